This design comes from an exercise in tuning for small area and few clock cycles on the open sky130 flow, not from production work.
RTL that was checked went through simulation tests only; none was proved equivalent to the original.
The runs stand in the order in which they began. Some may have run side by side, so a run need not build on the results above it, and the first need not be the original design.
Not every run is shown, and edits may drop behaviour that the tests do not exercise.
No functional check of the RTL was part of runs 5 and 6.
No activity file was given, so power comes from the tool's default toggle rates.

[design/flow/constraint.sdc]
create_clock -name core_clock -period 10.0 [get_ports {clk}]
set_input_delay 2.0000 -clock core_clock [delete_from_list [all_inputs] [get_ports {clk}]]
set_output_delay 2.0000 -clock core_clock [all_outputs]
set_load 0.01 [all_outputs]
[design/flow/config.mk]
export PLATFORM = sky130hd
export DESIGN_NAME = flash_ctrl
export DESIGN_NICKNAME = flash_ctrl
export VERILOG_FILES = /design/flow/design.v
export SDC_FILE = /design/flow/constraint.sdc
export NUM_CORES = 4
export LEC_CHECK = 0
export CAP_MARGIN = 20
export CORE_MARGIN = 2
export CORE_UTILIZATION = 40
export PLACE_DENSITY = 0.6
export SLEW_MARGIN = 20
[design/flow/run.sh]
#!/bin/bash
# synth_recipe.tcl (not shown) runs the flow's synth.tcl, then flattens the netlist and writes it again
# the make line also repeats each setting of config.mk as NAME=value (left out here)
make -C /OpenROAD-flow-scripts/flow DESIGN_CONFIG=/design/flow/config.mk WORK_HOME=/design/flow/orfs CLKGATE_MAP_FILE= SYNTH_SCRIPT=/design/flow/synth_recipe.tcl finish
[design/flow/design.v]
module flash_ctrl (
    input  wire        clk,
    input  wire        rst,
    input  wire        start,
    input  wire [4:0]  op,
    input  wire [31:0] arg0,
    input  wire [31:0] arg1,
    input  wire [31:0] arg2,
    input  wire [31:0] arg3,
    output reg         busy,
    output reg         done,
    output reg         ok,
    output reg  [31:0] res_lo,
    output reg  [31:0] res_hi,
    output reg         bus_cs,
    output wire        bus_req,
    output reg  [7:0]  bus_tx,
    input  wire        bus_ack,
    input  wire [7:0]  bus_rx,
    output wire        ram_req,
    output wire        ram_we,
    output reg  [31:0] ram_addr,
    output wire [7:0]  ram_wdata,
    input  wire        ram_ack,
    input  wire [7:0]  ram_rdata
);
    localparam [7:0]  DUMMY_TX     = 8'hFF;
    localparam [23:0] KNOWN_ID     = 24'hEF4018;
    localparam [31:0] ADDR_MASK    = 32'h00FF_FFFF;
    localparam [31:0] PAGE_SIZE    = 32'd256;
    localparam [31:0] SECTOR_SIZE  = 32'd4096;
    localparam [31:0] BURST_BYTES  = 32'd16;
    localparam [4:0] OP_INITIALIZE   = 5'd1;
    localparam [4:0] OP_IDENTIFY     = 5'd2;
    localparam [4:0] OP_READ_STATUS  = 5'd3;
    localparam [4:0] OP_WRITE_ENABLE = 5'd4;
    localparam [4:0] OP_WRITE_DISABLE= 5'd5;
    localparam [4:0] OP_PROGRAM      = 5'd6;
    localparam [4:0] OP_ERASE_SECTOR = 5'd7;
    localparam [4:0] OP_ERASE_B32    = 5'd8;
    localparam [4:0] OP_ERASE_B64    = 5'd9;
    localparam [4:0] OP_ERASE_CHIP   = 5'd10;
    localparam [4:0] OP_DEEP_PD      = 5'd11;
    localparam [4:0] OP_READ_RANGE   = 5'd12;
    localparam [4:0] OP_WRITE_RANGE  = 5'd13;
    localparam [4:0] OP_ERASE_RANGE  = 5'd14;
    localparam [4:0] OP_MASS_ERASE   = 5'd15;
    localparam [4:0] OP_CHECKSUM     = 5'd16;
    localparam [4:0] OP_VERIFY       = 5'd17;
    localparam [7:0] CMD_WREN = 8'h06;
    localparam [7:0] CMD_WRDI = 8'h04;
    localparam [7:0] CMD_RDSR = 8'h05;
    localparam [7:0] CMD_READ = 8'h03;
    localparam [7:0] CMD_PP   = 8'h02;
    localparam [7:0] CMD_SE   = 8'h20;
    localparam [7:0] CMD_BE32 = 8'h52;
    localparam [7:0] CMD_BE64 = 8'hD8;
    localparam [7:0] CMD_CE   = 8'hC7;
    localparam [7:0] CMD_RDID = 8'h9F;
    localparam [7:0] CMD_DP   = 8'hB9;
    localparam [2:0] C_IDLE   = 3'd0;
    localparam [2:0] C_INIT   = 3'd1;   
    localparam [2:0] C_WREN   = 3'd2;   
    localparam [2:0] C_CMD    = 3'd3;   
    localparam [2:0] C_POLL   = 3'd4;   
    localparam [2:0] C_RD_CS  = 3'd5;   
    localparam [2:0] C_RD_CMP = 3'd6;   
    localparam [2:0] C_CMP    = 3'd7;   
    localparam [2:0] F_BEGIN = 3'd0;
    localparam [2:0] F_OP    = 3'd1;
    localparam [2:0] F_A2    = 3'd2;
    localparam [2:0] F_A1    = 3'd3;
    localparam [2:0] F_A0    = 3'd4;
    localparam [2:0] F_DATA  = 3'd5;    
    localparam [2:0] F_RAM   = 3'd6;    
    localparam [2:0] F_END   = 3'd7;
    reg  [2:0]  ctl;
    reg  [2:0]  fr;
    reg         identified;
    reg  [4:0]  op_q;
    reg  [31:0] arg0_q, arg1_q, arg2_q, arg3_q;    
    reg  [31:0] a_q;        
    reg  [31:0] rem_q;      
    reg  [31:0] p_q;        
    reg  [8:0]  n_q;        
    reg  [31:0] e_q;        
    reg  [31:0] cnt_q;      
    reg  [7:0]  byte_q;     
    reg  [7:0]  s_q;        
    reg  [23:0] id_q;       
    reg  [31:0] acc_q;
    reg  [33:0] lo_q;       
    reg  [33:0] hi_q;       
    reg  [33:0] w_q;        
    reg  [31:0] words_q;    
    reg  [31:0] m_q;        
    reg  [31:0] r_q;        
    reg  [33:0] b_q;        
    reg  [33:0] k_q;        
    reg  [31:0] cs_q;       
    reg  [4:0]  j_q;        
    reg  [7:0]  buf_q [0:15];
    localparam [1:0] D_NONE = 2'd0;   
    localparam [1:0] D_RX   = 2'd1;   
    localparam [1:0] D_TX   = 2'd2;   
    reg  [7:0]  f_opcode;
    reg         f_addr;       
    reg  [23:0] f_a;
    reg  [1:0]  f_dkind;
    reg  [31:0] f_ndata;
    wire [31:0] m0_q = m_q & ADDR_MASK;
    always @(*) begin
        f_opcode = CMD_RDSR;
        f_addr   = 1'b0;
        f_a      = a_q[23:0];
        f_dkind  = D_NONE;
        f_ndata  = 32'd0;
        case (ctl)
            C_WREN: f_opcode = CMD_WREN;
            C_POLL: begin
                f_opcode = CMD_RDSR;
                f_dkind  = D_RX;
                f_ndata  = 32'd1;
            end
            C_RD_CS: begin
                f_opcode = CMD_READ;
                f_addr   = 1'b1;
                f_a      = w_q[23:0] + 24'd1;     
                f_dkind  = D_RX;
                f_ndata  = 32'd4;
            end
            C_RD_CMP: begin
                f_opcode = CMD_READ;
                f_addr   = 1'b1;
                f_a      = m0_q[23:0] + k_q[23:0];
                f_dkind  = D_RX;
                f_ndata  = BURST_BYTES;
            end
            default: begin   
                case (op_q)
                    OP_INITIALIZE, OP_IDENTIFY: begin
                        f_opcode = CMD_RDID;
                        f_dkind  = D_RX;
                        f_ndata  = 32'd3;
                    end
                    OP_READ_STATUS: begin
                        f_opcode = CMD_RDSR;
                        f_dkind  = D_RX;
                        f_ndata  = 32'd1;
                    end
                    OP_WRITE_ENABLE:  f_opcode = CMD_WREN;
                    OP_WRITE_DISABLE: f_opcode = CMD_WRDI;
                    OP_DEEP_PD:       f_opcode = CMD_DP;
                    OP_ERASE_CHIP, OP_MASS_ERASE: f_opcode = CMD_CE;
                    OP_PROGRAM, OP_WRITE_RANGE: begin
                        f_opcode = CMD_PP;
                        f_addr   = 1'b1;
                        f_dkind  = D_TX;
                        f_ndata  = {23'd0, n_q};
                    end
                    OP_ERASE_SECTOR, OP_ERASE_RANGE: begin
                        f_opcode = CMD_SE;
                        f_addr   = 1'b1;
                    end
                    OP_ERASE_B32: begin
                        f_opcode = CMD_BE32;
                        f_addr   = 1'b1;
                    end
                    OP_ERASE_B64: begin
                        f_opcode = CMD_BE64;
                        f_addr   = 1'b1;
                    end
                    OP_READ_RANGE: begin
                        f_opcode = CMD_READ;
                        f_addr   = 1'b1;
                        f_dkind  = D_RX;
                        f_ndata  = rem_q;
                    end
                    default: f_opcode = CMD_RDSR;
                endcase
            end
        endcase
    end
    wire [2:0] after_addr = (f_ndata == 32'd0) ? F_END :
                            (f_dkind == D_TX)  ? F_RAM : F_DATA;
    wire [2:0] after_op   = f_addr ? F_A2 : after_addr;
    wire in_frame = (ctl != C_IDLE) && (ctl != C_INIT) && (ctl != C_CMP);
    assign bus_req = in_frame && ((fr == F_OP) || (fr == F_A2) || (fr == F_A1) ||
                                  (fr == F_A0) || (fr == F_DATA));
    always @(*) begin
        case (fr)
            F_OP:    bus_tx = f_opcode;
            F_A2:    bus_tx = f_a[23:16];
            F_A1:    bus_tx = f_a[15:8];
            F_A0:    bus_tx = f_a[7:0];
            F_DATA:  bus_tx = (f_dkind == D_TX) ? byte_q : DUMMY_TX;
            default: bus_tx = DUMMY_TX;
        endcase
    end
    wire is_read_range = (op_q == OP_READ_RANGE);
    assign ram_req   = (in_frame && fr == F_RAM) || (ctl == C_CMP);
    assign ram_we    = (ctl != C_CMP) && is_read_range;
    assign ram_wdata = byte_q;
    always @(*) begin
        if (ctl == C_CMP)
            ram_addr = r_q + k_q[31:0];
        else if (is_read_range)
            ram_addr = p_q + cnt_q - 32'd1;    
        else
            ram_addr = p_q + cnt_q;            
    end
    function [8:0] chunk_len;
        input [31:0] addr;
        input [31:0] rem;
        reg   [31:0] room;
        begin
            room = PAGE_SIZE - {24'd0, addr[7:0]};
            chunk_len = (rem < room) ? rem[8:0] : room[8:0];
        end
    endfunction
    wire [33:0] lane_addr = w_q + {2'd0, cnt_q};
    wire        lane_in   = (lane_addr >= lo_q) && (lane_addr < hi_q);
    wire [33:0] vf_b     = {arg2_q, 2'b00};
    wire [3:0]  vf_lead  = arg3_q[3:0];
    wire [3:0]  vf_trail = arg3_q[7:4];
    wire [33:0] vf_n     = vf_b - {30'd0, vf_lead} - {30'd0, vf_trail};
    wire [33:0] vf_lo    = {2'd0, arg0_q & ADDR_MASK} + {30'd0, vf_lead};
    wire [33:0] ck_n     = {2'd0, arg1_q};
    wire [33:0] ck_lo    = {2'd0, arg0_q & ADDR_MASK};
    wire [31:0] er_s     = (arg0_q & ADDR_MASK) & ~(SECTOR_SIZE - 32'd1);
    wire [31:0] er_e     = arg1_q & ADDR_MASK;
    wire        gated_op = (op_q == OP_PROGRAM) || (op_q == OP_WRITE_RANGE) ||
                           (op_q == OP_ERASE_SECTOR) || (op_q == OP_ERASE_B32) ||
                           (op_q == OP_ERASE_B64) || (op_q == OP_ERASE_CHIP) ||
                           (op_q == OP_ERASE_RANGE) || (op_q == OP_MASS_ERASE);
    wire        valid_op = (op_q >= OP_INITIALIZE) && (op_q <= OP_VERIFY);
    wire        bus_step = bus_req && bus_ack;
    wire        ram_step = ram_req && ram_ack;
    always @(posedge clk) begin
        if (rst) begin
            ctl        <= C_IDLE;
            fr         <= F_BEGIN;
            bus_cs     <= 1'b0;
            busy       <= 1'b0;
            done       <= 1'b0;
            identified <= 1'b0;
        end else begin
            case (ctl)
            C_IDLE: begin
                if (start) begin
                    op_q   <= op;
                    arg0_q <= arg0;
                    arg1_q <= arg1;
                    arg2_q <= arg2;
                    arg3_q <= arg3;
                    busy   <= 1'b1;
                    done   <= 1'b0;
                    ctl    <= C_INIT;
                end
            end
            C_INIT: begin
                fr <= F_BEGIN;
                if (!valid_op || (gated_op && !identified)) begin
                    ok     <= 1'b0;
                    res_lo <= 32'd0;
                    res_hi <= 32'd0;
                    busy   <= 1'b0;
                    done   <= 1'b1;
                    ctl    <= C_IDLE;
                end else begin
                    case (op_q)
                        OP_PROGRAM, OP_WRITE_RANGE: begin
                            a_q   <= (op_q == OP_WRITE_RANGE) ? (arg0_q & ADDR_MASK) : arg0_q;
                            rem_q <= arg1_q;
                            p_q   <= arg2_q;
                            n_q   <= chunk_len((op_q == OP_WRITE_RANGE) ? (arg0_q & ADDR_MASK) : arg0_q,
                                               arg1_q);
                            if (arg1_q == 32'd0) begin
                                ok     <= 1'b1;
                                res_lo <= 32'd0;
                                res_hi <= 32'd0;
                                busy   <= 1'b0;
                                done   <= 1'b1;
                                ctl    <= C_IDLE;
                            end else begin
                                ctl <= C_WREN;
                            end
                        end
                        OP_ERASE_SECTOR: begin
                            a_q <= arg0_q * SECTOR_SIZE;
                            ctl <= C_WREN;
                        end
                        OP_ERASE_B32: begin
                            a_q <= arg0_q * 32'd32768;
                            ctl <= C_WREN;
                        end
                        OP_ERASE_B64: begin
                            a_q <= arg0_q * 32'd65536;
                            ctl <= C_WREN;
                        end
                        OP_ERASE_CHIP, OP_MASS_ERASE: begin
                            ctl <= C_WREN;
                        end
                        OP_ERASE_RANGE: begin
                            a_q <= er_s;
                            e_q <= er_e;
                            if (er_s > er_e) begin
                                ok     <= 1'b1;
                                res_lo <= 32'd0;
                                res_hi <= 32'd0;
                                busy   <= 1'b0;
                                done   <= 1'b1;
                                ctl    <= C_IDLE;
                            end else begin
                                ctl <= C_WREN;
                            end
                        end
                        OP_READ_RANGE: begin
                            a_q   <= arg0_q & ADDR_MASK;
                            rem_q <= arg1_q;
                            p_q   <= arg2_q;
                            ctl   <= C_CMD;
                        end
                        OP_CHECKSUM: begin
                            acc_q   <= arg2_q;
                            lo_q    <= ck_lo;
                            hi_q    <= ck_lo + ck_n;
                            w_q     <= ck_lo & ~34'd3;
                            words_q <= (arg1_q >> 2) + {31'd0, (arg1_q[1:0] != 2'd0)};
                            if (arg1_q == 32'd0) begin
                                ok     <= 1'b1;
                                res_lo <= arg2_q;
                                res_hi <= 32'd0;
                                busy   <= 1'b0;
                                done   <= 1'b1;
                                ctl    <= C_IDLE;
                            end else begin
                                ctl <= C_RD_CS;
                            end
                        end
                        OP_VERIFY: begin
                            m_q     <= arg0_q;
                            r_q     <= arg1_q;
                            b_q     <= vf_b;
                            k_q     <= 34'd0;
                            acc_q   <= 32'd0;
                            lo_q    <= vf_lo;
                            hi_q    <= vf_lo + vf_n;
                            w_q     <= vf_lo & ~34'd3;
                            words_q <= vf_n[33:2] + {31'd0, (vf_n[1:0] != 2'd0)};
                            if (vf_b == 34'd0) begin
                                ok     <= 1'b1;
                                res_lo <= 32'd0;
                                res_hi <= 32'd0;
                                busy   <= 1'b0;
                                done   <= 1'b1;
                                ctl    <= C_IDLE;
                            end else if (vf_n == 34'd0) begin
                                cs_q <= 32'd0;
                                ctl  <= C_RD_CMP;
                            end else begin
                                ctl <= C_RD_CS;
                            end
                        end
                        default: ctl <= C_CMD;   
                    endcase
                end
            end
            C_CMP: begin
                if (ram_step) begin
                    if (buf_q[j_q[3:0]] != ram_rdata) begin
                        ok     <= 1'b1;
                        res_lo <= m_q + k_q[31:0];
                        res_hi <= cs_q;
                        busy   <= 1'b0;
                        done   <= 1'b1;
                        ctl    <= C_IDLE;
                    end else begin
                        k_q <= k_q + 34'd1;
                        j_q <= j_q + 5'd1;
                        if (k_q + 34'd1 >= b_q) begin
                            ok     <= 1'b1;
                            res_lo <= 32'd0;
                            res_hi <= cs_q;
                            busy   <= 1'b0;
                            done   <= 1'b1;
                            ctl    <= C_IDLE;
                        end else if (j_q + 5'd1 == BURST_BYTES[4:0]) begin
                            fr  <= F_BEGIN;
                            ctl <= C_RD_CMP;
                        end
                    end
                end
            end
            default: begin
                case (fr)
                    F_BEGIN: begin
                        bus_cs <= 1'b1;
                        cnt_q  <= 32'd0;
                        fr     <= F_OP;
                    end
                    F_OP: if (bus_step) fr <= after_op;
                    F_A2: if (bus_step) fr <= F_A1;
                    F_A1: if (bus_step) fr <= F_A0;
                    F_A0: if (bus_step) fr <= after_addr;
                    F_DATA: if (bus_step) begin
                        cnt_q <= cnt_q + 32'd1;
                        if (f_dkind == D_RX) begin
                            case (ctl)
                                C_POLL: s_q <= bus_rx;
                                C_RD_CS: if (lane_in) acc_q <= acc_q + {24'd0, bus_rx};
                                C_RD_CMP: buf_q[cnt_q[3:0]] <= bus_rx;
                                default: begin
                                    if (op_q == OP_READ_STATUS) s_q <= bus_rx;
                                    id_q   <= {id_q[15:0], bus_rx};
                                    byte_q <= bus_rx;
                                end
                            endcase
                            if (ctl == C_CMD && is_read_range)
                                fr <= F_RAM;             
                            else if (cnt_q + 32'd1 < f_ndata)
                                fr <= F_DATA;
                            else
                                fr <= F_END;
                        end else begin
                            if (cnt_q + 32'd1 < f_ndata)
                                fr <= F_RAM;             
                            else
                                fr <= F_END;
                        end
                    end
                    F_RAM: if (ram_step) begin
                        if (is_read_range && ctl == C_CMD) begin
                            fr <= (cnt_q < f_ndata) ? F_DATA : F_END;
                        end else begin
                            byte_q <= ram_rdata;
                            fr     <= F_DATA;
                        end
                    end
                    F_END: begin
                        bus_cs <= 1'b0;
                        fr     <= F_BEGIN;
                        case (ctl)
                            C_WREN: ctl <= C_CMD;
                            C_CMD: begin
                                if (gated_op) begin
                                    ctl <= C_POLL;
                                end else begin
                                    ok     <= 1'b1;
                                    res_lo <= 32'd0;
                                    res_hi <= 32'd0;
                                    if (op_q == OP_READ_STATUS)
                                        res_lo <= {24'd0, s_q};
                                    if (op_q == OP_INITIALIZE || op_q == OP_IDENTIFY) begin
                                        identified <= (id_q == KNOWN_ID);
                                        ok         <= (id_q == KNOWN_ID);
                                        res_lo     <= (id_q == KNOWN_ID) ? {8'd0, id_q} : 32'd0;
                                    end
                                    busy <= 1'b0;
                                    done <= 1'b1;
                                    ctl  <= C_IDLE;
                                end
                            end
                            C_POLL: begin
                                if (s_q[0]) begin
                                    ctl <= C_POLL;           
                                end else if ((op_q == OP_PROGRAM || op_q == OP_WRITE_RANGE) &&
                                             (rem_q != {23'd0, n_q})) begin
                                    a_q   <= a_q + {23'd0, n_q};
                                    p_q   <= p_q + {23'd0, n_q};
                                    rem_q <= rem_q - {23'd0, n_q};
                                    n_q   <= chunk_len(a_q + {23'd0, n_q}, rem_q - {23'd0, n_q});
                                    ctl   <= C_WREN;
                                end else if (op_q == OP_ERASE_RANGE &&
                                             ({1'b0, a_q} + {1'b0, SECTOR_SIZE} <= {1'b0, e_q})) begin
                                    a_q <= a_q + SECTOR_SIZE;
                                    ctl <= C_WREN;
                                end else begin
                                    ok     <= 1'b1;
                                    res_lo <= 32'd0;
                                    res_hi <= 32'd0;
                                    busy   <= 1'b0;
                                    done   <= 1'b1;
                                    ctl    <= C_IDLE;
                                end
                            end
                            C_RD_CS: begin
                                w_q     <= w_q + 34'd4;
                                words_q <= words_q - 32'd1;
                                if (words_q != 32'd1) begin
                                    ctl <= C_RD_CS;
                                end else if (op_q == OP_CHECKSUM) begin
                                    ok     <= 1'b1;
                                    res_lo <= acc_q;
                                    res_hi <= 32'd0;
                                    busy   <= 1'b0;
                                    done   <= 1'b1;
                                    ctl    <= C_IDLE;
                                end else begin
                                    cs_q <= acc_q;
                                    ctl  <= C_RD_CMP;
                                end
                            end
                            C_RD_CMP: begin
                                j_q <= 5'd0;
                                ctl <= C_CMP;
                            end
                            default: ctl <= C_IDLE;
                        endcase
                    end
                    default: fr <= F_BEGIN;
                endcase
            end
            endcase
        end
    end
endmodule
==> summary.md, run 1 <==
| Metric | Value |
|---|---|
| DRT Wirelength | `226 mm` |
| Register area share after synthesis | `0.441` |
| Port buffer count | `248` |
| PD cells | `187 nW/um^2` |
| Grt total ovfl | `0` |
| Total internal power | `7710 uW` |
| Met1 Use GR | `0.412` |
| Wire length per cell | `28.8 microns` |
| Final Max Slew Viols | `0` |
| Most area-hungry cell type in the Yosys netlist | `edfxtp_1` |
| Worst Setup Start Kind | `register` |
| R2R setup slack | `3.09 ns` |
| Number of fillers in the final layout | `13400` |
| Met2 global-route usage | `0.461` |
| Worst hold path type | `register to register` |
| Post-Layout Inst Area | `65300 sq um` |
| Setup crit end kind | `output port` |
| DPL Wire Length | `175 mm` |
| Placed instance area | `62100 sq um` |
| Commonest cells in the netlist | `825 x edfxtp_1, 476 x nand2_1, 441 x ha_1` |
| Period utilization | `0.877` |
| Synth top area share | `0.436` |
| Crit path kind | `register to output port` |
| Reg-to-reg critical path startpoint | `arg2_q[0]` |
| DR iter-0 viols | `5431` |
| Worst slew margin | `0.106` |
| Routed Antenna Nets | `0` |
| Clock share of power | `0.298` |
| Avg Inst Size Synth | `10.1 sq um` |
| First-pass GRT wire length | `318 mm` |
| Gr usage total | `0.305` |
| TritonCTS clock tree | `done` |
| Fin. Hold Viols | `0` |
| Post-CTS sizing | `0` |
| Skew final | `0.0691 ns` |
| Vias per inst | `5.95` |
| Dpl cells | `7684` |
| Async S/R FF share, synth | `0` |
| Area of the die | `145000 sq um` |
| Post-synthesis cell area | `56800 sq um` |
| Longest Clk Path Bufs | `3` |
| Worst Path Buf+Inv | `1` |
| Switching Share | `0.368` |
| R2r worst-path depth | `21` |
| Layout Cells excl Fill | `7864` |
| Worst Max-Slew Pin Slew | `1.33 ns` |
| Synthesis Warnings | `1` |
| Synth-to-Final Area Change | `15.0%` |
| Clk latency of the worst-skew pair | `0.77 ns` |
| Most frequent cell after synthesis | `edfxtp_1` |
| Via count | `46800` |
| Largest net degree at the start of global routing | `204` |
| Static leakage | `0.0245 uW` |
| CTS sink count | `839` |
| #FFs+latches synth | `839` |
| Maxcap violations | `0` |
| Max reg flops | `128` |
| Slowest stage delay, CP | `0.85 ns` |
| Ys flop type | `edfxtp_1` |
| Die Width | `381 microns` |
| Logic pwr share | `0.341` |
| CP required | `8.00 ns` |
| Critical Path AT | `6.77 ns` |
| Postcts setup bufs | `0` |
| Finish-stage setup viols | `0` |
| Routability-driven placement congestion ratio | `1.05` |
| Htree depth | `3` |
| Number of global-route vias before repair | `44400` |
| Busiest layer in global routing | `met2` |
| 1st-pass router iterations | `9` |
| Min cycle time layout | `8.77 ns` |
| CP max FO | `9` |
| Hold Buf Count CTS | `0` |
| Setup TNS | `0 ns` |
| Worst-path clk slew | `0.06 ns` |
| Critical path startpoint | `cnt_q[0]` |
| Synth Instances | `5625` |
| Fin nets | `6500` |
| Initial Utilization | `0.402` |
| Synth top area cells | `edfxtp_1 44%, ha_1 9.7%, xnor2_1 5.3%, xor2_1 3.5%, nand2_1 3.1%` |
| Worst setup path endpoint | `ram_addr[26]` |
| Top Family by Delay on Critical Path | `simple AND/OR/NAND/NOR gates` |
| Worst vdd ir | `0.144 mV` |
| Number of enable flip-flop cells after synthesis | `825` |
| Yosys cell types | `101` |
| Num CTS Buffers | `95` |
| Post-Syn Nets | `6234` |
| Worst path slowest cell | `mux2i_1` |
| CTS root buf | `clkbuf_16` |
| RSZ-0062 raised after global routing | `false` |
| R2R Path End | `hi_q[30]` |
| Row count | `138` |
| Worst-path cell chain | `ha_1, fa_1, a211o_1, a21boi_2, nor3_1, o31ai_2, nand2_1, a311oi_1, or4b_1, or2_1, or4_4, nor4_2, xor2_1, mux2i_1, clkdlybuf4s50_1` |
| I/O pin cnt | `273` |
| Initial antenna violation count | `29` |
| Die Height | `381 microns` |
| Share of cells above drive strength 1 | `0.0736` |
| WP depth | `15` |
| DRC | `0` |
| Run status | `timing/DRC/antenna clean` |
| Met3 Use GR | `0.0531` |
| Psw | `4490 uW` |
| Fmax | `0.114 GHz` |
| Core Area | `141000 sq um` |
| Seq pwr share | `0.362` |
## routing by layer
metal | routed length (microns) | vias up
met5 | 148 | -
met4 | 15700 | 20
met3 | 19900 | 490
met2 | 96900 | 2228
met1 | 93600 | 22700
li1 | - | 21300
## placed cells by master, fill, tap and decap left out, types with 19 or more instances in the layout
cell type          n
edfxtp_1         825
nand2_1          475
ha_1             441
nor2_1           409
xnor2_1          344
a21oi_1          339
o21ai_0          307
inv_1            300
clkdlybuf4s50_1  247
xor2_1           229
a21o_1           143
buf_4            140
nand3_1          139
nor3_1           130
and2_1           129
nand4_1          105
clkbuf_16         95
nor2b_1           92
and3_1            69
nand2b_1          59
nor4_1            54
o21a_1            48
a31oi_1           46
a211oi_1          40
o22ai_1           39
or3_1             37
o21bai_1          36
mux4_2            35
a22oi_1           28
or2_2             27
mux2i_1           27
o211ai_1          26
a222oi_1          25
or4_1             22
a221oi_1          22
o31ai_1           20
clkbuf_1          19
## through the flow
step	setup WS, ns	total power [uW]	util	hold WS, ns
after CTS	1.19	12200	0.462	0.447
after global routing	1.05	12700	0.462	0.456
after detailed placement	1.97	8550	0.439	0.430
final	1.23	12200	0.462	0.447
after floorplan	2.17	6840	-	0.417
after global placement	1.99	8500	0.439	0.426
## worst min path at each step
| stage | startpoint | endpoint | slack [ns] | cells after the start |
|---|---|---|---|---|
| after floorplan | id_q[3] | id_q[11] | 0.42 | 0 |
| after global placement | id_q[0] | id_q[8] | 0.43 | 0 |
| after detailed placement | id_q[4] | id_q[12] | 0.43 | 0 |
| after CTS | id_q[4] | id_q[12] | 0.45 | 0 |
| after global routing | id_q[1] | id_q[9] | 0.46 | 0 |
| final | id_q[14] | id_q[22] | 0.45 | 0 |
## power groups by stage
stage                     Combinational (uW)  Sequential (uW)  Clock (uW)
after floorplan                         2430             4410           0
after global placement                  4020             4480           0
after detailed placement                4060             4480           0
after CTS                               4090             4410        3690
after global routing                    4460             4430        3810
final                                   4160             4410        3630
## area by class of cell
cell class                      count  area [sq um]  area share
Tap cell                         1890          2360      0.0362
Inverter                          300          1130      0.0172
Clock inverter                     57           727      0.0111
Multi-Input combinational cell   4264         29900       0.459
Sequential cell                   839         25100       0.384
Clock buffer                      116          2480      0.0379
Timing Repair Buffer              391          3570      0.0547
Antenna cell                        7          17.5    0.000268
## cells by family (layout without fill, tap and decap cells)
| group | Yosys count | after routing | synth area share |
|---|---|---|---|
| flops | 839 | 839 | 0.441 |
| buf+inv | 522 | 864 | 0.0348 |
| mux | 80 | 80 | 0.0222 |
| simple gates | 1856 | 1856 | 0.164 |
| fa+ha+maj | 455 | 455 | 0.102 |
| other cells | 0 | 7 | 0 |
| compound gates | 1300 | 1300 | 0.148 |
| xor+xnor | 573 | 573 | 0.0884 |
Testbench counts, summed over its fixed seeds: cycles 620,751.
==> run 2, diff against run 1 <==
==> design/flow/design.v (replaced) <==
module flash_ctrl (
    input  wire        clk,
    input  wire        rst,
    input  wire        start,
    input  wire [4:0]  op,
    input  wire [31:0] arg0,
    input  wire [31:0] arg1,
    input  wire [31:0] arg2,
    input  wire [31:0] arg3,
    output reg         busy,
    output reg         done,
    output reg         ok,
    output reg  [31:0] res_lo,
    output reg  [31:0] res_hi,
    output reg         bus_cs,
    output wire        bus_req,
    output reg  [7:0]  bus_tx,
    input  wire        bus_ack,
    input  wire [7:0]  bus_rx,
    output wire        ram_req,
    output wire        ram_we,
    output wire [31:0] ram_addr,
    output wire [7:0]  ram_wdata,
    input  wire        ram_ack,
    input  wire [7:0]  ram_rdata
);
    localparam [2:0] PH_INIT  = 3'd0;   
    localparam [2:0] PH_WR    = 3'd1;   
    localparam [2:0] PH_CMD   = 3'd2;   
    localparam [2:0] PH_POLL  = 3'd3;   
    localparam [2:0] PH_CSW   = 3'd4;   
    localparam [2:0] PH_BURST = 3'd5;   
    localparam [2:0] FS_GAP = 3'd0;     
    localparam [2:0] FS_OPC = 3'd1;
    localparam [2:0] FS_A2  = 3'd2;
    localparam [2:0] FS_A1  = 3'd3;
    localparam [2:0] FS_A0  = 3'd4;
    localparam [2:0] FS_DAT = 3'd5;
    reg  [4:0]  op_q;
    reg  [2:0]  ph;
    reg  [2:0]  fs;
    reg  [3:0]  dc;         
    reg         identified;
    reg  [23:0] ra;
    reg  [31:0] rp;
    reg  [24:0] cnt;
    reg  [22:0] xb;
    reg  [7:0]  pb, qb;
    reg         pbv, qbv;
    reg         first;      
    reg         wip;        
    reg         mism;       
    reg         match;      
    wire o_id    = (op_q == 5'd1) || (op_q == 5'd2);
    wire o_rdsr  = (op_q == 5'd3);
    wire o_prog  = (op_q == 5'd6) || (op_q == 5'd13);
    wire o_ers   = (op_q == 5'd7) || (op_q == 5'd8) || (op_q == 5'd9) || (op_q == 5'd14);
    wire o_erng  = (op_q == 5'd14);
    wire o_ce    = (op_q == 5'd10) || (op_q == 5'd15);
    wire o_read  = (op_q == 5'd12);
    wire o_cks   = (op_q == 5'd16);
    wire o_ver   = (op_q == 5'd17);
    wire o_gated = o_prog || o_ers || o_ce;
    wire o_valid = (op_q != 5'd0) && (op_q <= 5'd17);
    reg [7:0] opcode;
    always @(*) begin
        case (ph)
            PH_WR:    opcode = 8'h06;
            PH_POLL:  opcode = 8'h05;
            PH_CSW,
            PH_BURST: opcode = 8'h03;
            default: begin
                case (op_q)
                    5'd1, 5'd2:   opcode = 8'h9F;
                    5'd3:         opcode = 8'h05;
                    5'd4:         opcode = 8'h06;
                    5'd5:         opcode = 8'h04;
                    5'd6, 5'd13:  opcode = 8'h02;
                    5'd7, 5'd14:  opcode = 8'h20;
                    5'd8:         opcode = 8'h52;
                    5'd9:         opcode = 8'hD8;
                    5'd11:        opcode = 8'hB9;
                    5'd12:        opcode = 8'h03;
                    default:      opcode = 8'hC7;    
                endcase
            end
        endcase
    end
    wire cmd   = (ph == PH_CMD);
    wire has_addr = (ph == PH_CSW) || (ph == PH_BURST) ||
                    (cmd && (o_prog || o_ers || o_read));
    wire cnt_nz   = (cnt != 25'd0);
    wire data_after_addr = (ph != PH_CMD) || o_prog || (o_read && cnt_nz);
    wire data_after_opc  = (ph == PH_POLL) || (cmd && (o_id || o_rdsr));
    wire [23:0] faddr = (ph == PH_BURST) ? res_lo[23:0] :
                        (ph == PH_CSW)   ? {ra[23:2], 2'b01} : ra;
    always @(*) begin
        case (fs)
            FS_OPC:  bus_tx = opcode;
            FS_A2:   bus_tx = faddr[23:16];
            FS_A1:   bus_tx = faddr[15:8];
            FS_A0:   bus_tx = faddr[7:0];
            default: bus_tx = (cmd && o_prog) ? pb : 8'hFF;
        endcase
    end
    wire dat_ok = o_prog ? (pbv || !cmd) : !qbv;
    assign bus_req = bus_cs && (fs != FS_GAP) && ((fs != FS_DAT) || dat_ok);
    wire cnt_gt_pbv = (cnt[24:1] != 24'd0) || (cnt[0] && !pbv);
    wire ram_prog = o_prog && (ph != PH_INIT) && !qbv && cnt_gt_pbv;
    wire ram_rd   = o_read && pbv;
    wire ram_ver  = (ph == PH_BURST) && !pbv && cnt_nz && !mism;
    assign ram_req   = busy && (ram_prog || ram_rd || ram_ver);
    assign ram_we    = o_read;
    assign ram_addr  = rp;
    assign ram_wdata = o_read ? pb : 8'h00;
    wire bus_step = bus_req && bus_ack;
    wire ram_step = ram_req && ram_ack;
    wire dat_step = bus_step && (fs == FS_DAT);
    wire lane_in = !(first && (dc[1:0] < ra[1:0])) && cnt_nz;
    wire        acc_hi  = o_ver && (ph == PH_CSW);
    wire [31:0] add_a   = acc_hi ? res_hi : res_lo;
    wire [7:0]  add_b   = (ph == PH_BURST) ? 8'd1 : bus_rx;
    wire [31:0] add_o   = add_a + {24'd0, add_b};
    wire need_b  = dat_step && (ph == PH_BURST) && cnt_nz && !mism;
    wire have_r  = pbv || ram_step;
    wire have_b  = qbv || need_b;
    wire [7:0] cmp_r = pbv ? pb : ram_rdata;
    wire [7:0] cmp_b = qbv ? qb : bus_rx;
    wire do_cmp  = (ph == PH_BURST) && have_r && have_b;
    wire cmp_eq  = (cmp_r == cmp_b);
    wire [7:0] id_exp = (dc[1:0] == 2'd0) ? 8'hEF : (dc[1:0] == 2'd1) ? 8'h40 : 8'h18;
    reg dat_last;
    always @(*) begin
        case (ph)
            PH_CSW:   dat_last = (dc[1:0] == 2'd3);
            PH_BURST: dat_last = (dc == 4'd15);
            PH_POLL:  dat_last = 1'b1;
            default:  dat_last = o_id ? (dc[1:0] == 2'd2) :
                                 (o_prog || o_read) ? (cnt == 25'd1) || (o_prog && ra[7:0] == 8'hFF) :
                                 1'b1;
        endcase
    end
    wire cks_more = (cnt[24:2] != 23'd0) || (cnt[1:0] > ra[1:0]);
    wire [11:0] e12 = cnt[11:0];
    wire [4:0]  lt_sum  = {1'b0, arg3[3:0]} + {1'b0, arg3[7:4]};
    wire [24:0] ver_c   = {arg2[22:0], 2'b00} - {20'd0, lt_sum};
    wire [23:0] ver_lo  = arg0[23:0] + {20'd0, arg3[3:0]};
    always @(posedge clk) begin
        if (rst) begin
            busy       <= 1'b0;
            done       <= 1'b0;
            bus_cs     <= 1'b0;
            identified <= 1'b0;
        end else if (!busy) begin
            if (start) begin
                busy   <= 1'b1;
                done   <= 1'b0;
                op_q   <= op;
                ph     <= PH_INIT;
                fs     <= FS_GAP;
                ok     <= 1'b1;
                res_hi <= 32'd0;
                res_lo <= (op == 5'd16) ? arg2 : (op == 5'd17) ? arg0 : 32'd0;
                pbv    <= 1'b0;
                qbv    <= 1'b0;
                first  <= 1'b1;
                mism   <= 1'b0;
                match  <= 1'b1;
                xb     <= arg2[22:0];
                rp     <= (op == 5'd17) ? arg1 : arg2;
                case (op)
                    5'd7:    ra <= {arg0[11:0], 12'd0};
                    5'd8:    ra <= {arg0[8:0], 15'd0};
                    5'd9:    ra <= {arg0[7:0], 16'd0};
                    5'd14:   ra <= {arg0[23:12], 12'd0};
                    5'd17:   ra <= ver_lo;
                    default: ra <= arg0[23:0];
                endcase
                case (op)
                    5'd14:   cnt <= {13'd0, arg1[23:12]};
                    5'd17:   cnt <= ver_c;
                    default: cnt <= arg1[24:0];
                endcase
            end
        end else begin
            if (ram_step) rp <= rp + 32'd1;
            if (o_prog || o_read) begin : fifo
                reg push, pop;
                reg [7:0] din;
                push = o_prog ? ram_step : (dat_step && cmd);
                pop  = o_prog ? (dat_step && cmd) : ram_step;
                din  = o_prog ? ram_rdata : bus_rx;
                if (push && pop) begin
                    if (qbv) begin pb <= qb; qb <= din; end
                    else     pb <= din;
                end else if (pop) begin
                    pb  <= qb;
                    pbv <= qbv;
                    qbv <= 1'b0;
                end else if (push) begin
                    if (!pbv) begin pb <= din; pbv <= 1'b1; end
                    else      begin qb <= din; qbv <= 1'b1; end
                end
            end
            if (ph == PH_BURST) begin
                if (do_cmp) begin
                    pbv <= 1'b0;
                    qbv <= 1'b0;
                    if (cmp_eq) begin
                        cnt    <= cnt - 25'd1;
                        res_lo <= add_o;
                    end else begin
                        mism <= 1'b1;
                    end
                end else begin
                    if (ram_step) begin pb <= ram_rdata; pbv <= 1'b1; end
                    if (need_b)   begin qb <= bus_rx;    qbv <= 1'b1; end
                end
            end
            case (fs)
                FS_GAP: begin : gap
                    reg go, fin;
                    go  = 1'b0;
                    fin = 1'b0;
                    case (ph)
                        PH_INIT: begin
                            if (!o_valid || (o_gated && !identified)) begin
                                ok  <= 1'b0;
                                fin = 1'b1;
                            end else if (o_gated) begin
                                if ((o_prog && !cnt_nz) || (o_erng && (ra[23:12] > e12)))
                                    fin = 1'b1;
                                else begin
                                    ph <= PH_WR;
                                    go = 1'b1;
                                end
                            end else if (o_cks || o_ver) begin
                                if (cnt_nz) begin
                                    ph <= PH_CSW;
                                    go = 1'b1;
                                end else if (o_ver && xb != 23'd0) begin
                                    ph  <= PH_BURST;
                                    cnt <= {xb, 2'b00};
                                    go = 1'b1;
                                end else begin
                                    if (o_ver) res_lo <= 32'd0;
                                    fin = 1'b1;
                                end
                            end else begin
                                ph <= PH_CMD;
                                go = 1'b1;
                            end
                        end
                        PH_WR: begin
                            ph <= PH_CMD;
                            go = 1'b1;
                        end
                        PH_CMD: begin
                            if (o_gated) begin
                                ph <= PH_POLL;
                                go = 1'b1;
                            end else if (!pbv) begin
                                fin = 1'b1;
                                if (o_id) begin
                                    identified <= match;
                                    ok         <= match;
                                    res_lo     <= match ? 32'h00EF4018 : 32'd0;
                                end
                            end
                        end
                        PH_POLL: begin
                            if (wip) begin
                                go = 1'b1;
                            end else if (o_prog && cnt_nz) begin
                                ph <= PH_WR;
                                go = 1'b1;
                            end else if (o_erng && (ra[23:12] != e12)) begin
                                ra <= ra + 24'h001000;
                                ph <= PH_WR;
                                go = 1'b1;
                            end else begin
                                fin = 1'b1;
                            end
                        end
                        PH_CSW: begin
                            if (cks_more) begin
                                go = 1'b1;
                            end else if (o_cks) begin
                                fin = 1'b1;
                            end else begin
                                ph  <= PH_BURST;
                                cnt <= {xb, 2'b00};
                                go = 1'b1;
                            end
                        end
                        default: begin   
                            if (mism || !cnt_nz) begin
                                if (!mism) res_lo <= 32'd0;
                                fin = 1'b1;
                            end else if (!qbv) begin
                                go = 1'b1;
                            end
                        end
                    endcase
                    if (go) begin
                        bus_cs <= 1'b1;
                        fs     <= FS_OPC;
                        dc     <= 4'd0;
                    end
                    if (fin) begin
                        busy <= 1'b0;
                        done <= 1'b1;
                    end
                end
                FS_OPC: if (bus_step) begin
                    if (has_addr) fs <= FS_A2;
                    else if (data_after_opc) fs <= FS_DAT;
                    else begin
                        fs     <= FS_GAP;
                        bus_cs <= 1'b0;
                    end
                end
                FS_A2: if (bus_step) fs <= FS_A1;
                FS_A1: if (bus_step) fs <= FS_A0;
                FS_A0: if (bus_step) begin
                    if (data_after_addr) fs <= FS_DAT;
                    else begin
                        fs     <= FS_GAP;
                        bus_cs <= 1'b0;
                    end
                end
                default: if (bus_step) begin   
                    dc <= dc + 4'd1;
                    case (ph)
                        PH_POLL: wip <= bus_rx[0];
                        PH_CSW: begin
                            if (lane_in) begin
                                cnt <= cnt - 25'd1;
                                if (o_ver) res_hi <= add_o;
                                else       res_lo <= add_o;
                            end
                            if (dc[1:0] == 2'd3) begin
                                ra    <= ra + 24'd4;
                                first <= 1'b0;
                            end
                        end
                        PH_CMD: begin
                            if (o_id && bus_rx != id_exp) match <= 1'b0;
                            if (o_rdsr) res_lo <= {24'd0, bus_rx};
                            if (o_prog) ra <= ra + 24'd1;
                            if (o_prog || o_read) cnt <= cnt - 25'd1;
                        end
                        default: ;
                    endcase
                    if (dat_last) begin
                        fs     <= FS_GAP;
                        bus_cs <= 1'b0;
                    end
                end
            endcase
        end
    end
endmodule
==> run 2 against run 1 <==
  * Die area shrank 67%
  * Hold slack gained 0.072 ns
  * Synthesized area shrank 67%
  * Power shrank 77%
  * Combinational power shrank 85%
  * Clock power shrank 71%
  * Non-clock buffer count shrank 104
  * Flip-flop and latch count shrank 621
  * Design area shrank 66%
  * Critical endpoint is now bus_tx[4]
  * Highest routed layer unchanged
==> summary.md, run 2 <==
| Metric | Value |
|---|---|
| Run status | `timing/DRC/antenna clean` |
| Commonest cells after routing, fill and taps aside | `260 x nand2_1, 248 x clkdlybuf4s50_1, 211 x nor2_1` |
| DPL Wire Length | `57.8 mm (-67%)` |
| Longest Clk Path Bufs | `3 (unchanged)` |
| DR iter-0 viols | `2667 (-51%)` |
| DRC | `0 (unchanged)` |
| Register area share after synthesis | `0.347 (-0.0942)` |
| Maxcap violations | `0 (unchanged)` |
| CTS sink count | `218 (-74%)` |
| Area of the multi-input gates | `11400 sq um (-62%)` |
| Power Total | `2830 uW (-77%)` |
| Row count | `78 (-43%)` |
| Hold Buf Count CTS | `0 (unchanged)` |
| Port buffer count | `248 (unchanged)` |
| Setup TNS | `0 ns (unchanged)` |
| #FFs+latches synth | `218 (-74%)` |
| Die Height | `219 microns (-42%)` |
| Initial antenna violation count | `3 (-90%)` |
| Avg Inst Size Synth | `8.63 sq um (-14%)` |
| Fin. Hold Viols | `0 (unchanged)` |
| Final design utilization | `0.493 (+0.0308)` |
| Skew final | `0.0185 ns (-0.0506 ns)` |
| Critical Path AT | `4.12 ns (-2.65 ns)` |
| CTS root buf | `clkbuf_16` |
| Crit path kind | `register to output port` |
| Routability-driven placement congestion ratio | `1.00 (-4.4%)` |
| Die Width | `219 microns (-42%)` |
| Postcts setup bufs | `0 (unchanged)` |
| RSZ-0062 raised after global routing | `false` |
| Period utilization | `0.612 (-0.266)` |
| Via count | `19000 (-59%)` |
| Worst-path clk slew | `0.07 ns (about the same)` |
| Post-synthesis compound-gate area fraction | `0.232 (+0.0849)` |
| Static leakage | `0.00782 uW (-68%)` |
| Fin nets | `2538 (-61%)` |
| PD cells | `126 nW/um^2 (-33%)` |
| Worst hold path type | `register to register` |
| Simple-Gate Fraction of Synth Area | `0.224 (+0.0606)` |
| Main combinational cell family by area after synthesis | `compound AO/OA/AOI/OAI gates` |
| Ys flop type | `edfxtp_1` |
| Post-Syn Nets | `2352 (-62%)` |
| Synth-to-Final Area Change | `21.4%` |
| Wire length per cell | `26.2 microns (-8.8%)` |
| Number of fillers in the final layout | `4367 (-67%)` |
| Worst Max-Slew Pin Slew | `1.18 ns (-0.143 ns)` |
| Finish-stage setup viols | `0 (unchanged)` |
| Synth top area share | `0.334 (-0.102)` |
| Worst vdd ir | `0.117 mV (-19%)` |
| Yosys cell types | `97 (-4.0%)` |
| Initial Utilization | `0.406 (+0.00424)` |
| Area of the die | `48000 sq um (-67%)` |
| 1st-pass router iterations | `6 (-3)` |
| Number of global-route vias before repair | `18100 (-59%)` |
| Post-synthesis cell area | `18500 sq um (-67%)` |
| Post-synthesis xor/xnor area fraction | `0.0705 (-0.0179)` |
| Commonest non-fill, non-tap cell in the layout | `nand2_1` |
| Final Max Slew Viols | `0 (unchanged)` |
| Gr usage total | `0.316 (+0.0110)` |
| Register area | `6430 sq um (-74%)` |
| Synthesis Warnings | `1 (unchanged)` |
| Largest net degree at the start of global routing | `84 (-59%)` |
| Synth Instances | `2145 (-62%)` |
| Fraction of synthesized area in multiplexers | `0.0470 (+0.0248)` |
| Setup crit end kind | `output port` |
| Clk latency of the worst-skew pair | `0.58 ns (-0.19 ns)` |
| CP max FO | `17 (+8)` |
| Worst Setup Start Kind | `register` |
| Htree depth | `1 (-2)` |
| TritonCTS clock tree | `done` |
| First-pass GRT wire length | `115 mm (-64%)` |
| Worst slew margin | `0.190 (+0.0845)` |
| Most area-hungry cell type in the Yosys netlist | `edfxtp_1` |
| I/O pin cnt | `273 (unchanged)` |
| CP required | `8.00 ns (about the same)` |
| Synth top area cells | `edfxtp_1 33%, nand2_1 5.3%, nor2_1 4.3%, mux2i_1 4.2%, xor2_1 3.7%` |
| Num CTS Buffers | `28 (-71%)` |
| Min cycle time layout | `6.12 ns (-2.66 ns)` |
| Share of cells above drive strength 1 | `0.0578 (-0.0158)` |
| Grt total ovfl | `0 (unchanged)` |
| Fmax | `0.163 GHz (+43%)` |
| Commonest cells in the netlist | `260 x nand2_1, 213 x nor2_1, 206 x edfxtp_1` |
| DRT Wirelength | `77.5 mm (-66%)` |
| Routed Antenna Nets | `0 (unchanged)` |
| Worst hold margin | `0.519 ns (+0.0720 ns)` |
| Vias per inst | `6.43 (+8.1%)` |
| Most frequent cell after synthesis | `nand2_1` |
| R2R setup slack | `4.32 ns (+1.23 ns)` |
| Fraction of the mapped netlist area in adder cells | `0.0378 (-0.0643)` |
| Diodes inserted | `0 (-7)` |
| Number of enable flip-flop cells after synthesis | `206 (-75%)` |
| Async S/R FF share, synth | `0 (unchanged)` |
| Post-CTS sizing | `0 (unchanged)` |
| Core Area | `45600 sq um (-68%)` |
[run 2: cell types whose count changed after synthesis, moves of 150 or more]
| cell | previous run | this run |
|---|---|---|
| edfxtp_1 | 825 | 206 |
| a21oi_1 | 341 | 125 |
| xnor2_1 | 344 | 70 |
| nor2_1 | 418 | 213 |
| xor2_1 | 229 | 79 |
| o21ai_0 | 307 | 93 |
| inv_1 | 300 | 51 |
| nand2_1 | 476 | 260 |
| ha_1 | 441 | 48 |
[run 2: worst paths after layout]
| kind | depth (start not counted) | endpoint | from |
|---|---|---|---|
| setup reg to reg | 15 | res_lo[14] | ph[2] |
| hold / removal | 2 | done | done |
| hold reg to reg | 2 | done | done |
| setup / recovery | 7 | bus_tx[4] | fs[1] |
[run 2: area by class of cell]
| cell class | count | area share |
|---|---|---|
| multi-input combinational | 1744 | 0.507 |
| sequential | 218 | 0.286 |
| timing repair buffer | 287 | 0.124 |
| clock buffer | 44 | 0.0352 |
| tap | 600 | 0.0334 |
| inverter | 52 | 0.00869 |
| clock inverter | 8 | 0.00551 |
[run 2: critical path, cell delays in order, from the launching register on]
cell             delay [ns]
edfxtp_1               0.80
nor2_1                 0.20
nor2b_1                0.74
nor2_1                 0.31
or3_1                  0.62
nor2_1                 0.24
a21oi_1                0.11
clkdlybuf4s50_1        0.51
[run 2: metal layers]
layer / global-route usage / part of all wire / up-vias
li1: - / - / 8509
met1: 0.425 / 0.40 / 9096
met2: 0.508 / 0.45 / 1164
met3: 0.0581 / 0.10 / 203
met4: 0.114 / 0.042 / 4
met5: 0 / 0.00031 / -
[run 2: report_power, final]
part	internal (uW)	switching, uW
Sequential	1080	86.4
Clock	619	431
Combinational	260	357
Total	1960	875
[run 2: per-stage QoR]
stage / worst slack [ns] / cells / area, sq um
4_1_cts: 4.02 / 2951 / 22400
6_report: 3.88 / 2953 / 22500
3_3_place_gp: 3.62 / 2899 / 21500
5_1_grt: 3.82 / 2953 / 22500
3_5_place_dp: 3.55 / 2899 / 21500
2_1_floorplan: 4.66 / 2145 / 18500
[run 2: kinds of logic (layout without fill, tap and decap cells)]
kind of cell | Yosys count | in the layout
multiplexers | 85 | 85
AND/OR/NAND/NOR | 842 | 842
adder cells (fa/ha/maj) | 53 | 53
XOR/XNOR | 149 | 149
AO/OA/AOI/OAI | 615 | 615
flip-flops | 218 | 218
buffers and inverters | 183 | 391
Testbench counts for the RTL of run 2, summed over its fixed seeds: cycles 502,877.
==> run 3, diff against run 2 <==
==> design/flow/design.v (replaced) <==
module flash_ctrl (
    input  wire        clk,
    input  wire        rst,
    input  wire        start,
    input  wire [4:0]  op,
    input  wire [31:0] arg0,
    input  wire [31:0] arg1,
    input  wire [31:0] arg2,
    input  wire [31:0] arg3,
    output reg         busy,
    output reg         done,
    output reg         ok,
    output reg  [31:0] res_lo,
    output reg  [31:0] res_hi,
    output reg         bus_cs,
    output wire        bus_req,
    output reg  [7:0]  bus_tx,
    input  wire        bus_ack,
    input  wire [7:0]  bus_rx,
    output wire        ram_req,
    output wire        ram_we,
    output wire [31:0] ram_addr,
    output wire [7:0]  ram_wdata,
    input  wire        ram_ack,
    input  wire [7:0]  ram_rdata
);
    localparam [2:0] PH_INIT  = 3'd0;   
    localparam [2:0] PH_WR    = 3'd1;   
    localparam [2:0] PH_CMD   = 3'd2;   
    localparam [2:0] PH_POLL  = 3'd3;   
    localparam [2:0] PH_CSW   = 3'd4;   
    localparam [2:0] PH_BURST = 3'd5;   
    localparam [2:0] FS_GAP = 3'd0;     
    localparam [2:0] FS_OPC = 3'd1;
    localparam [2:0] FS_A2  = 3'd2;
    localparam [2:0] FS_A1  = 3'd3;
    localparam [2:0] FS_A0  = 3'd4;
    localparam [2:0] FS_DAT = 3'd5;
    reg  [4:0]  op_q;
    reg  [2:0]  ph;
    reg  [2:0]  fs;
    reg  [3:0]  dc;         
    reg         identified;
    reg  [23:0] ra;
    reg  [31:0] rp;
    reg  [24:0] cnt;
    reg  [22:0] xb;
    reg  [7:0]  pb, qb;
    reg         pbv, qbv;
    reg         first;      
    reg         wip;        
    reg         mism;       
    reg         match;      
    wire o_id    = (op_q == 5'd1) || (op_q == 5'd2);
    wire o_rdsr  = (op_q == 5'd3);
    wire o_prog  = (op_q == 5'd6) || (op_q == 5'd13);
    wire o_se    = (op_q == 5'd7);
    wire o_b32   = (op_q == 5'd8);
    wire o_b64   = (op_q == 5'd9);
    wire o_erng  = (op_q == 5'd14);
    wire o_ers   = o_se || o_b32 || o_b64 || o_erng;
    wire o_ce    = (op_q == 5'd10) || (op_q == 5'd15);
    wire o_read  = (op_q == 5'd12);
    wire o_cks   = (op_q == 5'd16);
    wire o_ver   = (op_q == 5'd17);
    wire o_gated = o_prog || o_ers || o_ce;
    wire o_valid = (op_q != 5'd0) && (op_q <= 5'd17);
    wire p_init  = (ph == PH_INIT);
    wire p_wr    = (ph == PH_WR);
    wire p_cmd   = (ph == PH_CMD);
    wire p_poll  = (ph == PH_POLL);
    wire p_csw   = (ph == PH_CSW);
    wire p_burst = (ph == PH_BURST);
    wire f_gap = (fs == FS_GAP);
    wire f_opc = (fs == FS_OPC);
    wire f_a2  = (fs == FS_A2);
    wire f_a1  = (fs == FS_A1);
    wire f_a0  = (fs == FS_A0);
    wire f_dat = (fs == FS_DAT);
    reg [7:0] opcode;
    always @(*) begin
        case (ph)
            PH_WR:    opcode = 8'h06;
            PH_POLL:  opcode = 8'h05;
            PH_CSW,
            PH_BURST: opcode = 8'h03;
            default: begin
                case (op_q)
                    5'd1, 5'd2:   opcode = 8'h9F;
                    5'd3:         opcode = 8'h05;
                    5'd4:         opcode = 8'h06;
                    5'd5:         opcode = 8'h04;
                    5'd6, 5'd13:  opcode = 8'h02;
                    5'd7, 5'd14:  opcode = 8'h20;
                    5'd8:         opcode = 8'h52;
                    5'd9:         opcode = 8'hD8;
                    5'd11:        opcode = 8'hB9;
                    5'd12:        opcode = 8'h03;
                    default:      opcode = 8'hC7;    
                endcase
            end
        endcase
    end
    wire cnt_nz   = (cnt != 25'd0);
    wire has_addr = p_csw || p_burst || (p_cmd && (o_prog || o_ers || o_read));
    wire data_after_addr = !p_cmd || o_prog || (o_read && cnt_nz);
    wire data_after_opc  = p_poll || (p_cmd && (o_id || o_rdsr));
    wire a_sh12 = p_cmd && o_se;
    wire a_sh15 = p_cmd && o_b32;
    wire a_sh16 = p_cmd && o_b64;
    wire a_sec  = p_cmd && o_erng;
    wire a_plain = !(a_sh12 || a_sh15 || a_sh16 || p_burst);
    wire [7:0] tx_a2 = ({8{a_plain}} & ra[23:16]) | ({8{p_burst}} & res_lo[23:16]) |
                       ({8{a_sh12}} & ra[11:4]) | ({8{a_sh15}} & ra[8:1]) |
                       ({8{a_sh16}} & ra[7:0]);
    wire [7:0] tx_a1 = ({8{a_plain}} & {ra[15:12], ra[11:8] & {4{!a_sec}}}) |
                       ({8{p_burst}} & res_lo[15:8]) |
                       ({8{a_sh12}} & {ra[3:0], 4'h0}) | ({8{a_sh15}} & {ra[0], 7'h0});
    wire [7:0] tx_a0 = ({8{a_plain && !a_sec}} & {ra[7:2], p_csw ? 2'b01 : ra[1:0]}) |
                       ({8{p_burst}} & res_lo[7:0]);
    always @(*) begin
        case (fs)
            FS_OPC:  bus_tx = opcode;
            FS_A2:   bus_tx = tx_a2;
            FS_A1:   bus_tx = tx_a1;
            FS_A0:   bus_tx = tx_a0;
            default: bus_tx = (p_cmd && o_prog) ? pb : 8'hFF;
        endcase
    end
    wire dat_ok = o_prog ? (pbv || !p_cmd) : !qbv;
    assign bus_req = bus_cs && !f_gap && (!f_dat || dat_ok);
    wire cnt_gt_pbv = (cnt[24:1] != 24'd0) || (cnt[0] && !pbv);
    wire ram_prog = o_prog && !p_init && !qbv && cnt_gt_pbv;
    wire ram_rd   = o_read && pbv;
    wire ram_ver  = p_burst && !pbv && cnt_nz && !mism;
    assign ram_req   = busy && (ram_prog || ram_rd || ram_ver);
    assign ram_we    = o_read;
    assign ram_addr  = rp;
    assign ram_wdata = o_read ? pb : 8'h00;
    wire st       = start && !busy;
    wire bus_step = bus_req && bus_ack;
    wire ram_step = ram_req && ram_ack;
    wire dstep    = bus_step && f_dat;
    wire lane_in  = !(first && (dc[1:0] < ra[1:0])) && cnt_nz;
    wire csw_sum  = dstep && p_csw && lane_in;
    wire csw_end  = dstep && p_csw && (dc[1:0] == 2'd3);
    wire need_b  = dstep && p_burst && cnt_nz && !mism;
    wire have_r  = pbv || ram_step;
    wire have_b  = qbv || need_b;
    wire [7:0] cmp_r = pbv ? pb : ram_rdata;
    wire [7:0] cmp_b = qbv ? qb : bus_rx;
    wire do_cmp  = p_burst && have_r && have_b;
    wire cmp_eq  = (cmp_r == cmp_b);
    wire cmp_ok  = do_cmp && cmp_eq;
    wire        acc_hi = o_ver && p_csw;
    wire [31:0] add_a  = acc_hi ? res_hi : res_lo;
    wire [7:0]  add_b  = p_burst ? 8'd1 : bus_rx;
    wire [31:0] add_o  = add_a + {24'd0, add_b};
    wire [7:0] id_exp = (dc[1:0] == 2'd0) ? 8'hEF : (dc[1:0] == 2'd1) ? 8'h40 : 8'h18;
    wire cnt_one = (cnt == 25'd1);
    reg dat_last;
    always @(*) begin
        case (ph)
            PH_CSW:   dat_last = (dc[1:0] == 2'd3);
            PH_BURST: dat_last = (dc == 4'd15);
            PH_POLL:  dat_last = 1'b1;
            default:  dat_last = o_id ? (dc[1:0] == 2'd2) :
                                 (o_prog || o_read) ? (cnt_one || (o_prog && ra[7:0] == 8'hFF)) :
                                 1'b1;
        endcase
    end
    wire cks_more = (cnt[24:2] != 23'd0) || (cnt[1:0] > ra[1:0]);
    wire sec_gt   = (ra[23:12] > cnt[23:12]);
    wire sec_ne   = (ra[23:12] != cnt[23:12]);
    wire xb_nz    = (xb != 23'd0);
    wire rej      = !o_valid || (o_gated && !identified);
    reg       g_go, g_fin, g_tob, g_sec;
    reg [2:0] g_ph;
    always @(*) begin
        g_go  = 1'b0;
        g_fin = 1'b0;
        g_tob = 1'b0;    
        g_sec = 1'b0;    
        g_ph  = ph;
        case (ph)
            PH_INIT: begin
                if (rej || (o_prog && !cnt_nz) || (o_erng && sec_gt)) begin
                    g_fin = 1'b1;
                end else if (o_gated) begin
                    g_go = 1'b1; g_ph = PH_WR;
                end else if (o_cks || o_ver) begin
                    if (cnt_nz) begin
                        g_go = 1'b1; g_ph = PH_CSW;
                    end else if (o_ver && xb_nz) begin
                        g_go = 1'b1; g_ph = PH_BURST; g_tob = 1'b1;
                    end else begin
                        g_fin = 1'b1;
                    end
                end else begin
                    g_go = 1'b1; g_ph = PH_CMD;
                end
            end
            PH_WR: begin
                g_go = 1'b1; g_ph = PH_CMD;
            end
            PH_CMD: begin
                if (o_gated) begin
                    g_go = 1'b1; g_ph = PH_POLL;
                end else if (!pbv) begin
                    g_fin = 1'b1;
                end
            end
            PH_POLL: begin
                if (wip) begin
                    g_go = 1'b1;
                end else if (o_prog && cnt_nz) begin
                    g_go = 1'b1; g_ph = PH_WR;
                end else if (o_erng && sec_ne) begin
                    g_go = 1'b1; g_ph = PH_WR; g_sec = 1'b1;
                end else begin
                    g_fin = 1'b1;
                end
            end
            PH_CSW: begin
                if (cks_more) begin
                    g_go = 1'b1;
                end else if (o_cks) begin
                    g_fin = 1'b1;
                end else begin
                    g_go = 1'b1; g_ph = PH_BURST; g_tob = 1'b1;
                end
            end
            default: begin   
                if (mism || !cnt_nz) begin
                    g_fin = 1'b1;
                end else if (!qbv) begin
                    g_go = 1'b1;
                end
            end
        endcase
    end
    wire gap = busy && f_gap;
    wire go  = gap && g_go;
    wire fin = gap && g_fin;
    wire f_end = bus_step && ((f_opc && !has_addr && !data_after_opc) ||
                              (f_a0 && !data_after_addr) ||
                              (f_dat && dat_last));
    reg [2:0] fs_next;
    always @(*) begin
        case (fs)
            FS_OPC:  fs_next = has_addr ? FS_A2 : data_after_opc ? FS_DAT : FS_GAP;
            FS_A2:   fs_next = FS_A1;
            FS_A1:   fs_next = FS_A0;
            FS_A0:   fs_next = data_after_addr ? FS_DAT : FS_GAP;
            default: fs_next = dat_last ? FS_GAP : FS_DAT;
        endcase
    end
    wire op_v = (op == 5'd17);
    wire op_c = (op == 5'd16);
    wire [4:0]  lt_sum = {1'b0, arg3[3:0]} + {1'b0, arg3[7:4]};
    wire [24:0] ver_c  = {arg2[22:0], 2'b00} - {20'd0, lt_sum};
    wire ra_p1  = dstep && p_cmd && o_prog;
    wire [23:0] ra_add = ra + {11'd0, g_sec, 9'd0, csw_end, 1'b0, ra_p1};
    wire [23:0] ra_st  = arg0[23:0] + {20'd0, arg3[3:0] & {4{op_v}}};
    wire ld_ra = st || ra_p1 || csw_end || (go && g_sec);
    wire cnt_dec = (dstep && p_cmd && (o_prog || o_read)) || csw_sum || cmp_ok;
    wire ld_cnt  = st || cnt_dec || (go && g_tob);
    wire [24:0] cnt_d = st ? (op_v ? ver_c : arg1[24:0]) :
                        cnt_dec ? cnt - 25'd1 : {xb, 2'b00};
    wire rl_st   = st;
    wire rl_add  = (csw_sum && !o_ver) || cmp_ok;
    wire rl_rx   = dstep && p_cmd && o_rdsr;
    wire rl_id   = fin && p_cmd && o_id;
    wire rl_clr  = fin && o_ver && !mism;
    wire ld_rl   = rl_st || rl_add || rl_rx || rl_id || rl_clr;
    wire [31:0] rl_d = ({32{rl_st && op_c}} & arg2) |
                       ({32{rl_st && op_v}} & arg0) |
                       ({32{rl_add}} & add_o) |
                       ({32{rl_rx}} & {24'd0, bus_rx}) |
                       ({32{rl_id && match}} & 32'h00EF4018);
    wire rh_add = csw_sum && o_ver;
    wire ld_rh  = st || rh_add;
    wire [31:0] rh_d = {32{rh_add}} & add_o;
    reg [7:0] pb_d, qb_d;
    reg       pbv_d, qbv_d;
    always @(*) begin : bufs
        reg push, pop;
        reg [7:0] din;
        pb_d  = pb;
        qb_d  = qb;
        pbv_d = pbv;
        qbv_d = qbv;
        push = o_prog ? ram_step : (dstep && p_cmd);
        pop  = o_prog ? (dstep && p_cmd) : ram_step;
        din  = o_prog ? ram_rdata : bus_rx;
        if (st) begin
            pbv_d = 1'b0;
            qbv_d = 1'b0;
        end else if (p_burst) begin
            if (do_cmp) begin
                pbv_d = 1'b0;
                qbv_d = 1'b0;
            end else begin
                if (ram_step) begin pb_d = ram_rdata; pbv_d = 1'b1; end
                if (need_b)   begin qb_d = bus_rx;    qbv_d = 1'b1; end
            end
        end else if (o_prog || o_read) begin
            if (push && pop) begin
                if (qbv) begin pb_d = qb; qb_d = din; end
                else     pb_d = din;
            end else if (pop) begin
                pb_d  = qb;
                pbv_d = qbv;
                qbv_d = 1'b0;
            end else if (push) begin
                if (!pbv) begin pb_d = din; pbv_d = 1'b1; end
                else      begin qb_d = din; qbv_d = 1'b1; end
            end
        end
    end
    always @(posedge clk) begin
        if (rst) begin
            busy       <= 1'b0;
            done       <= 1'b0;
            bus_cs     <= 1'b0;
            identified <= 1'b0;
        end else begin
            if (st) begin
                busy <= 1'b1;
                done <= 1'b0;
            end else if (fin) begin
                busy <= 1'b0;
                done <= 1'b1;
            end
            if (go)
                bus_cs <= 1'b1;
            else if (f_end)
                bus_cs <= 1'b0;
            if (rl_id)
                identified <= match;
        end
        if (st)       op_q <= op;
        if (st)       ph <= PH_INIT;
        else if (go)  ph <= g_ph;
        if (st)            fs <= FS_GAP;
        else if (go)       fs <= FS_OPC;
        else if (bus_step) fs <= fs_next;
        if (go)         dc <= 4'd0;
        else if (dstep) dc <= dc + 4'd1;
        if (ld_ra)  ra  <= st ? ra_st : ra_add;
        if (st)     rp  <= op_v ? arg1 : arg2;
        else if (ram_step) rp <= rp + 32'd1;
        if (ld_cnt) cnt <= cnt_d;
        if (st)     xb  <= arg2[22:0];
        if (ld_rl)  res_lo <= rl_d;
        if (ld_rh)  res_hi <= rh_d;
        pb  <= pb_d;
        qb  <= qb_d;
        pbv <= pbv_d;
        qbv <= qbv_d;
        if (st)          ok <= 1'b1;
        else if (fin)    ok <= !(p_init && rej) && match;
        if (st)          first <= 1'b1;
        else if (csw_end) first <= 1'b0;
        if (dstep && p_poll) wip <= bus_rx[0];
        if (st)          mism <= 1'b0;
        else if (do_cmp && !cmp_eq) mism <= 1'b1;
        if (st)          match <= 1'b1;
        else if (dstep && p_cmd && o_id && bus_rx != id_exp) match <= 1'b0;
    end
endmodule
==> run 3 against run 2 <==
  * Critical path depth increased by 4
  * Worst setup slack got worse by 0.61 ns
  * First-iteration DRC count decreased by 45%
  * Core utilization is 1.2 points higher
  * Hold slack got worse by 0.061 ns
  * Power decreased by 2.0%
  * Via count decreased by 21%
  * Flip-flop and latch count unchanged
  * Sequential power hardly changed
  * Routed wire length decreased by 24%
  * Still clean
  * Largest power group unchanged
  * Design area decreased by 11%
  * Die area is 13% lower
==> summary.md, run 3 <==
| Metric | Value |
|---|---|
| Run status | `timing/DRC/antenna clean` |
| Share of cells above drive strength 1 | `0.0606 (+0.00281)` |
| Die Height | `204 microns (-6.8%)` |
| Min cycle time layout | `6.73 ns (+0.612 ns)` |
| Hold EP | `done` |
| #FFs+latches synth | `218 (unchanged)` |
| DRT Wirelength | `58.7 mm (-24%)` |
| First-pass GRT wire length | `88.1 mm (-23%)` |
| Reg-to-reg critical path startpoint | `ph[2]` |
| Clk latency of the worst-skew pair | `0.59 ns (about the same)` |
| Core Area | `39600 sq um (-13%)` |
| Fin. Hold Viols | `0 (unchanged)` |
| Routed Antenna Nets | `0 (unchanged)` |
| Worst hold margin | `0.458 ns (-0.0606 ns)` |
| Yosys cell types | `89 (-8.2%)` |
| Period utilization | `0.673 (+0.0612)` |
| Most frequent cell after synthesis | `nand2_1` |
| Synth Instances | `1779 (-17%)` |
| Post-CTS sizing | `0 (unchanged)` |
| Fin nets | `2203 (-13%)` |
| Port buffer count | `248 (unchanged)` |
| DR iter-0 viols | `1464 (-45%)` |
| Clock share of power | `0.374 (+0.003)` |
| Worst Max-Slew Pin Slew | `1.10 ns (-0.0842 ns)` |
| Skew final | `0.0258 ns (+0.00725 ns)` |
| Worst vdd ir | `0.125 mV (+7.5%)` |
| Hold_sp | `done` |
| Worst-path clk slew | `0.06 ns (about the same)` |
| R2R setup slack | `4.72 ns (+0.40 ns)` |
| 1st-pass router iterations | `9 (+3)` |
| Placed instance area | `19100 sq um (-11%)` |
| Most area-hungry cell type in the Yosys netlist | `edfxtp_1` |
| Vias per inst | `5.92 (-7.8%)` |
| I/O pin cnt | `273 (unchanged)` |
| RSZ-0062 raised after global routing | `false` |
| Avg Inst Size Synth | `9.02 sq um (+4.4%)` |
| Static leakage | `0.00713 uW (-8.9%)` |
| Logic pwr share | `0.203 (-0.015)` |
| Number of enable flip-flop cells after synthesis | `190 (-7.8%)` |
| Wire length per cell | `23.1 microns (-12%)` |
| Gr usage total | `0.274 (-0.0419)` |
| Grt total ovfl | `0 (unchanged)` |
| DRC | `0 (unchanged)` |
| Maxcap violations | `0 (unchanged)` |
| CTS root buf | `clkbuf_16` |
| PD cells | `139 nW/um^2 (+10%)` |
| Register area | `6270 sq um (-2.5%)` |
| R2r worst-path depth | `12 (-3)` |
| Setup crit end kind | `output port` |
| Final Max Slew Viols | `0 (unchanged)` |
| R2R Path End | `res_lo[29]` |
| Commonest non-fill, non-tap cell in the layout | `clkdlybuf4s50_1` |
| Post-synthesis cell area | `16000 sq um (-13%)` |
| Dpl ws | `3.47 ns (-0.0796 ns)` |
| Largest net degree at the start of global routing | `92 (+9.5%)` |
| Number of fillers in the final layout | `3795 (-13%)` |
| Register area share after synthesis | `0.391 (+0.0436)` |
| Total internal power | `1950 uW (-0.52%)` |
| Async S/R FF share, synth | `0 (unchanged)` |
| Seq pwr share | `0.423 (+0.012)` |
| DPL Wire Length | `43.6 mm (-25%)` |
| CTS sink count | `218 (unchanged)` |
| Initial Utilization | `0.405 (-0.00164)` |
| Via count | `15000 (-21%)` |
| Num CTS Buffers | `28 (unchanged)` |
| Postcts setup bufs | `0 (unchanged)` |
| Synthesis Warnings | `1 (unchanged)` |
| Final design utilization | `0.505 (+0.0116)` |
| Area of the multi-input gates | `9280 sq um (-19%)` |
| Fmax | `0.149 GHz (-9.1%)` |
| Post-Layout Inst Area | `20000 sq um (-11%)` |
| Htree depth | `1 (unchanged)` |
| Die Width | `204 microns (-6.8%)` |
| CP max FO | `16 (-1)` |
| Crit path kind | `register to output port` |
| Worst hold path type | `register to register` |
| Row count | `73 (-6.4%)` |
| Switching Share | `0.298 (-0.0107)` |
| Post-Syn Nets | `1988 (-15%)` |
| Commonest cells after routing, fill and taps aside | `248 x clkdlybuf4s50_1, 242 x nand2_1, 190 x edfxtp_1` |
| Number of global-route vias before repair | `14700 (-19%)` |
| Hold Buf Count CTS | `0 (unchanged)` |
| Commonest cells in the netlist | `243 x nand2_1, 190 x edfxtp_1, 190 x nor2_1` |
| TritonCTS clock tree | `done` |
| Area of the die | `41700 sq um (-13%)` |
| Hold Path Cell Cnt | `2 (unchanged)` |
| Setup TNS | `0 ns (unchanged)` |
| Synth-to-Final Area Change | `24.7%` |
| Routability-driven placement congestion ratio | `0.924 (-7.9%)` |
| Initial antenna violation count | `4 (+1)` |
| Finish-stage setup viols | `0 (unchanged)` |
| Synth top area share | `0.356 (+0.0216)` |
| Critical Path AT | `4.73 ns (+0.61 ns)` |
| Worst Setup Slack, final | `3.27 ns (-0.612 ns)` |
| Worst Setup Start Kind | `register` |
| CP required | `8.00 ns (about the same)` |
| Ys flop type | `edfxtp_1` |
| Worst slew margin | `0.267 (+0.0765)` |
| Psw | `827 uW (-5.4%)` |
| Longest Clk Path Bufs | `3 (unchanged)` |
| Synth top area cells | `edfxtp_1 36%, xnor2_1 5.8%, nand2_1 5.7%, nor2_1 4.4%, mux2i_1 4.0%` |
## run 3: kinds of logic (layout without fill, tap and decap cells)
logic type,count (synthesis),count (layout),share of synthesized area
XOR/XNOR,167,167,0.0912
flip-flops,218,218,0.391
AO/OA/AOI/OAI,387,387,0.169
buffers and inverters,140,374,0.0335
AND/OR/NAND/NOR,734,734,0.220
multiplexers,78,78,0.0500
adder cells (fa/ha/maj),55,55,0.0452
other,0,1,0
## run 3: area by class of cell
cell class,count,share of cell area
Multi-Input combinational cell,1421,0.464
Sequential cell,218,0.313
Timing Repair Buffer,274,0.134
Clock buffer,32,0.0373
Tap cell,525,0.0328
Inverter,51,0.00970
Clock inverter,17,0.00913
Antenna cell,1,0.000125
## run 3: worst max-delay path by stage
stage,from,slack [ns],cells past startpoint,to
after global routing,ph[1],3.22,11,bus_tx[3]
after CTS,ph[1],3.35,11,bus_tx[3]
final,ph[1],3.27,11,bus_tx[3]
after floorplan,cnt[0],4.71,11,res_lo[0]
after detailed placement,op[2],3.47,15,ra[23]
after global placement,op[2],3.47,15,ra[21]
## run 3: per-stage QoR
step,instances,power (uW)
after floorplan,1779,1470
after global placement,2489,1740
after detailed placement,2489,1750
after CTS,2538,2780
after global routing,2538,2870
final,2539,2770
## run 3: per-layer routing
layer / track usage / part of all wire / up-vias
met2: 0.446 / 0.46 / 588
met4: 0.113 / 0.047 / 4
met3: 0.0496 / 0.068 / 124
met5: 0 / 0.00046 / -
met1: 0.360 / 0.42 / 7297
li1: - / - / 7024
## run 3: worst max-delay path: stages (launching register included)
cell and delay [ns]:
dfxtp_1 0.64, or3b_1 0.52, nor4_1 0.51, buf_4 0.31
nor4_1 0.08, buf_4 0.20, nand2_1 0.07, a31oi_1 0.18
a211oi_1 0.59, o221ai_1 0.35, o21a_1 0.22, clkdlybuf4s50_1 0.49
## run 3: power by group through the flow
stage	Combinational [uW]	Sequential, uW	Clock, uW
after global routing	612	1180	1080
after CTS	561	1170	1050
after global placement	549	1190	0
final	562	1170	1040
after detailed placement	557	1190	0
after floorplan	300	1170	0
Testbench counts for the RTL of run 3, summed over its fixed seeds: cycles 502,877.
==> run 4, diff against run 3 <==
==> design/flow/flow/run.sh (new file) <==
#!/bin/bash
# Layout flow: the standard flow (standard synthesis, floorplan, power
# grid, placement, CTS, routing) with two changes:
#  - port buffers use the smallest buffer cell instead of the default;
#  - clock tree synthesis inserts no dummy loads.
set -euo pipefail
export BUFFER_PORTS_ARGS="-buffer_cell sky130_fd_sc_hd__buf_1"
export CTS_ARGS="-sink_clustering_enable -repair_clock_nets -dont_use_dummy_load"
bash standard.sh finish > standard_flow.log 2>&1
==> design/flow/standard.sh (new file) <==
#!/bin/bash
# synth_recipe.tcl (not shown) runs the flow's synth.tcl, then flattens the netlist and writes it again
# the make line also repeats each setting of config.mk as NAME=value (left out here)
make -C /OpenROAD-flow-scripts/flow DESIGN_CONFIG=/design/flow/config.mk WORK_HOME=/design/flow/orfs CLKGATE_MAP_FILE= SYNTH_SCRIPT=/design/flow/synth_recipe.tcl "${@:-finish}"
removed: design/flow/run.sh
==> run 4 against run 3 <==
  * Still clean on timing, DRC and antenna
  * Non-clock buffer count is the same
  * Sequential power barely moved
  * Die area unchanged
  * Clock power decreased by 17%
  * Largest power group unchanged
==> summary.md, run 4 <==
| Metric | Value |
|---|---|
| R2R setup slack | `4.87 ns (+0.15 ns)` |
| Register area share after synthesis | `0.391 (unchanged)` |
| Commonest non-fill, non-tap cell in the layout | `buf_1` |
| Routability-driven placement congestion ratio | `0.950 (+2.9%)` |
| Synth Instances | `1779 (unchanged)` |
| Worst hold path type | `register to register` |
| RSZ-0062 raised after global routing | `false` |
| Period utilization | `0.630 (-0.0433)` |
| Critical Path AT | `4.30 ns (-0.43 ns)` |
| Hold Buf Count CTS | `0 (unchanged)` |
| Gr usage total | `0.269 (-0.00546)` |
| DR iter-0 viols | `1560 (+6.6%)` |
| Die Height | `204 microns (unchanged)` |
| Post-synthesis cell area | `16000 sq um (unchanged)` |
| Worst vdd ir | `0.119 mV (-5.3%)` |
| Via count | `15100 (+0.19%)` |
| Share of cells above drive strength 1 | `0.0537 (-0.00689)` |
| Row count | `73 (unchanged)` |
| Maxcap violations | `0 (unchanged)` |
| I/O pin cnt | `273 (unchanged)` |
| Fmax | `0.159 GHz (+6.9%)` |
| Run status | `timing/DRC/antenna clean` |
| Fin. Hold Viols | `0 (unchanged)` |
| Longest Clk Path Bufs | `3 (unchanged)` |
| Setup TNS | `0 ns (unchanged)` |
| Clk latency of the worst-skew pair | `0.59 ns (about the same)` |
| Static leakage | `0.00635 uW (-11%)` |
| Setup crit end kind | `output port` |
| Num CTS Buffers | `28 (unchanged)` |
| Core Area | `39600 sq um (unchanged)` |
| Post-Syn Nets | `1988 (unchanged)` |
| Commonest cells after routing, fill and taps aside | `248 x buf_1, 242 x nand2_1, 190 x edfxtp_1` |
| Min cycle time layout | `6.30 ns (-0.433 ns)` |
| Most frequent cell after synthesis | `nand2_1` |
| Ys flop type | `edfxtp_1` |
| Postcts setup bufs | `0 (unchanged)` |
| Async S/R FF share, synth | `0 (unchanged)` |
| Largest net degree at the start of global routing | `88 (-4.3%)` |
| Fin nets | `2203 (unchanged)` |
| Worst setup path endpoint | `bus_tx[2]` |
| Critical path startpoint | `ph[0]` |
| Port buffer count | `248 (unchanged)` |
| Die Width | `204 microns (unchanged)` |
| Most area-hungry cell type in the Yosys netlist | `edfxtp_1` |
| DPL Wire Length | `42.8 mm (-1.7%)` |
| Htree depth | `1 (unchanged)` |
| Dpl ws | `3.90 ns (+0.436 ns)` |
| Grt total ovfl | `0 (unchanged)` |
| Final Max Slew Viols | `0 (unchanged)` |
| R2R Path End | `res_lo[31]` |
| Commonest cells in the netlist | `243 x nand2_1, 190 x edfxtp_1, 190 x nor2_1` |
| Worst slew margin | `0.293 (+0.0269)` |
| DRT Wirelength | `57.5 mm (-2.0%)` |
| Number of fillers in the final layout | `3914 (+3.1%)` |
| Vias per inst | `5.98 (+1.0%)` |
| Post-Layout Inst Area | `18200 sq um (-8.9%)` |
| CP max FO | `18 (+2)` |
| Yosys cell types | `89 (unchanged)` |
| Post-CTS sizing | `0 (unchanged)` |
| 1st-pass router iterations | `7 (-2)` |
| PD cells | `138 nW/um^2 (-0.29%)` |
| DRC | `0 (unchanged)` |
| R2r worst-path depth | `14 (+2)` |
| Routed Antenna Nets | `0 (unchanged)` |
| Placed instance area | `17500 sq um (-8.1%)` |
| Worst Setup Slack, final | `3.70 ns (+0.433 ns)` |
| Avg Inst Size Synth | `9.02 sq um (unchanged)` |
| Initial antenna violation count | `2 (-2)` |
| Crit path kind | `register to output port` |
| Synthesis Warnings | `1 (unchanged)` |
| Wire length per cell | `22.8 microns (-1.2%)` |
| CTS sink count | `218 (unchanged)` |
| Worst Max-Slew Pin Slew | `1.06 ns (-0.0404 ns)` |
| Synth top area cells | `edfxtp_1 36%, xnor2_1 5.8%, nand2_1 5.7%, nor2_1 4.4%, mux2i_1 4.0%` |
| Initial Utilization | `0.405 (unchanged)` |
| CTS root buf | `clkbuf_16` |
| Skew final | `0.0720 ns (+0.0463 ns)` |
| Area of the die | `41700 sq um (unchanged)` |
| Number of global-route vias before repair | `14300 (-2.6%)` |
| Number of enable flip-flop cells after synthesis | `190 (unchanged)` |
| Reg-to-reg critical path startpoint | `ph[2]` |
| CP required | `8.00 ns (about the same)` |
| Finish-stage setup viols | `0 (unchanged)` |
| Synth top area share | `0.356 (unchanged)` |
| Final design utilization | `0.460 (-0.0448)` |
| #FFs+latches synth | `218 (unchanged)` |
| First-pass GRT wire length | `86.8 mm (-1.4%)` |
| Worst-path clk slew | `0.05 ns (about the same)` |
| Worst Setup Start Kind | `register` |
| TritonCTS clock tree | `done` |
| Synth-to-Final Area Change | `13.7%` |
[run 4: cell counts after synthesis]
No cell type changed its count.
[run 4: layer usage]
layer / GRT usage / up-vias / part of all wire
met5: 0 / - / 0.00028
met4: 0.0870 / 2 / 0.034
met3: 0.0461 / 112 / 0.074
met2: 0.440 / 639 / 0.47
met1: 0.361 / 7316 / 0.42
li1: - / 6996 / -
[run 4: critical path, stage by stage (launching register included)]
cell	delay [ns]
dfxtp_1	0.77
or3b_1	0.34
nor4_1	0.11
buf_4	0.23
nor4_1	0.34
a21boi_1	0.83
a22oi_1	0.24
nand2_1	0.13
o21ai_0	0.20
a211oi_1	0.39
buf_1	0.19
[run 4: cells by family after synthesis]
family / after synthesis / synth area share
and+or+nand+nor: 734 / 0.220
AOI/OAI and AO/OA: 387 / 0.169
DFF: 218 / 0.391
xor gates and xnor gates: 167 / 0.0912
buffers and inverters: 140 / 0.0335
muxes: 78 / 0.0500
adders and majority gates: 55 / 0.0452
[run 4: how the worst min path moves through the flow]
stage / endpoint / depth (start not counted) / start / slack, ns
after floorplan: match / 2 / match / 0.45
after global routing: done / 2 / done / 0.52
after CTS: done / 2 / done / 0.48
after detailed placement: done / 2 / done / 0.47
final: done / 2 / done / 0.47
after global placement: done / 2 / done / 0.46
[run 4: power by group]
part           internal, uW  switching [uW]  total, uW  leakage (uW)
Sequential             1080            92.1       1170       0.00206
Clock                   485             379        864      0.000345
Combinational           176             306        482       0.00394
Total                  1740             777       2520       0.00635
[run 4: layout make-up]
| class | count | area, sq um | share of cell area |
|---|---|---|---|
| Antenna cell | 1 | 2.50 | 0.000137 |
| Sequential cell | 218 | 6270 | 0.344 |
| Multi-Input combinational cell | 1421 | 9280 | 0.509 |
| Inverter | 51 | 194 | 0.0106 |
| Timing Repair Buffer | 274 | 1130 | 0.0618 |
| Clock buffer | 28 | 701 | 0.0384 |
| Tap cell | 525 | 657 | 0.0360 |
[run 4: through the flow]
stage / total power, uW / hold slack, ns / cells
finish: 2520 / 0.472 / 2518
global route: 2620 / 0.519 / 2517
CTS: 2530 / 0.476 / 2517
detailed placement: 1660 / 0.467 / 2489
global placement: 1660 / 0.457 / 2489
floorplan: 1470 / 0.448 / 1779
==> run 5, diff against run 4 <==
--- a/design/flow/design.v
+++ b/design/flow/design.v
@@ -10,5 +10,5 @@
     output reg         busy,
     output reg         done,
-    output reg         ok,
+    output wire        ok,
     output reg  [31:0] res_lo,
     output reg  [31:0] res_hi,
@@ -31,4 +31,5 @@
     localparam [2:0] PH_CSW   = 3'd4;   
     localparam [2:0] PH_BURST = 3'd5;   
+    localparam [2:0] PH_VSET  = 3'd6;   
     localparam [2:0] FS_GAP = 3'd0;     
     localparam [2:0] FS_OPC = 3'd1;
@@ -72,4 +73,5 @@
     wire p_csw   = (ph == PH_CSW);
     wire p_burst = (ph == PH_BURST);
+    wire p_vset  = (ph == PH_VSET);
     wire f_gap = (fs == FS_GAP);
     wire f_opc = (fs == FS_OPC);
@@ -153,8 +155,20 @@
     wire cmp_eq  = (cmp_r == cmp_b);
     wire cmp_ok  = do_cmp && cmp_eq;
-    wire        acc_hi = o_ver && p_csw;
-    wire [31:0] add_a  = acc_hi ? res_hi : res_lo;
     wire [7:0]  add_b  = p_burst ? 8'd1 : bus_rx;
-    wire [31:0] add_o  = add_a + {24'd0, add_b};
+    wire [31:0] add_o;
+    wire [32:0] add_c;
+    assign add_c[0] = 1'b0;
+    genvar ai;
+    generate
+        for (ai = 0; ai < 32; ai = ai + 1) begin : g_add
+            if (ai < 8) begin : g_full
+                assign add_o[ai]   = res_lo[ai] ^ add_b[ai] ^ add_c[ai];
+                assign add_c[ai+1] = (res_lo[ai] & add_b[ai]) | (add_c[ai] & (res_lo[ai] ^ add_b[ai]));
+            end else begin : g_half
+                assign add_o[ai]   = res_lo[ai] ^ add_c[ai];
+                assign add_c[ai+1] = res_lo[ai] & add_c[ai];
+            end
+        end
+    endgenerate
     wire [7:0] id_exp = (dc[1:0] == 2'd0) ? 8'hEF : (dc[1:0] == 2'd1) ? 8'h40 : 8'h18;
     wire cnt_one = (cnt == 25'd1);
@@ -171,8 +185,17 @@
     end
     wire cks_more = (cnt[24:2] != 23'd0) || (cnt[1:0] > ra[1:0]);
-    wire sec_gt   = (ra[23:12] > cnt[23:12]);
+    wire [12:0] sg_c;
+    assign sg_c[0] = 1'b0;
+    genvar si;
+    generate
+        for (si = 0; si < 12; si = si + 1) begin : g_sg
+            assign sg_c[si+1] = (ra[12+si] & !cnt[12+si]) | (sg_c[si] & !(ra[12+si] ^ cnt[12+si]));
+        end
+    endgenerate
+    wire sec_gt   = sg_c[12];
     wire sec_ne   = (ra[23:12] != cnt[23:12]);
     wire xb_nz    = (xb != 23'd0);
     wire rej      = !o_valid || (o_gated && !identified);
+    assign ok     = !rej && match;
     reg       g_go, g_fin, g_tob, g_sec;
     reg [2:0] g_ph;
@@ -189,5 +212,7 @@
                 end else if (o_gated) begin
                     g_go = 1'b1; g_ph = PH_WR;
-                end else if (o_cks || o_ver) begin
+                end else if (o_ver) begin
+                    g_ph = PH_VSET;
+                end else if (o_cks) begin
                     if (cnt_nz) begin
                         g_go = 1'b1; g_ph = PH_CSW;
@@ -204,4 +229,13 @@
                 g_go = 1'b1; g_ph = PH_CMD;
             end
+            PH_VSET: begin
+                if (cnt_nz) begin
+                    g_go = 1'b1; g_ph = PH_CSW;
+                end else if (xb_nz) begin
+                    g_go = 1'b1; g_ph = PH_BURST; g_tob = 1'b1;
+                end else begin
+                    g_fin = 1'b1;
+                end
+            end
             PH_CMD: begin
                 if (o_gated) begin
@@ -242,4 +276,5 @@
     wire gap = busy && f_gap;
     wire go  = gap && g_go;
+    wire init_v = gap && p_init && o_ver;    
     wire fin = gap && g_fin;
     wire f_end = bus_step && ((f_opc && !has_addr && !data_after_opc) ||
@@ -258,28 +293,65 @@
     wire op_v = (op == 5'd17);
     wire op_c = (op == 5'd16);
-    wire [4:0]  lt_sum = {1'b0, arg3[3:0]} + {1'b0, arg3[7:4]};
-    wire [24:0] ver_c  = {arg2[22:0], 2'b00} - {20'd0, lt_sum};
+    wire [4:0]  lt_sum;
+    wire [4:0]  lt_c;
+    assign lt_c[0] = 1'b0;
+    genvar li;
+    generate
+        for (li = 0; li < 4; li = li + 1) begin : g_lt
+            assign lt_sum[li] = arg3[li] ^ arg3[li+4] ^ lt_c[li];
+            if (li < 3) begin : g_c
+                assign lt_c[li+1] = (arg3[li] & arg3[li+4]) | (lt_c[li] & (arg3[li] ^ arg3[li+4]));
+            end
+        end
+        assign lt_sum[4] = (arg3[3] & arg3[7]) | (lt_c[3] & (arg3[3] ^ arg3[7]));
+    endgenerate
     wire ra_p1  = dstep && p_cmd && o_prog;
-    wire [23:0] ra_add = ra + {11'd0, g_sec, 9'd0, csw_end, 1'b0, ra_p1};
-    wire [23:0] ra_st  = arg0[23:0] + {20'd0, arg3[3:0] & {4{op_v}}};
-    wire ld_ra = st || ra_p1 || csw_end || (go && g_sec);
+    wire [3:0]  ra_lo4 = init_v ? res_lo[8:5] : {1'b0, csw_end, 1'b0, ra_p1};
+    wire [23:0] ra_inc = {11'd0, g_sec, 8'd0, ra_lo4};
+    wire [23:0] ra_add;
+    wire [24:0] ra_c;
+    assign ra_c[0] = 1'b0;
+    genvar ri;
+    generate
+        for (ri = 0; ri < 24; ri = ri + 1) begin : g_ra
+            assign ra_add[ri]  = ra[ri] ^ ra_inc[ri] ^ ra_c[ri];
+            assign ra_c[ri+1]  = (ra[ri] & ra_inc[ri]) | (ra_c[ri] & (ra[ri] ^ ra_inc[ri]));
+        end
+    endgenerate
+    wire ld_ra = st || ra_p1 || csw_end || (go && g_sec) || init_v;
+    wire        swap   = go && g_tob;    
+    wire        use_xb = init_v || swap;
+    wire [24:0] sub_a  = use_xb ? {xb, 2'b00} : cnt;
+    wire [4:0]  sub_b  = init_v ? res_lo[4:0] : {4'd0, !swap};
+    wire [24:0] cnt_m1;
+    wire [25:0] cnt_b;
+    assign cnt_b[0] = 1'b0;
+    genvar ci;
+    generate
+        for (ci = 0; ci < 25; ci = ci + 1) begin : g_dec
+            if (ci < 5) begin : g_full
+                assign cnt_m1[ci]  = sub_a[ci] ^ sub_b[ci] ^ cnt_b[ci];
+                assign cnt_b[ci+1] = (!sub_a[ci] & sub_b[ci]) | (cnt_b[ci] & !(sub_a[ci] ^ sub_b[ci]));
+            end else begin : g_half
+                assign cnt_m1[ci]  = sub_a[ci] ^ cnt_b[ci];
+                assign cnt_b[ci+1] = !sub_a[ci] & cnt_b[ci];
+            end
+        end
+    endgenerate
     wire cnt_dec = (dstep && p_cmd && (o_prog || o_read)) || csw_sum || cmp_ok;
-    wire ld_cnt  = st || cnt_dec || (go && g_tob);
-    wire [24:0] cnt_d = st ? (op_v ? ver_c : arg1[24:0]) :
-                        cnt_dec ? cnt - 25'd1 : {xb, 2'b00};
+    wire ld_cnt  = st || cnt_dec || use_xb;
+    wire [24:0] cnt_d = st ? arg1[24:0] : cnt_m1;
     wire rl_st   = st;
-    wire rl_add  = (csw_sum && !o_ver) || cmp_ok;
-    wire rl_rx   = dstep && p_cmd && o_rdsr;
+    wire rl_add  = csw_sum || cmp_ok || (dstep && p_cmd && o_rdsr);
     wire rl_id   = fin && p_cmd && o_id;
-    wire rl_clr  = fin && o_ver && !mism;
-    wire ld_rl   = rl_st || rl_add || rl_rx || rl_id || rl_clr;
+    wire rl_clr  = (fin && o_ver && !mism) || init_v;
+    wire ld_rl   = rl_st || rl_add || rl_id || rl_clr || swap;
     wire [31:0] rl_d = ({32{rl_st && op_c}} & arg2) |
-                       ({32{rl_st && op_v}} & arg0) |
+                       ({32{swap}} & res_hi) |
                        ({32{rl_add}} & add_o) |
-                       ({32{rl_rx}} & {24'd0, bus_rx}) |
+                       {23'd0, {9{rl_st && op_v}} & {arg3[3:0], lt_sum}} |
                        ({32{rl_id && match}} & 32'h00EF4018);
-    wire rh_add = csw_sum && o_ver;
-    wire ld_rh  = st || rh_add;
-    wire [31:0] rh_d = {32{rh_add}} & add_o;
+    wire ld_rh  = st || swap || (fin && p_vset);
+    wire [31:0] rh_d = ({32{st && op_v}} & arg0) | ({32{swap}} & res_lo);
     reg [7:0] pb_d, qb_d;
     reg       pbv_d, qbv_d;
@@ -319,4 +391,14 @@
         end
     end
+    wire [32:0] rp_c;
+    wire [31:0] rp_inc;
+    assign rp_c[0] = 1'b1;
+    genvar gi;
+    generate
+        for (gi = 0; gi < 32; gi = gi + 1) begin : g_rpinc
+            assign rp_inc[gi]  = rp[gi] ^ rp_c[gi];
+            assign rp_c[gi+1]  = rp[gi] & rp_c[gi];
+        end
+    endgenerate
     always @(posedge clk) begin
         if (rst) begin
@@ -342,5 +424,5 @@
         if (st)       op_q <= op;
         if (st)       ph <= PH_INIT;
-        else if (go)  ph <= g_ph;
+        else if (go || init_v) ph <= g_ph;
         if (st)            fs <= FS_GAP;
         else if (go)       fs <= FS_OPC;
@@ -348,7 +430,7 @@
         if (go)         dc <= 4'd0;
         else if (dstep) dc <= dc + 4'd1;
-        if (ld_ra)  ra  <= st ? ra_st : ra_add;
+        if (ld_ra)  ra  <= st ? arg0[23:0] : ra_add;
         if (st)     rp  <= op_v ? arg1 : arg2;
-        else if (ram_step) rp <= rp + 32'd1;
+        else if (ram_step) rp <= rp_inc;
         if (ld_cnt) cnt <= cnt_d;
         if (st)     xb  <= arg2[22:0];
@@ -359,6 +441,4 @@
         pbv <= pbv_d;
         qbv <= qbv_d;
-        if (st)          ok <= 1'b1;
-        else if (fin)    ok <= !(p_init && rej) && match;
         if (st)          first <= 1'b1;
         else if (csw_end) first <= 1'b0;
==> design/flow/flow/run.sh (replaced) <==
#!/bin/bash
# Layout flow: the standard flow (standard synthesis, floorplan, power
# grid, placement, CTS, routing) with these changes:
#  - port buffers use the smallest buffer cell instead of the default;
#  - clock tree synthesis uses smaller clock buffers and inserts no dummy loads.
set -euo pipefail
export BUFFER_PORTS_ARGS="-buffer_cell sky130_fd_sc_hd__buf_1"
export CTS_ARGS="-sink_clustering_enable -repair_clock_nets -dont_use_dummy_load -buf_list sky130_fd_sc_hd__clkbuf_4"
bash standard.sh finish > standard_flow.log 2>&1
==> run 5 against run 4 <==
  * Global-route usage grew 0.23 points
  * Cell count shrank 14%
  * Synthesized area shrank 9.4%
  * Highest routed layer is now met4
  * Flip-flop and latch count shrank 1
  * Largest cell class unchanged
  * Critical path type is now input pin to register
  * Largest power group unchanged
==> summary.md, run 5 <==
| Metric | Value |
|---|---|
| Synth Instances | `1437 (-19%)` |
| Number of fillers in the final layout | `3509 (-10%)` |
| Post-synthesis cell area | `14500 sq um (-9.4%)` |
| Period utilization | `0.892 (+0.262)` |
| Register area share after synthesis | `0.430 (+0.0393)` |
| Crit path kind | `input pin to register` |
| Routed Antenna Nets | `0 (unchanged)` |
| Die Width | `195 microns (-4.7%)` |
| Finish-stage setup viols | `0 (unchanged)` |
| Maxcap violations | `0 (unchanged)` |
| Clock share of power | `0.280 (-0.063)` |
| Wire length per cell | `24.1 microns (+5.7%)` |
| Most frequent cell after synthesis | `nand2_1` |
| Most area-hungry cell type in the Yosys netlist | `edfxtp_1` |
| Dpl ws | `0.420 ns (-3.48 ns)` |
| Static leakage | `0.00654 uW (+3.0%)` |
| Row count | `69 (-5.5%)` |
| Worst path slowest cell | `fa_1` |
| Synthesis Warnings | `1 (unchanged)` |
| Final design utilization | `0.461 (+0.00146)` |
| Worst Max-Slew Pin Slew | `1.08 ns (+0.0236 ns)` |
| Fin. Hold Viols | `0 (unchanged)` |
| RSZ-0062 raised after global routing | `false` |
| CTS root buf | `clkbuf_4` |
| Commonest cells in the netlist | `212 x nand2_1, 190 x edfxtp_1, 117 x ha_1` |
| CP max FO | `2 (-16)` |
| Most used cell, CP | `ha_1` |
| Async S/R FF share, synth | `0 (unchanged)` |
| Initial Utilization | `0.407 (+0.00279)` |
| Share of cells above drive strength 1 | `0.0874 (+0.0337)` |
| Slowest stage delay, CP | `0.44 ns (-0.39 ns)` |
| Ys flop type | `edfxtp_1` |
| DRT Wirelength | `52.1 mm (-9.5%)` |
| Hold Path Cell Cnt | `2 (unchanged)` |
| Run status | `timing/DRC/antenna clean` |
| Vias per inst | `6.08 (+1.6%)` |
| Worst Setup Start Kind | `input pin` |
| Avg Inst Size Synth | `10.1 sq um (+12%)` |
| Fmax | `0.112 GHz (-29%)` |
| DRC | `0 (unchanged)` |
| DR iter-0 viols | `1511 (-3.1%)` |
| Commonest non-fill, non-tap cell in the layout | `buf_1` |
| Longest Clk Path Bufs | `3 (unchanged)` |
| Post-synthesis xor/xnor area fraction | `0.00904 (-0.0822)` |
| Skew final | `0.0875 ns (+0.0155 ns)` |
| Routability-driven placement congestion ratio | `0.942 (-0.84%)` |
| Total internal power | `1570 uW (-9.6%)` |
| PD cells | `145 nW/um^2 (+5.0%)` |
| I/O pin cnt | `273 (unchanged)` |
| Synth-to-Final Area Change | `13.2%` |
| Number of enable flip-flop cells after synthesis | `190 (unchanged)` |
| 1st-pass router iterations | `6 (-1)` |
| Psw | `811 uW (+4.4%)` |
| Initial antenna violation count | `3 (+1)` |
| Grt total ovfl | `0 (unchanged)` |
| Clk latency of the worst-skew pair | `0.74 ns (+0.15 ns)` |
| Number of global-route vias before repair | `12600 (-12%)` |
| Worst-path clk slew | `0.05 ns (about the same)` |
| DPL Wire Length | `38.6 mm (-9.8%)` |
| Gr usage total | `0.271 (+0.00229)` |
| Worst Setup Slack, final | `1.08 ns (-2.62 ns)` |
| Critical Path AT | `9.39 ns (+5.09 ns)` |
| Num CTS Buffers | `66 (+140%)` |
| TritonCTS clock tree | `done` |
| Synth top area share | `0.393 (+0.0370)` |
| Logic pwr share | `0.215 (+0.024)` |
| Dpl cells | `2088 (-16%)` |
| Layout Cells excl Fill | `2157 (-14%)` |
| Worst vdd ir | `0.0678 mV (-43%)` |
| Post-synthesis compound-gate area fraction | `0.190 (+0.0209)` |
| Min cycle time layout | `8.92 ns (+2.62 ns)` |
| Worst hold margin | `0.456 ns (-0.0157 ns)` |
| Commonest cells after routing, fill and taps aside | `248 x buf_1, 211 x nand2_1, 190 x edfxtp_1` |
| Yosys cell types | `89 (unchanged)` |
| Core Area | `35700 sq um (-10%)` |
| Final Max Slew Viols | `0 (unchanged)` |
| Fraction of the mapped netlist area in adder cells | `0.126 (+0.0803)` |
| Simple-Gate Fraction of Synth Area | `0.152 (-0.0685)` |
| Area of the die | `37900 sq um (-9.2%)` |
| Setup TNS | `0 ns (unchanged)` |
| Post-Syn Nets | `1726 (-13%)` |
| #FFs+latches synth | `217 (-0.46%)` |
| Switching Share | `0.340 (+0.0315)` |
| Postcts setup bufs | `0 (unchanged)` |
| Worst hold path type | `register to register` |
| Main combinational cell family by area after synthesis | `compound AO/OA/AOI/OAI gates` |
| Htree depth | `3 (+2)` |
| Post-CTS sizing | `0 (unchanged)` |
| Die Height | `195 microns (-4.7%)` |
| Synth top area cells | `edfxtp_1 39%, ha_1 10%, nand2_1 5.5%, mux2i_1 4.2%, dfxtp_1 3.7%` |
| CP required | `10.47 ns (+2.47 ns)` |
| Fin nets | `1984 (-9.9%)` |
| Via count | `13100 (-13%)` |
| R2r worst-path depth | `38 (+24)` |
| Largest net degree at the start of global routing | `69 (-22%)` |
| Seq pwr share | `0.505 (+0.039)` |
| Fraction of synthesized area in multiplexers | `0.0521 (+0.00211)` |
| Worst slew margin | `0.268 (-0.0252)` |
| Hold Buf Count CTS | `0 (unchanged)` |
| First-pass GRT wire length | `77.7 mm (-11%)` |
| Port buffer count | `248 (unchanged)` |
| CTS sink count | `217 (-0.46%)` |
| Setup crit end kind | `register` |
run 5: kinds of logic (layout without fill, tap and decap cells):
| logic type | Yosys count | after routing |
|---|---|---|
| adder cells (fa/ha/maj) | 135 | 135 |
| buffers and inverters | 149 | 405 |
| other | 0 | 3 |
| AND/OR/NAND/NOR | 466 | 466 |
| multiplexers | 74 | 74 |
| flip-flops | 217 | 217 |
| AO/OA/AOI/OAI | 381 | 381 |
| XOR/XNOR | 15 | 15 |
run 5: final cells by class:
class | count | area, sq um | area share
multi-input combinational | 1071 | 7750 | 0.471
sequential | 217 | 6250 | 0.380
timing repair buffer | 275 | 1130 | 0.0689
tap | 461 | 577 | 0.0351
clock buffer | 66 | 495 | 0.0301
inverter | 64 | 240 | 0.0146
antenna | 3 | 7.51 | 0.000456
run 5: path summary, 6_finish.rpt:
kind             start          to  slack (ns)
max          bus_rx[0]  res_lo[31]        1.08
min              first       first        0.46
max reg2reg      ph[1]  res_lo[31]        1.36
min reg2reg      first       first        0.46
run 5: power by group through the flow:
stage | combinational [uW] | clock (uW) | sequential, uW
CTS | 510 | 694 | 1200
global route | 570 | 727 | 1210
detailed placement | 508 | 0 | 1220
global placement | 501 | 0 | 1220
finish | 513 | 668 | 1210
floorplan | 317 | 0 | 1190
run 5: worst max-delay path, delay by kind of cell:
kind	cells	cell delay [ns]
AO/OA/AOI/OAI	1	0.36
buffers and inverters	4	0.36
adder cells (fa/ha/maj)	31	6.46
XOR/XNOR	1	0.08
AND/OR/NAND/NOR	1	0.13
run 5: metrics by stage:
| stage | total power, uW | instance area, sq um |
|---|---|---|
| 6_report | 2390 | 16400 |
| 4_1_cts | 2400 | 16400 |
| 3_5_place_dp | 1730 | 15900 |
| 3_3_place_gp | 1720 | 15900 |
| 5_1_grt | 2510 | 16400 |
| 2_1_floorplan | 1510 | 14500 |
run 5: routing by layer:
metal  vias to the layer above  routed length (microns)  share of wire  global-route usage
met5                         -                        0              0                   0
met4                         0                     1840          0.035               0.109
met3                       111                     4810          0.092              0.0517
met2                       683                    23100           0.44               0.414
li1                       5979                        -              -                   -
met1                      6339                    22400           0.43               0.380
==> run 6, diff against run 5 <==
--- a/design/flow/flow/run.sh
+++ b/design/flow/flow/run.sh
@@ -6,4 +6,4 @@
 set -euo pipefail
 export BUFFER_PORTS_ARGS="-buffer_cell sky130_fd_sc_hd__buf_1"
-export CTS_ARGS="-sink_clustering_enable -repair_clock_nets -dont_use_dummy_load -buf_list sky130_fd_sc_hd__clkbuf_4"
+export CTS_ARGS="-sink_clustering_enable -repair_clock_nets -dont_use_dummy_load -buf_list sky130_fd_sc_hd__clkbuf_8 -sink_clustering_size 30"
 bash standard.sh finish > standard_flow.log 2>&1
==> run 6 against run 5 <==
  * Sequential power hardly changed
  * Core utilization up 0.13 points
  * Combinational power barely moved
  * Hold slack got worse by 0.0021 ns
  * Largest power group unchanged
==> summary.md, run 6 <==
| Metric | Value |
|---|---|
| Initial antenna violation count | `1 (-2)` |
| Vias per inst | `6.11 (+0.56%)` |
| Fin. Hold Viols | `0 (unchanged)` |
| Postcts setup bufs | `0 (unchanged)` |
| Layout Cells excl Fill | `2128 (-1.3%)` |
| Main combinational cell family by area after synthesis | `compound AO/OA/AOI/OAI gates` |
| Most area-hungry cell type in the Yosys netlist | `edfxtp_1` |
| CTS sink count | `217 (unchanged)` |
| Setup TNS | `0 ns (unchanged)` |
| DRT Wirelength | `51.8 mm (-0.60%)` |
| Core Area | `35700 sq um (unchanged)` |
| I/O pin cnt | `273 (unchanged)` |
| First-pass GRT wire length | `77.1 mm (-0.81%)` |
| Worst slew margin | `0.272 (+0.00417)` |
| Reg-to-reg critical path startpoint | `ph[1]` |
| Clk latency of the worst-skew pair | `0.55 ns (-0.19 ns)` |
| Routed Antenna Nets | `0 (unchanged)` |
| Number of global-route vias before repair | `12300 (-1.9%)` |
| Maxcap violations | `0 (unchanged)` |
| 1st-pass router iterations | `8 (+2)` |
| RSZ-0062 raised after global routing | `false` |
| Die Width | `195 microns (unchanged)` |
| Post-Syn Nets | `1726 (unchanged)` |
| Via count | `13000 (-0.79%)` |
| Async S/R FF share, synth | `0 (unchanged)` |
| Number of fillers in the final layout | `3511 (+0.057%)` |
| Synth top area cells | `edfxtp_1 39%, ha_1 10%, nand2_1 5.5%, mux2i_1 4.2%, dfxtp_1 3.7%` |
| #FFs+latches synth | `217 (unchanged)` |
| Routability-driven placement congestion ratio | `0.942 (unchanged)` |
| Synth Instances | `1437 (unchanged)` |
| Worst-path clk slew | `0.06 ns (about the same)` |
| Worst path slowest cell | `fa_1` |
| Post-synthesis compound-gate area fraction | `0.190 (unchanged)` |
| Largest net degree at the start of global routing | `69 (unchanged)` |
| Die Height | `195 microns (unchanged)` |
| Run status | `timing/DRC/antenna clean` |
| CTS root buf | `clkbuf_8` |
| Area of the die | `37900 sq um (unchanged)` |
| Crit path kind | `input pin to register` |
| DR iter-0 viols | `1524 (+0.86%)` |
| Ys flop type | `edfxtp_1` |
| Diodes inserted | `0 (-3)` |
| TritonCTS clock tree | `done` |
| Critical Path AT | `9.39 ns (about the same)` |
| Static leakage | `0.00652 uW (-0.25%)` |
| R2R setup slack | `1.37 ns (about the same)` |
| R2r worst-path depth | `38 (unchanged)` |
| CP required | `10.29 ns (-0.18 ns)` |
| Post-CTS sizing | `0 (unchanged)` |
| Longest Clk Path Bufs | `3 (unchanged)` |
| Commonest cells in the netlist | `212 x nand2_1, 190 x edfxtp_1, 117 x ha_1` |
| Simple-Gate Fraction of Synth Area | `0.152 (unchanged)` |
| Post-synthesis xor/xnor area fraction | `0.00904 (unchanged)` |
| Register area share after synthesis | `0.430 (unchanged)` |
| Synthesis Warnings | `1 (unchanged)` |
| Number of enable flip-flop cells after synthesis | `190 (unchanged)` |
| Worst Max-Slew Pin Slew | `1.08 ns (-0.00618 ns)` |
| Num CTS Buffers | `40 (-39%)` |
| Slowest stage delay, CP | `0.44 ns (about the same)` |
| Skew final | `0.0332 ns (-0.0544 ns)` |
| CP max FO | `2 (unchanged)` |
| Port buffer count | `248 (unchanged)` |
| Commonest cells after routing, fill and taps aside | `248 x buf_1, 211 x nand2_1, 190 x edfxtp_1` |
| Fin nets | `1958 (-1.3%)` |
| Wire length per cell | `24.3 microns (+0.76%)` |
| Min cycle time layout | `9.10 ns (+0.176 ns)` |
| Final Max Slew Viols | `0 (unchanged)` |
| Commonest non-fill, non-tap cell in the layout | `buf_1` |
| Period utilization | `0.910 (+0.0176)` |
| Gr usage total | `0.267 (-0.00429)` |
| Hold Buf Count CTS | `0 (unchanged)` |
| Avg Inst Size Synth | `10.1 sq um (unchanged)` |
| DPL Wire Length | `38.6 mm (unchanged)` |
| Most frequent cell after synthesis | `nand2_1` |
| Yosys cell types | `89 (unchanged)` |
| Worst Setup Start Kind | `input pin` |
| Critical path startpoint | `bus_rx[0]` |
| PD cells | `147 nW/um^2 (+1.4%)` |
| Post-synthesis cell area | `14500 sq um (unchanged)` |
| Setup crit end kind | `register` |
| Worst setup path endpoint | `res_lo[31]` |
| Finish-stage setup viols | `0 (unchanged)` |
| Row count | `69 (unchanged)` |
| Worst vdd ir | `0.0774 mV (+14%)` |
| Fmax | `0.110 GHz (-1.9%)` |
| Fraction of synthesized area in multiplexers | `0.0521 (unchanged)` |
| Final design utilization | `0.463 (+0.00133)` |
| R2R Path End | `res_lo[31]` |
| Most used cell, CP | `ha_1` |
| DRC | `0 (unchanged)` |
| Synth-to-Final Area Change | `13.6%` |
| Dpl cells | `2088 (unchanged)` |
| Worst hold path type | `register to register` |
| Post-Layout Inst Area | `16500 sq um (+0.29%)` |
| Htree depth | `2 (-1)` |
| Grt total ovfl | `0 (unchanged)` |
| Share of cells above drive strength 1 | `0.0732 (-0.0142)` |
| Synth top area share | `0.393 (unchanged)` |
| Fraction of the mapped netlist area in adder cells | `0.126 (unchanged)` |
| Placed instance area | `15900 sq um (unchanged)` |
| Initial Utilization | `0.407 (unchanged)` |
==> run 6: area by class of cell <==
| type | instances | area, sq um | share of cell area |
|---|---|---|---|
| multi-input cells | 1071 | 7750 | 0.470 |
| flip-flops and latches | 217 | 6250 | 0.379 |
| repair buffers | 275 | 1130 | 0.0687 |
| well taps | 461 | 577 | 0.0350 |
| clock buffers | 40 | 551 | 0.0334 |
| inverters | 64 | 240 | 0.0146 |
==> run 6: worst min path at each step <==
| stage | from | endpoint | depth (start not counted) |
|---|---|---|---|
| global route | first | first | 2 |
| finish | first | first | 2 |
| global placement | first | first | 2 |
| floorplan | first | first | 2 |
| detailed placement | first | first | 2 |
| CTS | first | first | 2 |
==> run 6: cells by family (layout without fill, tap and decap cells) <==
kind of cell,after synthesis,count (layout)
compound gates,381,381
xor+xnor,15,15
fa+ha+maj,135,135
buf+inv,149,379
flops,217,217
mux,74,74
simple gates,466,466
==> run 6: stage by stage <==
step | worst slack (ns) | hold WS, ns | power [uW]
2_1_floorplan | 1.35 | 0.423 | 1510
3_3_place_gp | 0.596 | 0.430 | 1720
3_5_place_dp | 0.420 | 0.445 | 1730
4_1_cts | 0.966 | 0.451 | 2440
5_1_grt | 0.569 | 0.475 | 2540
6_report | 0.904 | 0.454 | 2430
==> run 6: layer usage <==
layer  share of wire  track usage
met4           0.031       0.0846
met5         0.00021            0
met3           0.091       0.0436
met1            0.43        0.379
met2            0.45        0.417
==> run 6: where the power goes <==
| group | internal, uW | switching, uW | leakage, uW | total [uW] |
|---|---|---|---|---|
| Sequential | 1100 | 105 | 0.00206 | 1210 |
| Combinational | 176 | 336 | 0.00418 | 512 |
| Clock | 352 | 356 | 0.000288 | 708 |
==> run 6: worst max-delay path: cells and delay by family <==
kind	cells	cell delay, ns
XOR/XNOR	1	0.08
buffers and inverters	4	0.36
adder cells (fa/ha/maj)	31	6.45
AND/OR/NAND/NOR	1	0.13
AO/OA/AOI/OAI	1	0.36
==> run 7, diff against run 6 <==
--- a/design/flow/design.v
+++ b/design/flow/design.v
@@ -47,5 +47,6 @@
     reg  [24:0] cnt;
     reg  [22:0] xb;
-    reg  [7:0]  pb, qb;
+    wire [7:0]  pb = xb[7:0];
+    wire [7:0]  qb = xb[15:8];
     reg         pbv, qbv;
     reg         first;      
@@ -434,9 +435,7 @@
         else if (ram_step) rp <= rp_inc;
         if (ld_cnt) cnt <= cnt_d;
-        if (st)     xb  <= arg2[22:0];
+        xb  <= st ? arg2[22:0] : {xb[22:16], qb_d, pb_d};
         if (ld_rl)  res_lo <= rl_d;
         if (ld_rh)  res_hi <= rh_d;
-        pb  <= pb_d;
-        qb  <= qb_d;
         pbv <= pbv_d;
         qbv <= qbv_d;
--- a/design/flow/flow/run.sh
+++ b/design/flow/flow/run.sh
@@ -6,4 +6,4 @@
 set -euo pipefail
 export BUFFER_PORTS_ARGS="-buffer_cell sky130_fd_sc_hd__buf_1"
-export CTS_ARGS="-sink_clustering_enable -repair_clock_nets -dont_use_dummy_load -buf_list sky130_fd_sc_hd__clkbuf_8 -sink_clustering_size 30"
+export CTS_ARGS="-sink_clustering_enable -repair_clock_nets -dont_use_dummy_load -buf_list sky130_fd_sc_hd__clkbuf_4"
 bash standard.sh finish > standard_flow.log 2>&1
==> run 7 against run 6 <==
  * Synthesized area down 4.1%
  * Worst setup slack improved by 0.46 ns
  * Combinational power up about 20%
  * Core utilization decreased by 0.48 points
  * First-iteration DRC count shrank 12%
  * Design area decreased by 4.6%
  * Still clean
==> summary.md, run 7 <==
| Metric | Value |
|---|---|
| Run status | `timing/DRC/antenna clean` |
| Worst Max-Slew Pin Slew | `1.16 ns (+0.0817 ns)` |
| Worst hold path type | `register to register` |
| RSZ-0062 raised after global routing | `false` |
| Number of enable flip-flop cells after synthesis | `174 (-8.4%)` |
| Most used cell, CP | `ha_1` |
| Synth Instances | `1404 (-2.3%)` |
| Min cycle time layout | `8.64 ns (-0.457 ns)` |
| Most frequent cell after synthesis | `nand2_1` |
| Worst-path clk slew | `0.06 ns (about the same)` |
| Die Width | `191 microns (-2.0%)` |
| Total internal power | `1500 uW (-7.8%)` |
| #FFs+latches synth | `201 (-7.4%)` |
| Via count | `12700 (-2.7%)` |
| Async S/R FF share, synth | `0 (unchanged)` |
| Synth top area share | `0.375 (-0.0176)` |
| Largest net degree at the start of global routing | `98 (+42%)` |
| Htree depth | `2 (unchanged)` |
| Initial Utilization | `0.405 (-0.00227)` |
| Layout Cells excl Fill | `2107 (-0.99%)` |
| Routed Antenna Nets | `0 (unchanged)` |
| Slowest stage delay, CP | `0.44 ns (about the same)` |
| DPL Wire Length | `39.2 mm (+1.5%)` |
| Post-Layout Inst Area | `15700 sq um (-4.6%)` |
| PD cells | `150 nW/um^2 (+2.1%)` |
| Post-synthesis cell area | `13900 sq um (-4.1%)` |
| Gr usage total | `0.285 (+0.0178)` |
| Final design utilization | `0.458 (-0.00480)` |
| Worst slew margin | `0.207 (-0.0650)` |
| Maxcap violations | `0 (unchanged)` |
| Logic pwr share | `0.260 (+0.049)` |
| Post-CTS sizing | `0 (unchanged)` |
| Post-Syn Nets | `1693 (-1.9%)` |
| Initial antenna violation count | `1 (unchanged)` |
| Setup crit end kind | `register` |
| Ys flop type | `edfxtp_1` |
| Wire length per cell | `24.8 microns (+2.1%)` |
| Area of the die | `36300 sq um (-4.0%)` |
| Num CTS Buffers | `55 (+38%)` |
| CP required | `10.47 ns (+0.18 ns)` |
| Clk latency of the worst-skew pair | `0.73 ns (+0.18 ns)` |
| Clock share of power | `0.243 (-0.049)` |
| Seq pwr share | `0.497 (about the same)` |
| Row count | `68 (-1.4%)` |
| Synth top area cells | `edfxtp_1 38%, ha_1 11%, mux2i_1 5.8%, nand2_1 5.6%, dfxtp_1 3.9%` |
| Fin nets | `1942 (-0.82%)` |
| Critical Path AT | `9.11 ns (-0.28 ns)` |
| Commonest cells in the netlist | `208 x nand2_1, 174 x edfxtp_1, 117 x ha_1` |
| Placed instance area | `15300 sq um (-4.1%)` |
| Postcts setup bufs | `0 (unchanged)` |
| Share of cells above drive strength 1 | `0.0745 (+0.00131)` |
| Setup TNS | `0 ns (unchanged)` |
| TritonCTS clock tree | `done` |
| Commonest cells after routing, fill and taps aside | `248 x buf_1, 207 x nand2_1, 174 x edfxtp_1` |
| Finish-stage setup viols | `0 (unchanged)` |
| Hold Buf Count CTS | `0 (unchanged)` |
| DRC | `0 (unchanged)` |
| Avg Inst Size Synth | `9.92 sq um (-1.9%)` |
| Yosys cell types | `92 (+3.4%)` |
| Fmax | `0.116 GHz (+5.3%)` |
| Core Area | `34400 sq um (-3.6%)` |
| Skew final | `0.0803 ns (+0.0471 ns)` |
| Port buffer count | `248 (unchanged)` |
| Routability-driven placement congestion ratio | `0.969 (+2.8%)` |
| Worst vdd ir | `0.0801 mV (+3.5%)` |
| Register area share after synthesis | `0.414 (-0.0160)` |
| Worst path slowest cell | `fa_1` |
| Grt total ovfl | `0 (unchanged)` |
| Vias per inst | `6.00 (-1.8%)` |
| Number of global-route vias before repair | `12100 (-2.0%)` |
| CP max FO | `2 (unchanged)` |
| Worst Setup Start Kind | `input pin` |
| CTS sink count | `201 (-7.4%)` |
| CTS root buf | `clkbuf_4` |
| DR iter-0 viols | `1335 (-12%)` |
| 1st-pass router iterations | `10 (+2)` |
| Die Height | `191 microns (-2.0%)` |
| Most area-hungry cell type in the Yosys netlist | `edfxtp_1` |
| I/O pin cnt | `273 (unchanged)` |
| Crit path kind | `input pin to register` |
| Psw | `860 uW (+8.0%)` |
| R2R setup slack | `1.74 ns (+0.37 ns)` |
| Synth-to-Final Area Change | `13.0%` |
| Final Max Slew Viols | `0 (unchanged)` |
| Dpl cells | `2050 (-1.8%)` |
| Fin. Hold Viols | `0 (unchanged)` |
| Longest Clk Path Bufs | `3 (unchanged)` |
| First-pass GRT wire length | `76.4 mm (-0.95%)` |
| Synthesis Warnings | `1 (unchanged)` |
| Switching Share | `0.364 (+0.0358)` |
| DRT Wirelength | `52.3 mm (+1.1%)` |
| Period utilization | `0.864 (-0.0457)` |
| Static leakage | `0.00659 uW (+1.1%)` |
| Commonest non-fill, non-tap cell in the layout | `buf_1` |
## run 7: cell count changes in the layout (fill, tap and decap cells not counted), sizes merged, moves of 9 or more
cell    change
mux2       -10
mux2i      +19
a211oi     -11
nor2b       +9
a22oi      -34
o21ai      +17
edfxtp     -16
xnor2       +9
clkbuf     +15
## run 7: through the flow
stage / worst slack [ns] / power, uW / hold WS (ns)
after detailed placement: 0.648 / 1790 / 0.455
final: 1.36 / 2360 / 0.463
after CTS: 1.41 / 2370 / 0.468
after global routing: 0.829 / 2480 / 0.493
after global placement: 0.709 / 1780 / 0.449
after floorplan: 1.35 / 1510 / 0.451
## run 7: per-layer routing
metal  wire length [microns]  GRT usage  vias up
li1                        -          -     5753
met1                   21300      0.379     6055
met2                   23300      0.437      713
met3                    5460     0.0723      131
met4                    2320      0.125        0
met5                       0          0        -
## run 7: path summary, 6_finish.rpt
path | cells past startpoint | to | start
max | 38 | res_lo[31] | bus_rx[0]
min | 1 | done | done
max reg2reg | 42 | res_lo[31] | ph[1]
min reg2reg | 1 | done | done
## run 7: layout make-up
cell class / count / area [sq um]
diodes: 1 / 2.50
fillers: 3448 / 18600
repair buffers: 274 / 1150
multi-input cells: 1061 / 7620
clock buffers: 55 / 413
well taps: 455 / 569
inverters: 60 / 225
flip-flops and latches: 201 / 5770
## run 7: logic make-up (layout without fill, tap and decap cells)
kind of cell / after synthesis / in the layout / share of synthesized area
xor gates and xnor gates: 19 / 19 / 0.0120
buffers and inverters: 142 / 389 / 0.0430
other: 0 / 1 / 0
DFF: 201 / 201 / 0.414
muxes: 83 / 83 / 0.0599
and+or+nand+nor: 466 / 466 / 0.154
AOI/OAI and AO/OA: 358 / 358 / 0.186
adders and majority gates: 135 / 135 / 0.131
## run 7: power by group through the flow
stage | registers (uW) | clock network (uW) | logic, uW
CTS | 1170 | 591 | 606
floorplan | 1130 | 0 | 384
detailed placement | 1190 | 0 | 603
finish | 1170 | 575 | 613
global placement | 1180 | 0 | 595
global route | 1180 | 624 | 678
## run 7: worst max-delay path, delay by kind of cell
family | cells | cell delay (ns)
XOR/XNOR | 1 | 0.06
AO/OA/AOI/OAI | 1 | 0.31
AND/OR/NAND/NOR | 1 | 0.10
buffers and inverters | 4 | 0.30
adder cells (fa/ha/maj) | 31 | 6.33
Testbench counts for the RTL of run 7, summed over its fixed seeds: cycles 503,256.
==> run 8, diff against run 7 <==
--- a/design/flow/flow/run.sh
+++ b/design/flow/flow/run.sh
@@ -6,4 +6,4 @@
 set -euo pipefail
 export BUFFER_PORTS_ARGS="-buffer_cell sky130_fd_sc_hd__buf_1"
-export CTS_ARGS="-sink_clustering_enable -repair_clock_nets -dont_use_dummy_load -buf_list sky130_fd_sc_hd__clkbuf_4"
+export CTS_ARGS="-sink_clustering_enable -repair_clock_nets -dont_use_dummy_load -buf_list sky130_fd_sc_hd__clkbuf_2"
 bash standard.sh finish > standard_flow.log 2>&1
==> run 8 against run 7 <==
  * Non-clock buffer count unchanged
  * Flip-flop and latch count unchanged
  * First-iteration DRC count down 1.4%
  * Synthesized area unchanged
  * Critical path type unchanged
  * Largest cell class unchanged
  * Largest power group unchanged
==> summary.md, run 8 <==
| Metric | Value |
|---|---|
| Finish-stage setup viols | `0 (unchanged)` |
| Clock share of power | `0.207 (-0.036)` |
| Post-synthesis cell area | `13900 sq um (unchanged)` |
| PD cells | `144 nW/um^2 (-3.9%)` |
| Register area | `5770 sq um (unchanged)` |
| CP max FO | `2 (unchanged)` |
| Wire length per cell | `24.8 microns (-0.23%)` |
| Fin nets | `1941 (-0.051%)` |
| Die Height | `191 microns (unchanged)` |
| Share of cells above drive strength 1 | `0.0739 (-0.000561)` |
| Wl on met1 | `21.1 mm (-0.96%)` |
| Switching Share | `0.381 (+0.0167)` |
| TritonCTS clock tree | `done` |
| Port buffer count | `248 (unchanged)` |
| Number of enable flip-flop cells after synthesis | `174 (unchanged)` |
| Seq pwr share | `0.521 (+0.024)` |
| Worst path slowest cell | `fa_1` |
| Fin. Hold Viols | `0 (unchanged)` |
| Hold Buf Count CTS | `0 (unchanged)` |
| Vias per inst | `6.00 (about the same)` |
| Reg-to-reg critical path startpoint | `cnt[19]` |
| Worst hold margin | `0.469 ns (+0.00564 ns)` |
| Most used cell, CP | `ha_1` |
| Clk latency of the worst-skew pair | `0.89 ns (+0.16 ns)` |
| Final design utilization | `0.454 (-0.00415)` |
| CP required | `10.64 ns (+0.17 ns)` |
| Commonest non-fill, non-tap cell in the layout | `buf_1` |
| Worst vdd ir | `0.0675 mV (-16%)` |
| Via count | `12600 (-0.11%)` |
| #FFs+latches synth | `201 (unchanged)` |
| Worst hold path type | `register to register` |
| Longest Clk Path Bufs | `3 (unchanged)` |
| Psw | `857 uW (-0.41%)` |
| Worst Setup Slack, final | `1.51 ns (+0.145 ns)` |
| CTS root buf | `clkbuf_2` |
| Area of the die | `36300 sq um (unchanged)` |
| Hold Path Cell Cnt | `1 (unchanged)` |
| Top Family by Delay on Critical Path | `adder cells` |
| Yosys cell types | `92 (unchanged)` |
| Setup TNS | `0 ns (unchanged)` |
| Row count | `68 (unchanged)` |
| Fmax | `0.118 GHz (+1.7%)` |
| Synth-to-Final Area Change | `12.0%` |
| DR iter-0 viols | `1316 (-1.4%)` |
| Ys flop type | `edfxtp_1` |
| Maxcap violations | `0 (unchanged)` |
| Synth top area share | `0.375 (unchanged)` |
| Area of the multi-input gates | `7620 sq um (unchanged)` |
| R2R setup slack | `1.76 ns (+0.02 ns)` |
| Routability-driven placement congestion ratio | `0.969 (unchanged)` |
| DRC | `0 (unchanged)` |
| Num CTS Buffers | `54 (-1.8%)` |
| Initial Utilization | `0.405 (unchanged)` |
| Setup crit end kind | `register` |
| Critical Path AT | `9.13 ns (+0.02 ns)` |
| Async S/R FF share, synth | `0 (unchanged)` |
| RSZ-0062 raised after global routing | `false` |
| WL met2 | `23.1 mm (-0.97%)` |
| Logic pwr share | `0.272 (+0.012)` |
| CTS sink count | `201 (unchanged)` |
| Min cycle time layout | `8.49 ns (-0.145 ns)` |
| Register area share after synthesis | `0.414 (unchanged)` |
| Initial antenna violation count | `1 (unchanged)` |
| Die Width | `191 microns (unchanged)` |
| Final Max Slew Viols | `0 (unchanged)` |
| Hold_sp | `done` |
| R2r worst-path depth | `34 (-19%)` |
| Routed Antenna Nets | `0 (unchanged)` |
| Gr usage total | `0.285 (about the same)` |
| I/O pin cnt | `273 (unchanged)` |
| Static leakage | `0.00656 uW (-0.44%)` |
| DRT Wirelength | `52.2 mm (-0.28%)` |
| Worst slew margin | `0.182 (-0.0253)` |
| Synthesis Warnings | `1 (unchanged)` |
| Most area-hungry cell type in the Yosys netlist | `edfxtp_1` |
| First-pass GRT wire length | `76.3 mm (-0.12%)` |
| Commonest cells in the netlist | `208 x nand2_1, 174 x edfxtp_1, 117 x ha_1` |
| Hold EP | `done` |
| Post-Layout Inst Area | `15600 sq um (-0.91%)` |
| Most frequent cell after synthesis | `nand2_1` |
| Period utilization | `0.849 (-0.0145)` |
| Synth Instances | `1404 (unchanged)` |
| Largest net degree at the start of global routing | `98 (unchanged)` |
| Run status | `timing/DRC/antenna clean` |
| Postcts setup bufs | `0 (unchanged)` |
| Number of fillers in the final layout | `3468 (+0.58%)` |
| Post-Syn Nets | `1693 (unchanged)` |
| 1st-pass router iterations | `6 (-4)` |
| Total internal power | `1390 uW (-7.3%)` |
| Synth top area cells | `edfxtp_1 38%, ha_1 11%, mux2i_1 5.8%, nand2_1 5.6%, dfxtp_1 3.9%` |
| Dpl ws | `0.648 ns (unchanged)` |
| Top Metal Used | `met4` |
| Crit path kind | `input pin to register` |
| Avg Inst Size Synth | `9.92 sq um (unchanged)` |
| DPL Wire Length | `39.2 mm (unchanged)` |
| Grt total ovfl | `0 (unchanged)` |
| Htree depth | `2 (unchanged)` |
| Post-CTS sizing | `0 (unchanged)` |
| Met3 WL | `5.64 mm (+3.3%)` |
| Number of global-route vias before repair | `12100 (-0.050%)` |
| Worst Setup Start Kind | `input pin` |
| Worst Max-Slew Pin Slew | `1.20 ns (+0.0370 ns)` |
| Worst Path Buf+Inv | `4 (unchanged)` |
| Skew final | `0.113 ns (+0.0323 ns)` |
| Commonest cells after routing, fill and taps aside | `248 x buf_1, 207 x nand2_1, 174 x edfxtp_1` |
| Worst-path clk slew | `0.08 ns (+0.02 ns)` |
| R2R Path End | `cnt[24]` |
| Core Area | `34400 sq um (unchanged)` |
| Placed instance area | `15300 sq um (unchanged)` |
| Slowest stage delay, CP | `0.45 ns (about the same)` |
run 8: cell type report:
class / instances / area share
antenna: 1 / 0.000160
timing repair buffer: 274 / 0.0735
multi-input combinational: 1061 / 0.488
inverter: 60 / 0.0144
clock buffer: 54 / 0.0173
sequential: 201 / 0.370
tap: 455 / 0.0365
run 8: how the worst max path moves through the flow:
stage / endpoint / start / depth (start not counted)
after global placement: res_lo[31] / bus_rx[0] / 38
final: res_lo[31] / bus_rx[0] / 38
after CTS: res_lo[31] / bus_rx[0] / 38
after global routing: res_lo[31] / bus_rx[0] / 38
after floorplan: res_lo[30] / bus_rx[0] / 36
after detailed placement: res_lo[31] / bus_rx[0] / 38
run 8: metal layers:
metal  GRT usage  up-vias
met3      0.0753      125
met1       0.377     5991
li1            -     5751
met5           0        -
met4       0.130        0
met2       0.436      771
run 8: per-stage QoR:
stage | power, uW | instances
floorplan | 1510 | 1404
finish | 2250 | 2106
CTS | 2250 | 2104
global placement | 1780 | 2050
global route | 2370 | 2106
detailed placement | 1790 | 2050
run 8: power by group through the flow:
stage | Combinational (uW) | Clock (uW) | Sequential (uW)
3_5_place_dp | 603 | 0 | 1190
4_1_cts | 606 | 482 | 1170
3_3_place_gp | 595 | 0 | 1180
2_1_floorplan | 384 | 0 | 1130
6_report | 613 | 465 | 1170
5_1_grt | 678 | 516 | 1180
run 8: cell families after synthesis:
family,synth area share
mux,0.0599
buf+inv,0.0430
fa+ha+maj,0.131
xor+xnor,0.0120
compound gates,0.186
flops,0.414
simple gates,0.154
==> run 9, diff against run 8 <==
--- a/design/flow/flow/run.sh
+++ b/design/flow/flow/run.sh
@@ -6,4 +6,4 @@
 set -euo pipefail
 export BUFFER_PORTS_ARGS="-buffer_cell sky130_fd_sc_hd__buf_1"
-export CTS_ARGS="-sink_clustering_enable -repair_clock_nets -dont_use_dummy_load -buf_list sky130_fd_sc_hd__clkbuf_2"
+export CTS_ARGS="-sink_clustering_enable -repair_clock_nets -dont_use_dummy_load -buf_list {sky130_fd_sc_hd__clkbuf_2 sky130_fd_sc_hd__clkbuf_4}"
 bash standard.sh finish > standard_flow.log 2>&1
==> run 9 against run 8 <==
  * Hold slack worse by 0.0056 ns
  * Core utilization up 0.41 points
  * Sequential power about the same
  * Clock skew down 0.032 ns
  * Worst setup slack worse by 0.14 ns
  * First-iteration DRC count up 1.4%
  * Combinational power about the same
  * Register-to-register slack worse by 0.02 ns
  * Power up 5.0%
  * Flip-flop and latch count unchanged
  * Largest power group unchanged
==> summary.md, run 9 <==
| Metric | Value |
|---|---|
| Post-CTS sizing | `0 (unchanged)` |
| Longest Clk Path Bufs | `3 (unchanged)` |
| Fraction of synthesized area in multiplexers | `0.0599 (unchanged)` |
| Run status | `timing/DRC/antenna clean` |
| Die Width | `191 microns (unchanged)` |
| Row count | `68 (unchanged)` |
| Number of fillers in the final layout | `3448 (-0.58%)` |
| Area of the die | `36300 sq um (unchanged)` |
| Worst vdd ir | `0.0801 mV (+19%)` |
| Met2 global-route usage | `0.437 (+0.00196)` |
| DR iter-0 viols | `1335 (+1.4%)` |
| Most area-hungry cell type in the Yosys netlist | `edfxtp_1` |
| Met1 Use GR | `0.379 (+0.00270)` |
| Yosys cell types | `92 (unchanged)` |
| R2r worst-path depth | `42 (+24%)` |
| Final Max Slew Viols | `0 (unchanged)` |
| Synth Instances | `1404 (unchanged)` |
| Initial antenna violation count | `1 (unchanged)` |
| DRC | `0 (unchanged)` |
| CP max FO | `2 (unchanged)` |
| Hold_sp | `done` |
| TritonCTS clock tree | `done` |
| Hold Buf Count CTS | `0 (unchanged)` |
| CTS sink count | `201 (unchanged)` |
| I/O pin cnt | `273 (unchanged)` |
| Post-Syn Nets | `1693 (unchanged)` |
| Setup TNS | `0 ns (unchanged)` |
| Num CTS Buffers | `55 (+1.9%)` |
| Worst path slowest cell | `fa_1` |
| Number of enable flip-flop cells after synthesis | `174 (unchanged)` |
| Worst-path clk slew | `0.06 ns (-0.02 ns)` |
| RSZ-0062 raised after global routing | `false` |
| Initial Utilization | `0.405 (unchanged)` |
| Period utilization | `0.864 (+0.0145)` |
| Most used cell, CP | `ha_1` |
| Hold EP | `done` |
| Grt total ovfl | `0 (unchanged)` |
| Postcts setup bufs | `0 (unchanged)` |
| Fin nets | `1942 (+0.052%)` |
| R2R Path End | `res_lo[31]` |
| Synthesis Warnings | `1 (unchanged)` |
| Commonest cells in the netlist | `208 x nand2_1, 174 x edfxtp_1, 117 x ha_1` |
| Layout Cells excl Fill | `2107 (+0.047%)` |
| Synth top area cells | `edfxtp_1 38%, ha_1 11%, mux2i_1 5.8%, nand2_1 5.6%, dfxtp_1 3.9%` |
| Critical path startpoint | `bus_rx[0]` |
| Critical Path AT | `9.11 ns (-0.02 ns)` |
| Dpl cells | `2050 (unchanged)` |
| Most frequent cell after synthesis | `nand2_1` |
| CTS root buf | `clkbuf_4` |
| Fraction of the mapped netlist area in adder cells | `0.131 (unchanged)` |
| Main combinational cell family by area after synthesis | `compound AO/OA/AOI/OAI gates` |
| Worst slew margin | `0.207 (+0.0253)` |
| Crit path kind | `input pin to register` |
| Slowest stage delay, CP | `0.44 ns (about the same)` |
| Post-synthesis compound-gate area fraction | `0.186 (unchanged)` |
| PD cells | `150 nW/um^2 (+4.1%)` |
| R2R setup slack | `1.74 ns (-0.02 ns)` |
| Met3 Use GR | `0.0723 (-0.00294)` |
| Busiest layer in global routing | `met2` |
| Vias per inst | `6.00 (about the same)` |
| Worst Setup Slack, final | `1.36 ns (-0.145 ns)` |
| Finish-stage setup viols | `0 (unchanged)` |
| Maxcap violations | `0 (unchanged)` |
| Share of cells above drive strength 1 | `0.0745 (+0.000561)` |
| Number of global-route vias before repair | `12100 (+0.050%)` |
| Worst hold path type | `register to register` |
| Worst Setup Start Kind | `input pin` |
| 1st-pass router iterations | `10 (+4)` |
| First-pass GRT wire length | `76.4 mm (+0.12%)` |
| Post-synthesis xor/xnor area fraction | `0.0120 (unchanged)` |
| Register area share after synthesis | `0.414 (unchanged)` |
| Dpl ws | `0.648 ns (unchanged)` |
| Ys flop type | `edfxtp_1` |
| DRT Wirelength | `52.3 mm (+0.28%)` |
| Clk latency of the worst-skew pair | `0.73 ns (-0.16 ns)` |
| DPL Wire Length | `39.2 mm (unchanged)` |
| Skew final | `0.0803 ns (-0.0323 ns)` |
| Avg Inst Size Synth | `9.92 sq um (unchanged)` |
| Async S/R FF share, synth | `0 (unchanged)` |
| Gr usage total | `0.285 (about the same)` |
| Power Total | `2360 uW (+5.0%)` |
| Port buffer count | `248 (unchanged)` |
| Routed Antenna Nets | `0 (unchanged)` |
| Fmax | `0.116 GHz (-1.7%)` |
| Wire length per cell | `24.8 microns (+0.23%)` |
| Static leakage | `0.00659 uW (+0.44%)` |
| Commonest non-fill, non-tap cell in the layout | `buf_1` |
| Worst Max-Slew Pin Slew | `1.16 ns (-0.0370 ns)` |
| Worst hold margin | `0.463 ns (-0.00564 ns)` |
| CP required | `10.47 ns (-0.17 ns)` |
| Min cycle time layout | `8.64 ns (+0.145 ns)` |
| Htree depth | `2 (unchanged)` |
| Simple-Gate Fraction of Synth Area | `0.154 (unchanged)` |
| Synth top area share | `0.375 (unchanged)` |
| Post-synthesis cell area | `13900 sq um (unchanged)` |
| Setup crit end kind | `register` |
| Hold Path Cell Cnt | `1 (unchanged)` |
| Worst Path Buf+Inv | `4 (unchanged)` |
| Synth-to-Final Area Change | `13.0%` |
| Fin. Hold Viols | `0 (unchanged)` |
| Die Height | `191 microns (unchanged)` |
| Via count | `12700 (+0.11%)` |
| Top Family by Delay on Critical Path | `adder cells` |
| Largest net degree at the start of global routing | `98 (unchanged)` |
| #FFs+latches synth | `201 (unchanged)` |
| Routability-driven placement congestion ratio | `0.969 (unchanged)` |
| Commonest cells after routing, fill and taps aside | `248 x buf_1, 207 x nand2_1, 174 x edfxtp_1` |
| Reg-to-reg critical path startpoint | `ph[1]` |
| Core Area | `34400 sq um (unchanged)` |
==> run 9: cell types whose count changed in the layout (fill, tap and decap cells not counted), sizes merged <==
cell,before,now
clkbuf,54,55
==> run 9: layout make-up <==
| class | instances | area, sq um | share of cell area |
|---|---|---|---|
| multi-input cells | 1061 | 7620 | 0.484 |
| flip-flops and latches | 201 | 5770 | 0.366 |
| repair buffers | 274 | 1150 | 0.0728 |
| well taps | 455 | 569 | 0.0362 |
| clock buffers | 55 | 413 | 0.0262 |
| inverters | 60 | 225 | 0.0143 |
| diodes | 1 | 2.50 | 0.000159 |
==> run 9: report_power, final <==
part	switching [uW]	internal, uW
logic	396	218
registers	137	1040
clock network	328	247
==> run 9: logic make-up after synthesis <==
group | Yosys count
AND/OR/NAND/NOR | 466
AO/OA/AOI/OAI | 358
flip-flops | 201
buffers and inverters | 142
adder cells (fa/ha/maj) | 135
multiplexers | 83
XOR/XNOR | 19
==> run 9: stage by stage <==
stage / util / area [sq um]
after global placement: 0.445 / 15300
after detailed placement: 0.445 / 15300
after floorplan: - / 13900
final: 0.458 / 15700
after global routing: 0.458 / 15700
after CTS: 0.457 / 15700
==> run 9: worst max path at each step <==
stage | endpoint | cells after the start | slack, ns
5_1_grt | res_lo[31] | 38 | 0.83
3_5_place_dp | res_lo[31] | 38 | 0.65
3_3_place_gp | res_lo[31] | 38 | 0.71
2_1_floorplan | res_lo[30] | 36 | 1.35
6_report | res_lo[31] | 38 | 1.36
4_1_cts | res_lo[31] | 38 | 1.41
==> run 9: metal layers <==
metal  part of all wire  wire length, microns
met1               0.41                 21300
met2               0.44                 23300
met3               0.10                  5460
met4              0.044                  2320
met5                  0                     0
==> run 9: worst register-to-register path: cells and delay by family, from the launching register on <==
| family | cells | cell delay (ns) |
|---|---|---|
| and+or+nand+nor | 3 | 0.27 |
| AOI/OAI and AO/OA | 1 | 0.31 |
| xor gates and xnor gates | 1 | 0.06 |
| adders and majority gates | 31 | 6.34 |
| DFF | 1 | 0.30 |
| buffers and inverters | 6 | 0.77 |
==> run 10, diff against run 9 <==
--- a/design/flow/design.v
+++ b/design/flow/design.v
@@ -32,14 +32,8 @@
     localparam [2:0] PH_BURST = 3'd5;   
     localparam [2:0] PH_VSET  = 3'd6;   
-    localparam [2:0] FS_GAP = 3'd0;     
-    localparam [2:0] FS_OPC = 3'd1;
-    localparam [2:0] FS_A2  = 3'd2;
-    localparam [2:0] FS_A1  = 3'd3;
-    localparam [2:0] FS_A0  = 3'd4;
-    localparam [2:0] FS_DAT = 3'd5;
+    localparam [2:0] PH_PDONE = 3'd7;   
     reg  [4:0]  op_q;
     reg  [2:0]  ph;
-    reg  [2:0]  fs;
-    reg  [3:0]  dc;         
+    reg  [4:0]  fp;
     reg         identified;
     reg  [23:0] ra;
@@ -51,5 +45,4 @@
     reg         pbv, qbv;
     reg         first;      
-    reg         wip;        
     reg         mism;       
     reg         match;      
@@ -75,10 +68,8 @@
     wire p_burst = (ph == PH_BURST);
     wire p_vset  = (ph == PH_VSET);
-    wire f_gap = (fs == FS_GAP);
-    wire f_opc = (fs == FS_OPC);
-    wire f_a2  = (fs == FS_A2);
-    wire f_a1  = (fs == FS_A1);
-    wire f_a0  = (fs == FS_A0);
-    wire f_dat = (fs == FS_DAT);
+    wire f_gap = !bus_cs;
+    wire f_opc = (fp == 5'd0);
+    wire f_a0  = (fp == 5'd3);
+    wire f_dat = (fp[4:2] != 3'd0);
     reg [7:0] opcode;
     always @(*) begin
@@ -123,14 +114,14 @@
                        ({8{p_burst}} & res_lo[7:0]);
     always @(*) begin
-        case (fs)
-            FS_OPC:  bus_tx = opcode;
-            FS_A2:   bus_tx = tx_a2;
-            FS_A1:   bus_tx = tx_a1;
-            FS_A0:   bus_tx = tx_a0;
+        case (fp)
+            5'd0:    bus_tx = opcode;
+            5'd1:    bus_tx = tx_a2;
+            5'd2:    bus_tx = tx_a1;
+            5'd3:    bus_tx = tx_a0;
             default: bus_tx = (p_cmd && o_prog) ? pb : 8'hFF;
         endcase
     end
     wire dat_ok = o_prog ? (pbv || !p_cmd) : !qbv;
-    assign bus_req = bus_cs && !f_gap && (!f_dat || dat_ok);
+    assign bus_req = bus_cs && (!f_dat || dat_ok);
     wire cnt_gt_pbv = (cnt[24:1] != 24'd0) || (cnt[0] && !pbv);
     wire ram_prog = o_prog && !p_init && !qbv && cnt_gt_pbv;
@@ -145,7 +136,7 @@
     wire ram_step = ram_req && ram_ack;
     wire dstep    = bus_step && f_dat;
-    wire lane_in  = !(first && (dc[1:0] < ra[1:0])) && cnt_nz;
+    wire lane_in  = !(first && (fp[1:0] < ra[1:0])) && cnt_nz;
     wire csw_sum  = dstep && p_csw && lane_in;
-    wire csw_end  = dstep && p_csw && (dc[1:0] == 2'd3);
+    wire csw_end  = dstep && p_csw && (fp[1:0] == 2'd3);
     wire need_b  = dstep && p_burst && cnt_nz && !mism;
     wire have_r  = pbv || ram_step;
@@ -172,13 +163,13 @@
         end
     endgenerate
-    wire [7:0] id_exp = (dc[1:0] == 2'd0) ? 8'hEF : (dc[1:0] == 2'd1) ? 8'h40 : 8'h18;
+    wire [7:0] id_exp = (fp[1:0] == 2'd0) ? 8'hEF : (fp[1:0] == 2'd1) ? 8'h40 : 8'h18;
     wire cnt_one = (cnt == 25'd1);
     reg dat_last;
     always @(*) begin
         case (ph)
-            PH_CSW:   dat_last = (dc[1:0] == 2'd3);
-            PH_BURST: dat_last = (dc == 4'd15);
+            PH_CSW:   dat_last = (fp[1:0] == 2'd3);
+            PH_BURST: dat_last = (fp == 5'd19);
             PH_POLL:  dat_last = 1'b1;
-            default:  dat_last = o_id ? (dc[1:0] == 2'd2) :
+            default:  dat_last = o_id ? (fp[1:0] == 2'd2) :
                                  (o_prog || o_read) ? (cnt_one || (o_prog && ra[7:0] == 8'hFF)) :
                                  1'b1;
@@ -196,5 +187,4 @@
     wire sec_gt   = sg_c[12];
     wire sec_ne   = (ra[23:12] != cnt[23:12]);
-    wire xb_nz    = (xb != 23'd0);
     wire rej      = !o_valid || (o_gated && !identified);
     assign ok     = !rej && match;
@@ -218,6 +208,4 @@
                     if (cnt_nz) begin
                         g_go = 1'b1; g_ph = PH_CSW;
-                    end else if (o_ver && xb_nz) begin
-                        g_go = 1'b1; g_ph = PH_BURST; g_tob = 1'b1;
                     end else begin
                         g_fin = 1'b1;
@@ -231,11 +219,7 @@
             end
             PH_VSET: begin
-                if (cnt_nz) begin
-                    g_go = 1'b1; g_ph = PH_CSW;
-                end else if (xb_nz) begin
-                    g_go = 1'b1; g_ph = PH_BURST; g_tob = 1'b1;
-                end else begin
-                    g_fin = 1'b1;
-                end
+                g_go  = cnt_nz;
+                g_ph  = cnt_nz ? PH_CSW : PH_BURST;
+                g_tob = !cnt_nz;
             end
             PH_CMD: begin
@@ -247,7 +231,8 @@
             end
             PH_POLL: begin
-                if (wip) begin
-                    g_go = 1'b1;
-                end else if (o_prog && cnt_nz) begin
+                g_go = 1'b1;
+            end
+            PH_PDONE: begin
+                if (o_prog && cnt_nz) begin
                     g_go = 1'b1; g_ph = PH_WR;
                 end else if (o_erng && sec_ne) begin
@@ -282,14 +267,6 @@
                               (f_a0 && !data_after_addr) ||
                               (f_dat && dat_last));
-    reg [2:0] fs_next;
-    always @(*) begin
-        case (fs)
-            FS_OPC:  fs_next = has_addr ? FS_A2 : data_after_opc ? FS_DAT : FS_GAP;
-            FS_A2:   fs_next = FS_A1;
-            FS_A1:   fs_next = FS_A0;
-            FS_A0:   fs_next = data_after_addr ? FS_DAT : FS_GAP;
-            default: fs_next = dat_last ? FS_GAP : FS_DAT;
-        endcase
-    end
+    wire fp_hold = f_dat && p_cmd && (o_prog || o_read);
+    wire [4:0] fp_next = (f_opc && !has_addr) ? 5'd4 : fp + {4'd0, !fp_hold};
     wire op_v = (op == 5'd17);
     wire op_c = (op == 5'd16);
@@ -321,5 +298,5 @@
     endgenerate
     wire ld_ra = st || ra_p1 || csw_end || (go && g_sec) || init_v;
-    wire        swap   = go && g_tob;    
+    wire        swap   = gap && g_tob;   
     wire        use_xb = init_v || swap;
     wire [24:0] sub_a  = use_xb ? {xb, 2'b00} : cnt;
@@ -353,5 +330,5 @@
                        {23'd0, {9{rl_st && op_v}} & {arg3[3:0], lt_sum}} |
                        ({32{rl_id && match}} & 32'h00EF4018);
-    wire ld_rh  = st || swap || (fin && p_vset);
+    wire ld_rh  = st || swap;
     wire [31:0] rh_d = ({32{st && op_v}} & arg0) | ({32{swap}} & res_lo);
     reg [7:0] pb_d, qb_d;
@@ -425,10 +402,8 @@
         if (st)       op_q <= op;
         if (st)       ph <= PH_INIT;
-        else if (go || init_v) ph <= g_ph;
-        if (st)            fs <= FS_GAP;
-        else if (go)       fs <= FS_OPC;
-        else if (bus_step) fs <= fs_next;
-        if (go)         dc <= 4'd0;
-        else if (dstep) dc <= dc + 4'd1;
+        else if (go || init_v || swap) ph <= g_ph;
+        else if (dstep && p_poll && !bus_rx[0]) ph <= PH_PDONE;
+        if (go)            fp <= 5'd0;
+        else if (bus_step) fp <= fp_next;
         if (ld_ra)  ra  <= st ? arg0[23:0] : ra_add;
         if (st)     rp  <= op_v ? arg1 : arg2;
@@ -442,5 +417,4 @@
         if (st)          first <= 1'b1;
         else if (csw_end) first <= 1'b0;
-        if (dstep && p_poll) wip <= bus_rx[0];
         if (st)          mism <= 1'b0;
         else if (do_cmp && !cmp_eq) mism <= 1'b1;
==> design/flow/flow/run.sh (replaced) <==
#!/bin/bash
# Layout flow: the standard flow (standard synthesis, floorplan, power
# grid, placement, CTS, routing) with these changes:
#  - port buffers use the smallest buffer cell instead of the default;
#  - clock tree synthesis uses clkbuf_8 clock buffers and inserts no dummy
#    loads.
set -euo pipefail
export BUFFER_PORTS_ARGS="-buffer_cell sky130_fd_sc_hd__buf_1"
export CTS_ARGS="-sink_clustering_enable -repair_clock_nets -dont_use_dummy_load -buf_list sky130_fd_sc_hd__clkbuf_8"
bash standard.sh finish > standard_flow.log 2>&1
==> run 10 against run 9 <==
  * Still clean
  * Global-route usage fell by 1.3 points
  * Die area fell by 1.1%
  * Clock power fell by 27%
  * First-iteration DRC count rose by 13%
  * Critical path depth fell by 1
  * Routed wire length fell by 4.9%
  * Largest cell class unchanged
  * Largest power group unchanged
==> summary.md, run 10 <==
| Metric | Value |
|---|---|
| Run status | `timing/DRC/antenna clean` |
| Avg Inst Size Synth | `9.80 sq um (-1.2%)` |
| R2R setup slack | `1.55 ns (-0.19 ns)` |
| Longest Clk Path Bufs | `2 (-1)` |
| Maxcap violations | `0 (unchanged)` |
| Most used cell, CP | `ha_1` |
| Dpl ws | `0.775 ns (+0.127 ns)` |
| Worst path slowest cell | `fa_1` |
| Htree depth | `4 (+2)` |
| Commonest non-fill, non-tap cell in the layout | `buf_1` |
| Routability-driven placement congestion ratio | `1.01 (+4.3%)` |
| Setup TNS | `0 ns (unchanged)` |
| Post-Syn Nets | `1693 (unchanged)` |
| Clk latency of the worst-skew pair | `0.51 ns (-0.22 ns)` |
| Synth Instances | `1406 (+0.14%)` |
| Worst-path clk slew | `0.11 ns (+0.05 ns)` |
| CTS sink count | `198 (-1.5%)` |
| Worst slew margin | `0.249 (+0.0411)` |
| 1st-pass router iterations | `7 (-3)` |
| First-pass GRT wire length | `72.1 mm (-5.6%)` |
| Synth top area cells | `edfxtp_1 38%, ha_1 10%, mux2i_1 5.5%, nand2_1 5.2%, dfxtp_1 3.6%` |
| Skew final | `0.0349 ns (-0.0454 ns)` |
| Async S/R FF share, synth | `0 (unchanged)` |
| Commonest cells after routing, fill and taps aside | `248 x buf_1, 190 x nand2_1, 173 x edfxtp_1` |
| Slowest stage delay, CP | `0.45 ns (about the same)` |
| Largest net degree at the start of global routing | `65 (-34%)` |
| CP required | `10.25 ns (-0.22 ns)` |
| PD cells | `151 nW/um^2 (+0.29%)` |
| Setup crit end kind | `register` |
| Top Family by Delay on Critical Path | `adder cells` |
| Via count | `12400 (-2.0%)` |
| Register area share after synthesis | `0.414 (-0.000536)` |
| TritonCTS clock tree | `done` |
| #FFs+latches synth | `198 (-1.5%)` |
| Number of global-route vias before repair | `11500 (-5.0%)` |
| Worst Max-Slew Pin Slew | `1.12 ns (-0.0344 ns)` |
| Commonest cells in the netlist | `191 x nand2_1, 173 x edfxtp_1, 115 x ha_1` |
| Final Max Slew Viols | `0 (unchanged)` |
| Synth top area share | `0.377 (+0.00194)` |
| Worst Setup Slack, final | `1.33 ns (-0.0309 ns)` |
| Post-synthesis cell area | `13800 sq um (-1.1%)` |
| Synthesis Warnings | `1 (unchanged)` |
| Final design utilization | `0.457 (-0.00129)` |
| Fin. Hold Viols | `0 (unchanged)` |
| Critical Path AT | `8.92 ns (-0.19 ns)` |
| Grt total ovfl | `0 (unchanged)` |
| Port buffer count | `248 (unchanged)` |
| Ys flop type | `edfxtp_1` |
| Register area | `5700 sq um (-1.2%)` |
| Worst vdd ir | `0.102 mV (+27%)` |
| DRC | `0 (unchanged)` |
| DR iter-0 viols | `1504 (+13%)` |
| Area of the die | `35900 sq um (-1.1%)` |
| DRT Wirelength | `49.8 mm (-4.9%)` |
| Number of fillers in the final layout | `3350 (-2.8%)` |
| Number of enable flip-flop cells after synthesis | `173 (-0.57%)` |
| Worst hold path type | `register to register` |
| I/O pin cnt | `273 (unchanged)` |
| CTS root buf | `clkbuf_8` |
| Core Area | `33700 sq um (-2.0%)` |
| Initial Utilization | `0.409 (+0.00360)` |
| Die Width | `190 microns (-0.54%)` |
| CP max FO | `2 (unchanged)` |
| Yosys cell types | `86 (-6.5%)` |
| Worst Path Buf+Inv | `3 (-1)` |
| Hold Buf Count CTS | `0 (unchanged)` |
| Die Height | `190 microns (-0.54%)` |
| Postcts setup bufs | `0 (unchanged)` |
| Routed Antenna Nets | `0 (unchanged)` |
| Fin nets | `1897 (-2.3%)` |
| Most area-hungry cell type in the Yosys netlist | `edfxtp_1` |
| Hold_sp | `first` |
| Initial antenna violation count | `2 (+1)` |
| Reg-to-reg critical path startpoint | `cnt[6]` |
| RSZ-0062 raised after global routing | `false` |
| Post-CTS sizing | `0 (unchanged)` |
| Critical path startpoint | `bus_rx[0]` |
| Most frequent cell after synthesis | `nand2_1` |
| Area of the multi-input gates | `7500 sq um (-1.5%)` |
| Period utilization | `0.867 (+0.00308)` |
| Crit path kind | `input pin to register` |
| Gr usage total | `0.271 (-0.0134)` |
| Static leakage | `0.00622 uW (-5.6%)` |
| Synth-to-Final Area Change | `11.7%` |
| Share of cells above drive strength 1 | `0.0504 (-0.0241)` |
| Fmax | `0.115 GHz (-0.36%)` |
| Wire length per cell | `24.2 microns (-2.6%)` |
| Finish-stage setup viols | `0 (unchanged)` |
| Min cycle time layout | `8.67 ns (+0.0308 ns)` |
| Vias per inst | `6.03 (+0.35%)` |
| Worst Setup Start Kind | `input pin` |
| DPL Wire Length | `37.9 mm (-3.3%)` |
| Num CTS Buffers | `17 (-69%)` |
| Row count | `67 (-1.5%)` |
## run 10: cell families (layout without fill, tap and decap cells)
| kind of cell | Yosys count | after routing | share of synthesized area |
|---|---|---|---|
| mux | 80 | 80 | 0.0593 |
| other cells | 0 | 1 | 0 |
| xor+xnor | 12 | 12 | 0.00763 |
| simple gates | 430 | 430 | 0.145 |
| flops | 198 | 198 | 0.414 |
| fa+ha+maj | 134 | 134 | 0.131 |
| compound gates | 391 | 391 | 0.196 |
| buf+inv | 161 | 363 | 0.0469 |
## run 10: area by class of cell
| cell class | instances | area share |
|---|---|---|
| clock buffers | 17 | 0.0152 |
| multi-input cells | 1047 | 0.488 |
| diodes | 1 | 0.000163 |
| flip-flops and latches | 198 | 0.370 |
| well taps | 448 | 0.0364 |
| repair buffers | 273 | 0.0727 |
| inverters | 73 | 0.0178 |
## run 10: per-layer routing
metal	track usage	wire length, microns
met5	0	23
met4	0.0972	1450
met3	0.0749	5970
met2	0.402	21400
met1	0.380	20900
## run 10: where the power goes
| group | internal (uW) | switching (uW) | leakage [uW] | total, uW |
|---|---|---|---|---|
| registers | 1040 | 129 | 0.00189 | 1170 |
| logic | 248 | 484 | 0.00421 | 731 |
| clock network | 151 | 266 | 0.000122 | 417 |
## run 10: worst paths after layout
check / endpoint / cells past startpoint
worst max-delay path: res_lo[31] / 37
worst min-delay path: first / 2
worst max register to register: cnt[24] / 34
worst min register to register: first / 2
## run 10: per-stage QoR
step | area (sq um) | power [uW] | instances | hold WS [ns]
finish | 15400 | 2320 | 2057 | 0.465
floorplan | 13800 | 1590 | 1406 | 0.423
global placement | 15100 | 1890 | 2039 | 0.433
global route | 15400 | 2440 | 2056 | 0.468
detailed placement | 15100 | 1900 | 2039 | 0.445
CTS | 15400 | 2310 | 2056 | 0.461
## run 10: worst reg2reg max path, delay by kind of cell, from the launching register on
family / cells / cell delay, ns
adders and majority gates: 22 / 4.61
AOI/OAI and AO/OA: 4 / 1.18
and+or+nand+nor: 3 / 1.17
buffers and inverters: 4 / 0.62
DFF: 1 / 0.41
muxes: 1 / 0.26
Testbench counts for the RTL of run 10, summed over its fixed seeds: cycles 503,256.
==> run 11, diff against run 10 <==
==> design/flow/flow/run.sh (replaced) <==
#!/bin/bash
# Layout flow: the standard flow (standard synthesis, floorplan, power
# grid, placement, CTS, routing) with these changes:
#  - port buffers use the smallest buffer cell instead of the default;
#  - clock tree synthesis inserts no dummy loads.
set -euo pipefail
export BUFFER_PORTS_ARGS="-buffer_cell sky130_fd_sc_hd__buf_1"
export CTS_ARGS="-sink_clustering_enable -repair_clock_nets -dont_use_dummy_load"
bash standard.sh finish > standard_flow.log 2>&1
==> run 11 against run 10 <==
  * Hold slack lost 0.0036 ns
  * Synthesized area is the same
  * First-iteration DRC count up 9.4%
  * Via count increased by 0.19%
  * Critical path type unchanged
  * Clock-buffer cell count unchanged
  * Clock skew is 0.0090 ns lower
  * Clock power grew about 40%
  * Routed wire length hardly changed
==> summary.md, run 11 <==
| Metric | Value |
|---|---|
| Via count | `12400 (+0.19%)` |
| Skew final | `0.0258 ns (-0.00903 ns)` |
| Synth Instances | `1406 (unchanged)` |
| Final design utilization | `0.462 (+0.00568)` |
| CTS sink count | `198 (unchanged)` |
| Ys flop type | `edfxtp_1` |
| Avg Inst Size Synth | `9.80 sq um (unchanged)` |
| Post-Syn Nets | `1693 (unchanged)` |
| Worst Max-Slew Pin Slew | `1.12 ns (+0.000277 ns)` |
| Most area-hungry cell type in the Yosys netlist | `edfxtp_1` |
| Die Width | `190 microns (unchanged)` |
| Run status | `timing/DRC/antenna clean` |
| Finish-stage setup viols | `0 (unchanged)` |
| Routed Antenna Nets | `0 (unchanged)` |
| DRC | `0 (unchanged)` |
| Grt total ovfl | `0 (unchanged)` |
| Critical Path AT | `8.93 ns (about the same)` |
| DPL Wire Length | `37.9 mm (unchanged)` |
| Fin. Hold Viols | `0 (unchanged)` |
| Min cycle time layout | `8.74 ns (+0.0735 ns)` |
| R2r worst-path depth | `36 (+5.9%)` |
| Register area share after synthesis | `0.414 (unchanged)` |
| CP max FO | `2 (unchanged)` |
| Share of cells above drive strength 1 | `0.0504 (unchanged)` |
| Htree depth | `4 (unchanged)` |
| Gr usage total | `0.272 (+0.000598)` |
| Setup crit end kind | `register` |
| Most frequent cell after synthesis | `nand2_1` |
| Worst-path clk slew | `0.08 ns (-0.03 ns)` |
| Synthesis Warnings | `1 (unchanged)` |
| Commonest cells in the netlist | `191 x nand2_1, 173 x edfxtp_1, 115 x ha_1` |
| Area of the die | `35900 sq um (unchanged)` |
| PD cells | `159 nW/um^2 (+6.0%)` |
| Post-synthesis cell area | `13800 sq um (unchanged)` |
| Fmax | `0.114 GHz (-0.84%)` |
| Worst path slowest cell | `fa_1` |
| Row count | `67 (unchanged)` |
| Longest Clk Path Bufs | `2 (unchanged)` |
| Worst slew margin | `0.246 (-0.00238)` |
| Most used cell, CP | `ha_1` |
| I/O pin cnt | `273 (unchanged)` |
| Commonest non-fill, non-tap cell in the layout | `buf_1` |
| Wire length per cell | `24.2 microns (about the same)` |
| TritonCTS clock tree | `done` |
| Period utilization | `0.874 (+0.00735)` |
| Synth top area cells | `edfxtp_1 38%, ha_1 10%, mux2i_1 5.5%, nand2_1 5.2%, dfxtp_1 3.6%` |
| Worst Setup Start Kind | `input pin` |
| Worst hold margin | `0.461 ns (-0.00361 ns)` |
| CP required | `10.18 ns (-0.07 ns)` |
| RSZ-0062 raised after global routing | `false` |
| Hold Buf Count CTS | `0 (unchanged)` |
| Post-CTS sizing | `0 (unchanged)` |
| 1st-pass router iterations | `7 (unchanged)` |
| Vias per inst | `6.04 (+0.19%)` |
| Synth-to-Final Area Change | `13.1%` |
| Slowest stage delay, CP | `0.45 ns (about the same)` |
| Core Area | `33700 sq um (unchanged)` |
| Number of enable flip-flop cells after synthesis | `173 (unchanged)` |
| DR iter-0 viols | `1645 (+9.4%)` |
| Initial antenna violation count | `3 (+1)` |
| Worst vdd ir | `0.129 mV (+27%)` |
| Die Height | `190 microns (unchanged)` |
| Initial Utilization | `0.409 (unchanged)` |
| Number of global-route vias before repair | `11600 (+0.62%)` |
| DRT Wirelength | `49.8 mm (about the same)` |
| First-pass GRT wire length | `72.6 mm (+0.64%)` |
| Async S/R FF share, synth | `0 (unchanged)` |
| Synth top area share | `0.377 (unchanged)` |
| Routability-driven placement congestion ratio | `1.01 (unchanged)` |
| Static leakage | `0.00631 uW (+1.4%)` |
| Port buffer count | `248 (unchanged)` |
| Hold Path Cell Cnt | `2 (unchanged)` |
| Yosys cell types | `86 (unchanged)` |
| Postcts setup bufs | `0 (unchanged)` |
| Worst hold path type | `register to register` |
| Fin nets | `1897 (unchanged)` |
| Largest net degree at the start of global routing | `65 (unchanged)` |
| Commonest cells after routing, fill and taps aside | `248 x buf_1, 190 x nand2_1, 173 x edfxtp_1` |
| Crit path kind | `input pin to register` |
| Setup TNS | `0 ns (unchanged)` |
| CTS root buf | `clkbuf_16` |
| Maxcap violations | `0 (unchanged)` |
| Final Max Slew Viols | `0 (unchanged)` |
| #FFs+latches synth | `198 (unchanged)` |
| Clk latency of the worst-skew pair | `0.45 ns (-0.06 ns)` |
| Num CTS Buffers | `17 (unchanged)` |
## run 11: cell counts after synthesis
Identical to the previous run, type by type.
## run 11: final cells by class
type,count,area (sq um)
flip-flops and latches,198,5700
repair buffers,273,1120
fillers,3331,18100
diodes,1,2.50
inverters,73,274
clock buffers,17,425
multi-input cells,1047,7500
well taps,448,561
## run 11: worst max-delay path, delay by kind of cell
kind	cells	cell delay (ns)
XOR/XNOR	1	0.11
AO/OA/AOI/OAI	1	0.09
buffers and inverters	3	0.36
adder cells (fa/ha/maj)	31	6.22
AND/OR/NAND/NOR	1	0.15
## run 11: stage by stage
stage	instances	instance area (sq um)	setup WS, ns	total power (uW)
after floorplan	1406	13800	1.58	1590
after global placement	2039	15100	0.914	1890
after detailed placement	2039	15100	0.775	1900
after CTS	2056	15600	1.28	2480
after global routing	2056	15600	0.872	2600
final	2057	15600	1.26	2480
## run 11: power breakdown
part | switching [uW] | internal, uW | leakage, uW
clock network | 286 | 297 | 0.000209
registers | 129 | 1040 | 0.00189
logic | 485 | 248 | 0.00421
## run 11: kinds of logic (layout without fill, tap and decap cells)
| kind of cell | Yosys count | in the layout | share of synthesized area |
|---|---|---|---|
| muxes | 80 | 80 | 0.0593 |
| xor gates and xnor gates | 12 | 12 | 0.00763 |
| adders and majority gates | 134 | 134 | 0.131 |
| buffers and inverters | 161 | 363 | 0.0469 |
| other | 0 | 1 | 0 |
| and+or+nand+nor | 430 | 430 | 0.145 |
| AOI/OAI and AO/OA | 391 | 391 | 0.196 |
| DFF | 198 | 198 | 0.414 |
## run 11: final timing paths
check,start,end,slack (ns)
setup reg to reg,ra[1],cnt[24],1.57
hold / removal,first,first,0.46
hold reg to reg,first,first,0.46
setup / recovery,bus_rx[0],res_lo[31],1.26
## run 11: metal layers
metal	wire length, microns	vias to the layer above	global-route usage
li1	-	5644	-
met1	21500	5997	0.387
met2	21100	682	0.400
met3	5460	92	0.0653
met4	1720	4	0.103
met5	23	-	0.00137
==> run 12, diff against run 11 <==
==> design/flow/flow/run.sh (replaced) <==
#!/bin/bash
# Layout flow: the standard flow (standard synthesis, floorplan, power
# grid, placement, CTS, routing) with these changes:
#  - port buffers use the smallest buffer cell instead of the default;
#  - clock tree synthesis uses clkbuf_8 clock buffers and inserts no dummy
#    loads.
set -euo pipefail
export BUFFER_PORTS_ARGS="-buffer_cell sky130_fd_sc_hd__buf_1"
export CTS_ARGS="-sink_clustering_enable -repair_clock_nets -dont_use_dummy_load -buf_list sky130_fd_sc_hd__clkbuf_8"
bash standard.sh finish > standard_flow.log 2>&1
--- a/design/flow/config.mk
+++ b/design/flow/config.mk
@@ -6,7 +6,7 @@
 export NUM_CORES = 4
 export LEC_CHECK = 0
-export CAP_MARGIN = 20
+export CAP_MARGIN = 0
 export CORE_MARGIN = 2
 export CORE_UTILIZATION = 40
 export PLACE_DENSITY = 0.6
-export SLEW_MARGIN = 20
+export SLEW_MARGIN = 0
==> run 12 against run 11 <==
  * Non-clock buffer count unchanged
  * Hold slack better by 0.0062 ns
  * Core utilization down 0.56 points
  * Flip-flop and latch count unchanged
  * Clock skew up 0.0098 ns
  * Cell count about the same
  * Fmax up 1.0%
  * Clock power down 28%
  * Largest power group unchanged
  * Design area down 1.2%
  * Still clean on timing, DRC and antenna
==> summary.md, run 12 <==
| Metric | Value |
|---|---|
| Fraction of the mapped netlist area in adder cells | `0.131 (unchanged)` |
| First-pass GRT wire length | `72.1 mm (-0.64%)` |
| Skew final | `0.0356 ns (+0.00979 ns)` |
| Critical Path AT | `8.90 ns (-0.03 ns)` |
| Ys flop type | `edfxtp_1` |
| Hold Path Cell Cnt | `2 (unchanged)` |
| Synth top area share | `0.377 (unchanged)` |
| CTS sink count | `198 (unchanged)` |
| Yosys cell types | `86 (unchanged)` |
| Main combinational cell family by area after synthesis | `compound AO/OA/AOI/OAI gates` |
| Via count | `12400 (-0.43%)` |
| Reg-to-reg critical path startpoint | `cnt[6]` |
| Num CTS Buffers | `17 (unchanged)` |
| Simple-Gate Fraction of Synth Area | `0.145 (unchanged)` |
| Run status | `timing/DRC/antenna clean` |
| Area of the die | `35900 sq um (unchanged)` |
| Final design utilization | `0.457 (-0.00557)` |
| Synthesis Warnings | `1 (unchanged)` |
| Finish-stage setup viols | `0 (unchanged)` |
| Wire length per cell | `24.2 microns (about the same)` |
| Postcts setup bufs | `0 (unchanged)` |
| Setup TNS | `0 ns (unchanged)` |
| DRC | `0 (unchanged)` |
| Avg Inst Size Synth | `9.80 sq um (unchanged)` |
| Post-synthesis cell area | `13800 sq um (unchanged)` |
| Fraction of synthesized area in multiplexers | `0.0593 (unchanged)` |
| Worst hold margin | `0.467 ns (+0.00620 ns)` |
| Clk latency of the worst-skew pair | `0.51 ns (+0.06 ns)` |
| Post-Syn Nets | `1693 (unchanged)` |
| TritonCTS clock tree | `done` |
| Commonest cells after routing, fill and taps aside | `248 x buf_1, 190 x nand2_1, 173 x edfxtp_1` |
| Share of cells above drive strength 1 | `0.0498 (-0.000622)` |
| Htree depth | `4 (unchanged)` |
| Largest net degree at the start of global routing | `65 (unchanged)` |
| Worst Setup Start Kind | `input pin` |
| Commonest non-fill, non-tap cell in the layout | `buf_1` |
| CTS root buf | `clkbuf_8` |
| Most frequent cell after synthesis | `nand2_1` |
| Register area | `5700 sq um (unchanged)` |
| RSZ-0062 raised after global routing | `false` |
| Worst hold path type | `register to register` |
| Hold Buf Count CTS | `0 (unchanged)` |
| R2R setup slack | `1.56 ns (about the same)` |
| Worst slew margin | `0.232 (-0.0137)` |
| Met3 WL | `5.64 mm (+3.3%)` |
| DRT Wirelength | `49.8 mm (about the same)` |
| Most area-hungry cell type in the Yosys netlist | `edfxtp_1` |
| Hold EP | `first` |
| Static leakage | `0.00622 uW (-1.4%)` |
| Wl on met1 | `21.2 mm (-1.4%)` |
| 1st-pass router iterations | `7 (unchanged)` |
| Routed Antenna Nets | `0 (unchanged)` |
| Area of the multi-input gates | `7500 sq um (about the same)` |
| #FFs+latches synth | `198 (unchanged)` |
| Number of global-route vias before repair | `11500 (-0.61%)` |
| Fmax | `0.116 GHz (+1.0%)` |
| Die Height | `190 microns (unchanged)` |
| Worst path slowest cell | `fa_1` |
| Synth Instances | `1406 (unchanged)` |
| Number of fillers in the final layout | `3348 (+0.51%)` |
| Core Area | `33700 sq um (unchanged)` |
| Vias per inst | `6.01 (-0.52%)` |
| Worst-path clk slew | `0.11 ns (+0.03 ns)` |
| Hold_sp | `first` |
| Longest Clk Path Bufs | `2 (unchanged)` |
| Die Width | `190 microns (unchanged)` |
| WL met2 | `21.5 mm (+1.8%)` |
| Initial Utilization | `0.409 (unchanged)` |
| Synth top area cells | `edfxtp_1 38%, ha_1 10%, mux2i_1 5.5%, nand2_1 5.2%, dfxtp_1 3.6%` |
| Setup crit end kind | `register` |
| Post-synthesis xor/xnor area fraction | `0.00763 (unchanged)` |
| Gr usage total | `0.271 (-0.000598)` |
| Async S/R FF share, synth | `0 (unchanged)` |
| R2R Path End | `cnt[24]` |
| Number of enable flip-flop cells after synthesis | `173 (unchanged)` |
| Worst vdd ir | `0.101 mV (-22%)` |
| PD cells | `151 nW/um^2 (-5.6%)` |
| Most used cell, CP | `ha_1` |
| Slowest stage delay, CP | `0.45 ns (about the same)` |
| Routability-driven placement congestion ratio | `1.01 (unchanged)` |
| Commonest cells in the netlist | `191 x nand2_1, 173 x edfxtp_1, 115 x ha_1` |
| Port buffer count | `248 (unchanged)` |
| Grt total ovfl | `0 (unchanged)` |
| I/O pin cnt | `273 (unchanged)` |
| CP required | `10.25 ns (+0.07 ns)` |
| Maxcap violations | `0 (unchanged)` |
| Synth-to-Final Area Change | `11.7%` |
| Top Metal Used | `met5` |
| Post-synthesis compound-gate area fraction | `0.196 (unchanged)` |
| Min cycle time layout | `8.65 ns (-0.0904 ns)` |
| Initial antenna violation count | `2 (-1)` |
| Worst Max-Slew Pin Slew | `1.15 ns (+0.0266 ns)` |
| R2r worst-path depth | `34 (-5.6%)` |
| DPL Wire Length | `37.9 mm (unchanged)` |
| DR iter-0 viols | `1408 (-14%)` |
| Crit path kind | `input pin to register` |
| Fin. Hold Viols | `0 (unchanged)` |
| CP max FO | `2 (unchanged)` |
| Fin nets | `1897 (unchanged)` |
| Post-CTS sizing | `0 (unchanged)` |
| Row count | `67 (unchanged)` |
| Period utilization | `0.865 (-0.00904)` |
| Register area share after synthesis | `0.414 (unchanged)` |
| Final Max Slew Viols | `0 (unchanged)` |
run 12: kinds of logic after synthesis:
logic type / after synthesis
AO/OA/AOI/OAI: 391
XOR/XNOR: 12
adder cells (fa/ha/maj): 134
buffers and inverters: 161
flip-flops: 198
multiplexers: 80
AND/OR/NAND/NOR: 430
run 12: layout make-up:
class	instances	share of cell area
inverters	73	0.0178
multi-input cells	1047	0.487
repair buffers	273	0.0727
well taps	448	0.0364
diodes	3	0.000488
flip-flops and latches	198	0.370
clock buffers	17	0.0152
run 12: per-layer routing:
metal / vias up / track usage
met5: - / 0
met4: 4 / 0.0972
met3: 82 / 0.0749
met2: 656 / 0.402
met1: 5991 / 0.380
li1: 5633 / -
run 12: power by group:
group	internal [uW]	switching [uW]	total [uW]	leakage [uW]
clock network	151	266	417	0.000122
registers	1040	130	1170	0.00189
logic	248	483	731	0.00421
run 12: metrics by stage:
| stage | instance area [sq um] | cells | total power, uW | worst slack [ns] |
|---|---|---|---|---|
| after floorplan | 13800 | 1406 | 1590 | 1.58 |
| after global placement | 15100 | 2039 | 1890 | 0.914 |
| after detailed placement | 15100 | 2039 | 1900 | 0.775 |
| after CTS | 15400 | 2056 | 2310 | 1.36 |
| after global routing | 15400 | 2056 | 2440 | 0.937 |
| final | 15400 | 2059 | 2320 | 1.35 |
run 12: worst max path at each step:
stage,from,slack (ns),endpoint
final,bus_rx[0],1.35,res_lo[31]
after CTS,bus_rx[0],1.36,res_lo[31]
after global routing,bus_rx[0],0.94,res_lo[31]
after detailed placement,bus_rx[0],0.78,res_lo[31]
after floorplan,bus_rx[0],1.58,res_lo[31]
after global placement,bus_rx[0],0.91,res_lo[31]
run 12: worst max-delay path: cells and delay by family:
kind	cells	cell delay, ns
buffers and inverters	3	0.35
AO/OA/AOI/OAI	1	0.09
adder cells (fa/ha/maj)	31	6.22
AND/OR/NAND/NOR	1	0.15
XOR/XNOR	1	0.11

what the ideal ports hide:
No port has a modelled driver above. Below, the same layouts with a new extraction and two added sets of constraints. Step 1 (the two cells are an assumption about what drives the block):
set clk [get_ports {clk}]
set_driving_cell -lib_cell sky130_fd_sc_hd__clkbuf_16 $clk
set_driving_cell -lib_cell sky130_fd_sc_hd__buf_2 [delete_from_list [all_inputs] $clk]
Step 2 also shifts input and output timing later by t, the mid clock arrival at the registers, as if the neighbouring blocks saw the same clock. a / b / c = no drivers / after step 1 / after step 2; a / b = the first two.
run | t (ns) | slack for setup (ns) | hold slack, ns
run 1 | 0.808 | 1.226 / 1.149 / 1.957 | 0.447 / 0.447 / 0.447
run 2 | 0.625 | 3.883 / 3.827 / 3.442 | 0.519 / 0.519 / 0.519
run 3 | 0.629 | 3.272 / 3.217 / 3.436 | 0.458 / 0.458 / 0.458
run 4 | 0.607 | 3.705 / 3.650 / 3.926 | 0.472 / 0.472 / 0.472
run 5 | 0.742 | 1.081 / 1.106 / 0.363 | 0.456 / 0.456 / 0.456
run 6 | 0.581 | 0.904 / 0.931 / 0.349 | 0.454 / 0.454 / 0.454
run 7 | 0.735 | 1.361 / 1.374 / 0.639 | 0.463 / 0.463 / 0.463
run 8 | 0.884 | 1.506 / 1.519 / 0.634 | 0.469 / 0.469 / 0.469
run 9 | 0.735 | 1.361 / 1.374 / 0.639 | 0.463 / 0.463 / 0.463
run 10 | 0.536 | 1.330 / 1.339 / 0.803 | 0.465 / 0.465 / 0.465
run 11 | 0.490 | 1.257 / 1.272 / 0.782 | 0.461 / 0.461 / 0.461
run 12 | 0.536 | 1.347 / 1.352 / 0.816 | 0.467 / 0.467 / 0.467
After both steps every run listed still meets setup and hold. The setup slack of run 8, which loses most, moves by +0.013 ns with the drivers and by -0.872 ns with both steps.
